This design comes from an exercise in tuning for small area, a short achievable clock period and few clock cycles per item on the open sky130 flow, not from production work.
Only simulation tests tie the RTL to the original design; equivalence was not proved.
Runs are listed by start time; runs that overlapped did not see each other's results, and the first one shown may already differ from the original design.
The series may have gaps, and a smaller design here may also do less where the tests do not look.

## design/flow/config.mk

```make
export PLATFORM = sky130hd
export DESIGN_NAME = sm2_divrem
export DESIGN_NICKNAME = sm2_divrem
export VERILOG_FILES = /design/flow/design.v
export SDC_FILE = /design/flow/constraint.sdc
export NUM_CORES = 4
export LEC_CHECK = 0
export CAP_MARGIN = 40
export CORE_MARGIN = 2
export CORE_UTILIZATION = 20
export PLACE_DENSITY = 0.3
export SLEW_MARGIN = 30
```

## design/flow/constraint.sdc

```tcl
create_clock -name core_clock -period 20.0 [get_ports {clk}]
set_input_delay 4.0000 -clock core_clock [delete_from_list [all_inputs] [get_ports {clk}]]
set_output_delay 4.0000 -clock core_clock [all_outputs]
set_load 0.01 [all_outputs]
```

## design/flow/run.sh

```bash
#!/bin/bash
# synth_recipe.tcl (not shown) runs the flow's synth.tcl, then flattens the netlist and writes it again
# the make line also repeats each setting of config.mk as NAME=value (left out here)
make -C /OpenROAD-flow-scripts/flow DESIGN_CONFIG=/design/flow/config.mk WORK_HOME=/design/flow/orfs CLKGATE_MAP_FILE= SYNTH_SCRIPT=/design/flow/synth_recipe.tcl finish
```

## design/flow/design.v

```verilog
module sm2_divrem (
    input  wire         clk,
    input  wire         rst,       
    input  wire         start,     
    input  wire         a_sign,    
    input  wire [575:0] a_mag,
    input  wire         b_sign,    
    input  wire [575:0] b_mag,
    output wire         ready,
    output reg          done,      
    output reg          divz,      
    output reg          q_sign,
    output reg  [575:0] q_mag,
    output reg          r_sign,
    output reg  [575:0] r_mag
);
    localparam integer NB = 576;
    localparam [1:0] S_IDLE = 2'd0, S_DIV = 2'd1, S_FIX = 2'd2;
    reg  [1:0]   state;
    reg  [9:0]   cnt;        
    reg  [575:0] rem;        
    reg  [575:0] quo;        
    wire [576:0] trial = {rem, quo[575]};
    wire [577:0] diff  = {1'b0, trial} - {2'b00, b_mag};
    wire         ge    = ~diff[577];
    wire [576:0] rem_n = ge ? diff[576:0] : trial;
    wire         rnz   = |rem;
    wire         sdiff = a_sign ^ b_sign;
    wire         adj   = sdiff & rnz;
    wire [575:0] q_adj = quo + 576'd1;
    wire [575:0] r_adj = b_mag - rem;
    assign ready = (state == S_IDLE);
    always @(posedge clk) begin
        if (rst) begin
            state  <= S_IDLE;
            cnt    <= 10'd0;
            rem    <= 576'd0;
            quo    <= 576'd0;
            done   <= 1'b0;
            divz   <= 1'b0;
            q_sign <= 1'b0;
            q_mag  <= 576'd0;
            r_sign <= 1'b0;
            r_mag  <= 576'd0;
        end else begin
            done <= 1'b0;
            case (state)
                S_IDLE: begin
                    if (start) begin
                        if (b_mag == 576'd0) begin
                            divz <= 1'b1;
                            done <= 1'b1;
                        end else begin
                            rem   <= 576'd0;
                            quo   <= a_mag;
                            cnt   <= NB;
                            state <= S_DIV;
                        end
                    end
                end
                S_DIV: begin
                    rem <= rem_n[575:0];
                    quo <= {quo[574:0], ge};
                    cnt <= cnt - 10'd1;
                    if (cnt == 10'd1)
                        state <= S_FIX;
                end
                S_FIX: begin
                    divz  <= 1'b0;
                    done  <= 1'b1;
                    state <= S_IDLE;
                    if (adj) begin
                        q_mag  <= q_adj;
                        q_sign <= 1'b1;
                        r_mag  <= r_adj;
                        r_sign <= b_sign;
                    end else begin
                        q_mag  <= quo;
                        q_sign <= sdiff & (|quo);
                        r_mag  <= rem;
                        r_sign <= b_sign & rnz;
                    end
                end
                default: state <= S_IDLE;
            endcase
        end
    end
endmodule
```

==> results.py, run 1 <==
metrics = {
    "global_route": {
        "grt_usage_pct": 34.9,
        "grt_max_degree": 190,
        "grt_pass1_wl_um": 2460000,
        "antenna_found_initial": 388,
        "overflow": 0,
        "grt_pass1_vias": 247000,
    },
    "outcome": {
        "status": "timing/DRC/antenna clean",
    },
    "critical_path": {
        "critPathCapture": "r_mag[543]",
        "slowest_delay_ps": 850,
        "cp-end-kind": "register",
        "worst_path_most_repeated_cell": "buf_4",
        "worstRegToRegCells": 23,
        "crit_fanout": 4,
        "crit_type": "in -> reg",
        "arrival_ps": 14090,
        "worst_setup_path_start_kind": "input port",
        "regToRegEndpoint": "r_mag[543]",
        "r2r_slack_ps": 9910,
        "worst_ep_required_time_ps": 20950,
        "r2r-start": "rem[166]",
        "cp_slowest_cell": "o21ai_1",
        "path_delay_family": "compound AO/OA/AOI/OAI gates",
        "path_buf_inv": 4,
        "cp-startpoint": "b_mag[4]",
        "cp_num_cells": 23,
        "crit_chain": "clkdlybuf4s50_1 -> ha_1 -> nand2_1 -> a211o_1 -> a211o_1 -> a2111oi_2 -> o21ai_1 -> a2111oi_1 -> buf_4 -> o2111a_1 -> nor3_2 -> buf_4 -> o21a_1 -> o21ai_1 -> a21oi_1 -> o31ai_1 -> buf_4 -> a31oi_1 -> o21a_1 -> o211ai_1 -> a41oi_1 -> xor2_1 -> o21ai_0",
    },
    "synthesis": {
        "postSynthAreaPerCell_sq_um": 6.62,
        "synth_fp_nets": 33500,
        "async_flop_share_pct": 0,
        "ys_seq_area_share_pct": 22.5,
        "ys_seq_elements": 2320,
        "synth_cell_types": 112,
        "ys.flop_type": "dfxtp_1",
        "synth_area_sq_um": 206000,
        "synth_edf_count": 0,
        "yosysWarnings": 1,
        "syn_inst": 31200,
    },
    "sta": {
        "tns_ps": 0,
        "slew_viol_final": 0,
        "fin_crit_ps": 13150,
        "fmaxAchievable_mhz": 76.1,
        "tightest_slew_ps": 1170,
        "rsz0062_at_grt": "false",
        "skew_ps": 107,
        "hold_viol_final": 0,
        "period_share_pct": 65.7,
        "setup_viol": 0,
        "max_slew_margin_pct": 22.0,
    },
    "placement": {
        "dpl.hpwl_um": 1640000,
        "dpl_cell_area_sq_um": 249000,
        "port_buffers": 2313,
        "routabilityCongestion": 1.03,
    },
    "final_layout": {
        "final_cell_mix": "nand2_1 (4708), nor2_1 (3950), a21oi_1 (3062)",
        "fin_nets": 35200,
        "final_core_util_pct": 25.4,
        "design_area_sq_um": 262000,
        "area_growth_pct": 27.0,
        "layout_commonest_cell": "nand2_1",
        "drive_gt1_share_pct": 6.08,
    },
    "cts": {
        "htree_levels": 5,
        "clock_sinks": 2320,
        "cts_buffers": 361,
        "cts_root_buffer": "clkbuf_16",
        "clockBufferDepth": 5,
        "clkLatencyLatePin_ps": 1120,
        "hold_buffers": 0,
        "post_cts_resized": 0,
        "path_clk_slew_ps": 60,
        "postCtsSetupRepairBufs": 0,
        "tritoncts": "done",
    },
    "floorplanning": {
        "fp.dieW_um": 1020,
        "coreArea_sq_um": 1030000,
        "io_pins": 2314,
        "fp.dieH_um": 1020,
        "rows": 373,
        "die_area_sq_um": 1040000,
        "start_util_pct": 20.0,
    },
    "hold_path": {
        "min_from": "r_mag[84]",
        "holdCritPathClass": "reg -> reg",
    },
    "route": {
        "first_pass_iters": 8,
        "viasPerCell": 5.50,
        "wl_per_cell_um": 40.5,
        "ant_nets": 0,
        "wirelength_um": 1910000,
        "drtIter0Drc": 28000,
        "drcViolationCount": 0,
        "num_vias": 260000,
    },
    "run": {
        "cap_violations": 0,
    },
}
-- Yosys cell counts (107+ instances only) --
master	number	share of area, %
xnor2_1	922	3.9
a21o_1	529	1.9
a21boi_0	110	0.40
o21ai_0	2571	6.2
nand3_1	560	1.4
or2_2	114	0.35
dfxtp_1	2320	23
ha_1	1155	7.0
nand2_1	4708	8.6
a22oi_1	354	1.3
nor2_1	3965	7.2
a311oi_1	957	4.1
a21oi_1	3067	7.4
o21bai_1	504	1.8
and3_1	207	0.63
nor3_1	614	1.5
inv_1	1775	3.2
a31oi_1	145	0.44
or3_1	171	0.52
clkbuf_1	1851	3.4
a211oi_1	609	2.2
and2_1	107	0.32
o211ai_1	112	0.41
o21a_1	192	0.70
nor4_1	716	2.2
xor2_1	675	2.9
nand4_1	1092	3.3
-- through the flow --
stage / hold WS (ps) / setup WS, ps / std cells
floorplan: 448 / 10950 / 31200
finish: 457 / 6850 / 47200
global placement: 444 / 4600 / 46000
CTS: 461 / 6990 / 46800
global route: 470 / 6840 / 47000
detailed placement: 448 / 5880 / 46200
-- state kept, by name, indices dropped and copies added (netlist names) --
name and count:
quo 576, cnt 10, rem 576, r_sign 1, q_sign 1, state 2, r_mag 576, q_mag 576
divz 1, done 1
-- layout make-up --
type | instances | area (sq um)
Fill cell | 117000 | 768000
Multi-Input combinational cell | 25100 | 147000
Sequential cell | 2320 | 46400
Timing Repair Buffer | 3322 | 31800
Tap cell | 13700 | 17100
Clock buffer | 519 | 10500
Inverter | 1775 | 6660
Clock inverter | 127 | 1620
Antenna cell | 299 | 748
-- routing by layer --
metal	up-vias	routed length, um	track usage, %
met4	122	157000	23.6
met5	-	775	0
li1	116000	-	-
met3	2380	114000	5.09
met1	130000	784000	43.2
met2	11100	856000	56.2
-- tightest hold or removal path: stages (launching register included) --
cell and delay, ps:
dfxtp_1 310, nand2_1 50, a21oi_1 50
-- logic make-up after synthesis --
logic type,share of synthesized area [%]
simple gates,27.3
mux,0.212
xor+xnor,6.78
compound gates,29.2
buf+inv,6.87
flops,22.5
fa+ha+maj,7.03
-- how the worst min path moves through the flow --
stage,end,slack [ps],depth (start not counted)
final,r_mag[84],460,2
after global placement,r_mag[84],440,2
after CTS,r_mag[253],460,2
after detailed placement,r_mag[423],450,2
after global routing,r_mag[253],470,2
after floorplan,cnt[4],450,2
Testbench counts, summed over its fixed seeds: cycles 462,408, items 800.
Power of run 1 is not shown: the default activity estimate is doubtful for this run.
==> run 2: too many edits to list; what changed since run 1 <==
design/flow/design.v: 88 -> 2781 lines; modules unchanged: 0
  sm2_divrem: edited, 88 -> 203 lines
  sm2_divrem_addsub: new, 2319 lines, shown in part
  sm2_divrem_penc72: new, 259 lines
==> module sm2_divrem as of run 2 <==
module sm2_divrem (
    input  wire         clk,
    input  wire         rst,       
    input  wire         start,     
    input  wire         a_sign,    
    input  wire [575:0] a_mag,
    input  wire         b_sign,    
    input  wire [575:0] b_mag,
    output wire         ready,
    output reg          done,      
    output reg          divz,      
    output reg          q_sign,
    output wire [575:0] q_mag,
    output reg          r_sign,
    output wire [575:0] r_mag
);
    localparam [2:0] S_IDLE  = 3'd0,
                     S_FIRST = 3'd1,    
                     S_ALIGN = 3'd2,    
                     S_CHECK = 3'd3,    
                     S_ITER  = 3'd4,    
                     S_FIX   = 3'd5,    
                     S_ROT   = 3'd6,    
                     S_INCW  = 3'd7;    
    localparam [1:0] B_LOAD = 2'd0, B_L64 = 2'd1, B_L8 = 2'd2, B_R1 = 2'd3;
    reg  [2:0]   state;
    reg  [575:0] R;
    reg  [583:0] B;
    reg  [575:0] Q;
    reg  [9:0]   J;         
    reg  [6:0]   D;         
    reg  [9:0]   RC;        
    reg  [9:0]   RS;        
    reg          rcarry;    
    assign ready = (state == S_IDLE);
    assign q_mag = Q;
    assign r_mag = R;
    wire sdiff = a_sign ^ b_sign;
    wire         swap = (state == S_FIX) | ((state == S_FIRST) & sdiff);
    wire [575:0] sum;
    wire         cout, eq;
    sm2_divrem_addsub u_add (.x(R), .y(B), .swap(swap), .s(sum), .cout(cout), .eq(eq));
    wire rnz = |R;
    wire [71:0] fr, fb;
    genvar gi;
    generate
        for (gi = 0; gi < 72; gi = gi + 1) begin : g_bytes
            assign fr[gi] = |R[8*gi +: 8];
            assign fb[gi] = |B[8*gi +: 8];
        end
    endgenerate
    wire [6:0] tr, tb;
    wire       vr, vb;
    sm2_divrem_penc72 u_pr (.f(fr), .idx(tr), .v(vr));
    sm2_divrem_penc72 u_pb (.f(fb), .idx(tb), .v(vb));
    wire [6:0] dfirst = tr - tb;                    
    wire        wones = &Q[63:0];
    wire [63:0] winc  = Q[63:0] + 64'd1;            
    reg  [1:0]  bsel;
    reg         r_ld, r_wr;       
    reg         q_clr, q_sh, q_one, q_rot, q_inc;
    reg         q_in;
    reg  [2:0]  nstate;
    reg  [9:0]  nJ;
    reg  [6:0]  nD;
    reg  [9:0]  nRC, nRS;
    reg         nrcarry;
    reg         fin, fin_divz, fin_qs, fin_rs, set_signs;
    reg  [6:0]  dsel;
    always @(*) begin
        bsel = B_LOAD;
        r_ld = 1'b0; r_wr = 1'b0;
        q_clr = 1'b0; q_sh = 1'b0; q_one = 1'b0; q_rot = 1'b0; q_inc = 1'b0;
        q_in = 1'b0;
        nstate = state;
        nJ = J; nD = D; nRC = RC; nRS = RS; nrcarry = rcarry;
        fin = 1'b0; fin_divz = 1'b0; fin_qs = 1'b0; fin_rs = 1'b0; set_signs = 1'b0;
        dsel = (state == S_FIRST) ? dfirst : D;
        case (state)
            S_IDLE: begin
                bsel = B_LOAD;
                if (start) begin
                    r_ld   = 1'b1;
                    q_clr  = 1'b1;
                    nstate = S_FIRST;
                end
            end
            S_FIRST, S_ALIGN: begin
                if (state == S_FIRST && !vb) begin
                    fin = 1'b1; fin_divz = 1'b1;            
                    nstate = S_IDLE;
                end else if (state == S_FIRST && !sdiff && !cout) begin
                    fin = 1'b1; set_signs = 1'b1;            
                    fin_qs = 1'b0; fin_rs = b_sign & rnz;
                    nstate = S_IDLE;
                end else if (state == S_FIRST && sdiff && cout) begin
                    r_wr  = rnz;
                    q_one = rnz;
                    fin = 1'b1; set_signs = 1'b1;
                    fin_qs = rnz; fin_rs = b_sign & rnz & ~eq;
                    nstate = S_IDLE;
                end else begin
                    if (dsel[6:3] != 4'd0) begin
                        bsel = B_L64; nJ = J + 10'd64; nD = dsel - 7'd8;
                    end else begin
                        bsel = B_L8;  nJ = J + 10'd8;
                        nD = (dsel == 7'd0) ? 7'd0 : dsel - 7'd1;
                    end
                    nstate = (nD == 7'd0) ? S_CHECK : S_ALIGN;
                end
            end
            S_CHECK: begin
                if (cout) begin
                    bsel = B_L8; nJ = J + 10'd8;
                end else begin
                    bsel = B_R1; nJ = J - 10'd1;
                    q_sh = 1'b1; q_in = 1'b0;
                    nstate = S_ITER;
                end
            end
            S_ITER: begin
                r_wr = cout;
                q_sh = 1'b1; q_in = cout;
                if (J == 10'd0) begin
                    bsel = B_LOAD;
                    if (!sdiff) begin
                        fin = 1'b1; set_signs = 1'b1;
                        fin_qs = 1'b0; fin_rs = b_sign & (cout ? ~eq : rnz);
                        nstate = S_IDLE;
                    end else begin
                        nstate = S_FIX;
                    end
                end else begin
                    bsel = B_R1; nJ = J - 10'd1;
                end
            end
            S_FIX: begin
                set_signs = 1'b1; fin_qs = 1'b1; fin_rs = b_sign & rnz;
                r_wr  = rnz;
                q_inc = rnz;
                if (rnz && wones) begin
                    nstate = S_ROT; nRC = 10'd511; nRS = 10'd63; nrcarry = 1'b1;
                end else begin
                    fin = 1'b1;
                    nstate = S_IDLE;
                end
            end
            S_ROT: begin
                q_rot = 1'b1;
                nRC = RC - 10'd1;
                if (RC == 10'd0) begin
                    if (rcarry) nstate = S_INCW;
                    else begin fin = 1'b1; nstate = S_IDLE; end
                end
            end
            S_INCW: begin
                q_inc = 1'b1;
                nstate = S_ROT;
                if (wones) begin
                    nRC = 10'd511; nRS = RS + 10'd64; nrcarry = 1'b1;
                end else begin
                    nRC = RS; nrcarry = 1'b0;
                end
            end
            default: nstate = S_IDLE;
        endcase
    end
    always @(posedge clk) begin
        case (bsel)
            B_LOAD: B <= {8'd0, b_mag};
            B_L64:  B <= {B[519:0], 64'd0};
            B_L8:   B <= {B[575:0], 8'd0};
            default: B <= {1'b0, B[583:1]};
        endcase
        if (r_ld)      R <= a_mag;
        else if (r_wr) R <= sum;
        if (q_clr)      Q <= 576'd0;
        else if (q_sh)  Q <= {Q[574:0], q_in};
        else if (q_rot) Q <= {Q[574:0], Q[575]};
        else if (q_one) Q[0] <= 1'b1;
        else if (q_inc) Q[63:0] <= winc;
        J  <= (state == S_IDLE) ? 10'd0 : nJ;
        D  <= nD;
        RC <= nRC;
        RS <= nRS;
        rcarry <= nrcarry;
        if (set_signs) begin
            q_sign <= fin_qs;
            r_sign <= fin_rs;
        end
    end
    always @(posedge clk) begin
        if (rst) begin
            state <= S_IDLE;
            done  <= 1'b0;
            divz  <= 1'b0;
        end else begin
            state <= nstate;
            done  <= fin;
            if (fin) divz <= fin_divz;
        end
    end
endmodule
==> module sm2_divrem_addsub as of run 2, first 49 of 2319 lines <==
module sm2_divrem_addsub (
    input  wire [575:0] x,
    input  wire [583:0] y,
    input  wire         swap,
    output wire [575:0] s,
    output wire         cout,    
    output wire         eq       
);
    wire [583:0] xe = {8'd0, x};
    wire [583:0] t  = xe ^ y;           
    wire [583:0] pp = ~t;               
    wire [583:0] gg = t & (swap ? y : xe);  
    assign eq = &pp;
    wire g0c = gg[0] | pp[0];              
    wire k_g0 = gg[1] | (pp[1] & g0c);
    wire k_g1 = gg[3] | (pp[3] & gg[2]);
    wire k_p1 = pp[3] & pp[2];
    wire k_g2 = gg[5] | (pp[5] & gg[4]);
    wire k_p2 = pp[5] & pp[4];
    wire k_g3 = gg[7] | (pp[7] & gg[6]);
    wire k_p3 = pp[7] & pp[6];
    wire k_g4 = gg[9] | (pp[9] & gg[8]);
    wire k_p4 = pp[9] & pp[8];
    wire k_g5 = gg[11] | (pp[11] & gg[10]);
    wire k_p5 = pp[11] & pp[10];
    wire k_g6 = gg[13] | (pp[13] & gg[12]);
    wire k_p6 = pp[13] & pp[12];
    wire k_g7 = gg[15] | (pp[15] & gg[14]);
    wire k_p7 = pp[15] & pp[14];
    wire k_g8 = gg[17] | (pp[17] & gg[16]);
    wire k_p8 = pp[17] & pp[16];
    wire k_g9 = gg[19] | (pp[19] & gg[18]);
    wire k_p9 = pp[19] & pp[18];
    wire k_g10 = gg[21] | (pp[21] & gg[20]);
    wire k_p10 = pp[21] & pp[20];
    wire k_g11 = gg[23] | (pp[23] & gg[22]);
    wire k_p11 = pp[23] & pp[22];
    wire k_g12 = gg[25] | (pp[25] & gg[24]);
    wire k_p12 = pp[25] & pp[24];
    wire k_g13 = gg[27] | (pp[27] & gg[26]);
    wire k_p13 = pp[27] & pp[26];
    wire k_g14 = gg[29] | (pp[29] & gg[28]);
    wire k_p14 = pp[29] & pp[28];
    wire k_g15 = gg[31] | (pp[31] & gg[30]);
    wire k_p15 = pp[31] & pp[30];
    wire k_g16 = gg[33] | (pp[33] & gg[32]);
    wire k_p16 = pp[33] & pp[32];
    wire k_g17 = gg[35] | (pp[35] & gg[34]);
    wire k_p17 = pp[35] & pp[34];
==> module sm2_divrem_penc72 as of run 2 <==
module sm2_divrem_penc72 (input wire [71:0] f, output wire [6:0] idx, output wire v);
    wire [127:0] fz = {{56{1'b0}}, f};
    wire v0_0 = fz[1] | fz[0];
    wire [0:0] i0_0 = fz[1];
    wire v0_1 = fz[3] | fz[2];
    wire [0:0] i0_1 = fz[3];
    wire v0_2 = fz[5] | fz[4];
    wire [0:0] i0_2 = fz[5];
    wire v0_3 = fz[7] | fz[6];
    wire [0:0] i0_3 = fz[7];
    wire v0_4 = fz[9] | fz[8];
    wire [0:0] i0_4 = fz[9];
    wire v0_5 = fz[11] | fz[10];
    wire [0:0] i0_5 = fz[11];
    wire v0_6 = fz[13] | fz[12];
    wire [0:0] i0_6 = fz[13];
    wire v0_7 = fz[15] | fz[14];
    wire [0:0] i0_7 = fz[15];
    wire v0_8 = fz[17] | fz[16];
    wire [0:0] i0_8 = fz[17];
    wire v0_9 = fz[19] | fz[18];
    wire [0:0] i0_9 = fz[19];
    wire v0_10 = fz[21] | fz[20];
    wire [0:0] i0_10 = fz[21];
    wire v0_11 = fz[23] | fz[22];
    wire [0:0] i0_11 = fz[23];
    wire v0_12 = fz[25] | fz[24];
    wire [0:0] i0_12 = fz[25];
    wire v0_13 = fz[27] | fz[26];
    wire [0:0] i0_13 = fz[27];
    wire v0_14 = fz[29] | fz[28];
    wire [0:0] i0_14 = fz[29];
    wire v0_15 = fz[31] | fz[30];
    wire [0:0] i0_15 = fz[31];
    wire v0_16 = fz[33] | fz[32];
    wire [0:0] i0_16 = fz[33];
    wire v0_17 = fz[35] | fz[34];
    wire [0:0] i0_17 = fz[35];
    wire v0_18 = fz[37] | fz[36];
    wire [0:0] i0_18 = fz[37];
    wire v0_19 = fz[39] | fz[38];
    wire [0:0] i0_19 = fz[39];
    wire v0_20 = fz[41] | fz[40];
    wire [0:0] i0_20 = fz[41];
    wire v0_21 = fz[43] | fz[42];
    wire [0:0] i0_21 = fz[43];
    wire v0_22 = fz[45] | fz[44];
    wire [0:0] i0_22 = fz[45];
    wire v0_23 = fz[47] | fz[46];
    wire [0:0] i0_23 = fz[47];
    wire v0_24 = fz[49] | fz[48];
    wire [0:0] i0_24 = fz[49];
    wire v0_25 = fz[51] | fz[50];
    wire [0:0] i0_25 = fz[51];
    wire v0_26 = fz[53] | fz[52];
    wire [0:0] i0_26 = fz[53];
    wire v0_27 = fz[55] | fz[54];
    wire [0:0] i0_27 = fz[55];
    wire v0_28 = fz[57] | fz[56];
    wire [0:0] i0_28 = fz[57];
    wire v0_29 = fz[59] | fz[58];
    wire [0:0] i0_29 = fz[59];
    wire v0_30 = fz[61] | fz[60];
    wire [0:0] i0_30 = fz[61];
    wire v0_31 = fz[63] | fz[62];
    wire [0:0] i0_31 = fz[63];
    wire v0_32 = fz[65] | fz[64];
    wire [0:0] i0_32 = fz[65];
    wire v0_33 = fz[67] | fz[66];
    wire [0:0] i0_33 = fz[67];
    wire v0_34 = fz[69] | fz[68];
    wire [0:0] i0_34 = fz[69];
    wire v0_35 = fz[71] | fz[70];
    wire [0:0] i0_35 = fz[71];
    wire v0_36 = fz[73] | fz[72];
    wire [0:0] i0_36 = fz[73];
    wire v0_37 = fz[75] | fz[74];
    wire [0:0] i0_37 = fz[75];
    wire v0_38 = fz[77] | fz[76];
    wire [0:0] i0_38 = fz[77];
    wire v0_39 = fz[79] | fz[78];
    wire [0:0] i0_39 = fz[79];
    wire v0_40 = fz[81] | fz[80];
    wire [0:0] i0_40 = fz[81];
    wire v0_41 = fz[83] | fz[82];
    wire [0:0] i0_41 = fz[83];
    wire v0_42 = fz[85] | fz[84];
    wire [0:0] i0_42 = fz[85];
    wire v0_43 = fz[87] | fz[86];
    wire [0:0] i0_43 = fz[87];
    wire v0_44 = fz[89] | fz[88];
    wire [0:0] i0_44 = fz[89];
    wire v0_45 = fz[91] | fz[90];
    wire [0:0] i0_45 = fz[91];
    wire v0_46 = fz[93] | fz[92];
    wire [0:0] i0_46 = fz[93];
    wire v0_47 = fz[95] | fz[94];
    wire [0:0] i0_47 = fz[95];
    wire v0_48 = fz[97] | fz[96];
    wire [0:0] i0_48 = fz[97];
    wire v0_49 = fz[99] | fz[98];
    wire [0:0] i0_49 = fz[99];
    wire v0_50 = fz[101] | fz[100];
    wire [0:0] i0_50 = fz[101];
    wire v0_51 = fz[103] | fz[102];
    wire [0:0] i0_51 = fz[103];
    wire v0_52 = fz[105] | fz[104];
    wire [0:0] i0_52 = fz[105];
    wire v0_53 = fz[107] | fz[106];
    wire [0:0] i0_53 = fz[107];
    wire v0_54 = fz[109] | fz[108];
    wire [0:0] i0_54 = fz[109];
    wire v0_55 = fz[111] | fz[110];
    wire [0:0] i0_55 = fz[111];
    wire v0_56 = fz[113] | fz[112];
    wire [0:0] i0_56 = fz[113];
    wire v0_57 = fz[115] | fz[114];
    wire [0:0] i0_57 = fz[115];
    wire v0_58 = fz[117] | fz[116];
    wire [0:0] i0_58 = fz[117];
    wire v0_59 = fz[119] | fz[118];
    wire [0:0] i0_59 = fz[119];
    wire v0_60 = fz[121] | fz[120];
    wire [0:0] i0_60 = fz[121];
    wire v0_61 = fz[123] | fz[122];
    wire [0:0] i0_61 = fz[123];
    wire v0_62 = fz[125] | fz[124];
    wire [0:0] i0_62 = fz[125];
    wire v0_63 = fz[127] | fz[126];
    wire [0:0] i0_63 = fz[127];
    wire v1_0 = v0_1 | v0_0;
    wire [1:0] i1_0 = v0_1 ? {1'b1, i0_1} : {1'b0, i0_0};
    wire v1_1 = v0_3 | v0_2;
    wire [1:0] i1_1 = v0_3 ? {1'b1, i0_3} : {1'b0, i0_2};
    wire v1_2 = v0_5 | v0_4;
    wire [1:0] i1_2 = v0_5 ? {1'b1, i0_5} : {1'b0, i0_4};
    wire v1_3 = v0_7 | v0_6;
    wire [1:0] i1_3 = v0_7 ? {1'b1, i0_7} : {1'b0, i0_6};
    wire v1_4 = v0_9 | v0_8;
    wire [1:0] i1_4 = v0_9 ? {1'b1, i0_9} : {1'b0, i0_8};
    wire v1_5 = v0_11 | v0_10;
    wire [1:0] i1_5 = v0_11 ? {1'b1, i0_11} : {1'b0, i0_10};
    wire v1_6 = v0_13 | v0_12;
    wire [1:0] i1_6 = v0_13 ? {1'b1, i0_13} : {1'b0, i0_12};
    wire v1_7 = v0_15 | v0_14;
    wire [1:0] i1_7 = v0_15 ? {1'b1, i0_15} : {1'b0, i0_14};
    wire v1_8 = v0_17 | v0_16;
    wire [1:0] i1_8 = v0_17 ? {1'b1, i0_17} : {1'b0, i0_16};
    wire v1_9 = v0_19 | v0_18;
    wire [1:0] i1_9 = v0_19 ? {1'b1, i0_19} : {1'b0, i0_18};
    wire v1_10 = v0_21 | v0_20;
    wire [1:0] i1_10 = v0_21 ? {1'b1, i0_21} : {1'b0, i0_20};
    wire v1_11 = v0_23 | v0_22;
    wire [1:0] i1_11 = v0_23 ? {1'b1, i0_23} : {1'b0, i0_22};
    wire v1_12 = v0_25 | v0_24;
    wire [1:0] i1_12 = v0_25 ? {1'b1, i0_25} : {1'b0, i0_24};
    wire v1_13 = v0_27 | v0_26;
    wire [1:0] i1_13 = v0_27 ? {1'b1, i0_27} : {1'b0, i0_26};
    wire v1_14 = v0_29 | v0_28;
    wire [1:0] i1_14 = v0_29 ? {1'b1, i0_29} : {1'b0, i0_28};
    wire v1_15 = v0_31 | v0_30;
    wire [1:0] i1_15 = v0_31 ? {1'b1, i0_31} : {1'b0, i0_30};
    wire v1_16 = v0_33 | v0_32;
    wire [1:0] i1_16 = v0_33 ? {1'b1, i0_33} : {1'b0, i0_32};
    wire v1_17 = v0_35 | v0_34;
    wire [1:0] i1_17 = v0_35 ? {1'b1, i0_35} : {1'b0, i0_34};
    wire v1_18 = v0_37 | v0_36;
    wire [1:0] i1_18 = v0_37 ? {1'b1, i0_37} : {1'b0, i0_36};
    wire v1_19 = v0_39 | v0_38;
    wire [1:0] i1_19 = v0_39 ? {1'b1, i0_39} : {1'b0, i0_38};
    wire v1_20 = v0_41 | v0_40;
    wire [1:0] i1_20 = v0_41 ? {1'b1, i0_41} : {1'b0, i0_40};
    wire v1_21 = v0_43 | v0_42;
    wire [1:0] i1_21 = v0_43 ? {1'b1, i0_43} : {1'b0, i0_42};
    wire v1_22 = v0_45 | v0_44;
    wire [1:0] i1_22 = v0_45 ? {1'b1, i0_45} : {1'b0, i0_44};
    wire v1_23 = v0_47 | v0_46;
    wire [1:0] i1_23 = v0_47 ? {1'b1, i0_47} : {1'b0, i0_46};
    wire v1_24 = v0_49 | v0_48;
    wire [1:0] i1_24 = v0_49 ? {1'b1, i0_49} : {1'b0, i0_48};
    wire v1_25 = v0_51 | v0_50;
    wire [1:0] i1_25 = v0_51 ? {1'b1, i0_51} : {1'b0, i0_50};
    wire v1_26 = v0_53 | v0_52;
    wire [1:0] i1_26 = v0_53 ? {1'b1, i0_53} : {1'b0, i0_52};
    wire v1_27 = v0_55 | v0_54;
    wire [1:0] i1_27 = v0_55 ? {1'b1, i0_55} : {1'b0, i0_54};
    wire v1_28 = v0_57 | v0_56;
    wire [1:0] i1_28 = v0_57 ? {1'b1, i0_57} : {1'b0, i0_56};
    wire v1_29 = v0_59 | v0_58;
    wire [1:0] i1_29 = v0_59 ? {1'b1, i0_59} : {1'b0, i0_58};
    wire v1_30 = v0_61 | v0_60;
    wire [1:0] i1_30 = v0_61 ? {1'b1, i0_61} : {1'b0, i0_60};
    wire v1_31 = v0_63 | v0_62;
    wire [1:0] i1_31 = v0_63 ? {1'b1, i0_63} : {1'b0, i0_62};
    wire v2_0 = v1_1 | v1_0;
    wire [2:0] i2_0 = v1_1 ? {1'b1, i1_1} : {1'b0, i1_0};
    wire v2_1 = v1_3 | v1_2;
    wire [2:0] i2_1 = v1_3 ? {1'b1, i1_3} : {1'b0, i1_2};
    wire v2_2 = v1_5 | v1_4;
    wire [2:0] i2_2 = v1_5 ? {1'b1, i1_5} : {1'b0, i1_4};
    wire v2_3 = v1_7 | v1_6;
    wire [2:0] i2_3 = v1_7 ? {1'b1, i1_7} : {1'b0, i1_6};
    wire v2_4 = v1_9 | v1_8;
    wire [2:0] i2_4 = v1_9 ? {1'b1, i1_9} : {1'b0, i1_8};
    wire v2_5 = v1_11 | v1_10;
    wire [2:0] i2_5 = v1_11 ? {1'b1, i1_11} : {1'b0, i1_10};
    wire v2_6 = v1_13 | v1_12;
    wire [2:0] i2_6 = v1_13 ? {1'b1, i1_13} : {1'b0, i1_12};
    wire v2_7 = v1_15 | v1_14;
    wire [2:0] i2_7 = v1_15 ? {1'b1, i1_15} : {1'b0, i1_14};
    wire v2_8 = v1_17 | v1_16;
    wire [2:0] i2_8 = v1_17 ? {1'b1, i1_17} : {1'b0, i1_16};
    wire v2_9 = v1_19 | v1_18;
    wire [2:0] i2_9 = v1_19 ? {1'b1, i1_19} : {1'b0, i1_18};
    wire v2_10 = v1_21 | v1_20;
    wire [2:0] i2_10 = v1_21 ? {1'b1, i1_21} : {1'b0, i1_20};
    wire v2_11 = v1_23 | v1_22;
    wire [2:0] i2_11 = v1_23 ? {1'b1, i1_23} : {1'b0, i1_22};
    wire v2_12 = v1_25 | v1_24;
    wire [2:0] i2_12 = v1_25 ? {1'b1, i1_25} : {1'b0, i1_24};
    wire v2_13 = v1_27 | v1_26;
    wire [2:0] i2_13 = v1_27 ? {1'b1, i1_27} : {1'b0, i1_26};
    wire v2_14 = v1_29 | v1_28;
    wire [2:0] i2_14 = v1_29 ? {1'b1, i1_29} : {1'b0, i1_28};
    wire v2_15 = v1_31 | v1_30;
    wire [2:0] i2_15 = v1_31 ? {1'b1, i1_31} : {1'b0, i1_30};
    wire v3_0 = v2_1 | v2_0;
    wire [3:0] i3_0 = v2_1 ? {1'b1, i2_1} : {1'b0, i2_0};
    wire v3_1 = v2_3 | v2_2;
    wire [3:0] i3_1 = v2_3 ? {1'b1, i2_3} : {1'b0, i2_2};
    wire v3_2 = v2_5 | v2_4;
    wire [3:0] i3_2 = v2_5 ? {1'b1, i2_5} : {1'b0, i2_4};
    wire v3_3 = v2_7 | v2_6;
    wire [3:0] i3_3 = v2_7 ? {1'b1, i2_7} : {1'b0, i2_6};
    wire v3_4 = v2_9 | v2_8;
    wire [3:0] i3_4 = v2_9 ? {1'b1, i2_9} : {1'b0, i2_8};
    wire v3_5 = v2_11 | v2_10;
    wire [3:0] i3_5 = v2_11 ? {1'b1, i2_11} : {1'b0, i2_10};
    wire v3_6 = v2_13 | v2_12;
    wire [3:0] i3_6 = v2_13 ? {1'b1, i2_13} : {1'b0, i2_12};
    wire v3_7 = v2_15 | v2_14;
    wire [3:0] i3_7 = v2_15 ? {1'b1, i2_15} : {1'b0, i2_14};
    wire v4_0 = v3_1 | v3_0;
    wire [4:0] i4_0 = v3_1 ? {1'b1, i3_1} : {1'b0, i3_0};
    wire v4_1 = v3_3 | v3_2;
    wire [4:0] i4_1 = v3_3 ? {1'b1, i3_3} : {1'b0, i3_2};
    wire v4_2 = v3_5 | v3_4;
    wire [4:0] i4_2 = v3_5 ? {1'b1, i3_5} : {1'b0, i3_4};
    wire v4_3 = v3_7 | v3_6;
    wire [4:0] i4_3 = v3_7 ? {1'b1, i3_7} : {1'b0, i3_6};
    wire v5_0 = v4_1 | v4_0;
    wire [5:0] i5_0 = v4_1 ? {1'b1, i4_1} : {1'b0, i4_0};
    wire v5_1 = v4_3 | v4_2;
    wire [5:0] i5_1 = v4_3 ? {1'b1, i4_3} : {1'b0, i4_2};
    wire v6_0 = v5_1 | v5_0;
    wire [6:0] i6_0 = v5_1 ? {1'b1, i5_1} : {1'b0, i5_0};
    assign v = v6_0;
    assign idx = i6_0;
endmodule
==> run 2 against run 1 <==
  * Routed wire length is 47% lower
  * Synthesized area fell by 40%
  * Final area down 37%
  * Maximum frequency decreased by 3.5%
  * Utilization rose by 1.3 points
==> results.py, run 2 <==
metrics = {
    "run": {
        "cap_violations": 0,
    },
    "route": {
        "first_pass_iters": 6,
        "wirelength_um": 1010000,
        "ant_nets": 0,
        "drcViolationCount": 0,
        "num_vias": 142000,
        "viasPerCell": 5.25,
        "wl_per_cell_um": 37.4,
        "drtIter0Drc": 14300,
    },
    "sta": {
        "fin_crit_ps": 13620,
        "setup_viol": 0,
        "period_share_pct": 68.1,
        "rsz0062_at_grt": "false",
        "tightest_slew_ps": 1130,
        "skew_ps": 77.2,
        "fmaxAchievable_mhz": 73.4,
        "slew_viol_final": 0,
        "tns_ps": 0,
        "hold_viol_final": 0,
        "max_slew_margin_pct": 24.5,
    },
    "critical_path": {
        "cp-end-kind": "register",
        "worst_setup_path_start_kind": "input port",
        "worst_ep_required_time_ps": 20860,
        "arrival_ps": 14490,
        "crit_fanout": 92,
        "crit_type": "in -> reg",
    },
    "synthesis": {
        "yosys-top-cells-count": "nand2_1 (2631), nor2_1 (1759), a21oi_1 (1655)",
        "ys_seq_elements": 1775,
        "synth_cell_types": 112,
        "ys_seq_area_share_pct": 33.5,
        "yosys.cell_count.top_type": "nand2_1",
        "synth_top_area_share_pct": 19.0,
        "async_flop_share_pct": 0,
        "syn_inst": 16700,
        "yosysWarnings": 1,
        "synth_fp_nets": 17900,
        "postSynthAreaPerCell_sq_um": 7.41,
        "yosys-top-cells-area": "dfxtp_1 (19%), edfxtp_1 (15%), nand2_1 (8.0%)",
        "yosysTopAreaCell": "dfxtp_1",
        "ys.flop_type": "dfxtp_1",
        "synth_edf_count": 600,
        "synth_area_sq_um": 124000,
    },
    "outcome": {
        "status": "timing/DRC/antenna clean",
    },
    "global_route": {
        "overflow": 0,
        "grt_pass1_vias": 134000,
        "grt_max_degree": 196,
        "antenna_found_initial": 258,
        "grt_pass1_wl_um": 1310000,
        "grt_usage_pct": 30.5,
    },
    "cts": {
        "clock_sinks": 1775,
        "tritoncts": "done",
        "clkLatencyLatePin_ps": 990,
        "postCtsSetupRepairBufs": 0,
        "hold_buffers": 0,
        "clockBufferDepth": 4,
        "cts_buffers": 272,
        "htree_levels": 5,
        "post_cts_resized": 0,
        "cts_root_buffer": "clkbuf_16",
        "path_clk_slew_ps": 60,
    },
    "final_layout": {
        "largest_reg_flops": 584,
        "layout_commonest_cell": "nand2_1",
        "top_register": "B",
        "reg_top3": "B x584, Q x576, R x576",
        "fin_nets": 19500,
        "final_cell_mix": "nand2_1 (2628), clkdlybuf4s50_1 (2307), nor2_1 (1751)",
        "area_growth_pct": 33.5,
        "drive_gt1_share_pct": 5.55,
    },
    "floorplanning": {
        "start_util_pct": 20.1,
        "coreArea_sq_um": 619000,
        "io_pins": 2314,
        "rows": 289,
        "fp.dieH_um": 792,
        "fp.dieW_um": 792,
        "die_area_sq_um": 627000,
    },
    "placement": {
        "port_buffers": 2313,
        "dpl.hpwl_um": 809000,
        "routabilityCongestion": 0.914,
    },
    "hold_path": {
        "holdCritPathClass": "reg -> reg",
    },
}
==> run 2: cell count changes after synthesis, sizes merged, moves of 929 or more <==
| cell | change |
|---|---|
| nor2 | -2205 |
| ha | -1138 |
| o21ai | -1525 |
| nand2 | -2080 |
| nand4 | -994 |
| inv | -1335 |
| dfxtp | -1145 |
| a311oi | -929 |
| a21oi | -1410 |
==> run 2: logic make-up after synthesis <==
| family | Yosys count | synth area share (%) |
|---|---|---|
| buffers and inverters | 1862 | 5.99 |
| DFF | 1775 | 33.5 |
| AOI/OAI and AO/OA | 5145 | 26.1 |
| and+or+nand+nor | 6586 | 24.3 |
| xor gates and xnor gates | 1066 | 7.54 |
| adders and majority gates | 119 | 1.00 |
| muxes | 196 | 1.61 |
==> run 2: path summary, 6_finish.rpt <==
kind | startpoint | end | slack (ps) | cells after the start
worst max-delay path | a_sign | B[399] | 6380 | 26
worst min-delay path | Q[182] | Q[183] | 430 | 2
worst max register to register | R[316] | B[399] | 8830 | 26
worst min register to register | Q[182] | Q[183] | 430 | 2
==> run 2: worst max-delay path, stage by stage <==
cell             delay [ps]
clkdlybuf4s50_1         590
xor2_2                  570
o21a_4                  660
buf_12                  430
buf_4                   690
mux2i_1                 330
nand2_1                  90
o31ai_2                 290
inv_1                   170
a2111oi_0               420
nand4_1                 380
a2111o_1                820
o21ai_1                 270
nand2_1                 120
a2111oi_4               220
buf_4                   320
o21bai_2                150
o21ai_1                 250
a32oi_4                 270
xnor2_4                 260
a21oi_4                 160
buf_4                   570
buf_4                   750
buf_4                   760
o221ai_1                250
o22ai_1                 190
==> run 2: routing by layer <==
metal,vias up,share of wire [%],global-route usage (%),wire [um]
met1,71000,41,38.3,417000
met3,1257,7.2,6.74,72700
met4,76,6.2,16.0,62500
met2,5778,45,49.1,457000
met5,-,0.048,0,489
li1,63400,-,-,-
==> run 2: final cells by class <==
| type | instances | area [sq um] |
|---|---|---|
| repair buffers | 2763 | 27600 |
| well taps | 8293 | 10400 |
| fillers | 67800 | 453000 |
| diodes | 94 | 235 |
| multi-input cells | 13100 | 75500 |
| clock inverters | 69 | 749 |
| clock buffers | 417 | 8120 |
| flip-flops and latches | 1775 | 41500 |
| inverters | 441 | 1660 |
==> run 2: through the flow <==
step	setup slack [ps]	cell area (sq um)	hold slack, ps	std cells	util, %
4_1_cts	6450	165000	434	26900	26.7
2_1_floorplan	1250	124000	460	16700	-
5_1_grt	6080	166000	450	26900	26.8
6_report	6380	166000	435	27000	26.8
3_3_place_gp	5490	155000	457	26300	25.1
3_5_place_dp	5470	156000	457	26400	25.3
Testbench counts for the RTL of run 2, summed over its fixed seeds: cycles 112,061, items 800.
Power of run 2 is not shown: the default activity estimate is doubtful for this run.
==> inputs of run 3 (changes only) <==
--- a/design/flow/design.v
+++ b/design/flow/design.v
@@ -14,16 +14,17 @@
     output reg          r_sign,
     output wire [575:0] r_mag
 );
-    localparam [2:0] S_IDLE  = 3'd0,
-                     S_FIRST = 3'd1,    
-                     S_ALIGN = 3'd2,    
-                     S_CHECK = 3'd3,    
-                     S_ITER  = 3'd4,    
-                     S_FIX   = 3'd5,    
-                     S_ROT   = 3'd6,    
-                     S_INCW  = 3'd7;    
+    localparam [3:0] S_IDLE  = 4'd0,
+                     S_FIRST = 4'd1,    
+                     S_ALIGN = 4'd2,    
+                     S_CHECK = 4'd3,    
+                     S_POST  = 4'd4,    
+                     S_ITER  = 4'd5,    
+                     S_FIX   = 4'd6,    
+                     S_ROT   = 4'd7,    
+                     S_INCW  = 4'd8;    
     localparam [1:0] B_LOAD = 2'd0, B_L64 = 2'd1, B_L8 = 2'd2, B_R1 = 2'd3;
-    reg  [2:0]   state;
+    reg  [3:0]   state;
     reg  [575:0] R;
     reg  [583:0] B;
     reg  [575:0] Q;
@@ -32,14 +33,18 @@
     reg  [9:0]   RC;        
     reg  [9:0]   RS;        
     reg          rcarry;    
-    assign ready = (state == S_IDLE);
+    reg          sdiff;     
+    reg          rsub;      
+    reg          ge_r;      
+    reg  [6:0]   tr_r, tb_r;  
+    reg          afirst;    
+    reg          rdy;       
+    assign ready = rdy;
     assign q_mag = Q;
     assign r_mag = R;
-    wire sdiff = a_sign ^ b_sign;
-    wire         swap = (state == S_FIX) | ((state == S_FIRST) & sdiff);
     wire [575:0] sum;
     wire         cout, eq;
-    sm2_divrem_addsub u_add (.x(R), .y(B), .swap(swap), .s(sum), .cout(cout), .eq(eq));
+    sm2_divrem_addsub u_add (.x(R), .y(B), .rsub(rsub), .s(sum), .cout(cout), .eq(eq));
     wire rnz = |R;
     wire [71:0] fr, fb;
     genvar gi;
@@ -53,68 +58,77 @@
     wire       vr, vb;
     sm2_divrem_penc72 u_pr (.f(fr), .idx(tr), .v(vr));
     sm2_divrem_penc72 u_pb (.f(fb), .idx(tb), .v(vb));
-    wire [6:0] dfirst = tr - tb;                    
+    wire [6:0] dalign = afirst ? tr_r - tb_r : D;   
     wire        wones = &Q[63:0];
     wire [63:0] winc  = Q[63:0] + 64'd1;            
     reg  [1:0]  bsel;
-    reg         r_ld, r_wr;       
+    reg         r_wr;             
     reg         q_clr, q_sh, q_one, q_rot, q_inc;
     reg         q_in;
-    reg  [2:0]  nstate;
+    reg  [3:0]  nstate;
     reg  [9:0]  nJ;
     reg  [6:0]  nD;
     reg  [9:0]  nRC, nRS;
-    reg         nrcarry;
+    reg         nrcarry, nrsub;
     reg         fin, fin_divz, fin_qs, fin_rs, set_signs;
-    reg  [6:0]  dsel;
     always @(*) begin
         bsel = B_LOAD;
-        r_ld = 1'b0; r_wr = 1'b0;
+        r_wr = 1'b0;
         q_clr = 1'b0; q_sh = 1'b0; q_one = 1'b0; q_rot = 1'b0; q_inc = 1'b0;
         q_in = 1'b0;
         nstate = state;
-        nJ = J; nD = D; nRC = RC; nRS = RS; nrcarry = rcarry;
+        nJ = J; nD = D; nRC = RC; nRS = RS; nrcarry = rcarry; nrsub = 1'b0;
         fin = 1'b0; fin_divz = 1'b0; fin_qs = 1'b0; fin_rs = 1'b0; set_signs = 1'b0;
-        dsel = (state == S_FIRST) ? dfirst : D;
         case (state)
             S_IDLE: begin
-                bsel = B_LOAD;
-                if (start) begin
-                    r_ld   = 1'b1;
-                    q_clr  = 1'b1;
-                    nstate = S_FIRST;
-                end
+                bsel  = B_LOAD;
+                nrsub = a_sign ^ b_sign;
+                nJ    = 10'd0;
+                if (start) nstate = S_FIRST;
             end
-            S_FIRST, S_ALIGN: begin
-                if (state == S_FIRST && !vb) begin
+            S_FIRST: begin
+                q_clr = 1'b1;
+                if (!vb) begin
                     fin = 1'b1; fin_divz = 1'b1;            
                     nstate = S_IDLE;
-                end else if (state == S_FIRST && !sdiff && !cout) begin
+                end else if (!sdiff && !cout) begin
                     fin = 1'b1; set_signs = 1'b1;            
                     fin_qs = 1'b0; fin_rs = b_sign & rnz;
                     nstate = S_IDLE;
-                end else if (state == S_FIRST && sdiff && cout) begin
+                end else if (sdiff && !cout) begin
                     r_wr  = rnz;
                     q_one = rnz;
                     fin = 1'b1; set_signs = 1'b1;
                     fin_qs = rnz; fin_rs = b_sign & rnz & ~eq;
                     nstate = S_IDLE;
                 end else begin
-                    if (dsel[6:3] != 4'd0) begin
-                        bsel = B_L64; nJ = J + 10'd64; nD = dsel - 7'd8;
-                    end else begin
-                        bsel = B_L8;  nJ = J + 10'd8;
-                        nD = (dsel == 7'd0) ? 7'd0 : dsel - 7'd1;
-                    end
+                    nstate = S_ALIGN;
+                end
+            end
+            S_ALIGN: begin
+                if (dalign[6:3] != 4'd0) begin
+                    bsel = B_L64; nJ = J + 10'd64; nD = dalign - 7'd8;
+                    nstate = (nD == 7'd0) ? S_CHECK : S_ALIGN;
+                end else if (dalign != 7'd0) begin
+                    bsel = B_L8;  nJ = J + 10'd8;  nD = dalign - 7'd1;
                     nstate = (nD == 7'd0) ? S_CHECK : S_ALIGN;
+                end else begin
+                    bsel = B_L8;  nJ = J + 10'd8;  nD = 7'd0;
+                    nstate = S_ITER;
                 end
             end
             S_CHECK: begin
-                if (cout) begin
+                bsel = B_R1; nJ = J - 10'd1;
+                nstate = S_POST;
+            end
+            S_POST: begin
+                if (ge_r) begin
                     bsel = B_L8; nJ = J + 10'd8;
+                    nstate = S_ITER;
                 end else begin
+                    r_wr = cout;
+                    q_sh = 1'b1; q_in = cout;
                     bsel = B_R1; nJ = J - 10'd1;
-                    q_sh = 1'b1; q_in = 1'b0;
                     nstate = S_ITER;
                 end
             end
@@ -128,6 +142,7 @@
                         fin_qs = 1'b0; fin_rs = b_sign & (cout ? ~eq : rnz);
                         nstate = S_IDLE;
                     end else begin
+                        nrsub  = 1'b1;
                         nstate = S_FIX;
                     end
                 end else begin
@@ -172,30 +187,45 @@
             B_L8:   B <= {B[575:0], 8'd0};
             default: B <= {1'b0, B[583:1]};
         endcase
-        if (r_ld)      R <= a_mag;
-        else if (r_wr) R <= sum;
-        if (q_clr)      Q <= 576'd0;
+        if (q_clr)      Q <= {575'd0, q_one};
         else if (q_sh)  Q <= {Q[574:0], q_in};
         else if (q_rot) Q <= {Q[574:0], Q[575]};
-        else if (q_one) Q[0] <= 1'b1;
         else if (q_inc) Q[63:0] <= winc;
-        J  <= (state == S_IDLE) ? 10'd0 : nJ;
+        J  <= nJ;
         D  <= nD;
         RC <= nRC;
         RS <= nRS;
         rcarry <= nrcarry;
+        rsub   <= nrsub;
+        tr_r   <= tr;
+        tb_r   <= tb;
+        afirst <= (state == S_FIRST);
+        ge_r   <= cout;
+        if (state == S_IDLE) sdiff <= a_sign ^ b_sign;
         if (set_signs) begin
             q_sign <= fin_qs;
             r_sign <= fin_rs;
         end
     end
+    genvar gs;
+    generate
+        for (gs = 0; gs < 18; gs = gs + 1) begin : g_rslice
+            wire act = (J[9:5] <= gs);
+            always @(posedge clk)
+                if (state == S_IDLE) begin
+                    if (start) R[32*gs +: 32] <= a_mag[32*gs +: 32];
+                end else if (r_wr && act) R[32*gs +: 32] <= sum[32*gs +: 32];
+        end
+    endgenerate
     always @(posedge clk) begin
         if (rst) begin
             state <= S_IDLE;
+            rdy   <= 1'b1;
             done  <= 1'b0;
             divz  <= 1'b0;
         end else begin
             state <= nstate;
+            rdy   <= (nstate == S_IDLE);
             done  <= fin;
             if (fin) divz <= fin_divz;
         end
@@ -204,17 +234,17 @@
 module sm2_divrem_addsub (
     input  wire [575:0] x,
     input  wire [583:0] y,
-    input  wire         swap,
+    input  wire         rsub,
     output wire [575:0] s,
-    output wire         cout,    
-    output wire         eq       
+    output wire         cout,
+    output wire         eq
 );
     wire [583:0] xe = {8'd0, x};
-    wire [583:0] t  = xe ^ y;           
-    wire [583:0] pp = ~t;               
-    wire [583:0] gg = t & (swap ? y : xe);  
+    wire [583:0] pp = ~(xe ^ y);        
+    wire [583:0] gg = xe & ~y;          
+    wire [575:0] hs = pp[575:0] ^ {576{rsub}};   
     assign eq = &pp;
-    wire g0c = gg[0] | pp[0];              
+    wire g0c = gg[0] | (pp[0] & ~rsub);    
     wire k_g0 = gg[1] | (pp[1] & g0c);
     wire k_g1 = gg[3] | (pp[3] & gg[2]);
     wire k_p1 = pp[3] & pp[2];
@@ -1942,582 +1972,582 @@
     wire k_g1152 = gg[578] | (pp[578] & k_g862);
     wire k_g1153 = gg[580] | (pp[580] & k_g718);
     wire k_g1154 = gg[582] | (pp[582] & k_g863);
-    assign s[0] = ~pp[0];
-    assign s[1] = pp[1] ^ g0c;
-    assign s[2] = pp[2] ^ k_g0;
-    assign s[3] = pp[3] ^ k_g864;
-    assign s[4] = pp[4] ^ k_g292;
-    assign s[5] = pp[5] ^ k_g865;
-    assign s[6] = pp[6] ^ k_g719;
-    assign s[7] = pp[7] ^ k_g866;
-    assign s[8] = pp[8] ^ k_g438;
-    assign s[9] = pp[9] ^ k_g867;
-    assign s[10] = pp[10] ^ k_g720;
-    assign s[11] = pp[11] ^ k_g868;
-    assign s[12] = pp[12] ^ k_g647;
-    assign s[13] = pp[13] ^ k_g869;
-    assign s[14] = pp[14] ^ k_g721;
-    assign s[15] = pp[15] ^ k_g870;
-    assign s[16] = pp[16] ^ k_g511;
-    assign s[17] = pp[17] ^ k_g871;
-    assign s[18] = pp[18] ^ k_g722;
-    assign s[19] = pp[19] ^ k_g872;
-    assign s[20] = pp[20] ^ k_g648;
-    assign s[21] = pp[21] ^ k_g873;
-    assign s[22] = pp[22] ^ k_g723;
-    assign s[23] = pp[23] ^ k_g874;
-    assign s[24] = pp[24] ^ k_g611;
-    assign s[25] = pp[25] ^ k_g875;
-    assign s[26] = pp[26] ^ k_g724;
-    assign s[27] = pp[27] ^ k_g876;
-    assign s[28] = pp[28] ^ k_g649;
-    assign s[29] = pp[29] ^ k_g877;
-    assign s[30] = pp[30] ^ k_g725;
-    assign s[31] = pp[31] ^ k_g878;
-    assign s[32] = pp[32] ^ k_g547;
-    assign s[33] = pp[33] ^ k_g879;
-    assign s[34] = pp[34] ^ k_g726;
-    assign s[35] = pp[35] ^ k_g880;
-    assign s[36] = pp[36] ^ k_g650;
-    assign s[37] = pp[37] ^ k_g881;
-    assign s[38] = pp[38] ^ k_g727;
-    assign s[39] = pp[39] ^ k_g882;
-    assign s[40] = pp[40] ^ k_g612;
-    assign s[41] = pp[41] ^ k_g883;
-    assign s[42] = pp[42] ^ k_g728;
-    assign s[43] = pp[43] ^ k_g884;
-    assign s[44] = pp[44] ^ k_g651;
-    assign s[45] = pp[45] ^ k_g885;
-    assign s[46] = pp[46] ^ k_g729;
-    assign s[47] = pp[47] ^ k_g886;
-    assign s[48] = pp[48] ^ k_g594;
-    assign s[49] = pp[49] ^ k_g887;
-    assign s[50] = pp[50] ^ k_g730;
-    assign s[51] = pp[51] ^ k_g888;
-    assign s[52] = pp[52] ^ k_g652;
-    assign s[53] = pp[53] ^ k_g889;
-    assign s[54] = pp[54] ^ k_g731;
-    assign s[55] = pp[55] ^ k_g890;
-    assign s[56] = pp[56] ^ k_g613;
-    assign s[57] = pp[57] ^ k_g891;
-    assign s[58] = pp[58] ^ k_g732;
-    assign s[59] = pp[59] ^ k_g892;
-    assign s[60] = pp[60] ^ k_g653;
-    assign s[61] = pp[61] ^ k_g893;
-    assign s[62] = pp[62] ^ k_g733;
-    assign s[63] = pp[63] ^ k_g894;
-    assign s[64] = pp[64] ^ k_g565;
-    assign s[65] = pp[65] ^ k_g895;
-    assign s[66] = pp[66] ^ k_g734;
-    assign s[67] = pp[67] ^ k_g896;
-    assign s[68] = pp[68] ^ k_g654;
-    assign s[69] = pp[69] ^ k_g897;
-    assign s[70] = pp[70] ^ k_g735;
-    assign s[71] = pp[71] ^ k_g898;
-    assign s[72] = pp[72] ^ k_g614;
-    assign s[73] = pp[73] ^ k_g899;
-    assign s[74] = pp[74] ^ k_g736;
-    assign s[75] = pp[75] ^ k_g900;
-    assign s[76] = pp[76] ^ k_g655;
-    assign s[77] = pp[77] ^ k_g901;
-    assign s[78] = pp[78] ^ k_g737;
-    assign s[79] = pp[79] ^ k_g902;
-    assign s[80] = pp[80] ^ k_g595;
-    assign s[81] = pp[81] ^ k_g903;
-    assign s[82] = pp[82] ^ k_g738;
-    assign s[83] = pp[83] ^ k_g904;
-    assign s[84] = pp[84] ^ k_g656;
-    assign s[85] = pp[85] ^ k_g905;
-    assign s[86] = pp[86] ^ k_g739;
-    assign s[87] = pp[87] ^ k_g906;
-    assign s[88] = pp[88] ^ k_g615;
-    assign s[89] = pp[89] ^ k_g907;
-    assign s[90] = pp[90] ^ k_g740;
-    assign s[91] = pp[91] ^ k_g908;
-    assign s[92] = pp[92] ^ k_g657;
-    assign s[93] = pp[93] ^ k_g909;
-    assign s[94] = pp[94] ^ k_g741;
-    assign s[95] = pp[95] ^ k_g910;
-    assign s[96] = pp[96] ^ k_g586;
-    assign s[97] = pp[97] ^ k_g911;
-    assign s[98] = pp[98] ^ k_g742;
-    assign s[99] = pp[99] ^ k_g912;
-    assign s[100] = pp[100] ^ k_g658;
-    assign s[101] = pp[101] ^ k_g913;
-    assign s[102] = pp[102] ^ k_g743;
-    assign s[103] = pp[103] ^ k_g914;
-    assign s[104] = pp[104] ^ k_g616;
-    assign s[105] = pp[105] ^ k_g915;
-    assign s[106] = pp[106] ^ k_g744;
-    assign s[107] = pp[107] ^ k_g916;
-    assign s[108] = pp[108] ^ k_g659;
-    assign s[109] = pp[109] ^ k_g917;
-    assign s[110] = pp[110] ^ k_g745;
-    assign s[111] = pp[111] ^ k_g918;
-    assign s[112] = pp[112] ^ k_g596;
-    assign s[113] = pp[113] ^ k_g919;
-    assign s[114] = pp[114] ^ k_g746;
-    assign s[115] = pp[115] ^ k_g920;
-    assign s[116] = pp[116] ^ k_g660;
-    assign s[117] = pp[117] ^ k_g921;
-    assign s[118] = pp[118] ^ k_g747;
-    assign s[119] = pp[119] ^ k_g922;
-    assign s[120] = pp[120] ^ k_g617;
-    assign s[121] = pp[121] ^ k_g923;
-    assign s[122] = pp[122] ^ k_g748;
-    assign s[123] = pp[123] ^ k_g924;
-    assign s[124] = pp[124] ^ k_g661;
-    assign s[125] = pp[125] ^ k_g925;
-    assign s[126] = pp[126] ^ k_g749;
-    assign s[127] = pp[127] ^ k_g926;
-    assign s[128] = pp[128] ^ k_g574;
-    assign s[129] = pp[129] ^ k_g927;
-    assign s[130] = pp[130] ^ k_g750;
-    assign s[131] = pp[131] ^ k_g928;
-    assign s[132] = pp[132] ^ k_g662;
-    assign s[133] = pp[133] ^ k_g929;
-    assign s[134] = pp[134] ^ k_g751;
-    assign s[135] = pp[135] ^ k_g930;
-    assign s[136] = pp[136] ^ k_g618;
-    assign s[137] = pp[137] ^ k_g931;
-    assign s[138] = pp[138] ^ k_g752;
-    assign s[139] = pp[139] ^ k_g932;
-    assign s[140] = pp[140] ^ k_g663;
-    assign s[141] = pp[141] ^ k_g933;
-    assign s[142] = pp[142] ^ k_g753;
-    assign s[143] = pp[143] ^ k_g934;
-    assign s[144] = pp[144] ^ k_g597;
-    assign s[145] = pp[145] ^ k_g935;
-    assign s[146] = pp[146] ^ k_g754;
-    assign s[147] = pp[147] ^ k_g936;
-    assign s[148] = pp[148] ^ k_g664;
-    assign s[149] = pp[149] ^ k_g937;
-    assign s[150] = pp[150] ^ k_g755;
-    assign s[151] = pp[151] ^ k_g938;
-    assign s[152] = pp[152] ^ k_g619;
-    assign s[153] = pp[153] ^ k_g939;
-    assign s[154] = pp[154] ^ k_g756;
-    assign s[155] = pp[155] ^ k_g940;
-    assign s[156] = pp[156] ^ k_g665;
-    assign s[157] = pp[157] ^ k_g941;
-    assign s[158] = pp[158] ^ k_g757;
-    assign s[159] = pp[159] ^ k_g942;
-    assign s[160] = pp[160] ^ k_g587;
-    assign s[161] = pp[161] ^ k_g943;
-    assign s[162] = pp[162] ^ k_g758;
-    assign s[163] = pp[163] ^ k_g944;
-    assign s[164] = pp[164] ^ k_g666;
-    assign s[165] = pp[165] ^ k_g945;
-    assign s[166] = pp[166] ^ k_g759;
-    assign s[167] = pp[167] ^ k_g946;
-    assign s[168] = pp[168] ^ k_g620;
-    assign s[169] = pp[169] ^ k_g947;
-    assign s[170] = pp[170] ^ k_g760;
-    assign s[171] = pp[171] ^ k_g948;
-    assign s[172] = pp[172] ^ k_g667;
-    assign s[173] = pp[173] ^ k_g949;
-    assign s[174] = pp[174] ^ k_g761;
-    assign s[175] = pp[175] ^ k_g950;
-    assign s[176] = pp[176] ^ k_g598;
-    assign s[177] = pp[177] ^ k_g951;
-    assign s[178] = pp[178] ^ k_g762;
-    assign s[179] = pp[179] ^ k_g952;
-    assign s[180] = pp[180] ^ k_g668;
-    assign s[181] = pp[181] ^ k_g953;
-    assign s[182] = pp[182] ^ k_g763;
-    assign s[183] = pp[183] ^ k_g954;
-    assign s[184] = pp[184] ^ k_g621;
-    assign s[185] = pp[185] ^ k_g955;
-    assign s[186] = pp[186] ^ k_g764;
-    assign s[187] = pp[187] ^ k_g956;
-    assign s[188] = pp[188] ^ k_g669;
-    assign s[189] = pp[189] ^ k_g957;
-    assign s[190] = pp[190] ^ k_g765;
-    assign s[191] = pp[191] ^ k_g958;
-    assign s[192] = pp[192] ^ k_g582;
-    assign s[193] = pp[193] ^ k_g959;
-    assign s[194] = pp[194] ^ k_g766;
-    assign s[195] = pp[195] ^ k_g960;
-    assign s[196] = pp[196] ^ k_g670;
-    assign s[197] = pp[197] ^ k_g961;
-    assign s[198] = pp[198] ^ k_g767;
-    assign s[199] = pp[199] ^ k_g962;
-    assign s[200] = pp[200] ^ k_g622;
-    assign s[201] = pp[201] ^ k_g963;
-    assign s[202] = pp[202] ^ k_g768;
-    assign s[203] = pp[203] ^ k_g964;
-    assign s[204] = pp[204] ^ k_g671;
-    assign s[205] = pp[205] ^ k_g965;
-    assign s[206] = pp[206] ^ k_g769;
-    assign s[207] = pp[207] ^ k_g966;
-    assign s[208] = pp[208] ^ k_g599;
-    assign s[209] = pp[209] ^ k_g967;
-    assign s[210] = pp[210] ^ k_g770;
-    assign s[211] = pp[211] ^ k_g968;
-    assign s[212] = pp[212] ^ k_g672;
-    assign s[213] = pp[213] ^ k_g969;
-    assign s[214] = pp[214] ^ k_g771;
-    assign s[215] = pp[215] ^ k_g970;
-    assign s[216] = pp[216] ^ k_g623;
-    assign s[217] = pp[217] ^ k_g971;
-    assign s[218] = pp[218] ^ k_g772;
-    assign s[219] = pp[219] ^ k_g972;
-    assign s[220] = pp[220] ^ k_g673;
-    assign s[221] = pp[221] ^ k_g973;
-    assign s[222] = pp[222] ^ k_g773;
-    assign s[223] = pp[223] ^ k_g974;
-    assign s[224] = pp[224] ^ k_g588;
-    assign s[225] = pp[225] ^ k_g975;
-    assign s[226] = pp[226] ^ k_g774;
-    assign s[227] = pp[227] ^ k_g976;
-    assign s[228] = pp[228] ^ k_g674;
-    assign s[229] = pp[229] ^ k_g977;
-    assign s[230] = pp[230] ^ k_g775;
-    assign s[231] = pp[231] ^ k_g978;
-    assign s[232] = pp[232] ^ k_g624;
-    assign s[233] = pp[233] ^ k_g979;
-    assign s[234] = pp[234] ^ k_g776;
-    assign s[235] = pp[235] ^ k_g980;
-    assign s[236] = pp[236] ^ k_g675;
-    assign s[237] = pp[237] ^ k_g981;
-    assign s[238] = pp[238] ^ k_g777;
-    assign s[239] = pp[239] ^ k_g982;
-    assign s[240] = pp[240] ^ k_g600;
-    assign s[241] = pp[241] ^ k_g983;
-    assign s[242] = pp[242] ^ k_g778;
-    assign s[243] = pp[243] ^ k_g984;
-    assign s[244] = pp[244] ^ k_g676;
-    assign s[245] = pp[245] ^ k_g985;
-    assign s[246] = pp[246] ^ k_g779;
-    assign s[247] = pp[247] ^ k_g986;
-    assign s[248] = pp[248] ^ k_g625;
-    assign s[249] = pp[249] ^ k_g987;
-    assign s[250] = pp[250] ^ k_g780;
-    assign s[251] = pp[251] ^ k_g988;
-    assign s[252] = pp[252] ^ k_g677;
-    assign s[253] = pp[253] ^ k_g989;
-    assign s[254] = pp[254] ^ k_g781;
-    assign s[255] = pp[255] ^ k_g990;
-    assign s[256] = pp[256] ^ k_g578;
-    assign s[257] = pp[257] ^ k_g991;
-    assign s[258] = pp[258] ^ k_g782;
-    assign s[259] = pp[259] ^ k_g992;
-    assign s[260] = pp[260] ^ k_g678;
-    assign s[261] = pp[261] ^ k_g993;
-    assign s[262] = pp[262] ^ k_g783;
-    assign s[263] = pp[263] ^ k_g994;
-    assign s[264] = pp[264] ^ k_g626;
-    assign s[265] = pp[265] ^ k_g995;
-    assign s[266] = pp[266] ^ k_g784;
-    assign s[267] = pp[267] ^ k_g996;
-    assign s[268] = pp[268] ^ k_g679;
-    assign s[269] = pp[269] ^ k_g997;
-    assign s[270] = pp[270] ^ k_g785;
-    assign s[271] = pp[271] ^ k_g998;
-    assign s[272] = pp[272] ^ k_g601;
-    assign s[273] = pp[273] ^ k_g999;
-    assign s[274] = pp[274] ^ k_g786;
-    assign s[275] = pp[275] ^ k_g1000;
-    assign s[276] = pp[276] ^ k_g680;
-    assign s[277] = pp[277] ^ k_g1001;
-    assign s[278] = pp[278] ^ k_g787;
-    assign s[279] = pp[279] ^ k_g1002;
-    assign s[280] = pp[280] ^ k_g627;
-    assign s[281] = pp[281] ^ k_g1003;
-    assign s[282] = pp[282] ^ k_g788;
-    assign s[283] = pp[283] ^ k_g1004;
-    assign s[284] = pp[284] ^ k_g681;
-    assign s[285] = pp[285] ^ k_g1005;
-    assign s[286] = pp[286] ^ k_g789;
-    assign s[287] = pp[287] ^ k_g1006;
-    assign s[288] = pp[288] ^ k_g589;
-    assign s[289] = pp[289] ^ k_g1007;
-    assign s[290] = pp[290] ^ k_g790;
-    assign s[291] = pp[291] ^ k_g1008;
-    assign s[292] = pp[292] ^ k_g682;
-    assign s[293] = pp[293] ^ k_g1009;
-    assign s[294] = pp[294] ^ k_g791;
-    assign s[295] = pp[295] ^ k_g1010;
-    assign s[296] = pp[296] ^ k_g628;
-    assign s[297] = pp[297] ^ k_g1011;
-    assign s[298] = pp[298] ^ k_g792;
-    assign s[299] = pp[299] ^ k_g1012;
-    assign s[300] = pp[300] ^ k_g683;
-    assign s[301] = pp[301] ^ k_g1013;
-    assign s[302] = pp[302] ^ k_g793;
-    assign s[303] = pp[303] ^ k_g1014;
-    assign s[304] = pp[304] ^ k_g602;
-    assign s[305] = pp[305] ^ k_g1015;
-    assign s[306] = pp[306] ^ k_g794;
-    assign s[307] = pp[307] ^ k_g1016;
-    assign s[308] = pp[308] ^ k_g684;
-    assign s[309] = pp[309] ^ k_g1017;
-    assign s[310] = pp[310] ^ k_g795;
-    assign s[311] = pp[311] ^ k_g1018;
-    assign s[312] = pp[312] ^ k_g629;
-    assign s[313] = pp[313] ^ k_g1019;
-    assign s[314] = pp[314] ^ k_g796;
-    assign s[315] = pp[315] ^ k_g1020;
-    assign s[316] = pp[316] ^ k_g685;
-    assign s[317] = pp[317] ^ k_g1021;
-    assign s[318] = pp[318] ^ k_g797;
-    assign s[319] = pp[319] ^ k_g1022;
-    assign s[320] = pp[320] ^ k_g583;
-    assign s[321] = pp[321] ^ k_g1023;
-    assign s[322] = pp[322] ^ k_g798;
-    assign s[323] = pp[323] ^ k_g1024;
-    assign s[324] = pp[324] ^ k_g686;
-    assign s[325] = pp[325] ^ k_g1025;
-    assign s[326] = pp[326] ^ k_g799;
-    assign s[327] = pp[327] ^ k_g1026;
-    assign s[328] = pp[328] ^ k_g630;
-    assign s[329] = pp[329] ^ k_g1027;
-    assign s[330] = pp[330] ^ k_g800;
-    assign s[331] = pp[331] ^ k_g1028;
-    assign s[332] = pp[332] ^ k_g687;
-    assign s[333] = pp[333] ^ k_g1029;
-    assign s[334] = pp[334] ^ k_g801;
-    assign s[335] = pp[335] ^ k_g1030;
-    assign s[336] = pp[336] ^ k_g603;
-    assign s[337] = pp[337] ^ k_g1031;
-    assign s[338] = pp[338] ^ k_g802;
-    assign s[339] = pp[339] ^ k_g1032;
-    assign s[340] = pp[340] ^ k_g688;
-    assign s[341] = pp[341] ^ k_g1033;
-    assign s[342] = pp[342] ^ k_g803;
-    assign s[343] = pp[343] ^ k_g1034;
-    assign s[344] = pp[344] ^ k_g631;
-    assign s[345] = pp[345] ^ k_g1035;
-    assign s[346] = pp[346] ^ k_g804;
-    assign s[347] = pp[347] ^ k_g1036;
-    assign s[348] = pp[348] ^ k_g689;
-    assign s[349] = pp[349] ^ k_g1037;
-    assign s[350] = pp[350] ^ k_g805;
-    assign s[351] = pp[351] ^ k_g1038;
-    assign s[352] = pp[352] ^ k_g590;
-    assign s[353] = pp[353] ^ k_g1039;
-    assign s[354] = pp[354] ^ k_g806;
-    assign s[355] = pp[355] ^ k_g1040;
-    assign s[356] = pp[356] ^ k_g690;
-    assign s[357] = pp[357] ^ k_g1041;
-    assign s[358] = pp[358] ^ k_g807;
-    assign s[359] = pp[359] ^ k_g1042;
-    assign s[360] = pp[360] ^ k_g632;
-    assign s[361] = pp[361] ^ k_g1043;
-    assign s[362] = pp[362] ^ k_g808;
-    assign s[363] = pp[363] ^ k_g1044;
-    assign s[364] = pp[364] ^ k_g691;
-    assign s[365] = pp[365] ^ k_g1045;
-    assign s[366] = pp[366] ^ k_g809;
-    assign s[367] = pp[367] ^ k_g1046;
-    assign s[368] = pp[368] ^ k_g604;
-    assign s[369] = pp[369] ^ k_g1047;
-    assign s[370] = pp[370] ^ k_g810;
-    assign s[371] = pp[371] ^ k_g1048;
-    assign s[372] = pp[372] ^ k_g692;
-    assign s[373] = pp[373] ^ k_g1049;
-    assign s[374] = pp[374] ^ k_g811;
-    assign s[375] = pp[375] ^ k_g1050;
-    assign s[376] = pp[376] ^ k_g633;
-    assign s[377] = pp[377] ^ k_g1051;
-    assign s[378] = pp[378] ^ k_g812;
-    assign s[379] = pp[379] ^ k_g1052;
-    assign s[380] = pp[380] ^ k_g693;
-    assign s[381] = pp[381] ^ k_g1053;
-    assign s[382] = pp[382] ^ k_g813;
-    assign s[383] = pp[383] ^ k_g1054;
-    assign s[384] = pp[384] ^ k_g581;
-    assign s[385] = pp[385] ^ k_g1055;
-    assign s[386] = pp[386] ^ k_g814;
-    assign s[387] = pp[387] ^ k_g1056;
-    assign s[388] = pp[388] ^ k_g694;
-    assign s[389] = pp[389] ^ k_g1057;
-    assign s[390] = pp[390] ^ k_g815;
-    assign s[391] = pp[391] ^ k_g1058;
-    assign s[392] = pp[392] ^ k_g634;
-    assign s[393] = pp[393] ^ k_g1059;
-    assign s[394] = pp[394] ^ k_g816;
-    assign s[395] = pp[395] ^ k_g1060;
-    assign s[396] = pp[396] ^ k_g695;
-    assign s[397] = pp[397] ^ k_g1061;
-    assign s[398] = pp[398] ^ k_g817;
-    assign s[399] = pp[399] ^ k_g1062;
-    assign s[400] = pp[400] ^ k_g605;
-    assign s[401] = pp[401] ^ k_g1063;
-    assign s[402] = pp[402] ^ k_g818;
-    assign s[403] = pp[403] ^ k_g1064;
-    assign s[404] = pp[404] ^ k_g696;
-    assign s[405] = pp[405] ^ k_g1065;
-    assign s[406] = pp[406] ^ k_g819;
-    assign s[407] = pp[407] ^ k_g1066;
-    assign s[408] = pp[408] ^ k_g635;
-    assign s[409] = pp[409] ^ k_g1067;
-    assign s[410] = pp[410] ^ k_g820;
-    assign s[411] = pp[411] ^ k_g1068;
-    assign s[412] = pp[412] ^ k_g697;
-    assign s[413] = pp[413] ^ k_g1069;
-    assign s[414] = pp[414] ^ k_g821;
-    assign s[415] = pp[415] ^ k_g1070;
-    assign s[416] = pp[416] ^ k_g591;
-    assign s[417] = pp[417] ^ k_g1071;
-    assign s[418] = pp[418] ^ k_g822;
-    assign s[419] = pp[419] ^ k_g1072;
-    assign s[420] = pp[420] ^ k_g698;
-    assign s[421] = pp[421] ^ k_g1073;
-    assign s[422] = pp[422] ^ k_g823;
-    assign s[423] = pp[423] ^ k_g1074;
-    assign s[424] = pp[424] ^ k_g636;
-    assign s[425] = pp[425] ^ k_g1075;
-    assign s[426] = pp[426] ^ k_g824;
-    assign s[427] = pp[427] ^ k_g1076;
-    assign s[428] = pp[428] ^ k_g699;
-    assign s[429] = pp[429] ^ k_g1077;
-    assign s[430] = pp[430] ^ k_g825;
-    assign s[431] = pp[431] ^ k_g1078;
-    assign s[432] = pp[432] ^ k_g606;
-    assign s[433] = pp[433] ^ k_g1079;
-    assign s[434] = pp[434] ^ k_g826;
-    assign s[435] = pp[435] ^ k_g1080;
-    assign s[436] = pp[436] ^ k_g700;
-    assign s[437] = pp[437] ^ k_g1081;
-    assign s[438] = pp[438] ^ k_g827;
-    assign s[439] = pp[439] ^ k_g1082;
-    assign s[440] = pp[440] ^ k_g637;
-    assign s[441] = pp[441] ^ k_g1083;
-    assign s[442] = pp[442] ^ k_g828;
-    assign s[443] = pp[443] ^ k_g1084;
-    assign s[444] = pp[444] ^ k_g701;
-    assign s[445] = pp[445] ^ k_g1085;
-    assign s[446] = pp[446] ^ k_g829;
-    assign s[447] = pp[447] ^ k_g1086;
-    assign s[448] = pp[448] ^ k_g584;
-    assign s[449] = pp[449] ^ k_g1087;
-    assign s[450] = pp[450] ^ k_g830;
-    assign s[451] = pp[451] ^ k_g1088;
-    assign s[452] = pp[452] ^ k_g702;
-    assign s[453] = pp[453] ^ k_g1089;
-    assign s[454] = pp[454] ^ k_g831;
-    assign s[455] = pp[455] ^ k_g1090;
-    assign s[456] = pp[456] ^ k_g638;
-    assign s[457] = pp[457] ^ k_g1091;
-    assign s[458] = pp[458] ^ k_g832;
-    assign s[459] = pp[459] ^ k_g1092;
-    assign s[460] = pp[460] ^ k_g703;
-    assign s[461] = pp[461] ^ k_g1093;
-    assign s[462] = pp[462] ^ k_g833;
-    assign s[463] = pp[463] ^ k_g1094;
-    assign s[464] = pp[464] ^ k_g607;
-    assign s[465] = pp[465] ^ k_g1095;
-    assign s[466] = pp[466] ^ k_g834;
-    assign s[467] = pp[467] ^ k_g1096;
-    assign s[468] = pp[468] ^ k_g704;
-    assign s[469] = pp[469] ^ k_g1097;
-    assign s[470] = pp[470] ^ k_g835;
-    assign s[471] = pp[471] ^ k_g1098;
-    assign s[472] = pp[472] ^ k_g639;
-    assign s[473] = pp[473] ^ k_g1099;
-    assign s[474] = pp[474] ^ k_g836;
-    assign s[475] = pp[475] ^ k_g1100;
-    assign s[476] = pp[476] ^ k_g705;
-    assign s[477] = pp[477] ^ k_g1101;
-    assign s[478] = pp[478] ^ k_g837;
-    assign s[479] = pp[479] ^ k_g1102;
-    assign s[480] = pp[480] ^ k_g592;
-    assign s[481] = pp[481] ^ k_g1103;
-    assign s[482] = pp[482] ^ k_g838;
-    assign s[483] = pp[483] ^ k_g1104;
-    assign s[484] = pp[484] ^ k_g706;
-    assign s[485] = pp[485] ^ k_g1105;
-    assign s[486] = pp[486] ^ k_g839;
-    assign s[487] = pp[487] ^ k_g1106;
-    assign s[488] = pp[488] ^ k_g640;
-    assign s[489] = pp[489] ^ k_g1107;
-    assign s[490] = pp[490] ^ k_g840;
-    assign s[491] = pp[491] ^ k_g1108;
-    assign s[492] = pp[492] ^ k_g707;
-    assign s[493] = pp[493] ^ k_g1109;
-    assign s[494] = pp[494] ^ k_g841;
-    assign s[495] = pp[495] ^ k_g1110;
-    assign s[496] = pp[496] ^ k_g608;
-    assign s[497] = pp[497] ^ k_g1111;
-    assign s[498] = pp[498] ^ k_g842;
-    assign s[499] = pp[499] ^ k_g1112;
-    assign s[500] = pp[500] ^ k_g708;
-    assign s[501] = pp[501] ^ k_g1113;
-    assign s[502] = pp[502] ^ k_g843;
-    assign s[503] = pp[503] ^ k_g1114;
-    assign s[504] = pp[504] ^ k_g641;
-    assign s[505] = pp[505] ^ k_g1115;
-    assign s[506] = pp[506] ^ k_g844;
-    assign s[507] = pp[507] ^ k_g1116;
-    assign s[508] = pp[508] ^ k_g709;
-    assign s[509] = pp[509] ^ k_g1117;
-    assign s[510] = pp[510] ^ k_g845;
-    assign s[511] = pp[511] ^ k_g1118;
-    assign s[512] = pp[512] ^ k_g580;
-    assign s[513] = pp[513] ^ k_g1119;
-    assign s[514] = pp[514] ^ k_g846;
-    assign s[515] = pp[515] ^ k_g1120;
-    assign s[516] = pp[516] ^ k_g710;
-    assign s[517] = pp[517] ^ k_g1121;
-    assign s[518] = pp[518] ^ k_g847;
-    assign s[519] = pp[519] ^ k_g1122;
-    assign s[520] = pp[520] ^ k_g642;
-    assign s[521] = pp[521] ^ k_g1123;
-    assign s[522] = pp[522] ^ k_g848;
-    assign s[523] = pp[523] ^ k_g1124;
-    assign s[524] = pp[524] ^ k_g711;
-    assign s[525] = pp[525] ^ k_g1125;
-    assign s[526] = pp[526] ^ k_g849;
-    assign s[527] = pp[527] ^ k_g1126;
-    assign s[528] = pp[528] ^ k_g609;
-    assign s[529] = pp[529] ^ k_g1127;
-    assign s[530] = pp[530] ^ k_g850;
-    assign s[531] = pp[531] ^ k_g1128;
-    assign s[532] = pp[532] ^ k_g712;
-    assign s[533] = pp[533] ^ k_g1129;
-    assign s[534] = pp[534] ^ k_g851;
-    assign s[535] = pp[535] ^ k_g1130;
-    assign s[536] = pp[536] ^ k_g643;
-    assign s[537] = pp[537] ^ k_g1131;
-    assign s[538] = pp[538] ^ k_g852;
-    assign s[539] = pp[539] ^ k_g1132;
-    assign s[540] = pp[540] ^ k_g713;
-    assign s[541] = pp[541] ^ k_g1133;
-    assign s[542] = pp[542] ^ k_g853;
-    assign s[543] = pp[543] ^ k_g1134;
-    assign s[544] = pp[544] ^ k_g593;
-    assign s[545] = pp[545] ^ k_g1135;
-    assign s[546] = pp[546] ^ k_g854;
-    assign s[547] = pp[547] ^ k_g1136;
-    assign s[548] = pp[548] ^ k_g714;
-    assign s[549] = pp[549] ^ k_g1137;
-    assign s[550] = pp[550] ^ k_g855;
-    assign s[551] = pp[551] ^ k_g1138;
-    assign s[552] = pp[552] ^ k_g644;
-    assign s[553] = pp[553] ^ k_g1139;
-    assign s[554] = pp[554] ^ k_g856;
-    assign s[555] = pp[555] ^ k_g1140;
-    assign s[556] = pp[556] ^ k_g715;
-    assign s[557] = pp[557] ^ k_g1141;
-    assign s[558] = pp[558] ^ k_g857;
-    assign s[559] = pp[559] ^ k_g1142;
-    assign s[560] = pp[560] ^ k_g610;
-    assign s[561] = pp[561] ^ k_g1143;
-    assign s[562] = pp[562] ^ k_g858;
-    assign s[563] = pp[563] ^ k_g1144;
-    assign s[564] = pp[564] ^ k_g716;
-    assign s[565] = pp[565] ^ k_g1145;
-    assign s[566] = pp[566] ^ k_g859;
-    assign s[567] = pp[567] ^ k_g1146;
-    assign s[568] = pp[568] ^ k_g645;
-    assign s[569] = pp[569] ^ k_g1147;
-    assign s[570] = pp[570] ^ k_g860;
-    assign s[571] = pp[571] ^ k_g1148;
-    assign s[572] = pp[572] ^ k_g717;
-    assign s[573] = pp[573] ^ k_g1149;
-    assign s[574] = pp[574] ^ k_g861;
-    assign s[575] = pp[575] ^ k_g1150;
+    assign s[0] = hs[0] ^ ~rsub;
+    assign s[1] = hs[1] ^ g0c;
+    assign s[2] = hs[2] ^ k_g0;
+    assign s[3] = hs[3] ^ k_g864;
+    assign s[4] = hs[4] ^ k_g292;
+    assign s[5] = hs[5] ^ k_g865;
+    assign s[6] = hs[6] ^ k_g719;
+    assign s[7] = hs[7] ^ k_g866;
+    assign s[8] = hs[8] ^ k_g438;
+    assign s[9] = hs[9] ^ k_g867;
+    assign s[10] = hs[10] ^ k_g720;
+    assign s[11] = hs[11] ^ k_g868;
+    assign s[12] = hs[12] ^ k_g647;
+    assign s[13] = hs[13] ^ k_g869;
+    assign s[14] = hs[14] ^ k_g721;
+    assign s[15] = hs[15] ^ k_g870;
+    assign s[16] = hs[16] ^ k_g511;
+    assign s[17] = hs[17] ^ k_g871;
+    assign s[18] = hs[18] ^ k_g722;
+    assign s[19] = hs[19] ^ k_g872;
+    assign s[20] = hs[20] ^ k_g648;
+    assign s[21] = hs[21] ^ k_g873;
+    assign s[22] = hs[22] ^ k_g723;
+    assign s[23] = hs[23] ^ k_g874;
+    assign s[24] = hs[24] ^ k_g611;
+    assign s[25] = hs[25] ^ k_g875;
+    assign s[26] = hs[26] ^ k_g724;
+    assign s[27] = hs[27] ^ k_g876;
+    assign s[28] = hs[28] ^ k_g649;
+    assign s[29] = hs[29] ^ k_g877;
+    assign s[30] = hs[30] ^ k_g725;
+    assign s[31] = hs[31] ^ k_g878;
+    assign s[32] = hs[32] ^ k_g547;
+    assign s[33] = hs[33] ^ k_g879;
+    assign s[34] = hs[34] ^ k_g726;
+    assign s[35] = hs[35] ^ k_g880;
+    assign s[36] = hs[36] ^ k_g650;
+    assign s[37] = hs[37] ^ k_g881;
+    assign s[38] = hs[38] ^ k_g727;
+    assign s[39] = hs[39] ^ k_g882;
+    assign s[40] = hs[40] ^ k_g612;
+    assign s[41] = hs[41] ^ k_g883;
+    assign s[42] = hs[42] ^ k_g728;
+    assign s[43] = hs[43] ^ k_g884;
+    assign s[44] = hs[44] ^ k_g651;
+    assign s[45] = hs[45] ^ k_g885;
+    assign s[46] = hs[46] ^ k_g729;
+    assign s[47] = hs[47] ^ k_g886;
+    assign s[48] = hs[48] ^ k_g594;
+    assign s[49] = hs[49] ^ k_g887;
+    assign s[50] = hs[50] ^ k_g730;
+    assign s[51] = hs[51] ^ k_g888;
+    assign s[52] = hs[52] ^ k_g652;
+    assign s[53] = hs[53] ^ k_g889;
+    assign s[54] = hs[54] ^ k_g731;
+    assign s[55] = hs[55] ^ k_g890;
+    assign s[56] = hs[56] ^ k_g613;
+    assign s[57] = hs[57] ^ k_g891;
+    assign s[58] = hs[58] ^ k_g732;
+    assign s[59] = hs[59] ^ k_g892;
+    assign s[60] = hs[60] ^ k_g653;
+    assign s[61] = hs[61] ^ k_g893;
+    assign s[62] = hs[62] ^ k_g733;
+    assign s[63] = hs[63] ^ k_g894;
+    assign s[64] = hs[64] ^ k_g565;
+    assign s[65] = hs[65] ^ k_g895;
+    assign s[66] = hs[66] ^ k_g734;
+    assign s[67] = hs[67] ^ k_g896;
+    assign s[68] = hs[68] ^ k_g654;
+    assign s[69] = hs[69] ^ k_g897;
+    assign s[70] = hs[70] ^ k_g735;
+    assign s[71] = hs[71] ^ k_g898;
+    assign s[72] = hs[72] ^ k_g614;
+    assign s[73] = hs[73] ^ k_g899;
+    assign s[74] = hs[74] ^ k_g736;
+    assign s[75] = hs[75] ^ k_g900;
+    assign s[76] = hs[76] ^ k_g655;
+    assign s[77] = hs[77] ^ k_g901;
+    assign s[78] = hs[78] ^ k_g737;
+    assign s[79] = hs[79] ^ k_g902;
+    assign s[80] = hs[80] ^ k_g595;
+    assign s[81] = hs[81] ^ k_g903;
+    assign s[82] = hs[82] ^ k_g738;
+    assign s[83] = hs[83] ^ k_g904;
+    assign s[84] = hs[84] ^ k_g656;
+    assign s[85] = hs[85] ^ k_g905;
+    assign s[86] = hs[86] ^ k_g739;
+    assign s[87] = hs[87] ^ k_g906;
+    assign s[88] = hs[88] ^ k_g615;
+    assign s[89] = hs[89] ^ k_g907;
+    assign s[90] = hs[90] ^ k_g740;
+    assign s[91] = hs[91] ^ k_g908;
+    assign s[92] = hs[92] ^ k_g657;
+    assign s[93] = hs[93] ^ k_g909;
+    assign s[94] = hs[94] ^ k_g741;
+    assign s[95] = hs[95] ^ k_g910;
+    assign s[96] = hs[96] ^ k_g586;
+    assign s[97] = hs[97] ^ k_g911;
+    assign s[98] = hs[98] ^ k_g742;
+    assign s[99] = hs[99] ^ k_g912;
+    assign s[100] = hs[100] ^ k_g658;
+    assign s[101] = hs[101] ^ k_g913;
+    assign s[102] = hs[102] ^ k_g743;
+    assign s[103] = hs[103] ^ k_g914;
+    assign s[104] = hs[104] ^ k_g616;
+    assign s[105] = hs[105] ^ k_g915;
+    assign s[106] = hs[106] ^ k_g744;
+    assign s[107] = hs[107] ^ k_g916;
+    assign s[108] = hs[108] ^ k_g659;
+    assign s[109] = hs[109] ^ k_g917;
+    assign s[110] = hs[110] ^ k_g745;
+    assign s[111] = hs[111] ^ k_g918;
+    assign s[112] = hs[112] ^ k_g596;
+    assign s[113] = hs[113] ^ k_g919;
+    assign s[114] = hs[114] ^ k_g746;
+    assign s[115] = hs[115] ^ k_g920;
+    assign s[116] = hs[116] ^ k_g660;
+    assign s[117] = hs[117] ^ k_g921;
+    assign s[118] = hs[118] ^ k_g747;
+    assign s[119] = hs[119] ^ k_g922;
+    assign s[120] = hs[120] ^ k_g617;
+    assign s[121] = hs[121] ^ k_g923;
+    assign s[122] = hs[122] ^ k_g748;
+    assign s[123] = hs[123] ^ k_g924;
+    assign s[124] = hs[124] ^ k_g661;
+    assign s[125] = hs[125] ^ k_g925;
+    assign s[126] = hs[126] ^ k_g749;
+    assign s[127] = hs[127] ^ k_g926;
+    assign s[128] = hs[128] ^ k_g574;
+    assign s[129] = hs[129] ^ k_g927;
+    assign s[130] = hs[130] ^ k_g750;
+    assign s[131] = hs[131] ^ k_g928;
+    assign s[132] = hs[132] ^ k_g662;
+    assign s[133] = hs[133] ^ k_g929;
+    assign s[134] = hs[134] ^ k_g751;
+    assign s[135] = hs[135] ^ k_g930;
+    assign s[136] = hs[136] ^ k_g618;
+    assign s[137] = hs[137] ^ k_g931;
+    assign s[138] = hs[138] ^ k_g752;
+    assign s[139] = hs[139] ^ k_g932;
+    assign s[140] = hs[140] ^ k_g663;
+    assign s[141] = hs[141] ^ k_g933;
+    assign s[142] = hs[142] ^ k_g753;
+    assign s[143] = hs[143] ^ k_g934;
+    assign s[144] = hs[144] ^ k_g597;
+    assign s[145] = hs[145] ^ k_g935;
+    assign s[146] = hs[146] ^ k_g754;
+    assign s[147] = hs[147] ^ k_g936;
+    assign s[148] = hs[148] ^ k_g664;
+    assign s[149] = hs[149] ^ k_g937;
+    assign s[150] = hs[150] ^ k_g755;
+    assign s[151] = hs[151] ^ k_g938;
+    assign s[152] = hs[152] ^ k_g619;
+    assign s[153] = hs[153] ^ k_g939;
+    assign s[154] = hs[154] ^ k_g756;
+    assign s[155] = hs[155] ^ k_g940;
+    assign s[156] = hs[156] ^ k_g665;
+    assign s[157] = hs[157] ^ k_g941;
+    assign s[158] = hs[158] ^ k_g757;
+    assign s[159] = hs[159] ^ k_g942;
+    assign s[160] = hs[160] ^ k_g587;
+    assign s[161] = hs[161] ^ k_g943;
+    assign s[162] = hs[162] ^ k_g758;
+    assign s[163] = hs[163] ^ k_g944;
+    assign s[164] = hs[164] ^ k_g666;
+    assign s[165] = hs[165] ^ k_g945;
+    assign s[166] = hs[166] ^ k_g759;
+    assign s[167] = hs[167] ^ k_g946;
+    assign s[168] = hs[168] ^ k_g620;
+    assign s[169] = hs[169] ^ k_g947;
+    assign s[170] = hs[170] ^ k_g760;
+    assign s[171] = hs[171] ^ k_g948;
+    assign s[172] = hs[172] ^ k_g667;
+    assign s[173] = hs[173] ^ k_g949;
+    assign s[174] = hs[174] ^ k_g761;
+    assign s[175] = hs[175] ^ k_g950;
+    assign s[176] = hs[176] ^ k_g598;
+    assign s[177] = hs[177] ^ k_g951;
+    assign s[178] = hs[178] ^ k_g762;
+    assign s[179] = hs[179] ^ k_g952;
+    assign s[180] = hs[180] ^ k_g668;
+    assign s[181] = hs[181] ^ k_g953;
+    assign s[182] = hs[182] ^ k_g763;
+    assign s[183] = hs[183] ^ k_g954;
+    assign s[184] = hs[184] ^ k_g621;
+    assign s[185] = hs[185] ^ k_g955;
+    assign s[186] = hs[186] ^ k_g764;
+    assign s[187] = hs[187] ^ k_g956;
+    assign s[188] = hs[188] ^ k_g669;
+    assign s[189] = hs[189] ^ k_g957;
+    assign s[190] = hs[190] ^ k_g765;
+    assign s[191] = hs[191] ^ k_g958;
+    assign s[192] = hs[192] ^ k_g582;
+    assign s[193] = hs[193] ^ k_g959;
+    assign s[194] = hs[194] ^ k_g766;
+    assign s[195] = hs[195] ^ k_g960;
+    assign s[196] = hs[196] ^ k_g670;
+    assign s[197] = hs[197] ^ k_g961;
+    assign s[198] = hs[198] ^ k_g767;
+    assign s[199] = hs[199] ^ k_g962;
+    assign s[200] = hs[200] ^ k_g622;
+    assign s[201] = hs[201] ^ k_g963;
+    assign s[202] = hs[202] ^ k_g768;
+    assign s[203] = hs[203] ^ k_g964;
+    assign s[204] = hs[204] ^ k_g671;
+    assign s[205] = hs[205] ^ k_g965;
+    assign s[206] = hs[206] ^ k_g769;
+    assign s[207] = hs[207] ^ k_g966;
+    assign s[208] = hs[208] ^ k_g599;
+    assign s[209] = hs[209] ^ k_g967;
+    assign s[210] = hs[210] ^ k_g770;
+    assign s[211] = hs[211] ^ k_g968;
+    assign s[212] = hs[212] ^ k_g672;
+    assign s[213] = hs[213] ^ k_g969;
+    assign s[214] = hs[214] ^ k_g771;
+    assign s[215] = hs[215] ^ k_g970;
+    assign s[216] = hs[216] ^ k_g623;
+    assign s[217] = hs[217] ^ k_g971;
+    assign s[218] = hs[218] ^ k_g772;
+    assign s[219] = hs[219] ^ k_g972;
+    assign s[220] = hs[220] ^ k_g673;
+    assign s[221] = hs[221] ^ k_g973;
+    assign s[222] = hs[222] ^ k_g773;
+    assign s[223] = hs[223] ^ k_g974;
+    assign s[224] = hs[224] ^ k_g588;
+    assign s[225] = hs[225] ^ k_g975;
+    assign s[226] = hs[226] ^ k_g774;
+    assign s[227] = hs[227] ^ k_g976;
+    assign s[228] = hs[228] ^ k_g674;
+    assign s[229] = hs[229] ^ k_g977;
+    assign s[230] = hs[230] ^ k_g775;
+    assign s[231] = hs[231] ^ k_g978;
+    assign s[232] = hs[232] ^ k_g624;
+    assign s[233] = hs[233] ^ k_g979;
+    assign s[234] = hs[234] ^ k_g776;
+    assign s[235] = hs[235] ^ k_g980;
+    assign s[236] = hs[236] ^ k_g675;
+    assign s[237] = hs[237] ^ k_g981;
+    assign s[238] = hs[238] ^ k_g777;
+    assign s[239] = hs[239] ^ k_g982;
+    assign s[240] = hs[240] ^ k_g600;
+    assign s[241] = hs[241] ^ k_g983;
+    assign s[242] = hs[242] ^ k_g778;
+    assign s[243] = hs[243] ^ k_g984;
+    assign s[244] = hs[244] ^ k_g676;
+    assign s[245] = hs[245] ^ k_g985;
+    assign s[246] = hs[246] ^ k_g779;
+    assign s[247] = hs[247] ^ k_g986;
+    assign s[248] = hs[248] ^ k_g625;
+    assign s[249] = hs[249] ^ k_g987;
+    assign s[250] = hs[250] ^ k_g780;
+    assign s[251] = hs[251] ^ k_g988;
+    assign s[252] = hs[252] ^ k_g677;
+    assign s[253] = hs[253] ^ k_g989;
+    assign s[254] = hs[254] ^ k_g781;
+    assign s[255] = hs[255] ^ k_g990;
+    assign s[256] = hs[256] ^ k_g578;
+    assign s[257] = hs[257] ^ k_g991;
+    assign s[258] = hs[258] ^ k_g782;
+    assign s[259] = hs[259] ^ k_g992;
+    assign s[260] = hs[260] ^ k_g678;
+    assign s[261] = hs[261] ^ k_g993;
+    assign s[262] = hs[262] ^ k_g783;
+    assign s[263] = hs[263] ^ k_g994;
+    assign s[264] = hs[264] ^ k_g626;
+    assign s[265] = hs[265] ^ k_g995;
+    assign s[266] = hs[266] ^ k_g784;
+    assign s[267] = hs[267] ^ k_g996;
+    assign s[268] = hs[268] ^ k_g679;
+    assign s[269] = hs[269] ^ k_g997;
+    assign s[270] = hs[270] ^ k_g785;
+    assign s[271] = hs[271] ^ k_g998;
+    assign s[272] = hs[272] ^ k_g601;
+    assign s[273] = hs[273] ^ k_g999;
+    assign s[274] = hs[274] ^ k_g786;
+    assign s[275] = hs[275] ^ k_g1000;
+    assign s[276] = hs[276] ^ k_g680;
+    assign s[277] = hs[277] ^ k_g1001;
+    assign s[278] = hs[278] ^ k_g787;
+    assign s[279] = hs[279] ^ k_g1002;
+    assign s[280] = hs[280] ^ k_g627;
+    assign s[281] = hs[281] ^ k_g1003;
+    assign s[282] = hs[282] ^ k_g788;
+    assign s[283] = hs[283] ^ k_g1004;
+    assign s[284] = hs[284] ^ k_g681;
+    assign s[285] = hs[285] ^ k_g1005;
+    assign s[286] = hs[286] ^ k_g789;
+    assign s[287] = hs[287] ^ k_g1006;
+    assign s[288] = hs[288] ^ k_g589;
+    assign s[289] = hs[289] ^ k_g1007;
+    assign s[290] = hs[290] ^ k_g790;
+    assign s[291] = hs[291] ^ k_g1008;
+    assign s[292] = hs[292] ^ k_g682;
+    assign s[293] = hs[293] ^ k_g1009;
+    assign s[294] = hs[294] ^ k_g791;
+    assign s[295] = hs[295] ^ k_g1010;
+    assign s[296] = hs[296] ^ k_g628;
+    assign s[297] = hs[297] ^ k_g1011;
+    assign s[298] = hs[298] ^ k_g792;
+    assign s[299] = hs[299] ^ k_g1012;
+    assign s[300] = hs[300] ^ k_g683;
+    assign s[301] = hs[301] ^ k_g1013;
+    assign s[302] = hs[302] ^ k_g793;
+    assign s[303] = hs[303] ^ k_g1014;
+    assign s[304] = hs[304] ^ k_g602;
+    assign s[305] = hs[305] ^ k_g1015;
+    assign s[306] = hs[306] ^ k_g794;
+    assign s[307] = hs[307] ^ k_g1016;
+    assign s[308] = hs[308] ^ k_g684;
+    assign s[309] = hs[309] ^ k_g1017;
+    assign s[310] = hs[310] ^ k_g795;
+    assign s[311] = hs[311] ^ k_g1018;
+    assign s[312] = hs[312] ^ k_g629;
+    assign s[313] = hs[313] ^ k_g1019;
+    assign s[314] = hs[314] ^ k_g796;
+    assign s[315] = hs[315] ^ k_g1020;
+    assign s[316] = hs[316] ^ k_g685;
+    assign s[317] = hs[317] ^ k_g1021;
+    assign s[318] = hs[318] ^ k_g797;
+    assign s[319] = hs[319] ^ k_g1022;
+    assign s[320] = hs[320] ^ k_g583;
+    assign s[321] = hs[321] ^ k_g1023;
+    assign s[322] = hs[322] ^ k_g798;
+    assign s[323] = hs[323] ^ k_g1024;
+    assign s[324] = hs[324] ^ k_g686;
+    assign s[325] = hs[325] ^ k_g1025;
+    assign s[326] = hs[326] ^ k_g799;
+    assign s[327] = hs[327] ^ k_g1026;
+    assign s[328] = hs[328] ^ k_g630;
+    assign s[329] = hs[329] ^ k_g1027;
+    assign s[330] = hs[330] ^ k_g800;
+    assign s[331] = hs[331] ^ k_g1028;
+    assign s[332] = hs[332] ^ k_g687;
+    assign s[333] = hs[333] ^ k_g1029;
+    assign s[334] = hs[334] ^ k_g801;
+    assign s[335] = hs[335] ^ k_g1030;
+    assign s[336] = hs[336] ^ k_g603;
+    assign s[337] = hs[337] ^ k_g1031;
+    assign s[338] = hs[338] ^ k_g802;
+    assign s[339] = hs[339] ^ k_g1032;
+    assign s[340] = hs[340] ^ k_g688;
+    assign s[341] = hs[341] ^ k_g1033;
+    assign s[342] = hs[342] ^ k_g803;
+    assign s[343] = hs[343] ^ k_g1034;
+    assign s[344] = hs[344] ^ k_g631;
+    assign s[345] = hs[345] ^ k_g1035;
+    assign s[346] = hs[346] ^ k_g804;
+    assign s[347] = hs[347] ^ k_g1036;
+    assign s[348] = hs[348] ^ k_g689;
+    assign s[349] = hs[349] ^ k_g1037;
+    assign s[350] = hs[350] ^ k_g805;
+    assign s[351] = hs[351] ^ k_g1038;
+    assign s[352] = hs[352] ^ k_g590;
+    assign s[353] = hs[353] ^ k_g1039;
+    assign s[354] = hs[354] ^ k_g806;
+    assign s[355] = hs[355] ^ k_g1040;
+    assign s[356] = hs[356] ^ k_g690;
+    assign s[357] = hs[357] ^ k_g1041;
+    assign s[358] = hs[358] ^ k_g807;
+    assign s[359] = hs[359] ^ k_g1042;
+    assign s[360] = hs[360] ^ k_g632;
+    assign s[361] = hs[361] ^ k_g1043;
+    assign s[362] = hs[362] ^ k_g808;
+    assign s[363] = hs[363] ^ k_g1044;
+    assign s[364] = hs[364] ^ k_g691;
+    assign s[365] = hs[365] ^ k_g1045;
+    assign s[366] = hs[366] ^ k_g809;
+    assign s[367] = hs[367] ^ k_g1046;
+    assign s[368] = hs[368] ^ k_g604;
+    assign s[369] = hs[369] ^ k_g1047;
+    assign s[370] = hs[370] ^ k_g810;
+    assign s[371] = hs[371] ^ k_g1048;
+    assign s[372] = hs[372] ^ k_g692;
+    assign s[373] = hs[373] ^ k_g1049;
+    assign s[374] = hs[374] ^ k_g811;
+    assign s[375] = hs[375] ^ k_g1050;
+    assign s[376] = hs[376] ^ k_g633;
+    assign s[377] = hs[377] ^ k_g1051;
+    assign s[378] = hs[378] ^ k_g812;
+    assign s[379] = hs[379] ^ k_g1052;
+    assign s[380] = hs[380] ^ k_g693;
+    assign s[381] = hs[381] ^ k_g1053;
+    assign s[382] = hs[382] ^ k_g813;
+    assign s[383] = hs[383] ^ k_g1054;
+    assign s[384] = hs[384] ^ k_g581;
+    assign s[385] = hs[385] ^ k_g1055;
+    assign s[386] = hs[386] ^ k_g814;
+    assign s[387] = hs[387] ^ k_g1056;
+    assign s[388] = hs[388] ^ k_g694;
+    assign s[389] = hs[389] ^ k_g1057;
+    assign s[390] = hs[390] ^ k_g815;
+    assign s[391] = hs[391] ^ k_g1058;
+    assign s[392] = hs[392] ^ k_g634;
+    assign s[393] = hs[393] ^ k_g1059;
+    assign s[394] = hs[394] ^ k_g816;
+    assign s[395] = hs[395] ^ k_g1060;
+    assign s[396] = hs[396] ^ k_g695;
+    assign s[397] = hs[397] ^ k_g1061;
+    assign s[398] = hs[398] ^ k_g817;
+    assign s[399] = hs[399] ^ k_g1062;
+    assign s[400] = hs[400] ^ k_g605;
+    assign s[401] = hs[401] ^ k_g1063;
+    assign s[402] = hs[402] ^ k_g818;
+    assign s[403] = hs[403] ^ k_g1064;
+    assign s[404] = hs[404] ^ k_g696;
+    assign s[405] = hs[405] ^ k_g1065;
+    assign s[406] = hs[406] ^ k_g819;
+    assign s[407] = hs[407] ^ k_g1066;
+    assign s[408] = hs[408] ^ k_g635;
+    assign s[409] = hs[409] ^ k_g1067;
+    assign s[410] = hs[410] ^ k_g820;
+    assign s[411] = hs[411] ^ k_g1068;
+    assign s[412] = hs[412] ^ k_g697;
+    assign s[413] = hs[413] ^ k_g1069;
+    assign s[414] = hs[414] ^ k_g821;
+    assign s[415] = hs[415] ^ k_g1070;
+    assign s[416] = hs[416] ^ k_g591;
+    assign s[417] = hs[417] ^ k_g1071;
+    assign s[418] = hs[418] ^ k_g822;
+    assign s[419] = hs[419] ^ k_g1072;
+    assign s[420] = hs[420] ^ k_g698;
+    assign s[421] = hs[421] ^ k_g1073;
+    assign s[422] = hs[422] ^ k_g823;
+    assign s[423] = hs[423] ^ k_g1074;
+    assign s[424] = hs[424] ^ k_g636;
+    assign s[425] = hs[425] ^ k_g1075;
+    assign s[426] = hs[426] ^ k_g824;
+    assign s[427] = hs[427] ^ k_g1076;
+    assign s[428] = hs[428] ^ k_g699;
+    assign s[429] = hs[429] ^ k_g1077;
+    assign s[430] = hs[430] ^ k_g825;
+    assign s[431] = hs[431] ^ k_g1078;
+    assign s[432] = hs[432] ^ k_g606;
+    assign s[433] = hs[433] ^ k_g1079;
+    assign s[434] = hs[434] ^ k_g826;
+    assign s[435] = hs[435] ^ k_g1080;
+    assign s[436] = hs[436] ^ k_g700;
+    assign s[437] = hs[437] ^ k_g1081;
+    assign s[438] = hs[438] ^ k_g827;
+    assign s[439] = hs[439] ^ k_g1082;
+    assign s[440] = hs[440] ^ k_g637;
+    assign s[441] = hs[441] ^ k_g1083;
+    assign s[442] = hs[442] ^ k_g828;
+    assign s[443] = hs[443] ^ k_g1084;
+    assign s[444] = hs[444] ^ k_g701;
+    assign s[445] = hs[445] ^ k_g1085;
+    assign s[446] = hs[446] ^ k_g829;
+    assign s[447] = hs[447] ^ k_g1086;
+    assign s[448] = hs[448] ^ k_g584;
+    assign s[449] = hs[449] ^ k_g1087;
+    assign s[450] = hs[450] ^ k_g830;
+    assign s[451] = hs[451] ^ k_g1088;
+    assign s[452] = hs[452] ^ k_g702;
+    assign s[453] = hs[453] ^ k_g1089;
+    assign s[454] = hs[454] ^ k_g831;
+    assign s[455] = hs[455] ^ k_g1090;
+    assign s[456] = hs[456] ^ k_g638;
+    assign s[457] = hs[457] ^ k_g1091;
+    assign s[458] = hs[458] ^ k_g832;
+    assign s[459] = hs[459] ^ k_g1092;
+    assign s[460] = hs[460] ^ k_g703;
+    assign s[461] = hs[461] ^ k_g1093;
+    assign s[462] = hs[462] ^ k_g833;
+    assign s[463] = hs[463] ^ k_g1094;
+    assign s[464] = hs[464] ^ k_g607;
+    assign s[465] = hs[465] ^ k_g1095;
+    assign s[466] = hs[466] ^ k_g834;
+    assign s[467] = hs[467] ^ k_g1096;
+    assign s[468] = hs[468] ^ k_g704;
+    assign s[469] = hs[469] ^ k_g1097;
+    assign s[470] = hs[470] ^ k_g835;
+    assign s[471] = hs[471] ^ k_g1098;
+    assign s[472] = hs[472] ^ k_g639;
+    assign s[473] = hs[473] ^ k_g1099;
+    assign s[474] = hs[474] ^ k_g836;
+    assign s[475] = hs[475] ^ k_g1100;
+    assign s[476] = hs[476] ^ k_g705;
+    assign s[477] = hs[477] ^ k_g1101;
+    assign s[478] = hs[478] ^ k_g837;
+    assign s[479] = hs[479] ^ k_g1102;
+    assign s[480] = hs[480] ^ k_g592;
+    assign s[481] = hs[481] ^ k_g1103;
+    assign s[482] = hs[482] ^ k_g838;
+    assign s[483] = hs[483] ^ k_g1104;
+    assign s[484] = hs[484] ^ k_g706;
+    assign s[485] = hs[485] ^ k_g1105;
+    assign s[486] = hs[486] ^ k_g839;
+    assign s[487] = hs[487] ^ k_g1106;
+    assign s[488] = hs[488] ^ k_g640;
+    assign s[489] = hs[489] ^ k_g1107;
+    assign s[490] = hs[490] ^ k_g840;
+    assign s[491] = hs[491] ^ k_g1108;
+    assign s[492] = hs[492] ^ k_g707;
+    assign s[493] = hs[493] ^ k_g1109;
+    assign s[494] = hs[494] ^ k_g841;
+    assign s[495] = hs[495] ^ k_g1110;
+    assign s[496] = hs[496] ^ k_g608;
+    assign s[497] = hs[497] ^ k_g1111;
+    assign s[498] = hs[498] ^ k_g842;
+    assign s[499] = hs[499] ^ k_g1112;
+    assign s[500] = hs[500] ^ k_g708;
+    assign s[501] = hs[501] ^ k_g1113;
+    assign s[502] = hs[502] ^ k_g843;
+    assign s[503] = hs[503] ^ k_g1114;
+    assign s[504] = hs[504] ^ k_g641;
+    assign s[505] = hs[505] ^ k_g1115;
+    assign s[506] = hs[506] ^ k_g844;
+    assign s[507] = hs[507] ^ k_g1116;
+    assign s[508] = hs[508] ^ k_g709;
+    assign s[509] = hs[509] ^ k_g1117;
+    assign s[510] = hs[510] ^ k_g845;
+    assign s[511] = hs[511] ^ k_g1118;
+    assign s[512] = hs[512] ^ k_g580;
+    assign s[513] = hs[513] ^ k_g1119;
+    assign s[514] = hs[514] ^ k_g846;
+    assign s[515] = hs[515] ^ k_g1120;
+    assign s[516] = hs[516] ^ k_g710;
+    assign s[517] = hs[517] ^ k_g1121;
+    assign s[518] = hs[518] ^ k_g847;
+    assign s[519] = hs[519] ^ k_g1122;
+    assign s[520] = hs[520] ^ k_g642;
+    assign s[521] = hs[521] ^ k_g1123;
+    assign s[522] = hs[522] ^ k_g848;
+    assign s[523] = hs[523] ^ k_g1124;
+    assign s[524] = hs[524] ^ k_g711;
+    assign s[525] = hs[525] ^ k_g1125;
+    assign s[526] = hs[526] ^ k_g849;
+    assign s[527] = hs[527] ^ k_g1126;
+    assign s[528] = hs[528] ^ k_g609;
+    assign s[529] = hs[529] ^ k_g1127;
+    assign s[530] = hs[530] ^ k_g850;
+    assign s[531] = hs[531] ^ k_g1128;
+    assign s[532] = hs[532] ^ k_g712;
+    assign s[533] = hs[533] ^ k_g1129;
+    assign s[534] = hs[534] ^ k_g851;
+    assign s[535] = hs[535] ^ k_g1130;
+    assign s[536] = hs[536] ^ k_g643;
+    assign s[537] = hs[537] ^ k_g1131;
+    assign s[538] = hs[538] ^ k_g852;
+    assign s[539] = hs[539] ^ k_g1132;
+    assign s[540] = hs[540] ^ k_g713;
+    assign s[541] = hs[541] ^ k_g1133;
+    assign s[542] = hs[542] ^ k_g853;
+    assign s[543] = hs[543] ^ k_g1134;
+    assign s[544] = hs[544] ^ k_g593;
+    assign s[545] = hs[545] ^ k_g1135;
+    assign s[546] = hs[546] ^ k_g854;
+    assign s[547] = hs[547] ^ k_g1136;
+    assign s[548] = hs[548] ^ k_g714;
+    assign s[549] = hs[549] ^ k_g1137;
+    assign s[550] = hs[550] ^ k_g855;
+    assign s[551] = hs[551] ^ k_g1138;
+    assign s[552] = hs[552] ^ k_g644;
+    assign s[553] = hs[553] ^ k_g1139;
+    assign s[554] = hs[554] ^ k_g856;
+    assign s[555] = hs[555] ^ k_g1140;
+    assign s[556] = hs[556] ^ k_g715;
+    assign s[557] = hs[557] ^ k_g1141;
+    assign s[558] = hs[558] ^ k_g857;
+    assign s[559] = hs[559] ^ k_g1142;
+    assign s[560] = hs[560] ^ k_g610;
+    assign s[561] = hs[561] ^ k_g1143;
+    assign s[562] = hs[562] ^ k_g858;
+    assign s[563] = hs[563] ^ k_g1144;
+    assign s[564] = hs[564] ^ k_g716;
+    assign s[565] = hs[565] ^ k_g1145;
+    assign s[566] = hs[566] ^ k_g859;
+    assign s[567] = hs[567] ^ k_g1146;
+    assign s[568] = hs[568] ^ k_g645;
+    assign s[569] = hs[569] ^ k_g1147;
+    assign s[570] = hs[570] ^ k_g860;
+    assign s[571] = hs[571] ^ k_g1148;
+    assign s[572] = hs[572] ^ k_g717;
+    assign s[573] = hs[573] ^ k_g1149;
+    assign s[574] = hs[574] ^ k_g861;
+    assign s[575] = hs[575] ^ k_g1150;
     assign cout = k_g646;
 endmodule
 module sm2_divrem_penc72 (input wire [71:0] f, output wire [6:0] idx, output wire v);
==> design/flow/flow/run.sh (new file) <==
#!/bin/bash
# The standard layout (standard.sh) with two changes to how it is made:
#  - repair_timing works for a setup margin of 14 ns, so the paths are sized
#    and buffered beyond the bare 20 ns requirement (the SDC is unchanged);
#  - the port buffers are buf_1 cells instead of the default delay buffers.
# Each step's output goes to a log file of its own here (ORFS also keeps its
# per-step logs under orfs/logs).
set -euo pipefail
bash standard.sh synth > synth.log 2>&1
bash standard.sh SETUP_SLACK_MARGIN=14 \
    "BUFFER_PORTS_ARGS=-buffer_cell sky130_fd_sc_hd__buf_1" finish > layout.log 2>&1
==> design/flow/standard.sh (new file) <==
#!/bin/bash
# synth_recipe.tcl (not shown) runs the flow's synth.tcl, then flattens the netlist and writes it again
# the make line also repeats each setting of config.mk as NAME=value (left out here)
make -C /OpenROAD-flow-scripts/flow DESIGN_CONFIG=/design/flow/config.mk WORK_HOME=/design/flow/orfs CLKGATE_MAP_FILE= SYNTH_SCRIPT=/design/flow/synth_recipe.tcl "${@:-finish}"
--- a/design/flow/config.mk
+++ b/design/flow/config.mk
@@ -5,6 +5,7 @@
 export SDC_FILE = /design/flow/constraint.sdc
 export NUM_CORES = 4
 export LEC_CHECK = 0
+export ABC_AREA = 1
 export CAP_MARGIN = 40
 export CORE_MARGIN = 2
 export CORE_UTILIZATION = 20
removed: design/flow/run.sh
==> run 3 against run 2 <==
  * First-iteration DRC count is 26% lower
  * Clock skew is 30 ps higher
  * Non-clock buffer count is 258 lower
  * Via count is 21% lower
  * Cell count is 15% lower
==> results.py, run 3 <==
metrics = {
    "placement": {
        "place_ws_ps": 13000,
        "dpl.hpwl_um": 690000,
        "port_buffers": 2313,
        "routabilityCongestion": 0.990,
    },
    "synthesis": {
        "yosys.cell_count.top_type": "nand2_1",
        "ys.flop_type": "dfxtp_1",
        "postSynthAreaPerCell_sq_um": 7.88,
        "syn_inst": 13400,
        "synth_fp_nets": 15200,
        "synth_edf_count": 612,
        "yosysWarnings": 1,
        "yosys-top-cells-count": "nand2_1 (2544), nor2_1 (1313), o21ai_0 (1294)",
        "yosysTopAreaCell": "dfxtp_1",
        "ys_seq_area_share_pct": 39.8,
        "synth_cell_types": 72,
        "ys_seq_elements": 1795,
        "yosys-top-cells-area": "dfxtp_1 (22%), edfxtp_1 (17%), nand2_1 (9.0%)",
        "synth_area_sq_um": 106000,
        "synth_top_area_share_pct": 22.4,
        "async_flop_share_pct": 0,
    },
    "critical_path": {
        "path_delay_family": "buffers and inverters",
        "arrival_ps": 1980,
        "r2r_slack_ps": 14240,
        "path_buf_inv": 1,
        "slowest_delay_ps": 640,
        "cp-end-kind": "primary output",
        "regToRegEndpoint": "R[313]",
        "cp_slowest_cell": "buf_1",
        "crit_type": "reg -> out",
        "worst_setup_path_start_kind": "register",
        "r2r-start": "B[297]",
        "worst_ep_required_time_ps": 16000,
        "crit_fanout": 3,
        "crit_chain": "buf_1",
        "worstRegToRegCells": 26,
    },
    "final_layout": {
        "fillers": 59100,
        "area_growth_pct": 25.2,
        "layout_commonest_cell": "nand2_1",
        "drive_gt1_share_pct": 6.05,
        "final_cell_mix": "nand2_1 (2532), buf_1 (2217), nor2_1 (1308)",
        "fin_nets": 17300,
        "top_register": "B",
        "largest_reg_flops": 584,
        "reg_top3": "B x584, Q x576, R x576",
    },
    "cts": {
        "cts_root_buffer": "clkbuf_16",
        "path_clk_slew_ps": 60,
        "cts_buffers": 265,
        "clkLatencyLatePin_ps": 980,
        "hold_buffers": 0,
        "clockBufferDepth": 4,
        "tritoncts": "done",
        "clock_sinks": 1795,
        "htree_levels": 5,
    },
    "outcome": {
        "status": "timing/DRC/antenna clean",
    },
    "hold_path": {
        "holdCritPathClass": "reg -> reg",
        "hold_depth": 2,
        "min_to": "B[579]",
        "min_from": "B[580]",
    },
    "floorplanning": {
        "rows": 266,
        "die_area_sq_um": 534000,
        "fp.dieW_um": 731,
        "start_util_pct": 20.1,
        "io_pins": 2314,
        "coreArea_sq_um": 526000,
        "fp.dieH_um": 731,
    },
    "global_route": {
        "antenna_found_initial": 262,
        "grt_pass1_vias": 108000,
        "grt_pass1_wl_um": 1070000,
        "overflow": 0,
        "grt_usage_pct": 29.7,
        "grt_max_degree": 208,
    },
    "sta": {
        "hold_viol_final": 0,
        "fmaxAchievable_mhz": 167,
        "worst_slack_ps": 14020,
        "rsz0062_at_grt": "false",
        "skew_ps": 107,
        "tns_ps": 0,
        "max_slew_margin_pct": 26.9,
        "slew_viol_final": 0,
        "fin_crit_ps": 5980,
        "period_share_pct": 29.9,
        "tightest_slew_ps": 1100,
        "setup_viol": 0,
    },
    "route": {
        "wl_per_cell_um": 36.6,
        "viasPerCell": 4.92,
        "drtIter0Drc": 10500,
        "ant_nets": 0,
        "first_pass_iters": 6,
        "drcViolationCount": 0,
        "num_vias": 112000,
        "wirelength_um": 835000,
    },
    "run": {
        "cap_violations": 0,
    },
}
## run 3: logic make-up (layout without fill, tap and decap cells)
group | Yosys count | count (layout) | share of synthesized area (%)
DFF | 1795 | 1795 | 39.8
adders and majority gates | 598 | 598 | 7.10
and+or+nand+nor | 4892 | 4893 | 19.6
buffers and inverters | 1727 | 4059 | 6.23
other | 0 | 77 | 0
AOI/OAI and AO/OA | 3202 | 3202 | 17.3
xor gates and xnor gates | 1195 | 1195 | 9.90
## run 3: metrics by stage
stage          cell area (sq um)  hold WS [ps]  cells  utilization (%)
6_report                  132000           460  22800             25.2
4_1_cts                   132000           450  22700             25.1
2_1_floorplan             106000           426  13400                -
3_5_place_dp              123000           457  22200             23.3
3_3_place_gp              122000           462  22200             23.2
5_1_grt                   132000           470  22700             25.2
## run 3: metal layers
metal | share of wire [%] | GRT usage (%)
met5 | 0.11 | 0
met4 | 5.9 | 14.7
met3 | 7.9 | 7.55
met2 | 45 | 47.8
met1 | 41 | 36.7
## run 3: timing repair
item                       in CTS  in global routing
setup endpoints to repair     670                661
hold endpoints to repair        0                  0
cloned                          0                  1
pin swaps                       2                  2
resized for setup             118                 41
setup buffers                  12                  3
## run 3: how the worst max path moves through the flow
| stage | slack [ps] | to | cells after the start | startpoint |
|---|---|---|---|---|
| after floorplan | 14230 | R[480] | 2 | start |
| after global placement | 11900 | R[488] | 24 | B[454] |
| after detailed placement | 13000 | R[485] | 20 | B[413] |
| after CTS | 14000 | r_mag[245] | 1 | R[245] |
| after global routing | 14000 | R[268] | 26 | B[297] |
| final | 14020 | r_mag[428] | 1 | R[428] |
## run 3: cell type report
cell class / count / area, sq um / area share (%)
Multi-Input combinational cell: 9888 / 57300 / 43.3
Antenna cell: 77 / 193 / 0.146
Inverter: 1079 / 4110 / 3.11
Clock buffer: 386 / 7770 / 5.88
Tap cell: 6968 / 8720 / 6.59
Timing Repair Buffer: 2505 / 11000 / 8.34
Clock inverter: 89 / 1130 / 0.858
Sequential cell: 1795 / 42100 / 31.8
Testbench counts for the RTL of run 3, summed over its fixed seeds: cycles 112,540, items 800.
Power of run 3 is not shown: the default activity estimate is doubtful for this run.
==> inputs of run 4 (changes only) <==
--- a/design/flow/config.mk
+++ b/design/flow/config.mk
@@ -9,5 +9,7 @@
 export CAP_MARGIN = 40
 export CORE_MARGIN = 2
 export CORE_UTILIZATION = 20
+export CTS_CLUSTER_DIAMETER = 100
+export CTS_CLUSTER_SIZE = 40
 export PLACE_DENSITY = 0.3
 export SLEW_MARGIN = 30
==> run 4 against run 3 <==
  * Routed wire length down 0.60%
  * Die area unchanged
  * Worst hold slack better by 7.6 ps
  * Via count down 1.1%
  * Critical endpoint is now r_mag[72]
  * Highest routed layer unchanged
==> results.py, run 4 <==
metrics = {
    "placement": {
        "dpl.hpwl_um": 690000,
        "routabilityCongestion": 0.990,
        "port_buffers": 2313,
    },
    "critical_path": {
        "worst_ep_required_time_ps": 16000,
        "cp-end-kind": "primary output",
        "crit_chain": "buf_1",
        "regToRegEndpoint": "R[158]",
        "worstRegToRegCells": 26,
        "cp_slowest_cell": "buf_1",
        "arrival_ps": 2000,
        "worst_setup_path_start_kind": "register",
        "path_delay_family": "buffers and inverters",
        "slowest_delay_ps": 570,
        "crit_type": "reg -> out",
        "crit_fanout": 3,
        "cp_num_cells": 1,
        "critPathCapture": "r_mag[72]",
        "r2r-start": "B[413]",
        "cp-startpoint": "R[72]",
        "r2r_slack_ps": 14210,
        "path_buf_inv": 1,
    },
    "global_route": {
        "grt_pass1_wl_um": 1060000,
        "grt_max_degree": 208,
        "overflow": 0,
        "grt_usage_pct": 29.6,
        "antenna_found_initial": 267,
        "grt_pass1_vias": 107000,
    },
    "final_layout": {
        "drive_gt1_share_pct": 5.12,
        "layout_commonest_cell": "nand2_1",
        "reg_top3": "B x584, Q x576, R x576",
        "area_growth_pct": 21.7,
        "largest_reg_flops": 584,
        "fin_nets": 17200,
        "top_register": "B",
        "fillers": 59300,
        "final_cell_mix": "nand2_1 (2530), buf_1 (2235), nor2_1 (1308)",
    },
    "route": {
        "ant_nets": 0,
        "wirelength_um": 830000,
        "drcViolationCount": 0,
        "wl_per_cell_um": 36.8,
        "num_vias": 111000,
        "viasPerCell": 4.91,
        "first_pass_iters": 6,
        "drtIter0Drc": 10500,
    },
    "sta": {
        "setup_viol": 0,
        "period_share_pct": 30.0,
        "slew_viol_final": 0,
        "tns_ps": 0,
        "fin_crit_ps": 6000,
        "max_slew_margin_pct": 24.7,
        "skew_ps": 104,
        "tightest_slew_ps": 1130,
        "fmaxAchievable_mhz": 167,
        "hold_viol_final": 0,
        "rsz0062_at_grt": "true",
    },
    "cts": {
        "cts_buffers": 146,
        "tritoncts": "done",
        "clockBufferDepth": 4,
        "clock_sinks": 1795,
        "cts_root_buffer": "clkbuf_16",
        "path_clk_slew_ps": 90,
        "clkLatencyLatePin_ps": 940,
        "hold_buffers": 0,
        "htree_levels": 4,
    },
    "synthesis": {
        "postSynthAreaPerCell_sq_um": 7.88,
        "synth_top_area_share_pct": 22.4,
        "yosysWarnings": 1,
        "yosys-top-cells-area": "dfxtp_1 (22%), edfxtp_1 (17%), nand2_1 (9.0%)",
        "syn_inst": 13400,
        "synth_edf_count": 612,
        "synth_cell_types": 72,
        "ys.flop_type": "dfxtp_1",
        "synth_area_sq_um": 106000,
        "synth_fp_nets": 15200,
        "yosys.cell_count.top_type": "nand2_1",
        "async_flop_share_pct": 0,
        "yosys-top-cells-count": "nand2_1 (2544), nor2_1 (1313), o21ai_0 (1294)",
        "ys_seq_area_share_pct": 39.8,
        "ys_seq_elements": 1795,
        "yosysTopAreaCell": "dfxtp_1",
    },
    "floorplanning": {
        "fp.dieH_um": 731,
        "rows": 266,
        "start_util_pct": 20.1,
        "die_area_sq_um": 534000,
        "fp.dieW_um": 731,
        "io_pins": 2314,
        "coreArea_sq_um": 526000,
    },
    "hold_path": {
        "hold_depth": 2,
        "holdCritPathClass": "reg -> reg",
    },
    "outcome": {
        "status": "timing/DRC/antenna clean",
    },
    "run": {
        "cap_violations": 0,
    },
}
[run 4: cell counts after synthesis]
Identical to the previous run, type by type.
[run 4: metal layers]
metal | vias to the layer above | share of wire [%] | track usage, %
li1 | 50000 | - | -
met1 | 55400 | 41 | 36.7
met4 | 150 | 5.5 | 13.9
met2 | 4355 | 46 | 48.0
met5 | - | 0.11 | 0
met3 | 1087 | 7.6 | 7.34
[run 4: cell families after synthesis]
kind of cell | synth area share, %
DFF | 39.8
and+or+nand+nor | 19.6
buffers and inverters | 6.23
adders and majority gates | 7.10
AOI/OAI and AO/OA | 17.3
xor gates and xnor gates | 9.90
[run 4: layout make-up]
cell class	instances	area, sq um	area share, %
Timing Repair Buffer	2503	11000	8.55
Sequential cell	1795	42100	32.7
Clock buffer	161	3850	2.99
Clock inverter	104	1460	1.14
Multi-Input combinational cell	9887	57200	44.5
Antenna cell	78	195	0.152
Inverter	1079	4110	3.20
Tap cell	6968	8720	6.78
[run 4: per-stage QoR]
stage / std cells / setup WS (ps) / hold WS, ps / util, % / area, sq um
floorplan: 13400 / 14230 / 426 / - / 106000
global placement: 22200 / 11900 / 462 / 23.2 / 122000
detailed placement: 22200 / 13000 / 457 / 23.3 / 123000
CTS: 22500 / 14000 / 470 / 24.4 / 128000
global route: 22500 / 13970 / 496 / 24.5 / 129000
finish: 22600 / 14000 / 468 / 24.5 / 129000
[run 4: worst min-delay path by stage]
stage,endpoint,from
floorplan,B[515],B[516]
global placement,B[579],B[580]
finish,B[577],B[578]
CTS,B[577],B[578]
detailed placement,B[580],B[581]
global route,B[577],B[578]
[run 4: repair_timing]
action / CTS / global route
pin swaps: 2 / 0
hold endpoints to repair: 0 / 0
gates resized for setup: 101 / 40
endpoints found under the setup margin: 648 / 663
setup buffers: 10 / 2
Power of run 4 is not shown: the default activity estimate is doubtful for this run.
==> inputs of run 5 (changes only) <==
--- a/design/flow/design.v
+++ b/design/flow/design.v
@@ -45,7 +45,6 @@
     wire [575:0] sum;
     wire         cout, eq;
     sm2_divrem_addsub u_add (.x(R), .y(B), .rsub(rsub), .s(sum), .cout(cout), .eq(eq));
-    wire rnz = |R;
     wire [71:0] fr, fb;
     genvar gi;
     generate
@@ -57,16 +56,50 @@
     wire [6:0] tr, tb;
     wire       vr, vb;
     sm2_divrem_penc72 u_pr (.f(fr), .idx(tr), .v(vr));
+    wire rnz = |R;
     sm2_divrem_penc72 u_pb (.f(fb), .idx(tb), .v(vb));
     wire [6:0] dalign = afirst ? tr_r - tb_r : D;   
-    wire        wones = &Q[63:0];
-    wire [63:0] winc  = Q[63:0] + 64'd1;            
+    wire [8:0] dr, db;
+    generate
+        for (gi = 0; gi < 9; gi = gi + 1) begin : g_digits
+            assign dr[gi] = |fr[8*gi +: 8];
+            assign db[gi] = |fb[8*gi +: 8];
+        end
+    endgenerate
+    reg        far;
+    integer    di;
+    always @(*) begin
+        far = 1'b0;
+        for (di = 2; di < 9; di = di + 1)
+            if (dr[di] && (db >> (di - 1)) == 9'd0) far = 1'b1;
+    end
+    wire [63:0] wc;                                 
+    wire [7:0]  wg, wcg;                            
+    genvar wk, wj;
+    generate
+        for (wk = 0; wk < 8; wk = wk + 1) begin : g_winc
+            assign wg[wk] = &Q[8*wk +: 8];
+            if (wk == 0) begin : g_c0
+                assign wcg[wk] = 1'b1;
+            end else begin : g_cn
+                assign wcg[wk] = wcg[wk-1] & wg[wk-1];
+            end
+            for (wj = 0; wj < 8; wj = wj + 1) begin : g_bit
+                if (wj == 0) begin : g_b0
+                    assign wc[8*wk] = wcg[wk];
+                end else begin : g_bn
+                    assign wc[8*wk+wj] = wc[8*wk+wj-1] & Q[8*wk+wj-1];
+                end
+            end
+        end
+    endgenerate
+    wire        wones = wcg[7] & wg[7];             
+    wire [63:0] winc  = Q[63:0] ^ wc;               
     reg  [1:0]  bsel;
     reg         r_wr;             
     reg         q_clr, q_sh, q_one, q_rot, q_inc;
     reg         q_in;
     reg  [3:0]  nstate;
-    reg  [9:0]  nJ;
     reg  [6:0]  nD;
     reg  [9:0]  nRC, nRS;
     reg         nrcarry, nrsub;
@@ -77,17 +110,19 @@
         q_clr = 1'b0; q_sh = 1'b0; q_one = 1'b0; q_rot = 1'b0; q_inc = 1'b0;
         q_in = 1'b0;
         nstate = state;
-        nJ = J; nD = D; nRC = RC; nRS = RS; nrcarry = rcarry; nrsub = 1'b0;
+        nD = D; nRC = RC; nRS = RS; nrcarry = rcarry; nrsub = 1'b0;
         fin = 1'b0; fin_divz = 1'b0; fin_qs = 1'b0; fin_rs = 1'b0; set_signs = 1'b0;
         case (state)
             S_IDLE: begin
                 bsel  = B_LOAD;
                 nrsub = a_sign ^ b_sign;
-                nJ    = 10'd0;
                 if (start) nstate = S_FIRST;
             end
             S_FIRST: begin
                 q_clr = 1'b1;
+                if (far) begin
+                    bsel = B_L64;            
+                end
                 if (!vb) begin
                     fin = 1'b1; fin_divz = 1'b1;            
                     nstate = S_IDLE;
@@ -106,29 +141,30 @@
                 end
             end
             S_ALIGN: begin
+                nD = dalign - ((dalign[6:3] != 4'd0) ? 7'd8 : 7'd1);
                 if (dalign[6:3] != 4'd0) begin
-                    bsel = B_L64; nJ = J + 10'd64; nD = dalign - 7'd8;
+                    bsel = B_L64;
                     nstate = (nD == 7'd0) ? S_CHECK : S_ALIGN;
                 end else if (dalign != 7'd0) begin
-                    bsel = B_L8;  nJ = J + 10'd8;  nD = dalign - 7'd1;
+                    bsel = B_L8;
                     nstate = (nD == 7'd0) ? S_CHECK : S_ALIGN;
                 end else begin
-                    bsel = B_L8;  nJ = J + 10'd8;  nD = 7'd0;
+                    bsel = B_L8;
                     nstate = S_ITER;
                 end
             end
             S_CHECK: begin
-                bsel = B_R1; nJ = J - 10'd1;
+                bsel = B_R1; 
                 nstate = S_POST;
             end
             S_POST: begin
                 if (ge_r) begin
-                    bsel = B_L8; nJ = J + 10'd8;
+                    bsel = B_L8; 
                     nstate = S_ITER;
                 end else begin
                     r_wr = cout;
                     q_sh = 1'b1; q_in = cout;
-                    bsel = B_R1; nJ = J - 10'd1;
+                    bsel = B_R1; 
                     nstate = S_ITER;
                 end
             end
@@ -146,7 +182,7 @@
                         nstate = S_FIX;
                     end
                 end else begin
-                    bsel = B_R1; nJ = J - 10'd1;
+                    bsel = B_R1; 
                 end
             end
             S_FIX: begin
@@ -180,6 +216,14 @@
             default: nstate = S_IDLE;
         endcase
     end
+    reg [9:0] jstep;
+    always @(*)
+        case (bsel)
+            B_L64:   jstep = 10'd64;
+            B_L8:    jstep = 10'd8;
+            B_R1:    jstep = 10'h3ff;    
+            default: jstep = 10'd0;
+        endcase
     always @(posedge clk) begin
         case (bsel)
             B_LOAD: B <= {8'd0, b_mag};
@@ -191,14 +235,14 @@
         else if (q_sh)  Q <= {Q[574:0], q_in};
         else if (q_rot) Q <= {Q[574:0], Q[575]};
         else if (q_inc) Q[63:0] <= winc;
-        J  <= nJ;
+        J <= (state == S_IDLE) ? 10'd0 : J + jstep;
         D  <= nD;
         RC <= nRC;
         RS <= nRS;
         rcarry <= nrcarry;
         rsub   <= nrsub;
         tr_r   <= tr;
-        tb_r   <= tb;
+        tb_r   <= far ? tb + 7'd8 : tb;
         afirst <= (state == S_FIRST);
         ge_r   <= cout;
         if (state == S_IDLE) sdiff <= a_sign ^ b_sign;
--- a/design/flow/config.mk
+++ b/design/flow/config.mk
@@ -9,7 +9,5 @@
 export CAP_MARGIN = 40
 export CORE_MARGIN = 2
 export CORE_UTILIZATION = 20
-export CTS_CLUSTER_DIAMETER = 100
-export CTS_CLUSTER_SIZE = 40
 export PLACE_DENSITY = 0.3
 export SLEW_MARGIN = 30
==> run 5 against run 4 <==
  * Routed wire length grew 1.4%
  * Critical path depth unchanged
  * Via count grew 0.20%
  * Die area shrank 0.27%
  * Maximum frequency shrank 1.2%
  * Cell count up 2.4%
  * Still clean
  * Critical path type unchanged
  * Sequential share of layout area down 1.1 points
==> results.py, run 5 <==
metrics = {
    "placement": {
        "dpl_cell_area_sq_um": 123000,
        "port_buffers": 2313,
        "place_ws_ps": 12580,
        "dp_cells": 22500,
        "routabilityCongestion": 1.06,
        "dpl.hpwl_um": 702000,
    },
    "synthesis": {
        "yosysWarnings": 1,
        "synth_top_area_share_pct": 22.7,
        "postSynthAreaPerCell_sq_um": 7.72,
        "synth_fp_nets": 15500,
        "ys_seq_elements": 1795,
        "synth_edf_count": 602,
        "async_flop_share_pct": 0,
        "yosysTopAreaCell": "dfxtp_1",
        "yosys-top-cells-count": "nand2_1 (2785), o21ai_0 (1430), nor2_1 (1311)",
        "ys_seq_area_share_pct": 39.8,
        "synth_area_sq_um": 105000,
        "ys.flop_type": "dfxtp_1",
        "syn_inst": 13600,
        "synth_cell_types": 69,
        "yosys.cell_count.top_type": "nand2_1",
        "yosys-top-cells-area": "dfxtp_1 (23%), edfxtp_1 (17%), nand2_1 (9.9%)",
    },
    "sta": {
        "max_slew_margin_pct": 18.6,
        "skew_ps": 97.4,
        "fmaxAchievable_mhz": 165,
        "fin_crit_ps": 6070,
        "setup_viol": 0,
        "slew_viol_final": 0,
        "tns_ps": 0,
        "rsz0062_at_grt": "true",
        "hold_viol_final": 0,
        "period_share_pct": 30.4,
        "worst_slack_ps": 13930,
        "tightest_slew_ps": 1220,
    },
    "final_layout": {
        "final_cells": 23100,
        "fillers": 59100,
        "largest_reg_flops": 584,
        "layout_commonest_cell": "nand2_1",
        "top_register": "B",
        "reg_top3": "B x584, Q x576, R x576",
        "final_cell_mix": "nand2_1 (2781), buf_1 (2196), o21ai_0 (1419)",
        "design_area_sq_um": 133000,
        "fin_nets": 17600,
        "area_growth_pct": 26.2,
        "drive_gt1_share_pct": 6.11,
    },
    "critical_path": {
        "cp_slowest_cell": "edfxtp_1",
        "crit_type": "reg -> out",
        "crit_chain": "buf_1",
        "cp-startpoint": "r_sign",
        "slowest_delay_ps": 900,
        "cp-end-kind": "primary output",
        "crit_fanout": 2,
        "arrival_ps": 2070,
        "worst_setup_path_start_kind": "register",
        "regToRegEndpoint": "B[537]",
        "worst_ep_required_time_ps": 16000,
        "path_delay_family": "flip-flops",
        "r2r_slack_ps": 14160,
        "r2r-start": "B[470]",
        "path_buf_inv": 1,
        "worstRegToRegCells": 24,
    },
    "route": {
        "ant_nets": 0,
        "first_pass_iters": 6,
        "wirelength_um": 841000,
        "viasPerCell": 4.81,
        "drtIter0Drc": 9862,
        "num_vias": 111000,
        "drcViolationCount": 0,
        "wl_per_cell_um": 36.4,
    },
    "global_route": {
        "antenna_found_initial": 211,
        "grt_usage_pct": 30.1,
        "grt_max_degree": 213,
        "grt_pass1_wl_um": 1070000,
        "overflow": 0,
        "grt_pass1_vias": 107000,
    },
    "floorplanning": {
        "die_area_sq_um": 533000,
        "coreArea_sq_um": 525000,
        "io_pins": 2314,
        "start_util_pct": 20.1,
        "fp.dieH_um": 730,
        "fp.dieW_um": 730,
        "rows": 266,
    },
    "cts": {
        "cts_root_buffer": "clkbuf_16",
        "cts_buffers": 268,
        "path_clk_slew_ps": 50,
        "clock_sinks": 1795,
        "clkLatencyLatePin_ps": 980,
        "htree_levels": 5,
        "tritoncts": "done",
        "clockBufferDepth": 4,
    },
    "run": {
        "cap_violations": 0,
    },
    "hold_path": {
        "hold_depth": 2,
        "min_from": "divz",
        "holdCritPathClass": "reg -> reg",
        "min_to": "divz",
    },
    "outcome": {
        "status": "timing/DRC/antenna clean",
    },
}
==> run 5: cell count changes after synthesis, sizes merged, moves of 89 or more <==
cell	delta
a21oi	+144
nand2	+219
a22oi	-93
o22ai	-363
o21ai	+642
inv	-89
==> run 5: cells by family after synthesis <==
family | synth area share [%]
xor gates and xnor gates | 9.44
DFF | 39.8
and+or+nand+nor | 19.5
AOI/OAI and AO/OA | 17.5
buffers and inverters | 5.99
muxes | 0.0202
adders and majority gates | 7.80
==> run 5: per-layer routing <==
metal | global-route usage (%) | vias to the layer above | wire, um
met4 | 18.2 | 54 | 59400
met2 | 50.1 | 4287 | 395000
li1 | - | 50700 | -
met3 | 6.15 | 1158 | 53300
met1 | 35.7 | 54900 | 333000
met5 | 0 | - | 345
==> run 5: worst max path at each step <==
stage	slack [ps]	end	cells after the start
global placement	11770	R[28]	22
global route	13930	r_sign	1
finish	13930	r_sign	1
floorplan	13890	R[32]	3
detailed placement	12580	R[81]	24
CTS	13830	r_sign	1
==> run 5: area by class of cell <==
| type | count | area (sq um) | area share, % |
|---|---|---|---|
| well taps | 6968 | 8720 | 6.56 |
| repair buffers | 2546 | 12000 | 9.00 |
| clock inverters | 76 | 833 | 0.627 |
| flip-flops and latches | 1795 | 42000 | 31.6 |
| clock buffers | 413 | 7940 | 5.97 |
| diodes | 106 | 265 | 0.199 |
| inverters | 989 | 3740 | 2.81 |
| multi-input cells | 10200 | 57600 | 43.3 |
==> run 5: metrics by stage <==
stage          hold slack (ps)  util, %
6_report                   467     25.3
5_1_grt                    496     25.3
4_1_cts                    478     25.2
3_5_place_dp               464     23.4
3_3_place_gp               466     23.2
2_1_floorplan              436        -
==> run 5: repair_timing <==
| action | CTS | global route |
|---|---|---|
| endpoints found under the setup margin | 1012 | 496 |
| resized for setup | 149 | 22 |
| hold buffers | 0 | 0 |
| gates cloned | 5 | 1 |
| setup buffers | 44 | 3 |
| pin swaps | 2 | 2 |
Testbench counts for the RTL of run 5, summed over its fixed seeds: cycles 112,151, items 800.
Power of run 5 is not shown: the default activity estimate is doubtful for this run.
==> inputs of run 6 (changes only) <==
--- a/design/flow/config.mk
+++ b/design/flow/config.mk
@@ -9,5 +9,7 @@
 export CAP_MARGIN = 40
 export CORE_MARGIN = 2
 export CORE_UTILIZATION = 20
+export CTS_CLUSTER_DIAMETER = 80
+export CTS_CLUSTER_SIZE = 30
 export PLACE_DENSITY = 0.3
 export SLEW_MARGIN = 30
==> run 6 against run 5 <==
  * Synthesized area unchanged
  * Non-clock buffer count up 6
  * Utilization down 0.33 points
  * Highest routed layer unchanged
  * Global-route usage down 0.080 points
  * Critical endpoint is now r_mag[221]
==> results.py, run 6 <==
metrics = {
    "hold_path": {
        "holdCritPathClass": "reg -> reg",
        "min_from": "divz",
        "hold_depth": 2,
    },
    "route": {
        "first_pass_iters": 6,
        "viasPerCell": 4.81,
        "num_vias": 111000,
        "wirelength_um": 839000,
        "drcViolationCount": 0,
        "wl_per_cell_um": 36.5,
        "ant_nets": 0,
        "drtIter0Drc": 9963,
    },
    "critical_path": {
        "worst_setup_path_start_kind": "register",
        "slowest_delay_ps": 590,
        "regToRegEndpoint": "B[513]",
        "path_delay_family": "buffers and inverters",
        "r2r_slack_ps": 14130,
        "cp_num_cells": 1,
        "cp-startpoint": "R[221]",
        "r2r-start": "B[476]",
        "worst_ep_required_time_ps": 16000,
        "crit_type": "reg -> out",
        "crit_fanout": 3,
        "crit_chain": "buf_1",
        "worstRegToRegCells": 22,
        "critPathCapture": "r_mag[221]",
        "path_buf_inv": 1,
        "arrival_ps": 1980,
        "cp_slowest_cell": "buf_1",
        "cp-end-kind": "primary output",
    },
    "floorplanning": {
        "start_util_pct": 20.1,
        "fp.dieW_um": 730,
        "io_pins": 2314,
        "die_area_sq_um": 533000,
        "fp.dieH_um": 730,
        "rows": 266,
        "coreArea_sq_um": 525000,
    },
    "global_route": {
        "overflow": 0,
        "antenna_found_initial": 205,
        "grt_pass1_vias": 107000,
        "grt_max_degree": 213,
        "grt_pass1_wl_um": 1070000,
        "grt_usage_pct": 30.0,
    },
    "synthesis": {
        "yosys.cell_count.top_type": "nand2_1",
        "yosysWarnings": 1,
        "ys_seq_area_share_pct": 39.8,
        "yosysTopAreaCell": "dfxtp_1",
        "yosys-top-cells-area": "dfxtp_1 (23%), edfxtp_1 (17%), nand2_1 (9.9%)",
        "synth_edf_count": 602,
        "synth_fp_nets": 15500,
        "ys.flop_type": "dfxtp_1",
        "async_flop_share_pct": 0,
        "synth_cell_types": 69,
        "ys_seq_elements": 1795,
        "yosys-top-cells-count": "nand2_1 (2785), o21ai_0 (1430), nor2_1 (1311)",
        "synth_top_area_share_pct": 22.7,
        "postSynthAreaPerCell_sq_um": 7.72,
        "synth_area_sq_um": 105000,
        "syn_inst": 13600,
    },
    "final_layout": {
        "top_register": "B",
        "fin_nets": 17600,
        "final_cell_mix": "nand2_1 (2779), buf_1 (2163), o21ai_0 (1419)",
        "layout_commonest_cell": "nand2_1",
        "area_growth_pct": 24.6,
        "drive_gt1_share_pct": 6.14,
        "largest_reg_flops": 584,
        "final_core_util_pct": 25.0,
        "reg_top3": "B x584, Q x576, R x576",
    },
    "sta": {
        "hold_viol_final": 0,
        "rsz0062_at_grt": "true",
        "period_share_pct": 29.9,
        "tns_ps": 0,
        "tightest_slew_ps": 1230,
        "setup_viol": 0,
        "fmaxAchievable_mhz": 167,
        "slew_viol_final": 0,
        "fin_crit_ps": 5980,
        "skew_ps": 87.4,
        "max_slew_margin_pct": 17.7,
    },
    "cts": {
        "htree_levels": 4,
        "tritoncts": "done",
        "hold_buffers": 0,
        "clkLatencyLatePin_ps": 980,
        "path_clk_slew_ps": 70,
        "cts_buffers": 200,
        "clock_sinks": 1795,
        "clockBufferDepth": 4,
        "cts_root_buffer": "clkbuf_16",
    },
    "placement": {
        "port_buffers": 2313,
        "routabilityCongestion": 1.06,
        "dpl.hpwl_um": 702000,
    },
    "run": {
        "cap_violations": 0,
    },
    "outcome": {
        "status": "timing/DRC/antenna clean",
    },
}
run 6: metrics by stage:
step | hold slack [ps] | setup WS (ps) | cells | cell area [sq um]
5_1_grt | 497 | 13860 | 22900 | 131000
3_5_place_dp | 464 | 12580 | 22500 | 123000
2_1_floorplan | 436 | 13890 | 13600 | 105000
6_report | 468 | 14020 | 23000 | 131000
3_3_place_gp | 466 | 11770 | 22400 | 122000
4_1_cts | 479 | 13810 | 22900 | 131000
run 6: area by class of cell:
cell class | count | area (sq um)
antenna | 84 | 210
clock buffer | 230 | 5280
clock inverter | 142 | 1690
fill | 59200 | 394000
inverter | 989 | 3740
multi-input combinational | 10200 | 57600
sequential | 1795 | 42000
tap | 6968 | 8720
timing repair buffer | 2552 | 12100
run 6: logic make-up after synthesis:
group           synth area share (%)
fa+ha+maj                       7.80
mux                           0.0202
simple gates                    19.5
compound gates                  17.5
buf+inv                         5.99
xor+xnor                        9.44
flops                           39.8
run 6: routing by layer:
layer | vias to the layer above | wire length [um] | share of wire, % | global-route usage, %
met5 | - | 292 | 0.035 | 0
met4 | 46 | 55900 | 6.7 | 16.5
met3 | 1137 | 54300 | 6.5 | 6.14
met2 | 4283 | 396000 | 47 | 50.6
met1 | 54600 | 332000 | 40 | 35.7
li1 | 50500 | - | - | -
run 6: worst min path at each step:
stage | endpoint | slack [ps]
CTS | divz | 480
finish | divz | 470
detailed placement | divz | 460
global route | divz | 500
floorplan | B[283] | 440
global placement | divz | 470
run 6: timing repair:
item                        CTS  global route
gates resized for setup     179            31
pin swaps                     2             2
setup endpoints to repair  1020           647
gates cloned                  5             1
setup buffers                51             3
hold endpoints to repair      0             0
run 6: tightest hold or removal path: stages (launching register included):
cell and delay (ps):
dfxtp_1 310, nand2_1 60, a21oi_1 50
Power of run 6 is not shown: the default activity estimate is doubtful for this run.
==> inputs of run 7 (changes only) <==
==> design/flow/flow/run.sh (replaced) <==
#!/bin/bash
# The standard layout (standard.sh) with two changes to how it is made:
#  - repair_timing works for a setup margin of 14.3 ns, so the paths are sized
#    and buffered beyond the bare 20 ns requirement (the SDC is unchanged);
#  - the port buffers are buf_1 cells instead of the default delay buffers.
# Each step's output goes to a log file of its own here (ORFS also keeps its
# per-step logs under orfs/logs).
set -euo pipefail
bash standard.sh synth > synth.log 2>&1
bash standard.sh SETUP_SLACK_MARGIN=14.3 \
    "BUFFER_PORTS_ARGS=-buffer_cell sky130_fd_sc_hd__buf_1" finish > layout.log 2>&1
==> run 7 against run 6 <==
  * Still clean on timing, DRC and antenna
  * Final area up 5.3%
  * Maximum frequency up 2.7%
  * Synthesized cell count did not move
  * Worst setup slack better by 160 ps
  * Critical path type unchanged
  * Critical endpoint is now q_sign
  * Highest routed layer unchanged
==> results.py, run 7 <==
metrics = {
    "outcome": {
        "status": "timing/DRC/antenna clean",
    },
    "cts": {
        "hold_buffers": 0,
        "clockBufferDepth": 4,
        "cts_buffers": 200,
        "clkLatencyLatePin_ps": 980,
        "cts_root_buffer": "clkbuf_16",
        "path_clk_slew_ps": 60,
        "htree_levels": 4,
        "tritoncts": "done",
        "clock_sinks": 1795,
    },
    "global_route": {
        "grt_usage_pct": 30.3,
        "grt_util_met2_pct": 50.2,
        "grt_pass1_vias": 109000,
        "antenna_found_initial": 211,
        "met3_usage_pct": 6.03,
        "grt_pass1_wl_um": 1080000,
        "grt_max_degree": 220,
        "use_met1_pct": 36.2,
        "overflow": 0,
        "busiest_layer": "met2",
    },
    "final_layout": {
        "top_register": "B",
        "reg_top3": "B x584, Q x576, R x576",
        "area_growth_pct": 31.1,
        "final_cell_mix": "nand2_1 (2775), buf_1 (1682), o21ai_0 (1419)",
        "fillers": 58800,
        "fin_nets": 18100,
        "multi_input_area_sq_um": 57800,
        "layout_commonest_cell": "nand2_1",
        "largest_reg_flops": 584,
        "drive_gt1_share_pct": 12.5,
        "seq_area_sq_um": 42000,
    },
    "synthesis": {
        "synth_xor_area_share_pct": 9.44,
        "synth_edf_count": 602,
        "async_flop_share_pct": 0,
        "synthSimpleGateAreaFrac_pct": 19.5,
        "synth_cell_types": 69,
        "synth_fp_nets": 15500,
        "synth_compound_area_share_pct": 17.5,
        "synth_fa_ha_area_share_pct": 7.80,
        "synth_comb_area_leader": "simple AND/OR/NAND/NOR gates",
        "ys.flop_type": "dfxtp_1",
        "yosys.cell_count.top_type": "nand2_1",
        "yosysWarnings": 1,
        "postSynthAreaPerCell_sq_um": 7.72,
        "synth_area_sq_um": 105000,
        "yosys-top-cells-area": "dfxtp_1 (23%), edfxtp_1 (17%), nand2_1 (9.9%)",
        "yosysTopAreaCell": "dfxtp_1",
        "synth_top_area_share_pct": 22.7,
        "syn_inst": 13600,
        "ys_seq_elements": 1795,
        "yosys-top-cells-count": "nand2_1 (2785), o21ai_0 (1430), nor2_1 (1311)",
        "synthMuxAreaShare_pct": 0.0202,
        "ys_seq_area_share_pct": 39.8,
    },
    "floorplanning": {
        "io_pins": 2314,
        "fp.dieW_um": 730,
        "coreArea_sq_um": 525000,
        "fp.dieH_um": 730,
        "die_area_sq_um": 533000,
        "start_util_pct": 20.1,
        "rows": 266,
    },
    "route": {
        "drcViolationCount": 0,
        "first_pass_iters": 6,
        "viasPerCell": 4.83,
        "wirelength_um": 847000,
        "drtIter0Drc": 10000,
        "ant_nets": 0,
        "num_vias": 114000,
        "wl_per_cell_um": 36.1,
    },
    "sta": {
        "period_share_pct": 29.1,
        "tightest_slew_ps": 1170,
        "tns_ps": 0,
        "rsz0062_at_grt": "true",
        "hold_viol_final": 0,
        "fin_crit_ps": 5820,
        "worst_slack_ps": 14180,
        "max_slew_margin_pct": 21.7,
        "slew_viol_final": 0,
        "skew_ps": 106,
        "fmaxAchievable_mhz": 172,
        "setup_viol": 0,
    },
    "placement": {
        "port_buffers": 2313,
        "place_ws_ps": 12380,
        "dpl.hpwl_um": 697000,
        "routabilityCongestion": 1.04,
    },
    "critical_path": {
        "path_buf_inv": 1,
        "cp_slowest_cell": "edfxtp_1",
        "cp-end-kind": "primary output",
        "worst_ep_required_time_ps": 16000,
        "slowest_delay_ps": 680,
        "path_delay_family": "flip-flops",
        "arrival_ps": 1820,
        "crit_chain": "buf_1",
        "worst_setup_path_start_kind": "register",
        "crit_fanout": 1,
        "crit_type": "reg -> out",
    },
    "run": {
        "cap_violations": 0,
    },
    "hold_path": {
        "holdCritPathClass": "reg -> reg",
    },
}
## run 7: timing repair
action,4_1_cts,5_1_grt
setup endpoints to repair,2013,1034
cloned,7,2
gates resized for setup,1359,76
setup buffers,508,24
pin swaps,5,9
## run 7: path summary, 6_finish.rpt
kind	startpoint	end	slack, ps	cells past startpoint
worst min register to register	divz	divz	470	2
worst max-delay path	q_sign	q_sign	14180	1
worst max register to register	B[476]	B[337]	14390	20
worst min-delay path	divz	divz	470	2
## run 7: per-stage QoR
step | hold WS [ps] | util [%] | instances | area (sq um)
2_1_floorplan | 436 | - | 13600 | 105000
3_3_place_gp | 449 | 23.2 | 22400 | 122000
3_5_place_dp | 451 | 23.4 | 22500 | 123000
4_1_cts | 471 | 26.1 | 23400 | 137000
5_1_grt | 508 | 26.3 | 23400 | 138000
6_report | 466 | 26.3 | 23500 | 138000
## run 7: cell families after synthesis
group / Yosys count
muxes: 2
and+or+nand+nor: 4969
buffers and inverters: 1637
AOI/OAI and AO/OA: 3450
DFF: 1795
adders and majority gates: 655
xor gates and xnor gates: 1136
## run 7: final cells by class
| type | count | share of cell area (%) |
|---|---|---|
| multi-input cells | 10200 | 41.8 |
| flip-flops and latches | 1795 | 30.4 |
| repair buffers | 3056 | 13.5 |
| well taps | 6968 | 6.31 |
| clock buffers | 236 | 4.01 |
| inverters | 989 | 2.72 |
| clock inverters | 138 | 1.06 |
| diodes | 95 | 0.172 |
## run 7: routing by layer
| layer | wire length, um | vias up |
|---|---|---|
| met5 | 320 | - |
| met4 | 61200 | 48 |
| met3 | 56900 | 1175 |
| met2 | 393000 | 4467 |
| met1 | 335000 | 56300 |
| li1 | - | 51600 |
Power of run 7 is not shown: the default activity estimate is doubtful for this run.

## what the ideal ports hide
Ports are ideal in the flow. The routed layouts listed here were re-timed in OpenROAD.
Step 1, drivers: a clkbuf_16 drives clk and a buf_2 each remaining input, both assumed.
Step 2 times the ports against the registers' clock, not the clock port: input delays grow and output delays shrink by t, the midpoint of the rising clock arrivals with the driver on.
Three values: no drivers, after step 1, after step 2; two values: the first two.
| run | t, ns | setup slack, ns | slew at the worst register clock pin (ns) | worst slew at a driven data input, ns |
|---|---|---|---|---|
| run 1 | 1.247 | 6.854 / 7.008 / 5.761 | 0.08 / 0.08 | 0.69 |
| run 2 | 1.097 | 6.376 / 6.290 / 5.193 | 0.07 / 0.07 | 0.47 |
| run 3 | 1.065 | 14.022 / 13.889 / 13.851 | 0.07 / 0.07 | 0.35 |
| run 4 | 1.028 | 14.002 / 13.868 / 14.018 | 0.12 / 0.12 | 0.39 |
| run 5 | 1.075 | 13.928 / 13.783 / 13.155 | 0.07 / 0.07 | 0.42 |
| run 6 | 1.067 | 14.021 / 13.883 / 13.184 | 0.09 / 0.09 | 0.45 |
| run 7 | 1.075 | 14.180 / 14.036 / 13.387 | 0.10 / 0.10 | 0.51 |
After both steps setup and hold are still met in every run listed. The setup slack of run 2, which loses most, moves by -0.086 ns with the drivers and by -1.183 ns with both steps.
